What follows belongs to an exercise in optimizing a design on an open flow for small area; a production flow would make more cautious choices.
Only simulation tests tie the RTL to the original design; equivalence was not proved.
Runs are listed by start time; runs that overlapped did not see each other's results, and the first one shown may already differ from the original design.
The series may have gaps, and a smaller design here may also do less where the tests do not look.
Power figures rest on the tool's default switching activity, not on a simulated workload.

$ cat flow/config.mk
export PLATFORM = sky130hd
export DESIGN_NAME = eemon_core
export DESIGN_NICKNAME = eemon_core
export VERILOG_FILES = /design/flow/design.v
export SDC_FILE = /design/flow/constraint.sdc
export NUM_CORES = 4
export LEC_CHECK = 0
export CAP_MARGIN = 20
export CORE_MARGIN = 2
export CORE_UTILIZATION = 40
export PLACE_DENSITY = 0.6
export SLEW_MARGIN = 20
export SYNTH_MEMORY_MAX_BITS = 16384
$ cat flow/constraint.sdc
create_clock -name core_clock -period 12.5 [get_ports {clk}]
set_input_delay 2.5000 -clock core_clock [delete_from_list [all_inputs] [get_ports {clk}]]
set_output_delay 2.5000 -clock core_clock [all_outputs]
set_load 0.01 [all_outputs]
$ cat flow/design.v
module eemon_regmap (
  input  wire [7:0]  idx,
  output reg  [20:0] entry
);
  always @* begin
    case (idx)
      8'd1: entry = {1'b1, 16'h248E, 4'd2};
      8'd6: entry = {1'b1, 16'h7D57, 4'd2};
      8'd7: entry = {1'b1, 16'hECAD, 4'd6};
      8'd8: entry = {1'b1, 16'h8A36, 4'd8};
      8'd11: entry = {1'b1, 16'h7071, 4'd5};
      8'd17: entry = {1'b1, 16'h1CA3, 4'd3};
      8'd20: entry = {1'b1, 16'h106F, 4'd5};
      8'd22: entry = {1'b1, 16'hCD65, 4'd4};
      8'd23: entry = {1'b1, 16'h21E3, 4'd3};
      8'd24: entry = {1'b1, 16'hA11D, 4'd3};
      8'd25: entry = {1'b1, 16'hFF9B, 4'd6};
      8'd26: entry = {1'b1, 16'hEAEE, 4'd2};
      8'd31: entry = {1'b1, 16'h879E, 4'd2};
      8'd35: entry = {1'b1, 16'h7E45, 4'd8};
      8'd39: entry = {1'b1, 16'h8686, 4'd6};
      8'd40: entry = {1'b1, 16'hCC7E, 4'd5};
      8'd41: entry = {1'b1, 16'h704A, 4'd2};
      8'd49: entry = {1'b1, 16'hFCAE, 4'd1};
      8'd50: entry = {1'b1, 16'h181F, 4'd1};
      8'd53: entry = {1'b1, 16'h4E41, 4'd2};
      8'd55: entry = {1'b1, 16'hD825, 4'd1};
      8'd56: entry = {1'b1, 16'hC500, 4'd6};
      8'd57: entry = {1'b1, 16'hEFA4, 4'd8};
      8'd58: entry = {1'b1, 16'h80B9, 4'd8};
      8'd59: entry = {1'b1, 16'h05E0, 4'd1};
      8'd62: entry = {1'b1, 16'h889D, 4'd5};
      8'd67: entry = {1'b1, 16'h391D, 4'd4};
      8'd68: entry = {1'b1, 16'hDE99, 4'd2};
      8'd70: entry = {1'b1, 16'hE84E, 4'd0};
      8'd71: entry = {1'b1, 16'h86DA, 4'd8};
      8'd74: entry = {1'b1, 16'h5B78, 4'd8};
      8'd75: entry = {1'b1, 16'h367B, 4'd4};
      8'd86: entry = {1'b1, 16'h65D7, 4'd2};
      8'd87: entry = {1'b1, 16'hBF71, 4'd2};
      8'd88: entry = {1'b1, 16'h004A, 4'd5};
      8'd90: entry = {1'b1, 16'hFA2A, 4'd0};
      8'd91: entry = {1'b1, 16'h3946, 4'd5};
      8'd92: entry = {1'b1, 16'h9D72, 4'd3};
      8'd93: entry = {1'b1, 16'h1DA8, 4'd3};
      8'd94: entry = {1'b1, 16'h2852, 4'd1};
      8'd96: entry = {1'b1, 16'hF8D3, 4'd1};
      8'd97: entry = {1'b1, 16'h4063, 4'd2};
      8'd107: entry = {1'b1, 16'hF358, 4'd8};
      8'd108: entry = {1'b1, 16'h548B, 4'd4};
      8'd114: entry = {1'b1, 16'hD8A5, 4'd3};
      8'd116: entry = {1'b1, 16'h66FD, 4'd4};
      8'd117: entry = {1'b1, 16'hCC48, 4'd5};
      8'd129: entry = {1'b1, 16'hE04E, 4'd8};
      8'd137: entry = {1'b1, 16'hE729, 4'd1};
      8'd139: entry = {1'b1, 16'h7EED, 4'd3};
      8'd141: entry = {1'b1, 16'h20C8, 4'd5};
      8'd143: entry = {1'b1, 16'h0AC5, 4'd8};
      8'd147: entry = {1'b1, 16'h75D1, 4'd3};
      8'd150: entry = {1'b1, 16'h03AE, 4'd1};
      8'd151: entry = {1'b1, 16'h1E24, 4'd3};
      8'd154: entry = {1'b1, 16'h2282, 4'd0};
      8'd158: entry = {1'b1, 16'hA92D, 4'd1};
      8'd160: entry = {1'b1, 16'h79DB, 4'd4};
      8'd162: entry = {1'b1, 16'hF888, 4'd3};
      8'd165: entry = {1'b1, 16'h43BE, 4'd7};
      8'd166: entry = {1'b1, 16'h7C6A, 4'd7};
      8'd169: entry = {1'b1, 16'hD06A, 4'd3};
      8'd173: entry = {1'b1, 16'h304B, 4'd1};
      8'd178: entry = {1'b1, 16'hDCB2, 4'd5};
      8'd179: entry = {1'b1, 16'hD8DF, 4'd6};
      8'd180: entry = {1'b1, 16'hEF1D, 4'd0};
      8'd183: entry = {1'b1, 16'h3263, 4'd0};
      8'd186: entry = {1'b1, 16'hCE24, 4'd5};
      8'd188: entry = {1'b1, 16'h37F2, 4'd3};
      8'd189: entry = {1'b1, 16'h6218, 4'd3};
      8'd193: entry = {1'b1, 16'hE5B0, 4'd2};
      8'd194: entry = {1'b1, 16'hD800, 4'd2};
      8'd195: entry = {1'b1, 16'h8E9D, 4'd7};
      8'd199: entry = {1'b1, 16'h7FE6, 4'd1};
      8'd205: entry = {1'b1, 16'hE2E2, 4'd8};
      8'd206: entry = {1'b1, 16'h3221, 4'd0};
      8'd207: entry = {1'b1, 16'h078E, 4'd1};
      8'd212: entry = {1'b1, 16'h7906, 4'd2};
      8'd221: entry = {1'b1, 16'hD015, 4'd7};
      8'd228: entry = {1'b1, 16'hF674, 4'd3};
      8'd233: entry = {1'b1, 16'hCD55, 4'd0};
      8'd235: entry = {1'b1, 16'h544B, 4'd6};
      8'd236: entry = {1'b1, 16'h011A, 4'd6};
      8'd237: entry = {1'b1, 16'h87C8, 4'd7};
      8'd240: entry = {1'b1, 16'h920C, 4'd6};
      8'd243: entry = {1'b1, 16'hF92C, 4'd2};
      8'd247: entry = {1'b1, 16'h613A, 4'd4};
      8'd253: entry = {1'b1, 16'h6F76, 4'd0};
      8'd254: entry = {1'b1, 16'h1F35, 4'd5};
      8'd255: entry = {1'b1, 16'h1D44, 4'd0};
      default: entry = 21'd0;
    endcase
  end
endmodule
module eemon_fmt (
  input  wire [3:0]  tag,
  input  wire [31:0] cin,          
  input  wire [31:0] vin,          
  output reg  [31:0] dec,          
  output reg  [31:0] enc,          
  output reg         repr,         
  output reg  [2:0]  nbytes        
);
  always @* begin
    case (tag)
      4'd0:    begin nbytes = 3'd1; dec = {24'd0, cin[7:0]};            end
      4'd1:    begin nbytes = 3'd2; dec = {16'd0, cin[15:0]};           end
      4'd2:    begin nbytes = 3'd4; dec = cin;                          end
      4'd3:    begin nbytes = 3'd1; dec = {{24{cin[7]}}, cin[7:0]};     end
      4'd4:    begin nbytes = 3'd2; dec = {{16{cin[15]}}, cin[15:0]};   end
      4'd5:    begin nbytes = 3'd4; dec = cin;                          end
      4'd6:    begin nbytes = 3'd4; dec = {8'd0, cin[23:0]};            end
      4'd7:    begin nbytes = 3'd4; dec = {{8{cin[23]}}, cin[23:0]};    end
      4'd8:    begin nbytes = 3'd4; dec = {4'd0, cin[27:0]};            end
      default: begin nbytes = 3'd4; dec = 32'd0;                        end
    endcase
    case (tag)
      4'd0:    begin repr = vin[31:8] == 24'd0;                                   enc = vin;                 end
      4'd1:    begin repr = vin[31:16] == 16'd0;                                  enc = vin;                 end
      4'd2:    begin repr = 1'b1;                                                 enc = vin;                 end
      4'd3:    begin repr = (vin[31:7] == 25'd0) || (vin[31:7] == {25{1'b1}});    enc = {24'd0, vin[7:0]};   end
      4'd4:    begin repr = (vin[31:15] == 17'd0) || (vin[31:15] == {17{1'b1}});  enc = {16'd0, vin[15:0]};  end
      4'd5:    begin repr = 1'b1;                                                 enc = vin;                 end
      4'd6:    begin repr = vin[31:24] == 8'd0;                                   enc = vin;                 end
      4'd7:    begin repr = (vin[31:23] == 9'd0) || (vin[31:23] == {9{1'b1}});    enc = vin;                 end
      4'd8:    begin repr = (vin[31:28] == 4'd0) &&
                            ((vin[27:23] == 5'd0) || (vin[27:23] == 5'b11111));   enc = vin;                 end
      default: begin repr = 1'b0;                                                 enc = 32'd0;               end
    endcase
  end
endmodule
module eemon_quad (
  input  wire        clk,
  input  wire        rst,
  input  wire        ev,           
  input  wire [1:0]  cur,          
  output reg  [1:0]  prev_pins,
  output reg  [31:0] sub_inc,
  output reg  [31:0] inv_cnt,
  output reg  [31:0] value
);
  reg        jump;
  reg [31:0] dir;
  reg [31:0] s_n;
  reg [31:0] i_n;
  reg [35:0] salvage;
  reg [35:0] t;
  always @* begin
    jump = (prev_pins ^ cur) == 2'b11;
    case ({prev_pins, cur})
      4'd13, 4'd4, 4'd2, 4'd11: dir = 32'd1;
      4'd14, 4'd8, 4'd1, 4'd7:  dir = 32'hFFFF_FFFF;
      default:                  dir = 32'd0;
    endcase
    s_n = jump ? sub_inc : sub_inc + dir;
    i_n = jump ? inv_cnt + 32'd1 : inv_cnt;
    if (s_n == 32'd0)
      salvage = 36'd0;
    else if (s_n[31])
      salvage = 36'd0 - {3'b000, i_n, 1'b0};
    else
      salvage = {3'b000, i_n, 1'b0};
    t = {{4{s_n[31]}}, s_n} + salvage;
  end
  always @(posedge clk) begin
    if (rst) begin
      prev_pins <= 2'b11;
      sub_inc   <= 32'd0;
      inv_cnt   <= 32'd0;
      value     <= 32'd0;
    end else if (ev && cur != prev_pins) begin
      prev_pins <= cur;
      if (cur == 2'b11) begin
        value   <= value + t[33:2];
        sub_inc <= 32'd0;
        inv_cnt <= 32'd0;
      end else begin
        sub_inc <= s_n;
        inv_cnt <= i_n;
      end
    end
  end
endmodule
module eemon_button #(
  parameter [31:0] DEBOUNCE_DEFAULT = 32'd20
) (
  input  wire        clk,
  input  wire        rst,
  input  wire        ev,           
  input  wire        lvl,          
  input  wire [31:0] now,
  input  wire        set_win,      
  input  wire [31:0] set_val,
  input  wire        drain,        
  output reg  [31:0] pending,
  output reg  [31:0] window
);
  reg [31:0] press_t;
  reg [31:0] rel_t;
  reg        press_v;
  reg        rel_v;
  wire [31:0] since_rel   = now - rel_t;
  wire [31:0] since_press = now - press_t;
  wire        rel_ok      = !rel_v   || (since_rel   >= window);
  wire        press_ok    = !press_v || (since_press >= {window[30:0], 1'b0});
  wire        accept      = ev && !lvl && rel_ok && press_ok;
  wire [31:0] pend_base   = drain ? 32'd0 : pending;
  always @(posedge clk) begin
    if (rst) begin
      press_t <= 32'd0;
      rel_t   <= 32'd0;
      press_v <= 1'b0;
      rel_v   <= 1'b0;
      pending <= 32'd0;
      window  <= DEBOUNCE_DEFAULT;
    end else begin
      if (ev && lvl) begin
        rel_t <= now;
        rel_v <= 1'b1;
      end
      if (accept) begin
        press_t <= now;
        press_v <= 1'b1;
      end
      if (accept && pend_base != 32'hFFFF_FFFF)
        pending <= pend_base + 32'd1;
      else
        pending <= pend_base;
      if (set_win)
        window <= set_val;
    end
  end
endmodule
module eemon_core (
  input  wire        clk,
  input  wire        rst,
  input  wire        cmd_valid,
  input  wire [31:0] cmd_data,
  output wire        cmd_ready,
  output reg         rsp_valid,
  output reg  [31:0] rsp_data,
  output wire [5:0]  cs_n,
  output wire [5:0]  cs_oe,
  input  wire [3:0]  cs_in,
  input  wire [2:0]  din,
  output wire        sclk,
  output wire        mosi,
  input  wire        miso,
  input  wire        tick
);
  localparam [7:0] RW_FLAG_READ  = 8'h80;
  localparam [7:0] RW_FLAG_WRITE = 8'h00;
  localparam       STATUS_ACTIVE_LEVEL = 1'b0;
  localparam [7:0] OP_BEGIN = 8'h01, OP_END   = 8'h02, OP_XCHG  = 8'h03,
                   OP_GSET  = 8'h04, OP_GRD   = 8'h05, OP_STAT  = 8'h06,
                   OP_ECLR  = 8'h07, OP_IRQT  = 8'h08, OP_RDREG = 8'h10,
                   OP_WRREG = 8'h11, OP_FDEC  = 8'h12, OP_FENC  = 8'h13,
                   OP_QREAD = 8'h20, OP_QSTAT = 8'h21, OP_BREAD = 8'h30,
                   OP_BDOWN = 8'h31, OP_BSETD = 8'h32;
  localparam [3:0] S_IDLE  = 4'd0,  S_OPND  = 4'd1,  S_EXEC  = 4'd2,
                   S_DRAIN = 4'd3,  S_ZRESP = 4'd4,  S_BEGA  = 4'd5,
                   S_BEGB  = 4'd6,  S_CSA   = 4'd7,  S_FETCH = 4'd8,
                   S_TX    = 4'd9,  S_RX    = 4'd10, S_CSD   = 4'd11,
                   S_ENDA  = 4'd12, S_ENDB  = 4'd13, S_DONE  = 4'd14;
  reg [3:0]  st;
  reg [31:0] cmd_r;
  reg [31:0] opnd_r;
  reg        active;
  reg [7:0]  depth;
  reg        dual_out;             
  reg [5:0]  cs_drv;
  reg [9:0]  gate_en;
  reg        irq_flag;
  reg [5:0]  err;
  reg [3:0]  last_res;
  reg [31:0] now;
  reg [2:0]  xfer_cs;
  reg        single;
  reg [7:0]  wlen;
  reg [7:0]  rlen;
  reg [7:0]  kb;                   
  reg [3:0]  bc;                   
  reg [55:0] txsr;
  reg [31:0] rxsr;
  reg [3:0]  tag_r;
  reg [6:0]  dcnt;                 
  reg [6:0]  rcnt;                 
  reg [1:0]  q_prev_obs;
  reg [3:0]  b_prev_obs;
  reg        s_prev_obs;
  wire [7:0] op  = cmd_r[31:24];
  wire [3:0] fu  = cmd_r[23:20];
  wire [3:0] ft  = cmd_r[19:16];
  wire [7:0] fa  = cmd_r[15:8];
  wire [7:0] fb  = cmd_r[7:0];
  wire [3:0] obs_cs  = dual_out ? cs_drv[3:0] : cs_in;
  wire [1:0] q_cur   = {obs_cs[0], obs_cs[1]};
  wire [3:0] b_lvl   = {din[1], din[0], obs_cs[3], obs_cs[2]};
  wire       s_lvl   = din[2];
  wire       ev_q    = (q_cur != q_prev_obs) && !(gate_en[0] && active);
  wire [3:0] ev_b;
  assign ev_b[0] = (b_lvl[0] != b_prev_obs[0]) && !(gate_en[1] && active);
  assign ev_b[1] = (b_lvl[1] != b_prev_obs[1]) && !(gate_en[2] && active);
  assign ev_b[2] = (b_lvl[2] != b_prev_obs[2]) && !(gate_en[3] && active);
  assign ev_b[3] = (b_lvl[3] != b_prev_obs[3]) && !(gate_en[4] && active);
  wire       ev_s    = (s_lvl != s_prev_obs) && !(gate_en[9] && active);
  wire       irq_set = ev_s && (s_lvl == STATUS_ACTIVE_LEVEL);
  wire [20:0] rm_entry;
  eemon_regmap u_regmap (.idx(fa), .entry(rm_entry));
  wire        rm_valid = rm_entry[20];
  wire [15:0] rm_addr  = rm_entry[19:4];
  wire [3:0]  rm_tag   = rm_entry[3:0];
  wire is_reg_cmd = (op == OP_RDREG) || (op == OP_WRREG);
  wire [3:0]  fmt_tag = (st == S_DONE) ? tag_r : (is_reg_cmd ? rm_tag : ft);
  wire [31:0] fmt_cin = (st == S_DONE) ? rxsr : opnd_r;
  wire [31:0] fmt_dec, fmt_enc;
  wire        fmt_repr;
  wire [2:0]  fmt_n;
  eemon_fmt u_fmt (.tag(fmt_tag), .cin(fmt_cin), .vin(opnd_r),
                   .dec(fmt_dec), .enc(fmt_enc), .repr(fmt_repr), .nbytes(fmt_n));
  wire exec = (st == S_EXEC);
  wire [1:0]  q_prev;
  wire [31:0] q_sub, q_inv, q_val;
  eemon_quad u_quad (.clk(clk), .rst(rst), .ev(ev_q), .cur(q_cur),
                     .prev_pins(q_prev), .sub_inc(q_sub), .inv_cnt(q_inv), .value(q_val));
  reg        defined, rsv_bad, needs_op;
  always @* begin
    case (op)
      OP_BEGIN, OP_END, OP_GRD, OP_STAT, OP_IRQT, OP_QREAD:
                           begin defined = 1'b1; rsv_bad = cmd_r[23:0] != 24'd0; end
      OP_XCHG:             begin defined = 1'b1; rsv_bad = ft != 4'd0; end
      OP_RDREG, OP_WRREG:  begin defined = 1'b1; rsv_bad = (ft != 4'd0) || (fb != 8'd0); end
      OP_FDEC, OP_FENC:    begin defined = 1'b1; rsv_bad = (fu != 4'd0) || (cmd_r[15:0] != 16'd0); end
      OP_QSTAT:            begin defined = 1'b1; rsv_bad = cmd_r[23:8] != 16'd0; end
      OP_BREAD, OP_BDOWN, OP_BSETD:
                           begin defined = 1'b1; rsv_bad = cmd_r[19:0] != 20'd0; end
      OP_GSET:             begin defined = 1'b1; rsv_bad = cmd_r[23:10] != 14'd0; end
      OP_ECLR:             begin defined = 1'b1; rsv_bad = cmd_r[23:6] != 18'd0; end
      default:             begin defined = 1'b0; rsv_bad = 1'b0; end
    endcase
  end
  wire [7:0] in_op = cmd_data[31:24];
  always @* needs_op = (in_op == OP_WRREG) || (in_op == OP_FDEC) ||
                       (in_op == OP_FENC)  || (in_op == OP_BSETD);
  reg [2:0] ecode;
  always @* begin
    ecode = 3'd0;
    if (!defined || rsv_bad)
      ecode = 3'd1;
    else begin
      case (op)
        OP_BEGIN: if (depth == 8'd255) ecode = 3'd6;
        OP_END:   if (depth == 8'd0)   ecode = 3'd5;
        OP_XCHG:  if (fu >= 4'd6)      ecode = 3'd3;
        OP_RDREG: if (fu >= 4'd6)      ecode = 3'd3;
                  else if (!rm_valid)  ecode = 3'd2;
        OP_WRREG: if (fu >= 4'd6)      ecode = 3'd3;
                  else if (!rm_valid)  ecode = 3'd2;
                  else if (!fmt_repr)  ecode = 3'd4;
        OP_FDEC:  if (ft > 4'd8)       ecode = 3'd3;
        OP_FENC:  if (ft > 4'd8)       ecode = 3'd3;
                  else if (!fmt_repr)  ecode = 3'd4;
        OP_QSTAT: if (fb > 8'd2)       ecode = 3'd3;
        OP_BREAD, OP_BDOWN:
                  if (fu >= 4'd4)      ecode = 3'd3;
        OP_BSETD: if (fu >= 4'd4)      ecode = 3'd3;
                  else if (opnd_r[31]) ecode = 3'd4;
        default:  ecode = 3'd0;
      endcase
    end
  end
  wire one_rsp = (op == OP_GRD)   || (op == OP_STAT)  || (op == OP_IRQT)  ||
                 (op == OP_QREAD) || (op == OP_QSTAT) || (op == OP_BREAD) ||
                 (op == OP_BDOWN) || (op == OP_RDREG) || (op == OP_FDEC)  ||
                 (op == OP_FENC);
  wire        ok_cmd    = exec && (ecode == 3'd0);
  wire [3:0]  bsel      = 4'd1 << fu[1:0];
  wire [31:0] b_pend [0:3];
  wire [31:0] b_win  [0:3];
  genvar gb;
  generate
    for (gb = 0; gb < 4; gb = gb + 1) begin : g_btn
      eemon_button u_btn (
        .clk(clk), .rst(rst), .ev(ev_b[gb]), .lvl(b_lvl[gb]), .now(now),
        .set_win(ok_cmd && op == OP_BSETD && bsel[gb]), .set_val(opnd_r),
        .drain(ok_cmd && op == OP_BREAD && bsel[gb]),
        .pending(b_pend[gb]), .window(b_win[gb]));
    end
  endgenerate
  wire [31:0] stat_word = {4'd0, last_res, 2'd0, err, depth, 4'd0,
                           irq_flag, s_lvl, depth != 8'd0, active};
  reg [31:0] rsp_val;
  always @* begin
    case (op)
      OP_GRD:   rsp_val = {22'd0, gate_en};
      OP_STAT:  rsp_val = stat_word;
      OP_IRQT:  rsp_val = {31'd0, irq_flag};
      OP_QREAD: rsp_val = q_val;
      OP_QSTAT: rsp_val = (fb == 8'd0) ? {30'd0, q_prev} : (fb == 8'd1) ? q_sub : q_inv;
      OP_BREAD: rsp_val = b_pend[fu[1:0]];
      OP_BDOWN: rsp_val = {31'd0, ~b_lvl[fu[1:0]]};
      OP_FDEC:  rsp_val = fmt_dec;
      OP_FENC:  rsp_val = fmt_enc;
      default:  rsp_val = 32'd0;
    endcase
  end
  reg [31:0] wr_bytes;
  always @* begin
    case (fmt_n)
      3'd1:    wr_bytes = {fmt_enc[7:0], 24'd0};
      3'd2:    wr_bytes = {fmt_enc[15:0], 16'd0};
      default: wr_bytes = fmt_enc;
    endcase
  end
  reg [31:0] rx_tail;
  always @* begin
    case (rlen[1:0])
      2'd1:    rx_tail = {rxsr[7:0], 24'd0};
      2'd2:    rx_tail = {rxsr[15:0], 16'd0};
      2'd3:    rx_tail = {rxsr[23:0], 8'd0};
      default: rx_tail = rxsr;
    endcase
  end
  wire is_xchg  = (op == OP_XCHG);
  wire byte_end = (bc == 4'd15);
  assign cmd_ready = (st == S_IDLE) || (st == S_OPND) || (st == S_DRAIN) || (st == S_FETCH);
  assign cs_n      = cs_drv;
  assign cs_oe     = {2'b11, {4{dual_out}}};
  assign sclk      = ((st == S_TX) || (st == S_RX)) && bc[0];
  assign mosi      = (st == S_TX) && txsr[55];
  always @(posedge clk) begin
    if (rst) begin
      st         <= S_IDLE;
      active     <= 1'b0;
      depth      <= 8'd0;
      dual_out   <= 1'b0;
      cs_drv     <= 6'b111111;
      gate_en    <= 10'h007;
      irq_flag   <= 1'b0;
      err        <= 6'd0;
      last_res   <= 4'd0;
      now        <= 32'd0;
      rsp_valid  <= 1'b0;
      rsp_data   <= 32'd0;
      q_prev_obs <= {cs_in[0], cs_in[1]};
      b_prev_obs <= {din[1], din[0], cs_in[3], cs_in[2]};
      s_prev_obs <= din[2];
    end else begin
      now        <= now + {31'd0, tick};
      q_prev_obs <= q_cur;
      b_prev_obs <= b_lvl;
      s_prev_obs <= s_lvl;
      if (irq_set)
        irq_flag <= 1'b1;
      rsp_valid <= 1'b0;
      case (st)
        S_IDLE: begin
          if (cmd_valid) begin
            cmd_r <= cmd_data;
            st    <= needs_op ? S_OPND : S_EXEC;
          end
        end
        S_OPND: begin
          if (cmd_valid) begin
            opnd_r <= cmd_data;
            st     <= S_EXEC;
          end
        end
        S_EXEC: begin
          st <= S_IDLE;
          if (ecode != 3'd0) begin
            err[ecode - 3'd1] <= 1'b1;
            last_res          <= {1'b0, ecode};
            if (defined && one_rsp) begin
              rsp_valid <= 1'b1;
              rsp_data  <= 32'd0;
            end
            if (is_xchg) begin
              dcnt <= {1'b0, fa[7:2]} + {6'd0, fa[1:0] != 2'd0};
              rcnt <= {1'b0, fb[7:2]} + {6'd0, fb[1:0] != 2'd0};
              if (fa != 8'd0)      st <= S_DRAIN;
              else if (fb != 8'd0) st <= S_ZRESP;
            end
          end else begin
            if (op != OP_STAT)
              last_res <= 4'd0;
            if (one_rsp && op != OP_RDREG) begin
              rsp_valid <= 1'b1;
              rsp_data  <= rsp_val;
            end
            case (op)
              OP_BEGIN: begin
                if (depth == 8'd0) st <= S_BEGA;
                else               depth <= depth + 8'd1;
              end
              OP_END: begin
                if (depth == 8'd1) st <= S_ENDA;
                else               depth <= depth - 8'd1;
              end
              OP_GSET: gate_en <= cmd_r[9:0] & 10'h21F;
              OP_ECLR: err     <= err & ~cmd_r[5:0];
              OP_IRQT: if (!irq_set) irq_flag <= 1'b0;
              OP_XCHG, OP_RDREG, OP_WRREG: begin
                xfer_cs <= fu[2:0];
                single  <= (depth == 8'd0);
                st      <= (depth == 8'd0) ? S_BEGA : S_CSA;
                tag_r   <= rm_tag;
                if (op == OP_XCHG) begin
                  wlen <= fa;
                  rlen <= fb;
                end else if (op == OP_RDREG) begin
                  wlen <= 8'd3;
                  rlen <= {5'd0, fmt_n};
                  txsr <= {RW_FLAG_READ, rm_addr, 32'd0};
                end else begin
                  wlen <= 8'd3 + {5'd0, fmt_n};
                  rlen <= 8'd0;
                  txsr <= {RW_FLAG_WRITE, rm_addr, wr_bytes};
                end
              end
              default: ;
            endcase
          end
        end
        S_DRAIN: begin
          if (cmd_valid) begin
            dcnt <= dcnt - 7'd1;
            if (dcnt == 7'd1)
              st <= (rcnt != 7'd0) ? S_ZRESP : S_IDLE;
          end
        end
        S_ZRESP: begin
          rsp_valid <= 1'b1;
          rsp_data  <= 32'd0;
          rcnt      <= rcnt - 7'd1;
          if (rcnt == 7'd1)
            st <= S_IDLE;
        end
        S_BEGA: begin
          active <= 1'b1;
          if (op == OP_BEGIN)
            depth <= 8'd1;
          st <= S_BEGB;
        end
        S_BEGB: begin
          dual_out <= 1'b1;
          st <= (op == OP_BEGIN) ? S_DONE : S_CSA;
        end
        S_CSA: begin
          cs_drv[xfer_cs] <= 1'b0;
          rxsr <= 32'd0;
          kb   <= 8'd0;
          bc   <= 4'd0;
          if (wlen != 8'd0)      st <= is_xchg ? S_FETCH : S_TX;
          else if (rlen != 8'd0) st <= S_RX;
          else                   st <= S_CSD;
        end
        S_FETCH: begin
          if (cmd_valid) begin
            txsr[55:24] <= cmd_data;
            st <= S_TX;
          end
        end
        S_TX: begin
          bc <= bc + 4'd1;
          if (bc[0])
            txsr <= {txsr[54:0], 1'b0};
          if (byte_end) begin
            if (kb + 8'd1 < wlen) begin
              kb <= kb + 8'd1;
              st <= (is_xchg && kb[1:0] == 2'd3) ? S_FETCH : S_TX;
            end else begin
              kb <= 8'd0;
              st <= (rlen != 8'd0) ? S_RX : S_CSD;
            end
          end
        end
        S_RX: begin
          bc <= bc + 4'd1;
          if (!bc[0])
            rxsr <= {rxsr[30:0], miso};
          if (byte_end) begin
            if (is_xchg && kb[1:0] == 2'd3) begin
              rsp_valid <= 1'b1;
              rsp_data  <= rxsr;
            end
            kb <= kb + 8'd1;
            st <= (kb + 8'd1 < rlen) ? S_RX : S_CSD;
          end
        end
        S_CSD: begin
          cs_drv <= 6'b111111;
          st <= single ? S_ENDA : S_DONE;
        end
        S_ENDA: begin
          dual_out <= 1'b0;
          st <= S_ENDB;
        end
        S_ENDB: begin
          active <= 1'b0;
          if (op == OP_END)
            depth <= 8'd0;
          st <= S_DONE;
        end
        S_DONE: begin
          last_res <= 4'd0;
          if (op == OP_RDREG) begin
            rsp_valid <= 1'b1;
            rsp_data  <= fmt_dec;
          end else if (is_xchg && rlen[1:0] != 2'd0) begin
            rsp_valid <= 1'b1;
            rsp_data  <= rx_tail;
          end
          st <= S_IDLE;
        end
        default: st <= S_IDLE;
      endcase
    end
  end
endmodule
$ cat flow/run.sh
#!/bin/bash
# synth_recipe.tcl (not shown) runs the flow's synth.tcl, then flattens the netlist and writes it again
# the make line also repeats each setting of config.mk as NAME=value (left out here)
make -C /OpenROAD-flow-scripts/flow DESIGN_CONFIG=/design/flow/config.mk WORK_HOME=/design/flow/orfs CLKGATE_MAP_FILE= SYNTH_SCRIPT=/design/flow/synth_recipe.tcl finish
==> impl_metrics.toml, run 1 <==
[synthesis]
ys_warn_count = 5
synth_comb_area_leader = "compound AO/OA/AOI/OAI gates"
synth_compound_area_share_pct = 22.2
yosysTopAreaCell = "dfxtp_1"
ys.flop_type = "dfxtp_1"
syn-cell-area_um2 = 71400
yosysUniqueCellTypes = 103
synth.area.mux_share_pct = 4.89
post-synth-top-count-cell = "nand2_1"
synthXorXnorAreaFrac_pct = 5.46
syn_avg_cell_area_um2 = 7.87
ys_top_cells_by_area = "dfxtp_1 21%, ha_1 12%, edfxtp_1 8.5%"
async_flop_share_pct = 0
synth_fa_ha_area_share_pct = 11.9
synth_edf_count = 202
synth_top_area_share_pct = 21.0
ys_top_cells_by_count = "1130 x nand2_1, 895 x a21oi_1, 782 x nor2_1"
yosys.area_share.simple_pct = 20.1
yosysSeqAreaShare_pct = 29.5
syn_inst = 9072
synth_seq_cells = 949

[timing]
period_share_pct = 94.4
tightest_slew_ns = 1.22
slew_viol_final = 0
maxSlewHeadroom_pct = 18.6
rsz0062_at_grt = "false"
setup-violations-final = 0
fin_skew_ns = 0.0896
max_freq_ghz = 0.0847
fin_ws_ns = 0.700
layout_min_cycle_time_ns = 11.80
hold_viol = 0

[global_route]
grt_usage_pct = 26.9
grt_pass1_wl_um = 383000
grt_pass1_vias = 64500
grt_max_degree = 95
overflow = 0
antenna_found_initial = 9

[cells_and_area]
areaGrowthSynthToFinish_pct = 11.3
instances_no_fill = 11500
nets = 9746
multiInputGateArea_um2 = 46300
seqCellArea_um2 = 21000
drive_above_1_share_pct = 7.26
n_fill_cell = 17500

[floorplanning]
die_width_um = 426
start_util_pct = 40.1
rows = 155
core_um2 = 178000
dieArea_um2 = 182000
die_h_um = 426
io_pins = 92

[pwr]
ir_drop_mv = 0.117
p_total_uw = 10900
powerDensity_nw_per_um2 = 137
leakage_uw = 0.0321

[setup_path]
r2r_setup_slack_ns = 1.79
crit_required_ns = 13.17
crit_buf_inv = 8
worst_path_largest_cell_delay_ns = 0.56
crit_fanout = 18
cp-end-kind = "flip-flop"
critPathArrivalTime_ns = 12.47
cpLargestDelayFamily = "compound AO/OA/AOI/OAI gates"
path_common_cell = "buf_4"
r2r_cells = 42
r2r_end = "u_quad.value[31]"
start_kind = "primary input"
critical_path_class = "primary input to flip-flop"
critPathSlowestCell = "mux4_2"
r2r_start = "dual_out"

[route]
dr.pass1.iters = 7
wl_per_cell_um = 21.9
wl_um = 251000
drt-initial-drc-count = 6328
ant_nets = 0
viasPerCell = 5.90
post-route-drc-count = 0
vias = 67800

[placement]
portBuffers = 89
dp_slack_ns = -0.143
dp_cells = 11300
dp_hpwl_um = 189000
place_congestion = 0.979

[hold_path]
worstHoldStart = "g_btn[0].u_btn.press_v"
hold_path_end = "g_btn[0].u_btn.press_v"
hold_class = "flip-flop to flip-flop"
hold_depth = 2

[clocking]
cts_num_sinks = 949
cts_tree = "built"
postCtsResizedCells = 0
path_clk_slew_ns = 0.06
clkLatencyLatePin_ns = 0.79
ctsHtreeMaxLevel = 3
cts_buffers = 110
postCtsSetupBuffers = 0
hold_buffers = 0
cts_root_buf = "clkbuf_16"
clk_path_buf_depth = 3

[job]
max_cap_violations = 0

[status]
status = "no timing/DRC/antenna violations"
metal layers:
metal  global-route usage [%]  share of wire, %  vias up
li1                         -                 -    32400
met1                     35.8                43    32200
met2                     42.9                45     2592
met3                     3.85               7.2      587
met4                     12.3               4.9        9
met5                        0             0.032        -
per-stage QoR:
step	cell area, µm²	setup TNS (ns)	hold WS [ns]	util (%)
6_report	79500	0	0.448	44.7
3_5_place_dp	75600	-0.308	0.438	42.5
5_1_grt	79500	0	0.461	44.7
2_1_floorplan	71400	0	0.408	-
3_3_place_gp	75500	-0.188	0.430	42.5
4_1_cts	79400	0	0.448	44.7
power breakdown:
part | switching, µW | internal, µW
sequential | 192 | 3320
combinational | 2320 | 1530
clock | 1480 | 2030
total | 4000 | 6880
logic make-up (layout without fill, tap and decap cells):
family / Yosys count / in the layout
fa+ha+maj: 671 / 671
other cells: 1 / 5
buf+inv: 1120 / 1166
compound gates: 2528 / 2528
xor+xnor: 441 / 441
mux: 291 / 291
simple gates: 3071 / 3071
flops: 949 / 949
cells in the final DEF, fill, tap and decap left out, types with 58 or more instances in the layout:
| cell | netlist | final |
|---|---|---|
| a211oi_1 | 71 | 71 |
| a21o_1 | 237 | 237 |
| a21oi_1 | 895 | 893 |
| a22oi_1 | 77 | 77 |
| a31oi_1 | 73 | 71 |
| and2_1 | 90 | 89 |
| and3_1 | 99 | 98 |
| buf_4 | 7 | 286 |
| clkbuf_16 | 0 | 112 |
| clkdlybuf4s50_1 | 0 | 88 |
| dfxtp_1 | 747 | 747 |
| edfxtp_1 | 202 | 202 |
| ha_1 | 660 | 660 |
| inv_1 | 586 | 585 |
| mux2i_1 | 224 | 218 |
| nand2_1 | 1130 | 1127 |
| nand2b_1 | 86 | 86 |
| nand3_1 | 196 | 196 |
| nand4_1 | 131 | 131 |
| nor2_1 | 782 | 776 |
| nor2b_1 | 67 | 67 |
| nor3_1 | 153 | 149 |
| o211ai_1 | 68 | 68 |
| o21a_1 | 63 | 63 |
| o21ai_0 | 510 | 508 |
| o21bai_1 | 58 | 58 |
| or3_1 | 80 | 79 |
| or4_1 | 66 | 66 |
| xnor2_1 | 281 | 281 |
| xor2_1 | 158 | 158 |
area by class of cell:
class                      count  share of cell area, %
multi-input combinational   7004                   58.3
sequential                   949                   26.5
clock buffer                 141                   3.88
timing repair buffer         375                   3.83
tap                         2355                   3.71
inverter                     591                   2.79
clock inverter                59                   1.02
antenna                        3                0.00945
sequential cells by signal, indices dropped and copies added (netlist names), 21 cells and up:
| register | count |
|---|---|
| rsp_data | 32 |
| g_btn.u_btn.press_t | 128 |
| g_btn.u_btn.window | 128 |
| u_quad.inv_cnt | 32 |
| cmd_r | 32 |
| rm_entry | 21 |
| g_btn.u_btn.pending | 128 |
| u_quad.value | 32 |
| now | 32 |
| txsr | 56 |
| opnd_r | 32 |
| u_quad.sub_inc | 32 |
| rxsr | 32 |
| g_btn.u_btn.rel_t | 128 |
worst max path at each step:
stage	from	end	slack, ns	cells past startpoint
after floorplan	cs_in[0]	u_quad.value[31]	0.48	39
after global placement	cs_in[1]	u_quad.value[31]	-0.12	43
after detailed placement	cs_in[1]	u_quad.value[31]	-0.14	42
after CTS	cs_in[1]	u_quad.value[31]	0.62	43
after global routing	cs_in[0]	u_quad.value[31]	0.006	47
final	cs_in[1]	u_quad.value[31]	0.70	43
tightest hold or removal path, delay by kind of cell, from the launching register on:
family,cells,cell delay (ns)
flops,1,0.31
buf+inv,1,0.05
compound gates,1,0.05
==> run 2: changes to the inputs <==
==> flow/design.v (replaced) <==
module eemon_regmap (
  input  wire [7:0]  idx,
  output wire [20:0] entry
);
  assign entry[20] = (~idx[7] & ~idx[5] & ~idx[3] & idx[2] & idx[1])
      | (~idx[7] & ~idx[6] & idx[3] & ~idx[2] & ~idx[1] & ~idx[0])
      | (~idx[7] & ~idx[6] & ~idx[5] & idx[4] & ~idx[3] & idx[2] & ~idx[0])
      | (~idx[7] & ~idx[6] & ~idx[5] & idx[4] & idx[2] & idx[1] & idx[0])
      | (idx[7] & ~idx[6] & idx[4] & ~idx[3] & idx[1] & idx[0])
      | (idx[7] & ~idx[6] & idx[5] & ~idx[4] & ~idx[3] & ~idx[2] & ~idx[0])
      | (~idx[7] & ~idx[6] & idx[5] & ~idx[4] & ~idx[3] & idx[1] & idx[0])
      | (idx[7] & ~idx[6] & idx[5] & ~idx[4] & idx[2] & ~idx[1] & idx[0])
      | (idx[7] & ~idx[6] & idx[5] & ~idx[4] & ~idx[3] & idx[1] & ~idx[0])
      | (idx[7] & ~idx[6] & idx[5] & idx[4] & idx[2] & ~idx[1] & ~idx[0])
      | (~idx[7] & ~idx[6] & idx[5] & idx[4] & idx[3] & ~idx[2])
      | (~idx[7] & ~idx[6] & idx[5] & idx[4] & idx[3] & idx[1] & ~idx[0])
      | (idx[7] & idx[6] & ~idx[5] & ~idx[4] & ~idx[3] & ~idx[2] & idx[1])
      | (~idx[7] & idx[6] & ~idx[5] & ~idx[4] & ~idx[3] & idx[2] & ~idx[0])
      | (~idx[7] & idx[6] & ~idx[5] & idx[3] & ~idx[2] & idx[1])
      | (idx[7] & idx[6] & ~idx[5] & ~idx[4] & idx[3] & idx[2] & idx[1])
      | (idx[7] & idx[6] & ~idx[5] & idx[4] & ~idx[3] & idx[2] & ~idx[1] & ~idx[0])
      | (~idx[7] & idx[6] & idx[5] & ~idx[4] & ~idx[3] & ~idx[2] & ~idx[1])
      | (idx[7] & idx[6] & idx[5] & ~idx[4] & idx[2] & ~idx[1] & ~idx[0])
      | (idx[6] & idx[5] & ~idx[4] & idx[3] & idx[2] & ~idx[1] & ~idx[0])
      | (idx[7] & idx[6] & idx[5] & idx[4] & ~idx[3] & ~idx[2] & ~idx[1] & ~idx[0])
      | (~idx[7] & idx[5] & idx[4] & ~idx[3] & ~idx[2] & idx[1] & ~idx[0])
      | (idx[7] & idx[5] & idx[4] & ~idx[3] & idx[1] & idx[0])
      | (~idx[7] & idx[6] & idx[5] & idx[4] & ~idx[3] & idx[2] & ~idx[1])
      | (idx[7] & idx[6] & idx[5] & idx[4] & idx[3] & idx[2] & idx[1])
      | (idx[7] & idx[6] & idx[3] & idx[2] & ~idx[1] & idx[0])
      | (idx[7] & ~idx[6] & ~idx[5] & ~idx[4] & idx[3] & idx[0])
      | (~idx[7] & ~idx[6] & idx[4] & ~idx[2] & ~idx[1] & idx[0])
      | (~idx[6] & idx[4] & idx[3] & ~idx[2] & idx[1] & ~idx[0])
      | (~idx[7] & idx[6] & ~idx[5] & idx[4] & idx[3] & ~idx[0])
      | (idx[6] & ~idx[5] & ~idx[4] & ~idx[3] & idx[1] & idx[0])
      | (idx[7] & idx[5] & ~idx[4] & idx[3] & ~idx[1] & idx[0])
      | (idx[7] & ~idx[5] & ~idx[4] & ~idx[3] & ~idx[2] & ~idx[1] & idx[0])
      | (idx[6] & idx[5] & ~idx[4] & idx[3] & ~idx[2] & idx[1] & idx[0])
      | (idx[7] & ~idx[6] & ~idx[5] & idx[4] & idx[2] & idx[1] & ~idx[0])
      | (~idx[7] & ~idx[6] & idx[5] & idx[4] & ~idx[3] & idx[2] & idx[0])
      | (~idx[7] & ~idx[6] & idx[5] & idx[3] & ~idx[2] & ~idx[1])
      | (~idx[6] & idx[5] & idx[4] & ~idx[2] & idx[1] & ~idx[0])
      | (idx[7] & idx[5] & idx[3] & idx[2] & ~idx[1] & idx[0])
      | (~idx[6] & ~idx[5] & ~idx[4] & ~idx[3] & ~idx[2] & ~idx[1] & idx[0])
      | (idx[6] & ~idx[5] & idx[4] & idx[3] & idx[2] & ~idx[1] & idx[0])
      | (~idx[7] & ~idx[5] & ~idx[4] & idx[3] & ~idx[2] & idx[1] & idx[0]);
  assign entry[4] = (~idx[6] & ~idx[5] & idx[4] & ~idx[1])
      | (~idx[6] & idx[5] & ~idx[4] & idx[3] & idx[2])
      | (~idx[7] & idx[5] & idx[1] & ~idx[0])
      | (~idx[7] & idx[4] & ~idx[3] & idx[1])
      | (~idx[6] & ~idx[5] & ~idx[4] & idx[1])
      | (~idx[7] & idx[6] & ~idx[4] & ~idx[1])
      | (~idx[5] & ~idx[4] & ~idx[2] & idx[1] & idx[0])
      | (~idx[6] & idx[5] & idx[4] & ~idx[3] & idx[2])
      | (~idx[6] & ~idx[3] & ~idx[2] & idx[1] & idx[0])
      | (idx[7] & idx[3] & idx[2] & idx[1] & ~idx[0])
      | (idx[7] & idx[6] & idx[3] & ~idx[2])
      | (~idx[7] & idx[4] & ~idx[3] & ~idx[0])
      | (~idx[6] & ~idx[3] & ~idx[1] & ~idx[0])
      | (idx[7] & ~idx[5] & idx[4] & idx[3] & ~idx[1])
      | (~idx[5] & idx[3] & ~idx[2] & ~idx[1] & idx[0]);
  assign entry[5] = (~idx[7] & ~idx[6] & ~idx[5] & idx[4] & idx[0])
      | (~idx[7] & ~idx[4] & ~idx[2] & ~idx[1])
      | (idx[6] & ~idx[5] & idx[4] & ~idx[0])
      | (~idx[6] & idx[5] & ~idx[4] & idx[2])
      | (idx[6] & ~idx[5] & ~idx[4] & idx[2] & idx[0])
      | (~idx[6] & idx[5] & idx[4] & ~idx[3] & ~idx[2])
      | (idx[3] & idx[2] & ~idx[1] & ~idx[0])
      | (~idx[5] & idx[4] & idx[3] & ~idx[2] & idx[1])
      | (~idx[6] & ~idx[4] & ~idx[3] & ~idx[1])
      | (~idx[7] & ~idx[4] & ~idx[3] & idx[1] & ~idx[0])
      | (idx[7] & idx[5] & ~idx[3] & idx[2] & idx[1])
      | (~idx[6] & idx[5] & ~idx[4] & ~idx[1])
      | (~idx[5] & idx[4] & ~idx[3] & ~idx[1])
      | (idx[7] & ~idx[5] & idx[4] & ~idx[3] & ~idx[0])
      | (idx[6] & ~idx[5] & idx[3] & ~idx[2] & idx[0])
      | (idx[6] & idx[5] & idx[4] & idx[3] & ~idx[1])
      | (idx[7] & idx[6] & idx[3] & ~idx[2] & idx[1]);
  assign entry[6] = (idx[4] & ~idx[3] & idx[2] & ~idx[0])
      | (~idx[6] & ~idx[4] & ~idx[3] & idx[0])
      | (idx[7] & ~idx[5] & ~idx[4] & idx[1] & idx[0])
      | (~idx[7] & ~idx[3] & idx[1] & ~idx[0])
      | (idx[7] & idx[6] & idx[4] & idx[3])
      | (~idx[6] & idx[3] & idx[2] & idx[1])
      | (~idx[7] & ~idx[6] & ~idx[5] & ~idx[0])
      | (idx[5] & idx[4] & ~idx[3] & ~idx[2] & idx[0])
      | (idx[7] & idx[6] & idx[5] & ~idx[3] & ~idx[1])
      | (~idx[7] & idx[5] & ~idx[3] & idx[1])
      | (~idx[7] & ~idx[6] & ~idx[4] & ~idx[0])
      | (~idx[7] & ~idx[3] & ~idx[2] & idx[1])
      | (idx[6] & idx[4] & ~idx[2] & idx[0])
      | (idx[7] & ~idx[5] & ~idx[3] & idx[2])
      | (idx[7] & idx[5] & idx[3] & ~idx[2] & ~idx[0])
      | (idx[7] & idx[6] & idx[5] & ~idx[2] & ~idx[1])
      | (idx[5] & idx[4] & ~idx[2] & ~idx[1] & idx[0]);
  assign entry[7] = (~idx[6] & ~idx[4] & ~idx[1] & idx[0])
      | (~idx[7] & idx[6] & ~idx[5] & ~idx[4])
      | (~idx[6] & idx[5] & ~idx[4] & ~idx[0])
      | (~idx[7] & ~idx[5] & idx[4] & ~idx[2] & ~idx[0])
      | (~idx[7] & idx[6] & idx[5] & idx[2])
      | (~idx[7] & ~idx[6] & idx[5] & idx[1] & ~idx[0])
      | (idx[5] & idx[4] & ~idx[3] & ~idx[2] & idx[0])
      | (idx[7] & ~idx[4] & ~idx[2] & idx[1] & idx[0])
      | (~idx[6] & ~idx[3] & ~idx[1] & ~idx[0])
      | (idx[5] & ~idx[4] & idx[3] & idx[2])
      | (~idx[7] & idx[3] & idx[2] & idx[0])
      | (idx[7] & ~idx[6] & idx[2] & idx[1] & ~idx[0])
      | (idx[6] & ~idx[4] & idx[3] & idx[1] & idx[0])
      | (idx[7] & idx[6] & idx[5] & idx[4] & ~idx[3])
      | (idx[7] & ~idx[6] & ~idx[1] & idx[0])
      | (~idx[7] & ~idx[5] & ~idx[4] & idx[2] & idx[0])
      | (~idx[5] & idx[4] & idx[3] & ~idx[2] & ~idx[1]);
  assign entry[8] = (idx[5] & idx[4] & idx[2] & ~idx[0])
      | (~idx[7] & ~idx[4] & idx[3] & idx[1])
      | (~idx[4] & ~idx[3] & ~idx[1] & ~idx[0])
      | (~idx[6] & idx[4] & ~idx[3] & ~idx[2] & idx[1])
      | (idx[7] & idx[4] & ~idx[1] & idx[0])
      | (~idx[7] & ~idx[6] & ~idx[4] & ~idx[0])
      | (~idx[7] & idx[6] & ~idx[3] & idx[1] & idx[0])
      | (~idx[7] & idx[6] & idx[4] & idx[2] & ~idx[0])
      | (idx[6] & ~idx[5] & ~idx[4] & ~idx[2] & idx[0])
      | (~idx[6] & ~idx[5] & idx[4] & idx[3] & ~idx[1])
      | (idx[7] & ~idx[4] & ~idx[1] & ~idx[0])
      | (~idx[7] & idx[3] & idx[2] & idx[1])
      | (~idx[4] & ~idx[3] & idx[2] & ~idx[1])
      | (~idx[7] & ~idx[6] & idx[5] & idx[1] & ~idx[0])
      | (idx[6] & idx[4] & ~idx[3] & idx[2] & idx[1])
      | (idx[7] & idx[6] & ~idx[2] & ~idx[1] & idx[0]);
  assign entry[9] = (idx[7] & ~idx[3] & idx[2] & idx[1])
      | (~idx[5] & ~idx[4] & idx[3] & ~idx[2])
      | (~idx[7] & ~idx[6] & ~idx[5] & idx[4] & ~idx[3])
      | (idx[7] & idx[2] & idx[1] & ~idx[0])
      | (idx[5] & idx[4] & idx[3] & ~idx[2] & idx[1])
      | (idx[6] & idx[5] & ~idx[3] & idx[1])
      | (idx[7] & ~idx[4] & ~idx[3] & idx[2])
      | (idx[6] & ~idx[4] & ~idx[3] & ~idx[1] & idx[0])
      | (~idx[7] & idx[4] & idx[2] & ~idx[1] & ~idx[0])
      | (~idx[7] & idx[4] & ~idx[3] & idx[1] & idx[0])
      | (~idx[7] & ~idx[5] & ~idx[2] & idx[1] & ~idx[0])
      | (idx[5] & idx[4] & ~idx[2] & ~idx[1] & idx[0])
      | (~idx[4] & idx[3] & ~idx[2] & ~idx[0])
      | (idx[7] & idx[5] & idx[4] & idx[3] & ~idx[0])
      | (idx[7] & idx[4] & ~idx[3] & idx[1] & ~idx[0])
      | (~idx[6] & ~idx[5] & ~idx[3] & idx[2] & idx[0])
      | (idx[6] & idx[5] & idx[4] & idx[3] & ~idx[1])
      | (~idx[7] & ~idx[5] & idx[3] & idx[2] & ~idx[1])
      | (idx[7] & ~idx[6] & idx[5] & idx[3] & ~idx[2])
      | (idx[6] & ~idx[5] & ~idx[4] & ~idx[1] & idx[0]);
  assign entry[10] = (idx[3] & ~idx[2] & idx[1] & idx[0])
      | (idx[5] & ~idx[4] & ~idx[2] & ~idx[1])
      | (~idx[7] & idx[6] & idx[2] & idx[1])
      | (~idx[7] & idx[4] & ~idx[3] & idx[2] & ~idx[1])
      | (~idx[4] & idx[3] & idx[2] & ~idx[1] & idx[0])
      | (~idx[6] & ~idx[2] & idx[1] & idx[0])
      | (~idx[7] & ~idx[6] & ~idx[5] & idx[1] & ~idx[0])
      | (idx[6] & idx[5] & idx[3] & idx[0])
      | (idx[6] & idx[4] & idx[3] & ~idx[1] & ~idx[0])
      | (idx[7] & idx[6] & ~idx[4] & ~idx[3] & idx[2])
      | (idx[7] & ~idx[6] & idx[5] & idx[2] & idx[1])
      | (~idx[4] & idx[3] & ~idx[2] & idx[1])
      | (~idx[6] & ~idx[4] & idx[3] & idx[2])
      | (idx[7] & ~idx[6] & ~idx[5] & ~idx[3] & ~idx[2])
      | (idx[4] & idx[3] & idx[2] & ~idx[1] & ~idx[0])
      | (~idx[7] & ~idx[5] & idx[4] & ~idx[3] & idx[1]);
  assign entry[11] = (idx[6] & ~idx[4] & idx[2] & idx[0])
      | (~idx[6] & idx[4] & ~idx[2] & idx[0])
      | (~idx[7] & idx[6] & idx[5] & ~idx[0])
      | (~idx[7] & ~idx[6] & idx[4] & idx[3] & idx[1])
      | (~idx[5] & ~idx[4] & idx[2] & idx[0])
      | (idx[7] & ~idx[6] & ~idx[3] & ~idx[2] & ~idx[0])
      | (~idx[7] & ~idx[5] & ~idx[1] & idx[0])
      | (idx[6] & ~idx[5] & ~idx[4] & ~idx[1])
      | (~idx[4] & ~idx[3] & idx[2] & idx[0])
      | (idx[7] & ~idx[5] & ~idx[2] & idx[1] & idx[0])
      | (idx[7] & ~idx[5] & idx[4] & ~idx[2])
      | (~idx[7] & ~idx[6] & ~idx[5] & idx[4] & idx[0])
      | (idx[7] & idx[4] & ~idx[3] & idx[1] & ~idx[0])
      | (idx[7] & ~idx[6] & idx[3] & ~idx[1] & ~idx[0])
      | (idx[6] & idx[4] & ~idx[3] & idx[1] & ~idx[0]);
  assign entry[12] = (~idx[7] & idx[4] & idx[3] & idx[0])
      | (idx[7] & idx[4] & idx[2] & ~idx[0])
      | (idx[6] & idx[4] & idx[1] & idx[0])
      | (idx[7] & idx[6] & idx[5] & idx[3] & ~idx[1])
      | (~idx[7] & ~idx[5] & idx[4] & ~idx[3] & idx[1])
      | (~idx[6] & idx[4] & idx[3] & ~idx[2] & ~idx[1])
      | (idx[7] & ~idx[6] & idx[5] & ~idx[3] & ~idx[1])
      | (idx[7] & idx[6] & idx[2] & idx[1] & idx[0])
      | (~idx[5] & idx[4] & ~idx[3] & ~idx[2] & idx[1])
      | (~idx[7] & ~idx[4] & idx[3] & idx[1] & ~idx[0])
      | (idx[4] & idx[3] & idx[2] & ~idx[1] & ~idx[0])
      | (idx[6] & ~idx[5] & ~idx[4] & ~idx[2] & ~idx[1])
      | (~idx[6] & ~idx[5] & ~idx[3] & idx[1] & ~idx[0])
      | (~idx[5] & idx[3] & ~idx[2] & ~idx[1] & idx[0])
      | (~idx[7] & idx[5] & idx[3] & idx[1] & idx[0])
      | (~idx[7] & ~idx[5] & ~idx[3] & ~idx[2] & idx[1]);
  assign entry[13] = (idx[6] & ~idx[4] & idx[2] & idx[0])
      | (idx[7] & idx[5] & idx[4] & ~idx[1])
      | (~idx[5] & idx[3] & ~idx[2] & idx[1] & ~idx[0])
      | (~idx[4] & ~idx[3] & idx[2] & ~idx[1])
      | (~idx[7] & idx[5] & ~idx[4] & idx[1])
      | (idx[7] & ~idx[6] & idx[2] & idx[1] & idx[0])
      | (~idx[5] & ~idx[4] & idx[3] & ~idx[0])
      | (idx[7] & ~idx[5] & idx[3] & ~idx[2])
      | (idx[4] & idx[3] & ~idx[2] & ~idx[1] & idx[0])
      | (idx[7] & idx[5] & idx[4] & idx[3] & ~idx[0])
      | (idx[6] & ~idx[5] & ~idx[4] & idx[3])
      | (~idx[7] & ~idx[6] & idx[5] & idx[2] & ~idx[1])
      | (~idx[7] & idx[6] & idx[2] & idx[1] & idx[0])
      | (idx[5] & ~idx[3] & idx[2] & ~idx[1] & ~idx[0])
      | (~idx[6] & idx[4] & idx[3] & idx[2] & idx[0])
      | (idx[7] & ~idx[5] & ~idx[4] & idx[1] & idx[0])
      | (idx[7] & ~idx[6] & idx[4] & ~idx[3] & idx[2]);
  assign entry[14] = (~idx[7] & idx[4] & ~idx[1] & idx[0])
      | (~idx[7] & ~idx[6] & ~idx[4] & ~idx[3])
      | (idx[7] & idx[6] & idx[5] & idx[3] & idx[0])
      | (~idx[7] & idx[6] & idx[2] & ~idx[1])
      | (idx[7] & ~idx[6] & idx[5] & idx[4] & ~idx[0])
      | (idx[6] & ~idx[5] & idx[2] & idx[1] & idx[0])
      | (idx[7] & ~idx[5] & ~idx[2] & idx[1] & idx[0])
      | (idx[5] & ~idx[3] & idx[2] & ~idx[0])
      | (~idx[6] & idx[5] & idx[3] & ~idx[1] & ~idx[0])
      | (~idx[6] & idx[4] & idx[3] & idx[1] & idx[0])
      | (~idx[7] & idx[4] & ~idx[3] & idx[2] & idx[1] & ~idx[0])
      | (idx[6] & idx[5] & idx[4] & idx[3])
      | (idx[6] & ~idx[5] & ~idx[4] & ~idx[3] & ~idx[1])
      | (idx[7] & ~idx[6] & ~idx[5] & idx[4] & idx[0])
      | (~idx[5] & idx[3] & ~idx[2] & ~idx[1] & idx[0])
      | (idx[6] & ~idx[5] & ~idx[4] & idx[3] & ~idx[2] & idx[0]);
  assign entry[15] = (~idx[4] & ~idx[2] & ~idx[0])
      | (~idx[7] & idx[4] & ~idx[1] & idx[0])
      | (idx[5] & ~idx[3] & ~idx[2] & idx[1])
      | (idx[6] & idx[4] & idx[3] & idx[1])
      | (~idx[7] & ~idx[5] & ~idx[4] & ~idx[0])
      | (idx[7] & ~idx[4] & ~idx[3] & idx[1])
      | (idx[7] & ~idx[6] & ~idx[4] & idx[1])
      | (idx[7] & idx[4] & ~idx[3] & idx[2] & ~idx[1])
      | (~idx[5] & idx[4] & idx[3] & idx[2] & ~idx[0])
      | (~idx[7] & ~idx[6] & idx[2] & idx[1] & ~idx[0])
      | (idx[7] & idx[5] & idx[1] & ~idx[0])
      | (~idx[7] & ~idx[3] & ~idx[2] & idx[1])
      | (idx[6] & idx[5] & idx[4] & idx[3])
      | (~idx[7] & idx[6] & idx[4] & idx[0])
      | (~idx[6] & ~idx[5] & ~idx[4] & idx[2] & idx[1])
      | (~idx[7] & idx[5] & idx[4] & ~idx[3] & idx[0])
      | (~idx[7] & ~idx[5] & idx[4] & ~idx[2] & idx[1])
      | (idx[6] & idx[3] & ~idx[2] & ~idx[1] & idx[0])
      | (idx[7] & ~idx[5] & ~idx[3] & idx[2] & idx[0]);
  assign entry[16] = (idx[4] & ~idx[3] & ~idx[2])
      | (idx[6] & idx[3] & ~idx[2] & idx[1])
      | (idx[5] & ~idx[4] & ~idx[3] & ~idx[0])
      | (~idx[5] & idx[4] & idx[2] & ~idx[1])
      | (~idx[7] & ~idx[4] & ~idx[2] & idx[1])
      | (idx[7] & idx[6] & idx[1] & ~idx[0])
      | (~idx[6] & idx[5] & ~idx[4] & idx[3] & idx[0])
      | (~idx[7] & ~idx[4] & idx[2] & ~idx[1])
      | (idx[7] & ~idx[6] & ~idx[3] & idx[1] & idx[0])
      | (~idx[5] & idx[4] & ~idx[1] & idx[0])
      | (~idx[6] & ~idx[4] & idx[2] & ~idx[0])
      | (idx[6] & ~idx[5] & idx[4] & idx[0])
      | (~idx[6] & ~idx[4] & ~idx[2] & idx[1])
      | (idx[6] & idx[5] & idx[3] & idx[1])
      | (idx[7] & idx[6] & ~idx[4] & ~idx[3] & idx[2])
      | (~idx[7] & idx[5] & idx[4] & ~idx[3] & idx[1])
      | (idx[4] & idx[3] & idx[2] & ~idx[1] & ~idx[0]);
  assign entry[17] = (~idx[5] & ~idx[4] & ~idx[1] & idx[0])
      | (~idx[6] & ~idx[5] & ~idx[2] & idx[1])
      | (idx[5] & ~idx[4] & ~idx[3] & ~idx[0])
      | (idx[6] & ~idx[5] & idx[4] & idx[1])
      | (idx[7] & idx[5] & idx[4] & idx[2] & ~idx[1])
      | (~idx[7] & ~idx[4] & ~idx[2] & idx[1] & idx[0])
      | (idx[7] & idx[6] & ~idx[3] & idx[2])
      | (~idx[4] & idx[2] & idx[1] & ~idx[0])
      | (~idx[7] & idx[3] & ~idx[2] & ~idx[1] & idx[0])
      | (~idx[6] & ~idx[5] & idx[4] & idx[3] & ~idx[0])
      | (~idx[7] & ~idx[6] & ~idx[5] & ~idx[3] & idx[2] & idx[0])
      | (idx[5] & ~idx[3] & idx[2] & ~idx[0])
      | (~idx[6] & idx[3] & idx[2] & ~idx[1])
      | (idx[6] & idx[4] & ~idx[2] & idx[0])
      | (idx[7] & ~idx[6] & idx[5] & idx[4] & idx[2])
      | (idx[5] & idx[4] & ~idx[2] & ~idx[1] & idx[0]);
  assign entry[18] = (idx[5] & ~idx[4] & ~idx[2])
      | (~idx[7] & idx[5] & ~idx[1])
      | (~idx[4] & ~idx[3] & ~idx[0])
      | (idx[7] & ~idx[6] & ~idx[2] & idx[0])
      | (idx[7] & idx[6] & ~idx[5] & ~idx[1])
      | (idx[6] & idx[5] & ~idx[3] & idx[1])
      | (~idx[7] & ~idx[5] & ~idx[2] & idx[1] & ~idx[0])
      | (idx[7] & ~idx[6] & ~idx[3] & ~idx[1])
      | (idx[7] & idx[4] & ~idx[1] & idx[0])
      | (idx[7] & ~idx[6] & idx[5] & ~idx[2])
      | (~idx[7] & ~idx[3] & idx[2] & idx[1] & ~idx[0])
      | (~idx[7] & ~idx[6] & ~idx[5] & ~idx[4] & idx[1])
      | (idx[7] & idx[6] & ~idx[3] & idx[2])
      | (idx[3] & ~idx[2] & ~idx[1] & idx[0])
      | (~idx[7] & idx[5] & idx[4] & ~idx[3] & idx[2]);
  assign entry[19] = (~idx[7] & ~idx[6] & idx[3] & ~idx[0])
      | (idx[7] & idx[6] & ~idx[3] & ~idx[2])
      | (idx[7] & ~idx[2] & ~idx[1] & idx[0])
      | (idx[6] & ~idx[4] & ~idx[3] & ~idx[0])
      | (idx[7] & ~idx[6] & idx[5] & ~idx[2] & idx[1])
      | (~idx[7] & ~idx[4] & idx[2] & idx[0])
      | (~idx[7] & idx[6] & idx[5] & idx[1])
      | (idx[5] & idx[4] & ~idx[2] & ~idx[1])
      | (~idx[6] & ~idx[5] & idx[4] & idx[3] & idx[2])
      | (idx[6] & ~idx[4] & idx[2] & ~idx[1] & idx[0])
      | (~idx[7] & idx[6] & idx[4] & ~idx[3] & idx[0])
      | (~idx[7] & idx[5] & idx[2] & idx[1])
      | (~idx[6] & idx[4] & idx[3] & ~idx[2] & ~idx[1])
      | (idx[6] & idx[4] & ~idx[2] & idx[1] & ~idx[0])
      | (idx[7] & ~idx[5] & idx[4] & idx[3] & ~idx[1])
      | (idx[7] & idx[5] & idx[4] & ~idx[3] & ~idx[0])
      | (~idx[5] & idx[3] & idx[2] & ~idx[1] & ~idx[0])
      | (~idx[7] & ~idx[6] & ~idx[5] & idx[4] & idx[1] & ~idx[0]);
  assign entry[0] = (idx[4] & idx[3] & idx[2] & ~idx[0])
      | (idx[5] & ~idx[3] & idx[1] & ~idx[0])
      | (idx[7] & ~idx[6] & idx[3] & ~idx[1])
      | (~idx[6] & ~idx[5] & idx[4] & ~idx[3] & idx[0])
      | (idx[7] & ~idx[4] & ~idx[3] & idx[2])
      | (idx[6] & ~idx[5] & idx[4] & idx[3] & idx[0])
      | (~idx[6] & idx[3] & ~idx[2] & idx[1] & idx[0])
      | (~idx[7] & ~idx[5] & idx[4] & ~idx[1] & ~idx[0])
      | (idx[7] & idx[6] & ~idx[5] & idx[1] & idx[0])
      | (~idx[7] & idx[5] & ~idx[4] & ~idx[2] & ~idx[0])
      | (idx[7] & idx[5] & idx[1] & ~idx[0])
      | (~idx[7] & idx[4] & ~idx[3] & ~idx[2])
      | (~idx[7] & idx[6] & idx[2] & ~idx[1] & idx[0])
      | (idx[5] & ~idx[4] & idx[2] & ~idx[1] & idx[0])
      | (idx[7] & idx[4] & ~idx[3] & idx[1] & ~idx[0])
      | (~idx[7] & idx[5] & idx[4] & idx[2] & idx[1]);
  assign entry[1] = (~idx[6] & ~idx[5] & idx[4] & idx[0])
      | (idx[7] & ~idx[2] & idx[1] & idx[0])
      | (~idx[6] & ~idx[4] & ~idx[3] & idx[2])
      | (idx[7] & idx[6] & ~idx[1] & ~idx[0])
      | (~idx[7] & ~idx[4] & ~idx[1] & idx[0])
      | (~idx[5] & idx[4] & idx[2] & idx[0])
      | (~idx[6] & idx[4] & idx[3] & ~idx[1] & ~idx[0])
      | (idx[7] & idx[6] & ~idx[3] & ~idx[2])
      | (~idx[7] & idx[6] & idx[4] & ~idx[3] & idx[1])
      | (idx[6] & ~idx[5] & idx[2] & ~idx[1] & ~idx[0])
      | (~idx[6] & idx[4] & idx[2] & ~idx[1] & idx[0])
      | (idx[5] & ~idx[4] & idx[1] & ~idx[0])
      | (~idx[7] & ~idx[6] & ~idx[5] & idx[4] & idx[3])
      | (idx[7] & ~idx[6] & idx[5] & ~idx[2] & idx[0])
      | (idx[7] & idx[6] & idx[5] & ~idx[4] & idx[2]);
  assign entry[2] = (~idx[6] & ~idx[5] & idx[2] & ~idx[1])
      | (~idx[7] & ~idx[5] & ~idx[2] & idx[1] & idx[0])
      | (idx[5] & ~idx[4] & idx[3] & ~idx[0])
      | (idx[5] & idx[2] & idx[1] & ~idx[0])
      | (idx[6] & idx[5] & idx[4] & ~idx[3] & idx[2])
      | (idx[7] & ~idx[6] & idx[5] & idx[4] & ~idx[2])
      | (~idx[6] & ~idx[4] & ~idx[3] & idx[2] & idx[0])
      | (idx[6] & idx[4] & ~idx[2] & ~idx[1])
      | (~idx[6] & idx[5] & ~idx[2] & ~idx[1] & ~idx[0])
      | (idx[7] & idx[6] & ~idx[4] & ~idx[2] & idx[1] & idx[0])
      | (~idx[7] & ~idx[6] & idx[4] & idx[2] & ~idx[0])
      | (idx[7] & ~idx[5] & idx[4] & idx[3] & ~idx[1])
      | (idx[6] & idx[5] & ~idx[4] & idx[3] & idx[2])
      | (~idx[7] & ~idx[5] & idx[3] & ~idx[2] & idx[0]);
  assign entry[3] = (~idx[7] & idx[6] & ~idx[4] & idx[2] & idx[0])
      | (~idx[7] & idx[5] & idx[3] & ~idx[2] & idx[1] & ~idx[0])
      | (~idx[5] & ~idx[4] & idx[3] & ~idx[2] & ~idx[0])
      | (~idx[7] & idx[5] & ~idx[4] & ~idx[2] & idx[1])
      | (~idx[6] & ~idx[4] & idx[3] & idx[2] & idx[1])
      | (idx[7] & ~idx[6] & ~idx[5] & ~idx[3] & ~idx[1])
      | (idx[6] & ~idx[5] & ~idx[4] & idx[3] & ~idx[1])
      | (~idx[7] & idx[5] & idx[4] & idx[3] & ~idx[1] & idx[0]);
endmodule
module eemon_fmt (
  input  wire [3:0]  tag,
  input  wire        enc,          
  input  wire [31:0] x,
  output wire [31:0] y,
  output reg         repr,         
  output reg  [2:0]  nbytes        
);
  reg [4:0] keep;
  reg [4:0] fill;
  reg       sb;
  always @* begin
    fill = 5'b00000;
    sb   = x[23];
    if (enc) begin
      case (tag)
        4'd0, 4'd1, 4'd2, 4'd5, 4'd6, 4'd7, 4'd8: keep = 5'b11111;
        4'd3:    keep = 5'b00001;
        4'd4:    keep = 5'b00011;
        default: keep = 5'b00000;
      endcase
    end else begin
      case (tag)
        4'd0:    keep = 5'b00001;
        4'd1:    keep = 5'b00011;
        4'd2:    keep = 5'b11111;
        4'd3:    begin keep = 5'b00001; fill = 5'b11110; sb = x[7];  end
        4'd4:    begin keep = 5'b00011; fill = 5'b11100; sb = x[15]; end
        4'd5:    keep = 5'b11111;
        4'd6:    keep = 5'b00111;
        4'd7:    begin keep = 5'b00111; fill = 5'b11000; end
        4'd8:    keep = 5'b01111;
        default: keep = 5'b00000;
      endcase
    end
  end
  wire [31:0] km = {{4{keep[4]}}, {4{keep[3]}}, {8{keep[2]}}, {8{keep[1]}}, {8{keep[0]}}};
  wire [31:0] fm = {{4{fill[4]}}, {4{fill[3]}}, {8{fill[2]}}, {8{fill[1]}}, {8{fill[0]}}};
  assign y = (x & km) | ({32{sb}} & fm);
  always @* begin
    case (tag)
      4'd0, 4'd3: nbytes = 3'd1;
      4'd1, 4'd4: nbytes = 3'd2;
      default:    nbytes = 3'd4;
    endcase
    case (tag)
      4'd0:    repr = x[31:8] == 24'd0;
      4'd1:    repr = x[31:16] == 16'd0;
      4'd2:    repr = 1'b1;
      4'd3:    repr = (x[31:7] == 25'd0) || (x[31:7] == {25{1'b1}});
      4'd4:    repr = (x[31:15] == 17'd0) || (x[31:15] == {17{1'b1}});
      4'd5:    repr = 1'b1;
      4'd6:    repr = x[31:24] == 8'd0;
      4'd7:    repr = (x[31:23] == 9'd0) || (x[31:23] == {9{1'b1}});
      4'd8:    repr = (x[31:28] == 4'd0) &&
                      ((x[27:23] == 5'd0) || (x[27:23] == 5'b11111));
      default: repr = 1'b0;
    endcase
  end
endmodule
module eemon_quad (
  input  wire        clk,
  input  wire        rst,
  input  wire        ev,           
  input  wire [1:0]  cur,          
  output reg  [1:0]  prev_pins,
  output reg  [31:0] sub_inc,
  output reg  [31:0] inv_cnt,
  output reg  [31:0] value
);
  wire       jump = (prev_pins ^ cur) == 2'b11;
  reg        fwd;
  always @* begin
    case ({prev_pins, cur})
      4'd13, 4'd4, 4'd2, 4'd11: fwd = 1'b1;
      default:                  fwd = 1'b0;
    endcase
  end
  wire [32:0] cs, ci;
  assign cs[0] = !jump;
  assign ci[0] = jump;
  genvar k;
  generate
    for (k = 0; k < 32; k = k + 1) begin : g_cnt
      assign cs[k+1] = cs[k] & (sub_inc[k] ^ ~fwd);
      assign ci[k+1] = ci[k] & inv_cnt[k];
    end
  endgenerate
  wire [31:0] s_n = sub_inc ^ cs[31:0];
  wire [31:0] i_n = inv_cnt ^ ci[31:0];
  wire        jmp    = (prev_pins == 2'b00);
  wire        s_is0  = (sub_inc == 32'd0);
  wire        s_is1  = (sub_inc == 32'd1);
  wire        s_ism1 = (sub_inc == 32'hFFFF_FFFF);
  wire        z_n    = prev_pins[1] ? s_ism1 : (prev_pins[0] ? s_is1 : s_is0);
  wire        neg    = prev_pins[1] ? (sub_inc[31] && !s_ism1) :
                       (prev_pins[0] ? (sub_inc[31] || s_is0) : sub_inc[31]);
  wire        i_wrap = jmp && (inv_cnt == 32'hFFFF_FFFF);
  wire        cneg   = neg && !i_wrap;
  wire        pos    = !neg && !z_n && !i_wrap;
  wire [33:0] x   = {1'b0, inv_cnt, 1'b0};
  wire [33:0] a   = {value, 2'b00};
  wire [33:0] b   = {{2{s_n[31]}}, s_n};
  wire [33:0] c   = cneg ? {~x[33:1], !jmp} : (pos ? x : 34'd0);
  wire        ci1 = pos ? jmp : (cneg && !jmp);
  wire        ci2 = pos && jmp;
  wire [33:0] ps  = a ^ b ^ c;
  wire [33:0] pc  = {((a[32:0] & b[32:0]) | (a[32:0] & c[32:0]) | (b[32:0] & c[32:0])), ci1};
  wire [33:0] t;
  eemon_bk34 u_add (.a(ps), .b(pc), .ci(ci2), .s(t));
  always @(posedge clk) begin
    if (rst) begin
      prev_pins <= 2'b11;
      sub_inc   <= 32'd0;
      inv_cnt   <= 32'd0;
      value     <= 32'd0;
    end else if (ev && cur != prev_pins) begin
      prev_pins <= cur;
      if (cur == 2'b11) begin
        value   <= t[33:2];
        sub_inc <= 32'd0;
        inv_cnt <= 32'd0;
      end else begin
        sub_inc <= s_n;
        inv_cnt <= i_n;
      end
    end
  end
endmodule
module eemon_bk34 (
  input  wire [33:0] a,
  input  wire [33:0] b,
  input  wire        ci,
  output wire [33:0] s
);
  wire [33:0] p = a ^ b;
  wire [33:0] g = a & b;
  wire g0c = g[0] | (p[0] & ci);
  wire G0 = g[1] | (p[1] & g0c);
  wire P0 = p[1] & p[0];
  wire G1 = g[3] | (p[3] & g[2]);
  wire P1 = p[3] & p[2];
  wire G2 = g[5] | (p[5] & g[4]);
  wire P2 = p[5] & p[4];
  wire G3 = g[7] | (p[7] & g[6]);
  wire P3 = p[7] & p[6];
  wire G4 = g[9] | (p[9] & g[8]);
  wire P4 = p[9] & p[8];
  wire G5 = g[11] | (p[11] & g[10]);
  wire P5 = p[11] & p[10];
  wire G6 = g[13] | (p[13] & g[12]);
  wire P6 = p[13] & p[12];
  wire G7 = g[15] | (p[15] & g[14]);
  wire P7 = p[15] & p[14];
  wire G8 = g[17] | (p[17] & g[16]);
  wire P8 = p[17] & p[16];
  wire G9 = g[19] | (p[19] & g[18]);
  wire P9 = p[19] & p[18];
  wire G10 = g[21] | (p[21] & g[20]);
  wire P10 = p[21] & p[20];
  wire G11 = g[23] | (p[23] & g[22]);
  wire P11 = p[23] & p[22];
  wire G12 = g[25] | (p[25] & g[24]);
  wire P12 = p[25] & p[24];
  wire G13 = g[27] | (p[27] & g[26]);
  wire P13 = p[27] & p[26];
  wire G14 = g[29] | (p[29] & g[28]);
  wire P14 = p[29] & p[28];
  wire G15 = g[31] | (p[31] & g[30]);
  wire P15 = p[31] & p[30];
  wire G16 = g[33] | (p[33] & g[32]);
  wire P16 = p[33] & p[32];
  wire G17 = G1 | (P1 & G0);
  wire P17 = P1 & P0;
  wire G18 = G3 | (P3 & G2);
  wire P18 = P3 & P2;
  wire G19 = G5 | (P5 & G4);
  wire P19 = P5 & P4;
  wire G20 = G7 | (P7 & G6);
  wire P20 = P7 & P6;
  wire G21 = G9 | (P9 & G8);
  wire P21 = P9 & P8;
  wire G22 = G11 | (P11 & G10);
  wire P22 = P11 & P10;
  wire G23 = G13 | (P13 & G12);
  wire P23 = P13 & P12;
  wire G24 = G15 | (P15 & G14);
  wire P24 = P15 & P14;
  wire G25 = G18 | (P18 & G17);
  wire P25 = P18 & P17;
  wire G26 = G20 | (P20 & G19);
  wire P26 = P20 & P19;
  wire G27 = G22 | (P22 & G21);
  wire P27 = P22 & P21;
  wire G28 = G24 | (P24 & G23);
  wire P28 = P24 & P23;
  wire G29 = G26 | (P26 & G25);
  wire P29 = P26 & P25;
  wire G30 = G28 | (P28 & G27);
  wire P30 = P28 & P27;
  wire G31 = G30 | (P30 & G29);
  wire P31 = P30 & P29;
  wire G32 = G27 | (P27 & G29);
  wire P32 = P27 & P29;
  wire G33 = G19 | (P19 & G25);
  wire P33 = P19 & P25;
  wire G34 = G21 | (P21 & G29);
  wire P34 = P21 & P29;
  wire G35 = G23 | (P23 & G32);
  wire P35 = P23 & P32;
  wire G36 = G2 | (P2 & G17);
  wire P36 = P2 & P17;
  wire G37 = G4 | (P4 & G25);
  wire P37 = P4 & P25;
  wire G38 = G6 | (P6 & G33);
  wire P38 = P6 & P33;
  wire G39 = G8 | (P8 & G29);
  wire P39 = P8 & P29;
  wire G40 = G10 | (P10 & G34);
  wire P40 = P10 & P34;
  wire G41 = G12 | (P12 & G32);
  wire P41 = P12 & P32;
  wire G42 = G14 | (P14 & G35);
  wire P42 = P14 & P35;
  wire G43 = G16 | (P16 & G31);
  wire P43 = P16 & P31;
  wire G44 = g[2] | (p[2] & G0);
  wire P44 = p[2] & P0;
  wire G45 = g[4] | (p[4] & G17);
  wire P45 = p[4] & P17;
  wire G46 = g[6] | (p[6] & G36);
  wire P46 = p[6] & P36;
  wire G47 = g[8] | (p[8] & G25);
  wire P47 = p[8] & P25;
  wire G48 = g[10] | (p[10] & G37);
  wire P48 = p[10] & P37;
  wire G49 = g[12] | (p[12] & G33);
  wire P49 = p[12] & P33;
  wire G50 = g[14] | (p[14] & G38);
  wire P50 = p[14] & P38;
  wire G51 = g[16] | (p[16] & G29);
  wire P51 = p[16] & P29;
  wire G52 = g[18] | (p[18] & G39);
  wire P52 = p[18] & P39;
  wire G53 = g[20] | (p[20] & G34);
  wire P53 = p[20] & P34;
  wire G54 = g[22] | (p[22] & G40);
  wire P54 = p[22] & P40;
  wire G55 = g[24] | (p[24] & G32);
  wire P55 = p[24] & P32;
  wire G56 = g[26] | (p[26] & G41);
  wire P56 = p[26] & P41;
  wire G57 = g[28] | (p[28] & G35);
  wire P57 = p[28] & P35;
  wire G58 = g[30] | (p[30] & G42);
  wire P58 = p[30] & P42;
  wire G59 = g[32] | (p[32] & G31);
  wire P59 = p[32] & P31;
  assign s = p ^ {G59, G31, G58, G42, G57, G35, G56, G41, G55, G32, G54, G40, G53, G34, G52, G39, G51, G29, G50, G38, G49, G33, G48, G37, G47, G25, G46, G36, G45, G17, G44, G0, g0c, ci};
endmodule
module eemon_button #(
  parameter [30:0] DEBOUNCE_DEFAULT = 31'd20
) (
  input  wire        clk,
  input  wire        rst,
  input  wire        ev,           
  input  wire        lvl,          
  input  wire        tick,
  input  wire        set_win,      
  input  wire [30:0] set_val,
  input  wire        drain,        
  output reg  [31:0] pending
);
  reg [30:0] window;
  reg [31:0] since_rel;
  reg [31:0] since_press;
  reg        press_v;
  reg        rel_v;
  wire        rel_ev = ev && lvl;
  wire [31:0] w1 = {1'b0, window};
  wire [31:0] w2 = {window, 1'b0};
  wire [32:0] ge_r, ge_p;
  assign ge_r[0] = 1'b1;
  assign ge_p[0] = 1'b1;
  genvar i;
  generate
    for (i = 0; i < 32; i = i + 1) begin : g_ge
      assign ge_r[i+1] = (since_rel[i]   & ~w1[i]) | ((since_rel[i]   | ~w1[i]) & ge_r[i]);
      assign ge_p[i+1] = (since_press[i] & ~w2[i]) | ((since_press[i] | ~w2[i]) & ge_p[i]);
    end
  endgenerate
  wire rel_ok   = !rel_v   || ge_r[32];
  wire press_ok = !press_v || ge_p[32];
  wire accept   = ev && !lvl && rel_ok && press_ok;
  wire [31:0] br = rel_ev ? 32'd0 : since_rel;
  wire [31:0] bp = accept ? 32'd0 : since_press;
  wire [32:0] cr, cp;
  assign cr[0] = tick;
  assign cp[0] = tick;
  generate
    for (i = 0; i < 32; i = i + 1) begin : g_inc
      assign cr[i+1] = br[i] & cr[i];
      assign cp[i+1] = bp[i] & cp[i];
    end
  endgenerate
  wire [31:0] nr = br ^ cr[31:0];
  wire [31:0] np = bp ^ cp[31:0];
  wire [31:0] bq = drain ? 32'd0 : pending;
  wire [32:0] cq;
  assign cq[0] = accept;
  generate
    for (i = 0; i < 32; i = i + 1) begin : g_pend
      assign cq[i+1] = bq[i] & cq[i];
    end
  endgenerate
  wire [31:0] nq = (bq ^ cq[31:0]) | {32{cq[32]}};
  always @(posedge clk) begin
    since_rel   <= nr;
    since_press <= np;
    if (rst) begin
      press_v <= 1'b0;
      rel_v   <= 1'b0;
      pending <= 32'd0;
      window  <= DEBOUNCE_DEFAULT;
    end else begin
      if (rel_ev)
        rel_v <= 1'b1;
      if (accept)
        press_v <= 1'b1;
      pending <= nq;
      if (set_win)
        window <= set_val;
    end
  end
endmodule
module eemon_core (
  input  wire        clk,
  input  wire        rst,
  input  wire        cmd_valid,
  input  wire [31:0] cmd_data,
  output wire        cmd_ready,
  output reg         rsp_valid,
  output wire [31:0] rsp_data,
  output wire [5:0]  cs_n,
  output wire [5:0]  cs_oe,
  input  wire [3:0]  cs_in,
  input  wire [2:0]  din,
  output wire        sclk,
  output wire        mosi,
  input  wire        miso,
  input  wire        tick
);
  localparam [7:0] RW_FLAG_READ  = 8'h80;
  localparam [7:0] RW_FLAG_WRITE = 8'h00;
  localparam       STATUS_ACTIVE_LEVEL = 1'b0;
  localparam [7:0] OP_BEGIN = 8'h01, OP_END   = 8'h02, OP_XCHG  = 8'h03,
                   OP_GSET  = 8'h04, OP_GRD   = 8'h05, OP_STAT  = 8'h06,
                   OP_ECLR  = 8'h07, OP_IRQT  = 8'h08, OP_RDREG = 8'h10,
                   OP_WRREG = 8'h11, OP_FDEC  = 8'h12, OP_FENC  = 8'h13,
                   OP_QREAD = 8'h20, OP_QSTAT = 8'h21, OP_BREAD = 8'h30,
                   OP_BDOWN = 8'h31, OP_BSETD = 8'h32;
  localparam [3:0] S_IDLE  = 4'd0,  S_OPND  = 4'd1,  S_EXEC  = 4'd2,
                   S_DRAIN = 4'd3,  S_ZRESP = 4'd4,  S_BEGA  = 4'd5,
                   S_BEGB  = 4'd6,  S_CSA   = 4'd7,  S_FETCH = 4'd8,
                   S_TX    = 4'd9,  S_RX    = 4'd10, S_CSD   = 4'd11,
                   S_ENDA  = 4'd12, S_ENDB  = 4'd13, S_DONE  = 4'd14;
  reg [3:0]  st;
  reg [31:0] cmd_r;
  reg        active;
  reg [7:0]  depth;
  reg        dual_out;             
  reg [5:0]  gate_r;               
  reg        irq_flag;
  reg [5:0]  err;
  reg [2:0]  last_res;
  reg [7:0]  kb;                   
  reg [3:0]  bc;                   
  reg [31:0] rxsr;
  reg [1:0]  q_prev_obs;
  reg [3:0]  b_prev_obs;
  reg        s_prev_obs;
  wire [9:0] gate_en = {gate_r[5], 4'd0, gate_r[4:0]};
  wire [7:0] op  = cmd_r[31:24];
  wire [3:0] fu  = cmd_r[23:20];
  wire [3:0] ft  = cmd_r[19:16];
  wire [7:0] fa  = cmd_r[15:8];
  wire [7:0] fb  = cmd_r[7:0];
  wire       cs_on  = (st == S_FETCH) || (st == S_TX) || (st == S_RX) || (st == S_CSD);
  wire [5:0] cs_drv;
  genvar gc;
  generate
    for (gc = 0; gc < 6; gc = gc + 1) begin : g_cs
      assign cs_drv[gc] = !(cs_on && fu[2:0] == gc);
    end
  endgenerate
  wire [3:0] obs_cs  = dual_out ? cs_drv[3:0] : cs_in;
  wire [1:0] q_cur   = {obs_cs[0], obs_cs[1]};
  wire [3:0] b_lvl   = {din[1], din[0], obs_cs[3], obs_cs[2]};
  wire       s_lvl   = din[2];
  wire       ev_q    = (q_cur != q_prev_obs) && !(gate_en[0] && active);
  wire [3:0] ev_b;
  assign ev_b[0] = (b_lvl[0] != b_prev_obs[0]) && !(gate_en[1] && active);
  assign ev_b[1] = (b_lvl[1] != b_prev_obs[1]) && !(gate_en[2] && active);
  assign ev_b[2] = (b_lvl[2] != b_prev_obs[2]) && !(gate_en[3] && active);
  assign ev_b[3] = (b_lvl[3] != b_prev_obs[3]) && !(gate_en[4] && active);
  wire       ev_s    = (s_lvl != s_prev_obs) && !(gate_en[9] && active);
  wire       irq_set = ev_s && (s_lvl == STATUS_ACTIVE_LEVEL);
  wire [20:0] rm_entry;
  eemon_regmap u_regmap (.idx(fa), .entry(rm_entry));
  wire        rm_valid = rm_entry[20];
  wire [15:0] rm_addr  = rm_entry[19:4];
  wire [3:0]  rm_tag   = rm_entry[3:0];
  wire is_reg_cmd = (op == OP_RDREG) || (op == OP_WRREG);
  wire [3:0]  fmt_tag = is_reg_cmd ? rm_tag : ft;
  wire        fmt_enc = (op == OP_FENC) || (op == OP_WRREG);
  wire [31:0] fmt_y;
  wire        fmt_repr;
  wire [2:0]  fmt_n;
  eemon_fmt u_fmt (.tag(fmt_tag), .enc(fmt_enc), .x(rxsr),
                   .y(fmt_y), .repr(fmt_repr), .nbytes(fmt_n));
  wire exec = (st == S_EXEC);
  wire [1:0]  q_prev;
  wire [31:0] q_sub, q_inv, q_val;
  eemon_quad u_quad (.clk(clk), .rst(rst), .ev(ev_q), .cur(q_cur),
                     .prev_pins(q_prev), .sub_inc(q_sub), .inv_cnt(q_inv), .value(q_val));
  reg        defined, rsv_bad, needs_op;
  always @* begin
    case (op)
      OP_BEGIN, OP_END, OP_GRD, OP_STAT, OP_IRQT, OP_QREAD:
                           begin defined = 1'b1; rsv_bad = cmd_r[23:0] != 24'd0; end
      OP_XCHG:             begin defined = 1'b1; rsv_bad = ft != 4'd0; end
      OP_RDREG, OP_WRREG:  begin defined = 1'b1; rsv_bad = (ft != 4'd0) || (fb != 8'd0); end
      OP_FDEC, OP_FENC:    begin defined = 1'b1; rsv_bad = (fu != 4'd0) || (cmd_r[15:0] != 16'd0); end
      OP_QSTAT:            begin defined = 1'b1; rsv_bad = cmd_r[23:8] != 16'd0; end
      OP_BREAD, OP_BDOWN, OP_BSETD:
                           begin defined = 1'b1; rsv_bad = cmd_r[19:0] != 20'd0; end
      OP_GSET:             begin defined = 1'b1; rsv_bad = cmd_r[23:10] != 14'd0; end
      OP_ECLR:             begin defined = 1'b1; rsv_bad = cmd_r[23:6] != 18'd0; end
      default:             begin defined = 1'b0; rsv_bad = 1'b0; end
    endcase
  end
  wire [7:0] in_op = cmd_data[31:24];
  always @* needs_op = (in_op == OP_WRREG) || (in_op == OP_FDEC) ||
                       (in_op == OP_FENC)  || (in_op == OP_BSETD);
  reg [2:0] ecode;
  always @* begin
    ecode = 3'd0;
    if (!defined || rsv_bad)
      ecode = 3'd1;
    else begin
      case (op)
        OP_BEGIN: if (depth == 8'd255) ecode = 3'd6;
        OP_END:   if (depth == 8'd0)   ecode = 3'd5;
        OP_XCHG:  if (fu >= 4'd6)      ecode = 3'd3;
        OP_RDREG: if (fu >= 4'd6)      ecode = 3'd3;
                  else if (!rm_valid)  ecode = 3'd2;
        OP_WRREG: if (fu >= 4'd6)      ecode = 3'd3;
                  else if (!rm_valid)  ecode = 3'd2;
                  else if (!fmt_repr)  ecode = 3'd4;
        OP_FDEC:  if (ft > 4'd8)       ecode = 3'd3;
        OP_FENC:  if (ft > 4'd8)       ecode = 3'd3;
                  else if (!fmt_repr)  ecode = 3'd4;
        OP_QSTAT: if (fb > 8'd2)       ecode = 3'd3;
        OP_BREAD, OP_BDOWN:
                  if (fu >= 4'd4)      ecode = 3'd3;
        OP_BSETD: if (fu >= 4'd4)      ecode = 3'd3;
                  else if (rxsr[31])   ecode = 3'd4;
        default:  ecode = 3'd0;
      endcase
    end
  end
  wire one_rsp = (op == OP_GRD)   || (op == OP_STAT)  || (op == OP_IRQT)  ||
                 (op == OP_QREAD) || (op == OP_QSTAT) || (op == OP_BREAD) ||
                 (op == OP_BDOWN) || (op == OP_RDREG) || (op == OP_FDEC)  ||
                 (op == OP_FENC);
  wire        ok_cmd    = exec && (ecode == 3'd0);
  wire [3:0]  bsel      = 4'd1 << fu[1:0];
  wire [31:0] b_pend [0:3];
  genvar gb;
  generate
    for (gb = 0; gb < 4; gb = gb + 1) begin : g_btn
      eemon_button u_btn (
        .clk(clk), .rst(rst), .ev(ev_b[gb]), .lvl(b_lvl[gb]), .tick(tick),
        .set_win(ok_cmd && op == OP_BSETD && bsel[gb]), .set_val(rxsr[30:0]),
        .drain(ok_cmd && op == OP_BREAD && bsel[gb]),
        .pending(b_pend[gb]));
    end
  endgenerate
  wire [31:0] stat_word = {4'd0, 1'b0, last_res, 2'd0, err, depth, 4'd0,
                           irq_flag, s_lvl, depth != 8'd0, active};
  reg [31:0] rsp_val;
  always @* begin
    case (op)
      OP_GRD:   rsp_val = {22'd0, gate_en};
      OP_STAT:  rsp_val = stat_word;
      OP_IRQT:  rsp_val = {31'd0, irq_flag};
      OP_QREAD: rsp_val = q_val;
      OP_QSTAT: rsp_val = (fb == 8'd0) ? {30'd0, q_prev} : (fb == 8'd1) ? q_sub : q_inv;
      OP_BREAD: rsp_val = b_pend[fu[1:0]];
      OP_BDOWN: rsp_val = {31'd0, ~b_lvl[fu[1:0]]};
      OP_FDEC,
      OP_FENC:  rsp_val = fmt_y;
      default:  rsp_val = 32'd0;
    endcase
  end
  wire is_xchg  = (op == OP_XCHG);
  wire is_rdreg = (op == OP_RDREG);
  wire byte_end = (bc == 4'd15);
  wire [7:0] wlen = is_xchg ? fa : (is_rdreg ? 8'd3 : 8'd3 + {5'd0, fmt_n});
  wire [7:0] rlen = is_xchg ? fb : (is_rdreg ? {5'd0, fmt_n} : 8'd0);
  wire [7:0] len_m1    = ((st == S_TX) || (st == S_DRAIN) ? wlen : rlen) - 8'd1;
  wire       last_byte = (kb == len_m1);
  wire       last_word = (kb[7:2] == len_m1[7:2]);
  wire [1:0] dbyte = is_xchg ? ~kb[1:0] : (fmt_n[1:0] + 2'd2 - kb[1:0]);
  wire [7:0] tx_byte_d = rxsr[{dbyte, 3'b000} +: 8];
  reg  [7:0] tx_byte;
  always @* begin
    if (is_xchg || kb > 8'd2) tx_byte = tx_byte_d;
    else case (kb[1:0])
      2'd0:    tx_byte = is_rdreg ? RW_FLAG_READ : RW_FLAG_WRITE;
      2'd1:    tx_byte = rm_addr[15:8];
      default: tx_byte = rm_addr[7:0];
    endcase
  end
  wire tx_bit = tx_byte[~bc[3:1]];
  wire       rx_part = is_xchg && (fb[1:0] != 2'd0) && (kb[7:2] == fb[7:2]);
  wire [3:0] rx_act;
  wire [31:0] rx_next;
  genvar gr;
  generate
    for (gr = 0; gr < 4; gr = gr + 1) begin : g_rxb
      assign rx_act[gr] = !rx_part || ({1'b0, fb[1:0]} + gr >= 4);
    end
    for (gr = 0; gr < 32; gr = gr + 1) begin : g_rx
      if (gr == 0) begin : g_lsb
        assign rx_next[gr] = rx_act[0] && miso;
      end else if (gr % 8 == 0) begin : g_byte
        assign rx_next[gr] = rx_act[gr/8] && (rx_act[gr/8-1] ? rxsr[gr-1] : miso);
      end else begin : g_bit
        assign rx_next[gr] = rx_act[gr/8] && rxsr[gr-1];
      end
    end
  endgenerate
  assign cmd_ready = (st == S_IDLE) || (st == S_OPND) || (st == S_DRAIN) || (st == S_FETCH);
  assign cs_n      = cs_drv;
  assign cs_oe     = {2'b11, {4{dual_out}}};
  assign sclk      = ((st == S_TX) || (st == S_RX)) && bc[0];
  assign mosi      = (st == S_TX) && tx_bit;
  assign rsp_data  = rxsr;
  always @(posedge clk) begin
    if (rst) begin
      st         <= S_IDLE;
      active     <= 1'b0;
      depth      <= 8'd0;
      dual_out   <= 1'b0;
      gate_r     <= 6'b000111;
      irq_flag   <= 1'b0;
      err        <= 6'd0;
      last_res   <= 3'd0;
      rsp_valid  <= 1'b0;
      q_prev_obs <= {cs_in[0], cs_in[1]};
      b_prev_obs <= {din[1], din[0], cs_in[3], cs_in[2]};
      s_prev_obs <= din[2];
    end else begin
      q_prev_obs <= q_cur;
      b_prev_obs <= b_lvl;
      s_prev_obs <= s_lvl;
      if (irq_set)
        irq_flag <= 1'b1;
      rsp_valid <= 1'b0;
      case (st)
        S_IDLE: begin
          if (cmd_valid) begin
            cmd_r <= cmd_data;
            st    <= needs_op ? S_OPND : S_EXEC;
          end
        end
        S_OPND: begin
          if (cmd_valid) begin
            rxsr   <= cmd_data;
            st     <= S_EXEC;
          end
        end
        S_EXEC: begin
          st <= S_IDLE;
          kb <= 8'd0;
          if (ecode != 3'd0) begin
            err[ecode - 3'd1] <= 1'b1;
            last_res          <= ecode;
            rxsr              <= 32'd0;
            if (defined && one_rsp)
              rsp_valid <= 1'b1;
            if (is_xchg) begin
              if (fa != 8'd0)      st <= S_DRAIN;
              else if (fb != 8'd0) st <= S_ZRESP;
            end
          end else begin
            if (op != OP_STAT)
              last_res <= 3'd0;
            if (one_rsp && op != OP_RDREG) begin
              rsp_valid <= 1'b1;
              rxsr      <= rsp_val;
            end
            case (op)
              OP_BEGIN: begin
                if (depth == 8'd0) st <= S_BEGA;
                else               depth <= depth + 8'd1;
              end
              OP_END: begin
                if (depth == 8'd1) st <= S_ENDA;
                else               depth <= depth - 8'd1;
              end
              OP_GSET: gate_r <= {cmd_r[9], cmd_r[4:0]};
              OP_ECLR: err    <= err & ~cmd_r[5:0];
              OP_IRQT: if (!irq_set) irq_flag <= 1'b0;
              OP_XCHG, OP_RDREG, OP_WRREG:
                st <= (depth == 8'd0) ? S_BEGA : S_CSA;
              default: ;
            endcase
          end
        end
        S_DRAIN: begin
          if (cmd_valid) begin
            kb <= kb + 8'd4;
            if (last_word) begin
              kb <= 8'd0;
              st <= (fb != 8'd0) ? S_ZRESP : S_IDLE;
            end
          end
        end
        S_ZRESP: begin
          rsp_valid <= 1'b1;
          kb        <= kb + 8'd4;
          if (last_word)
            st <= S_IDLE;
        end
        S_BEGA: begin
          active <= 1'b1;
          if (op == OP_BEGIN)
            depth <= 8'd1;
          st <= S_BEGB;
        end
        S_BEGB: begin
          dual_out <= 1'b1;
          st <= (op == OP_BEGIN) ? S_DONE : S_CSA;
        end
        S_CSA: begin
          kb   <= 8'd0;
          bc   <= 4'd0;
          if (wlen != 8'd0)      st <= is_xchg ? S_FETCH : S_TX;
          else if (rlen != 8'd0) st <= S_RX;
          else                   st <= S_CSD;
        end
        S_FETCH: begin
          if (cmd_valid) begin
            rxsr <= cmd_data;
            st <= S_TX;
          end
        end
        S_TX: begin
          bc <= bc + 4'd1;
          if (byte_end) begin
            if (!last_byte) begin
              kb <= kb + 8'd1;
              st <= (is_xchg && kb[1:0] == 2'd3) ? S_FETCH : S_TX;
            end else begin
              kb <= 8'd0;
              st <= (rlen != 8'd0) ? S_RX : S_CSD;
            end
          end
        end
        S_RX: begin
          bc <= bc + 4'd1;
          if (!bc[0])
            rxsr <= rx_next;
          if (byte_end) begin
            if (is_xchg && kb[1:0] == 2'd3)
              rsp_valid <= 1'b1;
            kb <= kb + 8'd1;
            st <= last_byte ? S_CSD : S_RX;
          end
        end
        S_CSD: begin
          st <= (depth == 8'd0) ? S_ENDA : S_DONE;
        end
        S_ENDA: begin
          dual_out <= 1'b0;
          st <= S_ENDB;
        end
        S_ENDB: begin
          active <= 1'b0;
          if (op == OP_END)
            depth <= 8'd0;
          st <= S_DONE;
        end
        S_DONE: begin
          last_res <= 3'd0;
          if (op == OP_RDREG) begin
            rsp_valid <= 1'b1;
            rxsr      <= fmt_y;
          end else if (is_xchg && fb[1:0] != 2'd0)
            rsp_valid <= 1'b1;
          st <= S_IDLE;
        end
        default: st <= S_IDLE;
      endcase
    end
  end
endmodule
==> run 2 against run 1 <==
Compared with the run above: setup slack better by 0.43 ns; largest power group unchanged; synthesized area down 37%; critical path type is now flip-flop to flip-flop; sequential power down about 20%; synthesized cell count down 41%; non-clock buffer count down 155; highest routed layer unchanged; sequential share of layout area up 3.7 points; critical endpoint is now g_btn[2].u_btn.pending[17].
==> impl_metrics.toml, run 2 <==
[status]
status = "no timing/DRC/antenna violations"

[timing]
tightest_slew_ns = 1.20
slew_viol_final = 0
period_share_pct = 90.9
layout_min_cycle_time_ns = 11.37
fin_skew_ns = 0.0390
rsz0062_at_grt = "false"
max_freq_ghz = 0.0880
hold_viol = 0
setup-violations-final = 0
maxSlewHeadroom_pct = 19.9
tns_ns = 0

[route]
viasPerCell = 5.78
ant_nets = 0
post-route-drc-count = 0
wl_per_cell_um = 22.0
vias = 39700
wl_um = 151000
dr.pass1.iters = 8
drt-initial-drc-count = 4016

[pwr]
powerDensity_nw_per_um2 = 168
leakage_uw = 0.0213
ir_drop_mv = 0.136

[clocking]
cts_num_sinks = 728
path_clk_slew_ns = 0.06
cts_root_buf = "clkbuf_16"
cts_tree = "built"
clk_path_buf_depth = 3
clkLatencyLatePin_ns = 0.69
hold_buffers = 0
ctsHtreeMaxLevel = 3
postCtsSetupBuffers = 0
cts_buffers = 85
postCtsResizedCells = 0

[floorplanning]
die_h_um = 341
core_um2 = 112000
die_width_um = 341
dieArea_um2 = 116000
rows = 123
io_pins = 92
start_util_pct = 40.3

[synthesis]
yosysSeqAreaShare_pct = 33.8
ys_warn_count = 4
synth_seq_cells = 728
syn-cell-area_um2 = 45300
yosysUniqueCellTypes = 111
async_flop_share_pct = 0
post-synth-top-count-cell = "dfxtp_1"
ys_top_cells_by_area = "dfxtp_1 29%, ha_1 13%, nor2_1 5.1%"
synth_top_area_share_pct = 28.8
ys_top_cells_by_count = "652 x dfxtp_1, 617 x nor2_1, 575 x nand2_1"
yosysTopAreaCell = "dfxtp_1"
synth_edf_count = 76
ys.flop_type = "dfxtp_1"
syn_avg_cell_area_um2 = 8.50
syn_inst = 5334

[global_route]
grt_pass1_vias = 37400
antenna_found_initial = 14
grt_usage_pct = 25.5
grt_max_degree = 110
overflow = 0
grt_pass1_wl_um = 230000

[cells_and_area]
areaGrowthSynthToFinish_pct = 12.1
fin_area_um2 = 50800
reg_top3 = "g_btn.u_btn.pending x128, g_btn.u_btn.since_press x128, g_btn.u_btn.since_rel x128"
mostFrequentLayoutCell = "dfxtp_1"
seqCellArea_um2 = 15300
nets = 5841
n_fill_cell = 10900
drive_above_1_share_pct = 7.29
multiInputGateArea_um2 = 27900
layout_common_cells = "652 x dfxtp_1, 614 x nor2_1, 574 x nand2_1"

[setup_path]
worst_path_largest_cell_delay_ns = 0.68
start_kind = "flip-flop"
path_common_cell = "ha_1"
critical_path_class = "flip-flop to flip-flop"
critPathSlowestCell = "edfxtp_1"
crit_required_ns = 13.01
crit_fanout = 32
critPathArrivalTime_ns = 11.88
cp-end-kind = "flip-flop"

[placement]
dp_hpwl_um = 110000
portBuffers = 89
postPlaceCellArea_um2 = 47800
place_congestion = 0.985

[job]
max_cap_violations = 0

[hold_path]
hold_class = "flip-flop to flip-flop"
[run 2: kinds of logic after synthesis]
family | count (synthesis) | synth area share, %
AO/OA/AOI/OAI | 1200 | 17.5
adder cells (fa/ha/maj) | 549 | 15.7
other | 1 | 0.00828
flip-flops | 728 | 33.8
AND/OR/NAND/NOR | 2047 | 21.7
XOR/XNOR | 108 | 2.12
buffers and inverters | 565 | 4.90
multiplexers | 136 | 4.21
[run 2: worst paths after layout]
check	start	to	slack (ns)	cells past startpoint
setup / recovery	cmd_r[15]	g_btn[2].u_btn.pending[17]	1.13	51
hold / removal	g_btn[2].u_btn.rel_v	g_btn[2].u_btn.rel_v	0.45	2
setup reg to reg	cmd_r[15]	g_btn[2].u_btn.pending[17]	1.13	51
hold reg to reg	g_btn[2].u_btn.rel_v	g_btn[2].u_btn.rel_v	0.45	2
[run 2: cell type report]
cell class,count,area share (%)
Antenna cell,5,0.0246
Clock buffer,125,4.94
Clock inverter,31,0.896
Inverter,218,1.61
Multi-Input combinational cell,4042,54.9
Sequential cell,728,30.2
Tap cell,1500,3.69
Timing Repair Buffer,220,3.80
[run 2: critical path, delay by kind of cell (launching register included)]
family / cells / cell delay, ns
AO/OA/AOI/OAI: 3 / 0.74
flip-flops: 1 / 0.68
adder cells (fa/ha/maj): 31 / 5.84
AND/OR/NAND/NOR: 13 / 2.64
buffers and inverters: 3 / 0.84
multiplexers: 1 / 0.42
[run 2: power by group]
group	internal (µW)	total, µW	switching [µW]
clock	1590	2650	1060
sequential	2560	2820	256
combinational	1160	3090	1930
[run 2: layer usage]
layer / share of wire, % / vias to the layer above / track usage, %
met5: 0.053 / - / 0
met4: 4.5 / 12 / 11.4
met3: 8.0 / 313 / 4.65
met2: 42 / 1462 / 38.3
met1: 45 / 19100 / 35.5
li1: - / 18900 / -
[run 2: through the flow]
step	worst slack (ns)	hold WS [ns]	utilization, %	cells	total power (µW)
after floorplan	2.69	0.426	-	5335	4940
after global placement	1.39	0.435	42.5	6708	5860
after detailed placement	1.23	0.442	42.5	6708	5880
after CTS	1.18	0.451	45.2	6864	8550
after global routing	0.386	0.470	45.2	6864	9010
final	1.13	0.451	45.2	6869	8560
==> run 3: changes to the inputs <==
==> flow/config.mk (replaced) <==
export PLATFORM = sky130hd
export DESIGN_NAME = eemon_core
export DESIGN_NICKNAME = eemon_core
export VERILOG_FILES = /design/flow/design.v
export SDC_FILE = /design/flow/constraint.sdc
export NUM_CORES = 4
export LEC_CHECK = 0
export ABC_AREA = 1
export CAP_MARGIN = 0
export CORE_MARGIN = 2
export CORE_UTILIZATION = 60
export CTS_BUF_LIST = sky130_fd_sc_hd__clkbuf_8
export CTS_CLUSTER_SIZE = 30
export PLACE_DENSITY = 0.7
export SLEW_MARGIN = 0
export SYNTH_MEMORY_MAX_BITS = 16384
==> run 3 against run 2 <==
Compared with the run above: setup slack worse by 0.50 ns; combinational power is 61% lower; clock power is 15% lower; highest routed layer is now met4; clock-buffer cell count is 33 higher; critical path depth is 6 higher; final cell count is 7.2% higher; core utilization is 21 points higher; still clean; largest cell class unchanged; critical endpoint is now g_btn[3].u_btn.pending[0].
==> impl_metrics.toml, run 3 <==
[synthesis]
synth_top_area_share_pct = 29.1
ys_warn_count = 4
yosysUniqueCellTypes = 68
syn_avg_cell_area_um2 = 7.21
synth_edf_count = 76
ys.flop_type = "dfxtp_1"
yosysTopAreaCell = "dfxtp_1"
syn_inst = 6222
synth_seq_cells = 728
async_flop_share_pct = 0
post-synth-top-count-cell = "nand2_1"
ys_top_cells_by_area = "dfxtp_1 29%, ha_1 13%, nand2_1 12%"
syn-cell-area_um2 = 44800
yosysSeqAreaShare_pct = 34.2
ys_top_cells_by_count = "1432 x nand2_1, 1135 x inv_1, 652 x dfxtp_1"

[status]
status = "no timing/DRC/antenna violations"

[floorplanning]
start_util_pct = 60.4
dieArea_um2 = 76900
io_pins = 92
rows = 100
die_h_um = 277
core_um2 = 74200
die_width_um = 277

[hold_path]
hold_class = "flip-flop to flip-flop"
hold_depth = 2

[setup_path]
r2r_cells = 57
path_common_cell = "ha_1"
critical_path_class = "flip-flop to flip-flop"
worst_path_largest_cell_delay_ns = 1.04
start_kind = "flip-flop"
critPathArrivalTime_ns = 12.49
crit_required_ns = 13.12
crit_fanout = 31
cp-end-kind = "flip-flop"
critPathSlowestCell = "edfxtp_1"
r2r_setup_slack_ns = 0.63

[global_route]
grt_pass1_wl_um = 236000
grt_max_degree = 97
overflow = 0
grt_pass1_vias = 40400
grt_usage_pct = 39.9
antenna_found_initial = 5

[clocking]
cts_num_sinks = 728
cts_tree = "built"
clkLatencyLatePin_ns = 0.82
postCtsSetupBuffers = 0
hold_buffers = 0
postCtsResizedCells = 0
cts_buffers = 131
clk_path_buf_depth = 3
path_clk_slew_ns = 0.06
ctsHtreeMaxLevel = 4
cts_root_buf = "clkbuf_8"

[placement]
place_congestion = 1.09
portBuffers = 89
dp_cells = 7129
dp_hpwl_um = 116000

[timing]
slew_viol_final = 0
tns_ns = 0
setup-violations-final = 0
fin_skew_ns = 0.0568
layout_min_cycle_time_ns = 11.87
period_share_pct = 94.9
tightest_slew_ns = 1.21
max_freq_ghz = 0.0843
rsz0062_at_grt = "false"
maxSlewHeadroom_pct = 19.1
hold_viol = 0

[route]
wl_per_cell_um = 21.3
viasPerCell = 5.88
vias = 43300
ant_nets = 0
dr.pass1.iters = 7
drt-initial-drc-count = 5210
post-route-drc-count = 0
wl_um = 157000

[cells_and_area]
layout_common_cells = "1431 x nand2_1, 1181 x inv_1, 652 x dfxtp_1"
reg_top3 = "g_btn.u_btn.pending x128, g_btn.u_btn.since_press x128, g_btn.u_btn.since_rel x128"
nets = 6840
instances_no_fill = 7362
drive_above_1_share_pct = 5.78
multiInputGateArea_um2 = 24200
mostFrequentLayoutCell = "nand2_1"
n_fill_cell = 6433
areaGrowthSynthToFinish_pct = 10.1
seqCellArea_um2 = 15300

[pwr]
powerDensity_nw_per_um2 = 122
ir_drop_mv = 0.148
power_frac_comb_pct = 20.3
leakage_uw = 0.0249
seqPwrFrac_pct = 42.5
power.share.clock_pct = 37.3
p_int_uw = 4050
p_sw_uw = 1990
switching_share_pct = 32.9

[job]
max_cap_violations = 0
## run 3: final cells by class
type	instances	area share, %
antenna	4	0.0203
clock buffer	158	4.40
clock inverter	70	0.876
inverter	1163	8.85
multi-input combinational	4087	49.1
sequential	728	31.0
tap	969	2.45
timing repair buffer	183	3.27
## run 3: metal layers
layer,vias up,GRT usage [%],wire (µm)
li1,20500,-,-
met1,20000,51.2,62400
met2,2342,60.2,66100
met3,556,10.3,17400
met4,0,24.6,10700
met5,-,0,0
## run 3: worst paths after layout
kind                                           start                        end
worst max-delay path                       cmd_r[13]  g_btn[3].u_btn.pending[0]
worst min-delay path            g_btn[0].u_btn.rel_v       g_btn[0].u_btn.rel_v
worst max register to register             cmd_r[13]  g_btn[3].u_btn.pending[0]
worst min register to register  g_btn[0].u_btn.rel_v       g_btn[0].u_btn.rel_v
## run 3: worst max-delay path: cells and delay by family, from the launching register on
kind | cells | cell delay (ns)
compound gates | 9 | 2.03
fa+ha+maj | 30 | 5.80
buf+inv | 9 | 1.42
flops | 1 | 1.04
simple gates | 9 | 1.34
## run 3: kinds of logic after synthesis
kind of cell             share of synthesized area [%]
other                                          0.00836
XOR/XNOR                                          1.81
buffers and inverters                             11.9
multiplexers                                    0.0223
AND/OR/NAND/NOR                                   19.8
flip-flops                                        34.2
adder cells (fa/ha/maj)                           14.8
AO/OA/AOI/OAI                                     17.5
## run 3: per-stage QoR
step	total power, µW	setup slack [ns]	cell area [µm²]	utilization [%]	hold slack, ns
after floorplan	3420	2.96	44800	-	0.436
after global placement	3770	1.40	46800	63.0	0.443
after detailed placement	3790	1.12	46800	63.0	0.452
after CTS	6020	0.925	49400	66.5	0.460
after global routing	6290	0.0924	49400	66.6	0.489
final	6040	0.633	49400	66.6	0.460
## run 3: power by group through the flow
stage / combinational (µW) / sequential, µW / clock (µW)
global placement: 1160 / 2610 / 0
global route: 1350 / 2570 / 2370
finish: 1220 / 2560 / 2250
floorplan: 855 / 2570 / 0
detailed placement: 1180 / 2610 / 0
CTS: 1190 / 2560 / 2270
==> run 4: changes to the inputs <==
--- a/flow/design.v
+++ b/flow/design.v
@@ -659,28 +659,26 @@
   wire rel_ok   = !rel_v   || ge_r[32];
   wire press_ok = !press_v || ge_p[32];
   wire accept   = ev && !lvl && rel_ok && press_ok;
-  wire [31:0] br = rel_ev ? 32'd0 : since_rel;
-  wire [31:0] bp = accept ? 32'd0 : since_press;
   wire [32:0] cr, cp;
   assign cr[0] = tick;
   assign cp[0] = tick;
+  genvar i2;
   generate
-    for (i = 0; i < 32; i = i + 1) begin : g_inc
-      assign cr[i+1] = br[i] & cr[i];
-      assign cp[i+1] = bp[i] & cp[i];
+    for (i2 = 0; i2 < 32; i2 = i2 + 1) begin : g_inc
+      assign cr[i2+1] = since_rel[i2]   & cr[i2];
+      assign cp[i2+1] = since_press[i2] & cp[i2];
     end
   endgenerate
-  wire [31:0] nr = br ^ cr[31:0];
-  wire [31:0] np = bp ^ cp[31:0];
-  wire [31:0] bq = drain ? 32'd0 : pending;
+  wire [31:0] nr = rel_ev ? {31'd0, tick} : (since_rel   ^ cr[31:0]);
+  wire [31:0] np = accept ? {31'd0, tick} : (since_press ^ cp[31:0]);
   wire [32:0] cq;
   assign cq[0] = accept;
   generate
-    for (i = 0; i < 32; i = i + 1) begin : g_pend
-      assign cq[i+1] = bq[i] & cq[i];
+    for (i2 = 0; i2 < 32; i2 = i2 + 1) begin : g_pend
+      assign cq[i2+1] = pending[i2] & cq[i2];
     end
   endgenerate
-  wire [31:0] nq = (bq ^ cq[31:0]) | {32{cq[32]}};
+  wire [31:0] nq = drain ? {31'd0, accept} : ((pending ^ cq[31:0]) | {32{cq[32]}});
   always @(posedge clk) begin
     since_rel   <= nr;
     since_press <= np;
==> flow/flow/run.sh (new file) <==
#!/bin/bash
set -e
cp standard.sh standard_sh.txt
export CTS_ARGS="-sink_clustering_enable -repair_clock_nets -dont_use_dummy_load"
bash standard.sh > standard_flow.log 2>&1
==> flow/standard.sh (new file) <==
#!/bin/bash
# synth_recipe.tcl (not shown) runs the flow's synth.tcl, then flattens the netlist and writes it again
# the make line also repeats each setting of config.mk as NAME=value (left out here)
make -C /OpenROAD-flow-scripts/flow DESIGN_CONFIG=/design/flow/config.mk WORK_HOME=/design/flow/orfs CLKGATE_MAP_FILE= SYNTH_SCRIPT=/design/flow/synth_recipe.tcl "${@:-finish}"
--- a/flow/config.mk
+++ b/flow/config.mk
@@ -9,8 +9,6 @@
 export CAP_MARGIN = 0
 export CORE_MARGIN = 2
 export CORE_UTILIZATION = 60
-export CTS_BUF_LIST = sky130_fd_sc_hd__clkbuf_8
-export CTS_CLUSTER_SIZE = 30
 export PLACE_DENSITY = 0.7
 export SLEW_MARGIN = 0
 export SYNTH_MEMORY_MAX_BITS = 16384
removed: flow/run.sh
==> run 4 against run 3 <==
Compared with the run above: clock power shrank 11%; via count shrank 3.8%; critical path depth grew 19; flip-flop and latch count is the same; critical path type unchanged.
==> impl_metrics.toml, run 4 <==
[status]
status = "no timing/DRC/antenna violations"

[floorplanning]
die_width_um = 275
die_h_um = 275
dieArea_um2 = 75600
start_util_pct = 60.5
core_um2 = 72800
rows = 99
io_pins = 92

[route]
viasPerCell = 5.97
post-route-drc-count = 0
wl_per_cell_um = 21.6
vias = 41700
drt-initial-drc-count = 4192
ant_nets = 0
dr.pass1.iters = 6
wl_um = 151000

[timing]
tns_ns = 0
rsz0062_at_grt = "false"
tightest_slew_ns = 1.22
maxSlewHeadroom_pct = 17.8
period_share_pct = 84.7
layout_min_cycle_time_ns = 10.59
fin_skew_ns = 0.0975
setup-violations-final = 0
max_freq_ghz = 0.0944
hold_viol = 0
slew_viol_final = 0

[cells_and_area]
layout_common_cells = "1279 x nand2_1, 885 x inv_1, 652 x dfxtp_1"
areaGrowthSynthToFinish_pct = 8.44
fin_area_um2 = 47700
n_fill_cell = 6364
instances_no_fill = 6980
nets = 6567
mostFrequentLayoutCell = "nand2_1"
drive_above_1_share_pct = 3.99
reg_top3 = "g_btn.u_btn.pending x128, g_btn.u_btn.since_press x128, g_btn.u_btn.since_rel x128"

[global_route]
grt_max_degree = 82
grt_usage_pct = 39.4
overflow = 0
grt_pass1_vias = 38800
antenna_found_initial = 6
grt_pass1_wl_um = 227000

[pwr]
leakage_uw = 0.0228
powerDensity_nw_per_um2 = 120
ir_drop_mv = 0.174

[synthesis]
ys_top_cells_by_area = "dfxtp_1 30%, ha_1 13%, nand2_1 11%"
synthXorXnorAreaFrac_pct = 1.98
synth_comb_area_leader = "simple AND/OR/NAND/NOR gates"
async_flop_share_pct = 0
synth.area.mux_share_pct = 0.455
synth_edf_count = 76
yosysSeqAreaShare_pct = 34.8
ys_top_cells_by_count = "1280 x nand2_1, 885 x inv_1, 652 x dfxtp_1"
synth_seq_cells = 728
syn_inst = 6028
yosysTopAreaCell = "dfxtp_1"
synth_fa_ha_area_share_pct = 15.1
yosysUniqueCellTypes = 73
syn-cell-area_um2 = 44000
syn_avg_cell_area_um2 = 7.30
yosys.area_share.simple_pct = 21.1
ys_warn_count = 4
synth_compound_area_share_pct = 16.6
ys.flop_type = "dfxtp_1"
synth_top_area_share_pct = 29.6
post-synth-top-count-cell = "nand2_1"

[clocking]
path_clk_slew_ns = 0.06
clkLatencyLatePin_ns = 0.64
cts_num_sinks = 728
ctsHtreeMaxLevel = 3
cts_root_buf = "clkbuf_16"
clk_path_buf_depth = 3
cts_tree = "built"
postCtsResizedCells = 0
cts_buffers = 79
hold_buffers = 0
postCtsSetupBuffers = 0

[placement]
portBuffers = 89
place_congestion = 1.07
postPlaceCellArea_um2 = 45800
dp_hpwl_um = 111000
dp_cells = 6898

[hold_path]
hold_class = "flip-flop to flip-flop"

[setup_path]
worst_path_largest_cell_delay_ns = 0.57
start_kind = "flip-flop"
critical_path_class = "flip-flop to flip-flop"
cp-end-kind = "flip-flop"
r2r_setup_slack_ns = 1.91
crit_required_ns = 12.97
critPathSlowestCell = "ha_1"
critPathArrivalTime_ns = 11.06
path_common_cell = "nand2_1"
crit_fanout = 35

[job]
max_cap_violations = 0
## run 4: routing by layer
metal	up-vias	track usage [%]	routed length, µm
li1	19800	-	-
met3	537	9.24	15900
met2	2074	61.4	65700
met4	6	23.8	10300
met1	19300	49.5	58900
met5	-	0	36
## run 4: final cells by class
class                      instances  area (µm²)  share of cell area [%]
inverter                         899        3380                    7.07
sequential                       728       15300                    32.1
multi-input combinational       4151       24400                    51.1
tap                              959        1200                    2.51
antenna                            3        7.51                  0.0157
clock buffer                      79        1980                    4.14
timing repair buffer             161        1430                    2.99
## run 4: critical path: cells and delay by family (launching register included)
kind / cells / cell delay [ns]
adders and majority gates: 31 / 6.56
and+or+nand+nor: 38 / 2.56
buffers and inverters: 4 / 0.76
DFF: 1 / 0.31
AOI/OAI and AO/OA: 3 / 0.29
## run 4: logic make-up (layout without fill, tap and decap cells)
family | after synthesis | count (layout)
xor gates and xnor gates | 96 | 96
muxes | 20 | 20
and+or+nand+nor | 2273 | 2273
AOI/OAI and AO/OA | 1257 | 1257
adders and majority gates | 503 | 503
other | 1 | 5
buffers and inverters | 1150 | 1139
DFF | 728 | 728
## run 4: final timing paths
check | start | endpoint | cells after the start
worst min register to register | g_btn[1].u_btn.press_v | g_btn[1].u_btn.press_v | 2
worst max register to register | g_btn[0].u_btn.window[3] | g_btn[0].u_btn.pending[0] | 76
worst min-delay path | g_btn[1].u_btn.press_v | g_btn[1].u_btn.press_v | 2
worst max-delay path | g_btn[0].u_btn.window[3] | g_btn[0].u_btn.pending[0] | 76
## run 4: metrics by stage
step | util, % | setup slack (ns) | total power [µW] | hold slack [ns]
after global routing | 65.5 | 1.15 | 5970 | 0.490
after global placement | 62.8 | 1.52 | 3740 | 0.447
after floorplan | - | 2.84 | 3390 | 0.436
after CTS | 65.5 | 1.93 | 5730 | 0.459
final | 65.6 | 1.91 | 5740 | 0.456
after detailed placement | 62.8 | 1.43 | 3760 | 0.451
## run 4: report_power, final
part / internal [µW] / total (µW) / switching [µW]
clock: 1110 / 2000 / 891
sequential: 2460 / 2560 / 101
combinational: 398 / 1190 / 791
==> run 5: changes to the inputs <==
==> flow/run.sh (new file) <==
#!/bin/bash
# synth_recipe.tcl (not shown) runs the flow's synth.tcl, then flattens the netlist and writes it again
# the make line also repeats each setting of config.mk as NAME=value (left out here)
make -C /OpenROAD-flow-scripts/flow DESIGN_CONFIG=/design/flow/config.mk WORK_HOME=/design/flow/orfs CLKGATE_MAP_FILE= SYNTH_SCRIPT=/design/flow/synth_recipe.tcl finish
--- a/flow/config.mk
+++ b/flow/config.mk
@@ -9,6 +9,8 @@
 export CAP_MARGIN = 0
 export CORE_MARGIN = 2
 export CORE_UTILIZATION = 60
+export CTS_BUF_LIST = sky130_fd_sc_hd__clkbuf_8
+export CTS_CLUSTER_SIZE = 30
 export PLACE_DENSITY = 0.7
 export SLEW_MARGIN = 0
 export SYNTH_MEMORY_MAX_BITS = 16384
removed: flow/flow/run.sh
removed: flow/standard.sh
==> run 5 against run 4 <==
Compared with the run above: sequential power is essentially flat; setup slack better by 0.053 ns; via count rose by 1.0%; still clean on timing, DRC and antenna; synthesized cell count did not move; combinational power about the same; clock skew is 0.041 ns lower.
==> impl_metrics.toml, run 5 <==
[timing]
fin_skew_ns = 0.0567
setup-violations-final = 0
maxSlewHeadroom_pct = 18.7
layout_min_cycle_time_ns = 10.54
tns_ns = 0
tightest_slew_ns = 1.22
hold_viol = 0
slew_viol_final = 0
max_freq_ghz = 0.0949
rsz0062_at_grt = "false"
period_share_pct = 84.3

[route]
wl_um = 151000
ant_nets = 0
post-route-drc-count = 0
vias = 42100
dr.pass1.iters = 8
wl_per_cell_um = 21.2
drt-initial-drc-count = 4236
viasPerCell = 5.92

[floorplanning]
die_h_um = 275
core_um2 = 72800
rows = 99
die_width_um = 275
io_pins = 92
dieArea_um2 = 75600
start_util_pct = 60.5

[global_route]
overflow = 0
antenna_found_initial = 8
grt_usage_pct = 39.3
grt_max_degree = 82
grt_pass1_wl_um = 227000
grt_pass1_vias = 39000

[clocking]
hold_buffers = 0
path_clk_slew_ns = 0.06
clk_path_buf_depth = 3
ctsHtreeMaxLevel = 3
cts_root_buf = "clkbuf_8"
postCtsResizedCells = 0
cts_tree = "built"
cts_num_sinks = 728
postCtsSetupBuffers = 0
cts_buffers = 116
clkLatencyLatePin_ns = 0.78

[hold_path]
hold_class = "flip-flop to flip-flop"

[placement]
portBuffers = 89
place_congestion = 1.07
dp_hpwl_um = 111000

[synthesis]
synth_fa_ha_area_share_pct = 15.1
ys.flop_type = "dfxtp_1"
yosys.area_share.simple_pct = 21.1
synth_seq_cells = 728
ys_top_cells_by_area = "dfxtp_1 30%, ha_1 13%, nand2_1 11%"
syn_inst = 6028
yosysUniqueCellTypes = 73
syn_avg_cell_area_um2 = 7.30
yosysTopAreaCell = "dfxtp_1"
synth.area.mux_share_pct = 0.455
syn-cell-area_um2 = 44000
ys_top_cells_by_count = "1280 x nand2_1, 885 x inv_1, 652 x dfxtp_1"
synthXorXnorAreaFrac_pct = 1.98
synth_compound_area_share_pct = 16.6
post-synth-top-count-cell = "nand2_1"
synth_top_area_share_pct = 29.6
synth_comb_area_leader = "simple AND/OR/NAND/NOR gates"
synth_edf_count = 76
async_flop_share_pct = 0
ys_warn_count = 4
yosysSeqAreaShare_pct = 34.8

[setup_path]
start_kind = "flip-flop"
cp-end-kind = "flip-flop"
cpLargestDelayFamily = "adder cells"
crit_buf_inv = 4
crit_fanout = 35
crit_required_ns = 13.12
critPathArrivalTime_ns = 11.15
critical_path_class = "flip-flop to flip-flop"
path_common_cell = "nand2_1"
critPathSlowestCell = "ha_1"
worst_path_largest_cell_delay_ns = 0.57

[pwr]
power.share.clock_pct = 36.2
p_int_uw = 3970
p_sw_uw = 1900
p_total_uw = 5870
leakage_uw = 0.0233
seqPwrFrac_pct = 43.5
powerDensity_nw_per_um2 = 122
switching_share_pct = 32.4
ir_drop_mv = 0.157
power_frac_comb_pct = 20.2

[cells_and_area]
mostFrequentLayoutCell = "nand2_1"
drive_above_1_share_pct = 5.41
layout_common_cells = "1279 x nand2_1, 925 x inv_1, 652 x dfxtp_1"
n_fill_cell = 6324
reg_top3 = "g_btn.u_btn.pending x128, g_btn.u_btn.since_press x128, g_btn.u_btn.since_rel x128"
nets = 6604
areaGrowthSynthToFinish_pct = 9.47

[job]
max_cap_violations = 0

[status]
status = "no timing/DRC/antenna violations"
run 5: path summary, 6_finish.rpt:
path | start | to | cells after the start | slack [ns]
setup / recovery | g_btn[0].u_btn.window[3] | g_btn[0].u_btn.pending[0] | 76 | 1.96
hold / removal | g_btn[1].u_btn.press_v | g_btn[1].u_btn.press_v | 2 | 0.46
setup reg to reg | g_btn[0].u_btn.window[3] | g_btn[0].u_btn.pending[0] | 76 | 1.96
hold reg to reg | g_btn[1].u_btn.press_v | g_btn[1].u_btn.press_v | 2 | 0.46
run 5: cell type report:
type                            count  area, µm²  area share [%]
Timing Repair Buffer              161       1430            2.96
Sequential cell                   728      15300            31.8
Tap cell                          959       1200            2.49
Clock inverter                     64        388           0.805
Antenna cell                        5       12.5          0.0260
Multi-Input combinational cell   4151      24400            50.7
Inverter                          899       3380            7.01
Clock buffer                      148       2040            4.23
run 5: worst min-delay path, stage by stage (launching register included):
cell and delay, ns:
dfxtp_1 0.30, inv_1 0.06, a21oi_1 0.06
run 5: cell families (layout without fill, tap and decap cells):
logic type,Yosys count,in the layout
flip-flops,728,728
multiplexers,20,20
adder cells (fa/ha/maj),503,503
buffers and inverters,1150,1272
AO/OA/AOI/OAI,1257,1257
other,1,7
XOR/XNOR,96,96
AND/OR/NAND/NOR,2273,2273
run 5: layer usage:
metal  up-vias  track usage [%]  part of all wire (%)
li1      20000                -                     -
met2      2101             61.1                    43
met4         2             24.6                   7.1
met5         -                0                0.0086
met1     19500             49.3                    39
met3       561             9.46                    10
run 5: stage by stage:
| stage | util [%] | worst slack (ns) | cell area, µm² | hold slack [ns] | instances |
|---|---|---|---|---|---|
| after CTS | 66.2 | 1.92 | 48200 | 0.460 | 7110 |
| after global placement | 62.8 | 1.52 | 45800 | 0.447 | 6898 |
| after detailed placement | 62.8 | 1.43 | 45800 | 0.451 | 6898 |
| after floorplan | - | 2.84 | 44000 | 0.436 | 6029 |
| after global routing | 66.2 | 1.09 | 48200 | 0.491 | 7111 |
| final | 66.2 | 1.96 | 48200 | 0.458 | 7115 |
run 5: power groups by stage:
| stage | clock network (µW) | logic (µW) | registers (µW) |
|---|---|---|---|
| 3_5_place_dp | 0 | 1160 | 2600 |
| 2_1_floorplan | 0 | 832 | 2560 |
| 4_1_cts | 2140 | 1160 | 2550 |
| 3_3_place_gp | 0 | 1140 | 2600 |
| 5_1_grt | 2240 | 1310 | 2560 |
| 6_report | 2130 | 1190 | 2560 |
==> run 6: changes to the inputs <==
--- a/flow/design.v
+++ b/flow/design.v
@@ -625,35 +625,33 @@
   wire P59 = p[32] & P31;
   assign s = p ^ {G59, G31, G58, G42, G57, G35, G56, G41, G55, G32, G54, G40, G53, G34, G52, G39, G51, G29, G50, G38, G49, G33, G48, G37, G47, G25, G46, G36, G45, G17, G44, G0, g0c, ci};
 endmodule
-module eemon_button #(
-  parameter [30:0] DEBOUNCE_DEFAULT = 31'd20
-) (
+module eemon_button (
   input  wire        clk,
   input  wire        rst,
   input  wire        ev,           
   input  wire        lvl,          
   input  wire        tick,
-  input  wire        set_win,      
-  input  wire [30:0] set_val,
+  input  wire        win_en,       
+  input  wire [30:0] win_val_n,    
   input  wire        drain,        
   output reg  [31:0] pending
 );
-  reg [30:0] window;
+  reg [30:0] window_n;             
   reg [31:0] since_rel;
   reg [31:0] since_press;
   reg        press_v;
   reg        rel_v;
   wire        rel_ev = ev && lvl;
-  wire [31:0] w1 = {1'b0, window};
-  wire [31:0] w2 = {window, 1'b0};
+  wire [31:0] w1n = {1'b1, window_n};         
+  wire [31:0] w2n = {window_n, 1'b1};         
   wire [32:0] ge_r, ge_p;
   assign ge_r[0] = 1'b1;
   assign ge_p[0] = 1'b1;
   genvar i;
   generate
     for (i = 0; i < 32; i = i + 1) begin : g_ge
-      assign ge_r[i+1] = (since_rel[i]   & ~w1[i]) | ((since_rel[i]   | ~w1[i]) & ge_r[i]);
-      assign ge_p[i+1] = (since_press[i] & ~w2[i]) | ((since_press[i] | ~w2[i]) & ge_p[i]);
+      assign ge_r[i+1] = (since_rel[i]   & w1n[i]) | ((since_rel[i]   | w1n[i]) & ge_r[i]);
+      assign ge_p[i+1] = (since_press[i] & w2n[i]) | ((since_press[i] | w2n[i]) & ge_p[i]);
     end
   endgenerate
   wire rel_ok   = !rel_v   || ge_r[32];
@@ -671,14 +669,22 @@
   endgenerate
   wire [31:0] nr = rel_ev ? {31'd0, tick} : (since_rel   ^ cr[31:0]);
   wire [31:0] np = accept ? {31'd0, tick} : (since_press ^ cp[31:0]);
-  wire [32:0] cq;
-  assign cq[0] = accept;
+  wire        lo_ones = &pending[15:0];
+  wire        all_ones = lo_ones && (&pending[31:16]);
+  wire [31:0] cq;
+  assign cq[0]  = accept;
+  assign cq[16] = accept && lo_ones;
   generate
-    for (i2 = 0; i2 < 32; i2 = i2 + 1) begin : g_pend
-      assign cq[i2+1] = pending[i2] & cq[i2];
+    for (i2 = 1; i2 < 32; i2 = i2 + 1) begin : g_pend
+      if (i2 != 16) begin : g_c
+        assign cq[i2] = pending[i2-1] & cq[i2-1];
+      end
     end
   endgenerate
-  wire [31:0] nq = drain ? {31'd0, accept} : ((pending ^ cq[31:0]) | {32{cq[32]}});
+  wire [31:0] nq = drain ? {31'd0, accept} : ((pending ^ cq) | {32{accept && all_ones}});
+  always @(posedge clk)
+    if (win_en)
+      window_n <= win_val_n;
   always @(posedge clk) begin
     since_rel   <= nr;
     since_press <= np;
@@ -686,15 +692,12 @@
       press_v <= 1'b0;
       rel_v   <= 1'b0;
       pending <= 32'd0;
-      window  <= DEBOUNCE_DEFAULT;
     end else begin
       if (rel_ev)
         rel_v <= 1'b1;
       if (accept)
         press_v <= 1'b1;
       pending <= nq;
-      if (set_win)
-        window <= set_val;
     end
   end
 endmodule
@@ -718,6 +721,7 @@
   localparam [7:0] RW_FLAG_READ  = 8'h80;
   localparam [7:0] RW_FLAG_WRITE = 8'h00;
   localparam       STATUS_ACTIVE_LEVEL = 1'b0;
+  localparam [30:0] DEBOUNCE_DEFAULT = 31'd20;
   localparam [7:0] OP_BEGIN = 8'h01, OP_END   = 8'h02, OP_XCHG  = 8'h03,
                    OP_GSET  = 8'h04, OP_GRD   = 8'h05, OP_STAT  = 8'h06,
                    OP_ECLR  = 8'h07, OP_IRQT  = 8'h08, OP_RDREG = 8'h10,
@@ -841,12 +845,13 @@
   wire        ok_cmd    = exec && (ecode == 3'd0);
   wire [3:0]  bsel      = 4'd1 << fu[1:0];
   wire [31:0] b_pend [0:3];
+  wire [30:0] win_val_n = ~(rst ? DEBOUNCE_DEFAULT : rxsr[30:0]);
   genvar gb;
   generate
     for (gb = 0; gb < 4; gb = gb + 1) begin : g_btn
       eemon_button u_btn (
         .clk(clk), .rst(rst), .ev(ev_b[gb]), .lvl(b_lvl[gb]), .tick(tick),
-        .set_win(ok_cmd && op == OP_BSETD && bsel[gb]), .set_val(rxsr[30:0]),
+        .win_en(rst || (ok_cmd && op == OP_BSETD && bsel[gb])), .win_val_n(win_val_n),
         .drain(ok_cmd && op == OP_BREAD && bsel[gb]),
         .pending(b_pend[gb]));
     end
==> flow/flow/run.sh (new file) <==
#!/bin/bash
# The standard layout (standard.sh) with these changes:
#  - synthesis maps the logic with an area-oriented ABC script (two rounds
#    of choice computation and &nf mapping with relaxed delay); the rest of
#    synthesis, and so every register, is the standard one;
#  - clock tree synthesis without dummy loads, with clkbuf_8 buffers and
#    clusters of at most 15 sinks within 60 um;
#  - port buffers of a smaller cell (every port still gets its own buffer).
# The whole flow's output goes to standard_flow.log in this folder; ORFS
# keeps each step's own log under orfs/logs/.
set -e
here=$(pwd)
rm -rf "$here/scripts"
cp -r "$FLOW_HOME/scripts" "$here/scripts"
cat > "$here/scripts/abc_area.script" <<'ABC'
&get -n
&st
&dch -f
&nf -R 1000
&st
&dch -f
&nf -R 1000
&put
topo
dnsize -c
ABC
export SCRIPTS_DIR="$here/scripts"
export CTS_ARGS="-sink_clustering_enable -repair_clock_nets -dont_use_dummy_load -buf_list sky130_fd_sc_hd__clkbuf_8 -sink_clustering_size 15 -sink_clustering_max_diameter 60"
export BUFFER_PORTS_ARGS="-buffer_cell sky130_fd_sc_hd__buf_2"
bash standard.sh > standard_flow.log 2>&1
==> flow/standard.sh (new file) <==
#!/bin/bash
# synth_recipe.tcl (not shown) runs the flow's synth.tcl, then flattens the netlist and writes it again
# the make line also repeats each setting of config.mk as NAME=value (left out here)
make -C /OpenROAD-flow-scripts/flow DESIGN_CONFIG=/design/flow/config.mk WORK_HOME=/design/flow/orfs CLKGATE_MAP_FILE= SYNTH_SCRIPT=/design/flow/synth_recipe.tcl "${@:-finish}"
--- a/flow/config.mk
+++ b/flow/config.mk
@@ -9,8 +9,6 @@
 export CAP_MARGIN = 0
 export CORE_MARGIN = 2
 export CORE_UTILIZATION = 60
-export CTS_BUF_LIST = sky130_fd_sc_hd__clkbuf_8
-export CTS_CLUSTER_SIZE = 30
 export PLACE_DENSITY = 0.7
 export SLEW_MARGIN = 0
 export SYNTH_MEMORY_MAX_BITS = 16384
removed: flow/run.sh
==> run 6 against run 5 <==
Compared with the run above: wire length fell by 18%; clock-buffer cell count fell by 87; sequential power rose by 4%; critical path type is now primary input to flip-flop; highest routed layer unchanged.
==> impl_metrics.toml, run 6 <==
[clocking]
postCtsResizedCells = 0
ctsHtreeMaxLevel = 2
path_clk_slew_ns = 0.09
cts_tree = "built"
postCtsSetupBuffers = 0
hold_buffers = 0
cts_num_sinks = 728
cts_buffers = 61
clkLatencyLatePin_ns = 0.74
clk_path_buf_depth = 3
cts_root_buf = "clkbuf_8"

[cells_and_area]
multiInputGateArea_um2 = 23400
instances_no_fill = 5204
areaGrowthSynthToFinish_pct = 7.46
final_util_pct = 65.3
drive_above_1_share_pct = 5.49
n_fill_cell = 5582
mostFrequentLayoutCell = "dfxtp_1"
reg_top3 = "g_btn.u_btn.pending x128, g_btn.u_btn.since_press x128, g_btn.u_btn.since_rel x128"
seqCellArea_um2 = 16600
nets = 4884
layout_common_cells = "528 x dfxtp_1, 453 x ha_1, 398 x nor2_1"

[timing]
max_freq_ghz = 0.0942
period_share_pct = 85.0
hold_viol = 0
layout_min_cycle_time_ns = 10.62
timing.hold.ws_ns = 0.446
tns_ns = 0
fin_skew_ns = 0.121
tightest_slew_ns = 1.26
setup-violations-final = 0
rsz0062_at_grt = "false"
maxSlewHeadroom_pct = 15.6
slew_viol_final = 0

[setup_path]
cp-end-kind = "flip-flop"
crit_fanout = 20
start_kind = "primary input"
critPathSlowestCell = "a31oi_1"
critPathArrivalTime_ns = 11.17
crit_required_ns = 13.05
critical_path_class = "primary input to flip-flop"
worst_path_largest_cell_delay_ns = 0.61
path_common_cell = "nand2b_1"

[placement]
dp_cells = 5141
portBuffers = 89
dp_hpwl_um = 91100
place_congestion = 1.04

[global_route]
overflow = 0
grt_pass1_wl_um = 191000
antenna_found_initial = 3
grt_max_degree = 79
grt_pass1_vias = 33000
grt_usage_pct = 35.1

[synthesis]
syn-cell-area_um2 = 40000
async_flop_share_pct = 0
yosysSeqAreaShare_pct = 41.4
ys.flop_type = "dfxtp_1"
synth_top_area_share_pct = 26.4
syn_inst = 4131
ys_warn_count = 4
synth_seq_cells = 728
yosysUniqueCellTypes = 65
post-synth-top-count-cell = "dfxtp_1"
ys_top_cells_by_area = "dfxtp_1 26%, edfxtp_1 15%, ha_1 14%"
yosysTopAreaCell = "dfxtp_1"
synth_edf_count = 200
ys_top_cells_by_count = "528 x dfxtp_1, 453 x ha_1, 407 x nor2_1"
syn_avg_cell_area_um2 = 9.69

[floorplanning]
io_pins = 92
core_um2 = 65900
start_util_pct = 60.8
dieArea_um2 = 68800
rows = 94
die_width_um = 262
die_h_um = 262

[route]
ant_nets = 0
wl_per_cell_um = 23.9
viasPerCell = 6.67
vias = 34700
dr.pass1.iters = 9
wl_um = 124000
post-route-drc-count = 0
drt-initial-drc-count = 4126

[hold_path]
hold_class = "flip-flop to flip-flop"

[pwr]
powerDensity_nw_per_um2 = 110
ir_drop_mv = 0.106
leakage_uw = 0.0180
p_total_uw = 4720

[job]
max_cap_violations = 0

[status]
status = "no timing/DRC/antenna violations"
[run 6: changes by cell type in the layout (fill, tap and decap cells not counted), sizes merged, moves of 86 or more]
cell / previous run / this run
and2: 1 / 107
inv: 933 / 0
nand2: 1286 / 345
dfxtp: 652 / 528
nor2b: 0 / 175
o21a: 2 / 125
a22oi: 15 / 125
edfxtp: 76 / 200
clkdlybuf4s50: 88 / 0
o21ai: 467 / 236
clkbuf: 148 / 61
nor2: 626 / 407
nand3: 174 / 88
[run 6: where the power goes]
part	leakage, µW	internal [µW]	switching, µW
combinational	0.0114	320	557
clock	0.000439	432	754
sequential	0.00608	2530	126
total	0.0180	3290	1440
[run 6: final cells by class]
class	instances	share of cell area, %
antenna	2	0.0116
sequential	728	38.5
clock buffer	61	1.95
multi-input combinational	3362	54.5
timing repair buffer	151	2.13
tap	864	2.51
inverter	36	0.314
[run 6: metrics by stage]
| stage | worst slack [ns] | instance area (µm²) |
|---|---|---|
| floorplan | 0.930 | 40000 |
| global placement | 1.22 | 42200 |
| detailed placement | 1.17 | 42200 |
| CTS | 1.88 | 43000 |
| global route | 0.954 | 43000 |
| finish | 1.88 | 43000 |
[run 6: cells by family (layout without fill, tap and decap cells)]
logic type / count (synthesis) / after routing / synth area share, %
other cells: 1 / 4 / 0.00937
buf+inv: 42 / 248 / 0.450
xor+xnor: 134 / 134 / 2.93
simple gates: 1449 / 1449 / 17.6
mux: 20 / 20 / 0.563
flops: 728 / 728 / 41.4
compound gates: 1254 / 1254 / 20.4
fa+ha+maj: 503 / 503 / 16.6
[run 6: final timing paths]
kind	cells after the start	start	endpoint	slack (ns)
setup / recovery	41	cs_in[0]	u_quad.value[31]	1.88
hold / removal	2	g_btn[3].u_btn.rel_v	g_btn[3].u_btn.rel_v	0.45
setup reg to reg	42	st[2]	u_quad.value[31]	2.51
hold reg to reg	2	g_btn[3].u_btn.rel_v	g_btn[3].u_btn.rel_v	0.45
[run 6: per-layer routing]
metal	GRT usage [%]	up-vias	wire (µm)
met1	46.7	16500	50000
met4	18.0	4	7010
met5	0.901	-	95
met2	54.7	1723	55500
li1	-	16100	-
met3	6.20	398	11600
[run 6: worst max-delay path, delay by kind of cell]
family | cells | cell delay (ns)
compound gates | 5 | 1.11
xor+xnor | 4 | 1.05
simple gates | 28 | 5.18
buf+inv | 1 | 0.08
fa+ha+maj | 3 | 1.21
==> run 7: changes to the inputs <==
--- a/flow/flow/run.sh
+++ b/flow/flow/run.sh
@@ -1,8 +1,9 @@
 #!/bin/bash
 # The standard layout (standard.sh) with these changes:
-#  - synthesis maps the logic with an area-oriented ABC script (two rounds
-#    of choice computation and &nf mapping with relaxed delay); the rest of
-#    synthesis, and so every register, is the standard one;
+#  - synthesis maps the logic with an area-oriented ABC script (deep
+#    AIG resynthesis, then two rounds of choice computation and &nf mapping
+#    with relaxed delay); the rest of synthesis, and so every register, is
+#    the standard one;
 #  - clock tree synthesis without dummy loads, with clkbuf_8 buffers and
 #    clusters of at most 15 sinks within 60 um;
 #  - port buffers of a smaller cell (every port still gets its own buffer).
@@ -15,6 +16,7 @@
 cat > "$here/scripts/abc_area.script" <<'ABC'
 &get -n
 &st
+&deepsyn -T 120
 &dch -f
 &nf -R 1000
 &st
--- a/flow/config.mk
+++ b/flow/config.mk
@@ -8,7 +8,7 @@
 export ABC_AREA = 1
 export CAP_MARGIN = 0
 export CORE_MARGIN = 2
-export CORE_UTILIZATION = 60
-export PLACE_DENSITY = 0.7
+export CORE_UTILIZATION = 50
+export PLACE_DENSITY = 0.6
 export SLEW_MARGIN = 0
 export SYNTH_MEMORY_MAX_BITS = 16384
==> run 7 against run 6 <==
Compared with the run above: die area increased by 16%; setup slack lost 0.87 ns; critical path depth is 7 higher; power increased by 15%; synthesized cell count fell by 6.8%; synthesized area is 2.9% lower; cell area down 2.0%; fmax down 7.5%; sequential power increased by 5%; via count fell by 5.5%; critical path type unchanged; critical endpoint unchanged; largest power group unchanged.
==> impl_metrics.toml, run 7 <==
[setup_path]
cpLargestDelayFamily = "compound AO/OA/AOI/OAI gates"
crit_cells = 48
critPathArrivalTime_ns = 12.07
crit_fanout = 5
critical_path_class = "primary input to flip-flop"
start_kind = "primary input"
worst_path_largest_cell_delay_ns = 0.48
r2r_cells = 49
crit_buf_inv = 1
cp-end-kind = "flip-flop"
critPathSlowestCell = "fa_1"
crit_required_ns = 13.08
path_common_cell = "a21o_1"

[cells_and_area]
nets = 4623
areaGrowthSynthToFinish_pct = 8.53
drive_above_1_share_pct = 6.16
n_fill_cell = 7063
reg_top3 = "g_btn.u_btn.pending x128, g_btn.u_btn.since_press x128, g_btn.u_btn.since_rel x128"
mostFrequentLayoutCell = "dfxtp_1"
layout_common_cells = "528 x dfxtp_1, 453 x ha_1, 306 x nand2_1"

[global_route]
grt_util_met1_pct = 41.6
grt_pass1_wl_um = 194000
busiest_layer = "met2"
antenna_found_initial = 4
grt_pass1_vias = 31100
use_met2_pct = 51.6
grtUsageMet3_pct = 5.91
overflow = 0
grt_usage_pct = 32.2
grt_max_degree = 66

[timing]
tns_ns = 0
slew_viol_final = 0
max_freq_ghz = 0.0871
fin_ws_ns = 1.01
tightest_slew_ns = 1.39
maxSlewHeadroom_pct = 6.77
hold_viol = 0
layout_min_cycle_time_ns = 11.49
period_share_pct = 91.9
fin_skew_ns = 0.115
setup-violations-final = 0
rsz0062_at_grt = "false"

[route]
viasPerCell = 6.41
post-route-drc-count = 0
ant_nets = 0
vias = 32800
drt-initial-drc-count = 3566
dr.pass1.iters = 10
wl_um = 130000
wl_per_cell_um = 25.4

[synthesis]
synth.area.mux_share_pct = 0.254
synth_top_area_share_pct = 27.2
synthXorXnorAreaFrac_pct = 2.28
yosysSeqAreaShare_pct = 42.7
syn-cell-area_um2 = 38800
synth_compound_area_share_pct = 20.7
yosys.area_share.simple_pct = 16.5
post-synth-top-count-cell = "dfxtp_1"
ys_top_cells_by_count = "528 x dfxtp_1, 453 x ha_1, 306 x nand2_1"
async_flop_share_pct = 0
ys.flop_type = "dfxtp_1"
syn_avg_cell_area_um2 = 10.1
ys_warn_count = 4
synth_seq_cells = 728
yosysTopAreaCell = "dfxtp_1"
synth_edf_count = 200
synth_comb_area_leader = "compound AO/OA/AOI/OAI gates"
syn_inst = 3849
ys_top_cells_by_area = "dfxtp_1 27%, edfxtp_1 15%, ha_1 15%"
synth_fa_ha_area_share_pct = 17.0
yosysUniqueCellTypes = 63

[status]
status = "no timing/DRC/antenna violations"

[clocking]
hold_buffers = 0
ctsHtreeMaxLevel = 3
cts_num_sinks = 728
path_clk_slew_ns = 0.09
cts_tree = "built"
clkLatencyLatePin_ns = 0.70
cts_buffers = 68
postCtsSetupBuffers = 0
clk_path_buf_depth = 3
postCtsResizedCells = 0
cts_root_buf = "clkbuf_8"

[floorplanning]
rows = 102
io_pins = 92
die_width_um = 283
core_um2 = 77200
dieArea_um2 = 79900
die_h_um = 283
start_util_pct = 50.3

[pwr]
ir_drop_mv = 0.105
powerDensity_nw_per_um2 = 129
leakage_uw = 0.0180

[placement]
dp_slack_ns = 0.351
dp_hpwl_um = 97500
portBuffers = 89
place_congestion = 1.03

[hold_path]
hold_class = "flip-flop to flip-flop"
hold_depth = 2

[job]
max_cap_violations = 0
-- run 7: changes by cell type in the layout (fill, tap and decap cells not counted), moves of 39 or more --
cell / previous run / this run
nand2_1: 345 / 306
a21oi_1: 334 / 220
nor2b_1: 173 / 227
o22ai_1: 98 / 164
a22o_1: 2 / 88
a22oi_1: 125 / 71
nor2_1: 398 / 237
o21ai_0: 235 / 189
-- run 7: power by group --
part           switching [µW]  internal (µW)  leakage (µW)  total [µW]
logic                     809            551        0.0114        1360
registers                 221           2580       0.00609        2800
clock network             785            487      0.000489        1270
total                    1820           3610        0.0180        5430
-- run 7: stage by stage --
| stage | util (%) | power [µW] | std cells | hold WS, ns | instance area [µm²] |
|---|---|---|---|---|---|
| finish | 54.6 | 5430 | 5121 | 0.455 | 42200 |
| global route | 54.6 | 5740 | 5118 | 0.469 | 42200 |
| CTS | 54.6 | 5460 | 5117 | 0.457 | 42100 |
| detailed placement | 53.4 | 4190 | 5049 | 0.442 | 41200 |
| global placement | 53.4 | 4160 | 5049 | 0.429 | 41200 |
| floorplan | - | 3740 | 3850 | 0.414 | 38800 |
-- run 7: area by class of cell --
type / count / area, µm² / share of cell area, %
clock buffer: 68 / 936 / 2.22
timing repair buffer: 165 / 1020 / 2.41
sequential: 728 / 16600 / 39.3
multi-input combinational: 3072 / 22200 / 52.5
inverter: 44 / 165 / 0.392
antenna: 4 / 10.0 / 0.0237
tap: 1040 / 1300 / 3.09
-- run 7: layer usage --
metal / vias up / wire [µm]
met3: 337 / 11000
met5: - / 10
li1: 15300 / -
met2: 1523 / 59000
met4: 2 / 7590
met1: 15700 / 52700
-- run 7: cells by family after synthesis --
| group | Yosys count |
|---|---|
| mux | 9 |
| simple gates | 1271 |
| other cells | 1 |
| compound gates | 1188 |
| fa+ha+maj | 501 |
| xor+xnor | 101 |
| buf+inv | 50 |
| flops | 728 |
-- run 7: worst paths after layout --
kind / endpoint / from / slack [ns]
worst min register to register: g_btn[0].u_btn.rel_v / g_btn[0].u_btn.rel_v / 0.46
worst max register to register: u_quad.value[31] / st[3] / 1.76
worst min-delay path: g_btn[0].u_btn.rel_v / g_btn[0].u_btn.rel_v / 0.46
worst max-delay path: u_quad.value[31] / cs_in[1] / 1.01
-- run 7: worst reg2reg max path: cells and delay by family (launching register included) --
kind | cells | cell delay, ns
simple gates | 9 | 2.02
flops | 1 | 0.67
compound gates | 33 | 6.18
fa+ha+maj | 3 | 1.15
xor+xnor | 4 | 0.74
==> run 8: changes to the inputs <==
--- a/flow/design.v
+++ b/flow/design.v
@@ -881,19 +881,19 @@
   wire [7:0] len_m1    = ((st == S_TX) || (st == S_DRAIN) ? wlen : rlen) - 8'd1;
   wire       last_byte = (kb == len_m1);
   wire       last_word = (kb[7:2] == len_m1[7:2]);
-  wire [1:0] dbyte = is_xchg ? ~kb[1:0] : (fmt_n[1:0] + 2'd2 - kb[1:0]);
-  wire [7:0] tx_byte_d = rxsr[{dbyte, 3'b000} +: 8];
-  reg  [7:0] tx_byte;
+  wire       tx_hdr = !is_xchg && (kb < 8'd3);
+  reg        hdr_bit;
   always @* begin
-    if (is_xchg || kb > 8'd2) tx_byte = tx_byte_d;
-    else case (kb[1:0])
-      2'd0:    tx_byte = is_rdreg ? RW_FLAG_READ : RW_FLAG_WRITE;
-      2'd1:    tx_byte = rm_addr[15:8];
-      default: tx_byte = rm_addr[7:0];
+    case (kb[1:0])
+      2'd0:    hdr_bit = is_rdreg && (bc[3:1] == 3'd0);
+      2'd1:    hdr_bit = rm_addr[{1'b1, ~bc[3:1]}];
+      default: hdr_bit = rm_addr[{1'b0, ~bc[3:1]}];
     endcase
   end
-  wire tx_bit = tx_byte[~bc[3:1]];
-  wire       rx_part = is_xchg && (fb[1:0] != 2'd0) && (kb[7:2] == fb[7:2]);
+  wire tx_bit   = tx_hdr ? hdr_bit : rxsr[31];
+  wire tx_shift = !tx_hdr ||
+                  (kb[1:0] == 2'd0 ? (fmt_n == 3'd1) : (fmt_n != 3'd4));
+  wire       rx_part = (st == S_RX) && is_xchg && (fb[1:0] != 2'd0) && (kb[7:2] == fb[7:2]);
   wire [3:0] rx_act;
   wire [31:0] rx_next;
   genvar gr;
@@ -1029,6 +1029,8 @@
         end
         S_TX: begin
           bc <= bc + 4'd1;
+          if (bc[0] && tx_shift)
+            rxsr <= rx_next;
           if (byte_end) begin
             if (!last_byte) begin
               kb <= kb + 8'd1;
==> run 8 against run 7 <==
Compared with the run above: via count about the same; largest cell class unchanged; synthesized cell count up 1.0%; core utilization up 0.35 points; critical endpoint unchanged; critical path type unchanged.
==> impl_metrics.toml, run 8 <==
[synthesis]
syn_inst = 3888
yosysSeqAreaShare_pct = 43.1
synth_top_area_share_pct = 27.5
syn_avg_cell_area_um2 = 9.89
yosysUniqueCellTypes = 70
syn-cell-area_um2 = 38500
async_flop_share_pct = 0
yosysTopAreaCell = "dfxtp_1"
post-synth-top-count-cell = "dfxtp_1"
synth_seq_cells = 728
ys.flop_type = "dfxtp_1"
ys_warn_count = 4
ys_top_cells_by_area = "dfxtp_1 27%, edfxtp_1 16%, ha_1 15%"
synth_edf_count = 200
ys_top_cells_by_count = "528 x dfxtp_1, 486 x nor2_1, 450 x ha_1"

[route]
wl_um = 130000
ant_nets = 0
wl_per_cell_um = 25.3
viasPerCell = 6.38
dr.pass1.iters = 9
post-route-drc-count = 0
vias = 32800
drt-initial-drc-count = 3407

[placement]
dp_cells = 5065
place_congestion = 1.02
dp_hpwl_um = 97300
portBuffers = 89
dp_slack_ns = 0.295

[status]
status = "no timing/DRC/antenna violations"

[cells_and_area]
mostFrequentLayoutCell = "dfxtp_1"
n_fill_cell = 7155
layout_common_cells = "528 x dfxtp_1, 482 x nor2_1, 450 x ha_1"
areaGrowthSynthToFinish_pct = 8.71
instances_no_fill = 5140
drive_above_1_share_pct = 6.11
seqCellArea_um2 = 16600
multiInputGateArea_um2 = 21900
reg_top3 = "g_btn.u_btn.pending x128, g_btn.u_btn.since_press x128, g_btn.u_btn.since_rel x128"
nets = 4648

[clocking]
cts_num_sinks = 728
cts_tree = "built"
path_clk_slew_ns = 0.09
cts_root_buf = "clkbuf_8"
cts_buffers = 70
clk_path_buf_depth = 3
postCtsResizedCells = 0
clkLatencyLatePin_ns = 0.72
hold_buffers = 0
ctsHtreeMaxLevel = 3
postCtsSetupBuffers = 0

[global_route]
grt_pass1_vias = 31200
overflow = 0
grt_usage_pct = 32.5
grt_max_degree = 58
antenna_found_initial = 8
grt_pass1_wl_um = 194000

[floorplanning]
dieArea_um2 = 79100
io_pins = 92
core_um2 = 76100
rows = 101
die_h_um = 281
start_util_pct = 50.5
die_width_um = 281

[timing]
layout_min_cycle_time_ns = 11.50
hold_viol = 0
rsz0062_at_grt = "false"
fin_ws_ns = 1.00
fin_skew_ns = 0.0896
setup-violations-final = 0
tightest_slew_ns = 1.33
maxSlewHeadroom_pct = 9.96
period_share_pct = 92.0
max_freq_ghz = 0.0870
slew_viol_final = 0
timing.hold.ws_ns = 0.443
tns_ns = 0

[pwr]
ir_drop_mv = 0.0968
leakage_uw = 0.0180
powerDensity_nw_per_um2 = 127
p_total_uw = 5300

[hold_path]
hold_class = "flip-flop to flip-flop"
hold_depth = 2
worstHoldStart = "g_btn[0].u_btn.rel_v"
hold_path_end = "g_btn[0].u_btn.rel_v"

[setup_path]
path_common_cell = "a21o_1"
r2r_start = "st[3]"
crit_required_ns = 13.12
r2r_cells = 49
r2r_setup_slack_ns = 1.64
critPathSlowestCell = "a21oi_1"
critical_path_class = "primary input to flip-flop"
start_kind = "primary input"
critPathArrivalTime_ns = 12.11
cp-end-kind = "flip-flop"
r2r_end = "u_quad.value[31]"
crit_fanout = 5
worst_path_largest_cell_delay_ns = 0.49

[job]
max_cap_violations = 0
==> run 8: changes by cell type in the layout (fill, tap and decap cells not counted), sizes merged, moves of 16 or more <==
cell / before / now
a211oi: 31 / 15
a21oi: 223 / 191
a221oi: 78 / 60
nor2: 241 / 486
nor2b: 229 / 210
nor3: 102 / 85
o21a: 129 / 5
==> run 8: power by group <==
| group | leakage [µW] | total (µW) | switching, µW | internal, µW |
|---|---|---|---|---|
| clock | 0.000503 | 1300 | 797 | 501 |
| sequential | 0.00609 | 2740 | 180 | 2560 |
| combinational | 0.0114 | 1260 | 769 | 492 |
| total | 0.0180 | 5300 | 1750 | 3560 |
==> run 8: metrics by stage <==
stage	util [%]	area [µm²]
3_3_place_gp	53.7	40800
3_5_place_dp	53.7	40800
6_report	54.9	41800
2_1_floorplan	-	38500
4_1_cts	54.9	41800
5_1_grt	54.9	41800
==> run 8: worst max-delay path by stage <==
stage / end / startpoint / depth (start not counted) / slack (ns)
floorplan: u_quad.value[31] / cs_in[0] / 43 / 1.23
global placement: u_quad.value[31] / cs_in[0] / 47 / 0.35
detailed placement: u_quad.value[31] / cs_in[0] / 47 / 0.30
CTS: u_quad.value[31] / cs_in[0] / 47 / 1.04
global route: u_quad.value[31] / cs_in[0] / 47 / 0.40
finish: u_quad.value[31] / cs_in[0] / 48 / 1.00
==> run 8: cell type report <==
class	instances	share of cell area, %
clock buffer	70	2.30
multi-input combinational	3115	52.3
antenna	5	0.0299
sequential	728	39.7
tap	1030	3.08
timing repair buffer	152	2.23
inverter	40	0.359
==> run 8: critical path: cells and delay by family <==
kind / cells / cell delay (ns)
AOI/OAI and AO/OA: 33 / 6.30
buffers and inverters: 1 / 0.11
and+or+nand+nor: 7 / 1.24
xor gates and xnor gates: 4 / 0.73
adders and majority gates: 3 / 1.17
==> run 8: kinds of logic after synthesis <==
group           synth area share, %
simple gates                   18.6
fa+ha+maj                      17.1
buf+inv                       0.508
mux                           0.338
compound gates                 18.1
other cells                 0.00975
flops                          43.1
xor+xnor                       2.21
==> run 8: routing by layer <==
metal  vias up  part of all wire, %  global-route usage, %
li1      15200                    -                      -
met1     15700                   40                   40.6
met2      1540                   45                   53.0
met3       385                  8.8                   7.38
met4         2                  5.9                   16.1
met5         -               0.0092                      0
==> run 9: changes to the inputs <==
--- a/flow/design.v
+++ b/flow/design.v
@@ -443,9 +443,10 @@
       default:                  fwd = 1'b0;
     endcase
   end
+  wire        chg = ev && (cur != prev_pins);
   wire [32:0] cs, ci;
-  assign cs[0] = !jump;
-  assign ci[0] = jump;
+  assign cs[0] = chg && !jump;
+  assign ci[0] = chg && jump;
   genvar k;
   generate
     for (k = 0; k < 32; k = k + 1) begin : g_cnt
@@ -481,15 +482,13 @@
       sub_inc   <= 32'd0;
       inv_cnt   <= 32'd0;
       value     <= 32'd0;
-    end else if (ev && cur != prev_pins) begin
-      prev_pins <= cur;
-      if (cur == 2'b11) begin
-        value   <= t[33:2];
-        sub_inc <= 32'd0;
-        inv_cnt <= 32'd0;
-      end else begin
-        sub_inc <= s_n;
-        inv_cnt <= i_n;
+    end else begin
+      sub_inc <= (chg && cur == 2'b11) ? 32'd0 : s_n;
+      inv_cnt <= (chg && cur == 2'b11) ? 32'd0 : i_n;
+      if (chg) begin
+        prev_pins <= cur;
+        if (cur == 2'b11)
+          value <= t[33:2];
       end
     end
   end
==> run 9 against run 8 <==
Compared with the run above: critical path depth shrank 3; synthesized cell count down 2.8%; largest power group unchanged; die area fell by 0.39%; power grew 3.9%; still clean; register-to-register slack improved by 0.25 ns; final cell count decreased by 2.4%; highest routed layer unchanged; global-route usage is 1.3 points lower; cell area is 0.82% lower; largest cell class unchanged; clock skew down 0.0022 ns; combinational power up 6%; synthesized area is 0.40% lower; clock power about the same.
==> impl_metrics.toml, run 9 <==
[status]
status = "no timing/DRC/antenna violations"

[route]
wl_met3_um = 9450
wl_met2_um = 55900
wl_per_cell_um = 24.7
post-route-drc-count = 0
wl_um = 124000
dr.pass1.iters = 7
drt-initial-drc-count = 3134
vias = 31400
drt-met1-wl_um = 53100
viasPerCell = 6.26
routed.top_layer = "met5"
ant_nets = 0

[timing]
hold_viol = 0
max_freq_ghz = 0.0882
fin_ws_ns = 1.16
rsz0062_at_grt = "false"
tns_ns = 0
fin_skew_ns = 0.0874
layout_min_cycle_time_ns = 11.34
maxSlewHeadroom_pct = 15.2
slew_viol_final = 0
period_share_pct = 90.7
tightest_slew_ns = 1.27
setup-violations-final = 0

[pwr]
p_total_uw = 5510
switching_share_pct = 34.3
power.share.clock_pct = 23.3
p_int_uw = 3620
ir_drop_mv = 0.0980
p_sw_uw = 1890
powerDensity_nw_per_um2 = 133
leakage_uw = 0.0176
seqPwrFrac_pct = 52.5
power_frac_comb_pct = 24.2

[setup_path]
crit_fanout = 5
path_common_cell = "a21o_1"
critPathSlowestCell = "fa_1"
cp-end-kind = "flip-flop"
crit_required_ns = 13.03
critical_path_class = "primary input to flip-flop"
start_kind = "primary input"
worst_path_largest_cell_delay_ns = 0.45
critPathArrivalTime_ns = 11.87

[hold_path]
hold_class = "flip-flop to flip-flop"

[synthesis]
ys_top_cells_by_area = "dfxtp_1 28%, edfxtp_1 16%, ha_1 15%"
post-synth-top-count-cell = "dfxtp_1"
ys_warn_count = 4
syn_inst = 3779
syn_avg_cell_area_um2 = 10.1
yosysSeqAreaShare_pct = 43.3
synth_edf_count = 200
yosysUniqueCellTypes = 65
synth_seq_cells = 728
ys.flop_type = "dfxtp_1"
yosysTopAreaCell = "dfxtp_1"
async_flop_share_pct = 0
ys_top_cells_by_count = "528 x dfxtp_1, 450 x ha_1, 315 x nand2_1"
synth_top_area_share_pct = 27.6
syn-cell-area_um2 = 38300

[clocking]
cts_tree = "built"
postCtsSetupBuffers = 0
clk_path_buf_depth = 3
ctsHtreeMaxLevel = 3
path_clk_slew_ns = 0.08
postCtsResizedCells = 0
clkLatencyLatePin_ns = 0.71
cts_root_buf = "clkbuf_8"
cts_buffers = 70
hold_buffers = 0
cts_num_sinks = 728

[floorplanning]
io_pins = 92
die_width_um = 281
dieArea_um2 = 78800
rows = 101
start_util_pct = 50.4
core_um2 = 75900
die_h_um = 281

[global_route]
grt_pass1_wl_um = 187000
grt_pass1_vias = 29600
grt_max_degree = 95
antenna_found_initial = 6
overflow = 0
grt_usage_pct = 31.2

[cells_and_area]
areaGrowthSynthToFinish_pct = 8.25
mostFrequentLayoutCell = "dfxtp_1"
reg_top3 = "g_btn.u_btn.pending x128, g_btn.u_btn.since_press x128, g_btn.u_btn.since_rel x128"
nets = 4529
layout_common_cells = "528 x dfxtp_1, 450 x ha_1, 315 x nand2_1"
drive_above_1_share_pct = 5.75

[placement]
dp_slack_ns = 0.535
dp_hpwl_um = 91500
portBuffers = 89
place_congestion = 0.981

[job]
max_cap_violations = 0
run 9: cell count changes in the layout (fill, tap and decap cells not counted), sizes merged, moves of 14 or more:
cell and change:
o21ai -26, a221oi +27, a22o -63, nand2 +16, and2 +62, nor2 -217
o22ai -18, nand4 -14, o21a +124
run 9: area by class of cell:
cell class / count / area [µm²]
Antenna cell: 3 / 7.51
Clock buffer: 70 / 963
Fill cell: 6975 / 34500
Inverter: 39 / 146
Multi-Input combinational cell: 3007 / 21600
Sequential cell: 728 / 16600
Tap cell: 1030 / 1290
Timing Repair Buffer: 142 / 843
run 9: final timing paths:
check,startpoint,endpoint,slack [ns],cells after the start
worst min-delay path,g_btn[0].u_btn.press_v,g_btn[0].u_btn.press_v,0.44,2
worst min register to register,g_btn[0].u_btn.press_v,g_btn[0].u_btn.press_v,0.44,2
worst max-delay path,cs_in[1],u_quad.value[31],1.16,45
worst max register to register,st[2],u_quad.value[31],1.89,47
run 9: through the flow:
stage               util (%)  hold slack [ns]  instance area [µm²]  cells
floorplan                  -            0.414                38300   3780
global placement        53.3            0.429                40500   4946
detailed placement      53.3            0.433                40500   4946
CTS                     54.6            0.446                41500   5016
global route            54.6            0.489                41500   5018
finish                  54.6            0.444                41500   5019
run 9: logic make-up (layout without fill, tap and decap cells):
| group | count (synthesis) | in the layout | share of synthesized area, % |
|---|---|---|---|
| simple gates | 1313 | 1313 | 17.2 |
| flops | 728 | 728 | 43.3 |
| compound gates | 1070 | 1070 | 18.9 |
| fa+ha+maj | 497 | 497 | 17.2 |
| buf+inv | 45 | 251 | 0.500 |
| xor+xnor | 112 | 112 | 2.56 |
| mux | 13 | 13 | 0.366 |
| other cells | 1 | 5 | 0.00979 |
run 9: power groups by stage:
stage          logic (µW)  clock network (µW)  registers [µW]
2_1_floorplan         851                   0            2870
3_3_place_gp         1300                   0            2940
3_5_place_dp         1310                   0            2930
4_1_cts              1310                1330            2880
5_1_grt              1470                1410            2910
6_report             1330                1290            2890
run 9: metal layers:
layer	global-route usage, %	vias to the layer above
met2	49.3	1289
met4	12.9	8
li1	-	14800
met3	5.89	257
met5	0	-
met1	42.0	15100
run 9: critical path, delay by kind of cell:
family | cells | cell delay (ns)
buffers and inverters | 1 | 0.12
xor gates and xnor gates | 5 | 0.98
muxes | 1 | 0.29
adders and majority gates | 3 | 1.19
AOI/OAI and AO/OA | 31 | 5.93
and+or+nand+nor | 4 | 0.85
==> run 10: changes to the inputs <==
--- a/flow/design.v
+++ b/flow/design.v
@@ -879,7 +879,7 @@
   wire [7:0] rlen = is_xchg ? fb : (is_rdreg ? {5'd0, fmt_n} : 8'd0);
   wire [7:0] len_m1    = ((st == S_TX) || (st == S_DRAIN) ? wlen : rlen) - 8'd1;
   wire       last_byte = (kb == len_m1);
-  wire       last_word = (kb[7:2] == len_m1[7:2]);
+  wire       last_word = (kb[5:0] == len_m1[7:2]);
   wire       tx_hdr = !is_xchg && (kb < 8'd3);
   reg        hdr_bit;
   always @* begin
@@ -990,7 +990,7 @@
         end
         S_DRAIN: begin
           if (cmd_valid) begin
-            kb <= kb + 8'd4;
+            kb <= kb + 8'd1;
             if (last_word) begin
               kb <= 8'd0;
               st <= (fb != 8'd0) ? S_ZRESP : S_IDLE;
@@ -999,7 +999,7 @@
         end
         S_ZRESP: begin
           rsp_valid <= 1'b1;
-          kb        <= kb + 8'd4;
+          kb        <= kb + 8'd1;
           if (last_word)
             st <= S_IDLE;
         end
==> run 10 against run 9 <==
Compared with the run above: flip-flop and latch count is the same; still clean on timing, DRC and antenna; global-route usage is 0.82 points higher; cell area up 0.56%; critical endpoint unchanged; sequential share of layout area decreased by 0.22 points; setup slack got worse by 0.0074 ns.
==> impl_metrics.toml, run 10 <==
[synthesis]
synth_fa_ha_area_share_pct = 17.0
async_flop_share_pct = 0
ys.flop_type = "dfxtp_1"
ys_top_cells_by_area = "dfxtp_1 28%, edfxtp_1 16%, ha_1 15%"
syn_inst = 3817
synth.area.mux_share_pct = 0.280
ys_warn_count = 4
synth_seq_cells = 728
synth_compound_area_share_pct = 19.5
yosysSeqAreaShare_pct = 43.1
synth_comb_area_leader = "compound AO/OA/AOI/OAI gates"
syn_avg_cell_area_um2 = 10.1
synth_edf_count = 200
ys_top_cells_by_count = "528 x dfxtp_1, 447 x ha_1, 334 x nand2_1"
yosysTopAreaCell = "dfxtp_1"
synthXorXnorAreaFrac_pct = 2.33
post-synth-top-count-cell = "dfxtp_1"
syn-cell-area_um2 = 38400
synth_top_area_share_pct = 27.5
yosysUniqueCellTypes = 65
yosys.area_share.simple_pct = 17.2

[setup_path]
path_common_cell = "a21o_1"
critPathArrivalTime_ns = 11.92
crit_required_ns = 13.08
critPathSlowestCell = "fa_1"
r2r_start = "cmd_r[21]"
r2r_end = "u_quad.value[31]"
r2r_cells = 47
crit_fanout = 7
r2r_setup_slack_ns = 1.51
cp-end-kind = "flip-flop"
worst_path_largest_cell_delay_ns = 0.50
start_kind = "primary input"
critical_path_class = "primary input to flip-flop"

[timing]
fin_skew_ns = 0.100
slew_viol_final = 0
fin_ws_ns = 1.15
maxSlewHeadroom_pct = 20.8
tns_ns = 0
rsz0062_at_grt = "false"
max_freq_ghz = 0.0881
period_share_pct = 90.8
layout_min_cycle_time_ns = 11.35
tightest_slew_ns = 1.19
setup-violations-final = 0
hold_viol = 0

[clocking]
cts_tree = "built"
hold_buffers = 0
ctsHtreeMaxLevel = 3
cts_num_sinks = 728
clkLatencyLatePin_ns = 0.71
postCtsResizedCells = 0
postCtsSetupBuffers = 0
cts_root_buf = "clkbuf_8"
path_clk_slew_ns = 0.09
cts_buffers = 68
clk_path_buf_depth = 3

[cells_and_area]
areaGrowthSynthToFinish_pct = 8.53
mostFrequentLayoutCell = "dfxtp_1"
nets = 4580
instances_no_fill = 5074
seqCellArea_um2 = 16600
drive_above_1_share_pct = 6.11
layout_common_cells = "528 x dfxtp_1, 447 x ha_1, 334 x nand2_1"
reg_top3 = "g_btn.u_btn.pending x128, g_btn.u_btn.since_press x128, g_btn.u_btn.since_rel x128"
n_fill_cell = 7105
multiInputGateArea_um2 = 21800
final_util_pct = 54.9

[global_route]
grt_pass1_vias = 30600
antenna_found_initial = 6
grt_usage_pct = 32.0
overflow = 0
grt_pass1_wl_um = 191000
grt_max_degree = 96

[route]
wl_per_cell_um = 25.0
viasPerCell = 6.25
dr.pass1.iters = 8
ant_nets = 0
post-route-drc-count = 0
wl_um = 127000
vias = 31700
drt-initial-drc-count = 3761

[floorplanning]
die_width_um = 281
dieArea_um2 = 79100
die_h_um = 281
start_util_pct = 50.6
rows = 101
io_pins = 92
core_um2 = 75900

[placement]
portBuffers = 89
dp_cells = 5002
place_congestion = 1.04
dp_slack_ns = 0.423
dp_hpwl_um = 94800

[pwr]
p_int_uw = 3390
powerDensity_nw_per_um2 = 119
leakage_uw = 0.0178
switching_share_pct = 31.4
power.share.clock_pct = 25.7
power_frac_comb_pct = 18.3
p_sw_uw = 1560
seqPwrFrac_pct = 55.9
ir_drop_mv = 0.0877

[status]
status = "no timing/DRC/antenna violations"

[hold_path]
hold_depth = 2
hold_class = "flip-flop to flip-flop"
hold_path_end = "g_btn[0].u_btn.press_v"
worstHoldStart = "g_btn[0].u_btn.press_v"

[job]
max_cap_violations = 0
[run 10: cell types whose count changed in the layout (fill, tap and decap cells not counted), sizes merged, moves of 12 or more]
cell    before  now
nand2      315  334
a22oi       91   73
a21oi      200  237
nor2b      211  158
and3        24   12
buf        142  160
o21ai      169  184
nor4        41   28
nand4       61   75
nor2       269  283
and2       143  200
a222oi      28   45
a221oi      87   73
o22ai      131  113
[run 10: power by group through the flow]
stage	clock, µW	combinational (µW)	sequential (µW)
2_1_floorplan	0	579	2760
3_3_place_gp	0	887	2810
3_5_place_dp	0	894	2810
4_1_cts	1320	898	2760
5_1_grt	1410	1000	2780
6_report	1270	908	2770
[run 10: worst max-delay path: cells and delay by family]
| kind | cells | cell delay [ns] |
|---|---|---|
| adder cells (fa/ha/maj) | 3 | 1.20 |
| buffers and inverters | 2 | 0.28 |
| AND/OR/NAND/NOR | 6 | 0.91 |
| AO/OA/AOI/OAI | 32 | 6.30 |
| XOR/XNOR | 4 | 0.74 |
[run 10: per-stage QoR]
stage / area (µm²) / hold slack (ns) / power (µW)
final: 41700 / 0.444 / 4950
after global routing: 41700 / 0.465 / 5190
after CTS: 41700 / 0.445 / 4980
after detailed placement: 40700 / 0.434 / 3710
after global placement: 40700 / 0.430 / 3700
after floorplan: 38400 / 0.415 / 3330
[run 10: kinds of logic after synthesis]
kind of cell,Yosys count
simple gates,1327
fa+ha+maj,494
other cells,1
buf+inv,42
mux,10
xor+xnor,102
flops,728
compound gates,1113
[run 10: cell type report]
cell class	count	share of cell area, %
Antenna cell	4	0.0240
Clock buffer	68	2.24
Inverter	36	0.324
Multi-Input combinational cell	3048	52.2
Sequential cell	728	39.8
Tap cell	1030	3.09
Timing Repair Buffer	160	2.35
[run 10: worst max-delay path by stage]
stage	depth (start not counted)	slack, ns	from	endpoint
final	47	1.15	cs_in[1]	u_quad.value[31]
after global routing	48	0.47	cs_in[1]	u_quad.value[31]
after CTS	48	1.14	cs_in[1]	u_quad.value[31]
after detailed placement	48	0.42	cs_in[1]	u_quad.value[31]
after global placement	48	0.55	cs_in[1]	u_quad.value[31]
after floorplan	46	0.99	cs_in[1]	u_quad.value[31]
[run 10: layer usage]
metal / part of all wire (%) / routed length [µm] / global-route usage (%) / vias to the layer above
li1: - / - / - / 15000
met1: 40 / 51000 / 40.6 / 15000
met2: 45 / 57500 / 51.8 / 1449
met3: 8.8 / 11100 / 6.63 / 355
met4: 5.5 / 7010 / 15.8 / 4
met5: 0.017 / 21 / 0 / -
==> run 11: changes to the inputs <==
--- a/flow/flow/run.sh
+++ b/flow/flow/run.sh
@@ -5,7 +5,7 @@
 #    with relaxed delay); the rest of synthesis, and so every register, is
 #    the standard one;
 #  - clock tree synthesis without dummy loads, with clkbuf_8 buffers and
-#    clusters of at most 15 sinks within 60 um;
+#    clusters of at most 16 sinks within 70 um;
 #  - port buffers of a smaller cell (every port still gets its own buffer).
 # The whole flow's output goes to standard_flow.log in this folder; ORFS
 # keeps each step's own log under orfs/logs/.
@@ -27,6 +27,6 @@
 dnsize -c
 ABC
 export SCRIPTS_DIR="$here/scripts"
-export CTS_ARGS="-sink_clustering_enable -repair_clock_nets -dont_use_dummy_load -buf_list sky130_fd_sc_hd__clkbuf_8 -sink_clustering_size 15 -sink_clustering_max_diameter 60"
+export CTS_ARGS="-sink_clustering_enable -repair_clock_nets -dont_use_dummy_load -buf_list sky130_fd_sc_hd__clkbuf_8 -sink_clustering_size 16 -sink_clustering_max_diameter 70"
 export BUFFER_PORTS_ARGS="-buffer_cell sky130_fd_sc_hd__buf_2"
 bash standard.sh > standard_flow.log 2>&1
==> run 11 against run 10 <==
Compared with the run above: via count barely moved; cell area down 0.44%; worst hold slack improved by 0.0014 ns; setup slack hardly changed; wire length fell by 0.23%; largest power group unchanged; sequential power about the same.
==> impl_metrics.toml, run 11 <==
[setup_path]
cp-end-kind = "flip-flop"
critical_path_class = "primary input to flip-flop"
start_kind = "primary input"
cp-endpoint = "u_quad.value[31]"
r2r_cells = 47
r2r_end = "u_quad.value[31]"
critPathSlowestCell = "fa_1"
r2r_setup_slack_ns = 1.49
worst_path_largest_cell_delay_ns = 0.50
crit_required_ns = 13.09
path_common_cell = "a21o_1"
r2r_start = "cmd_r[21]"
critPathArrivalTime_ns = 11.94
cp-startpoint = "cs_in[1]"
crit_fanout = 7

[timing]
slew_viol_final = 0
fin_skew_ns = 0.108
tns_ns = 0
maxSlewHeadroom_pct = 18.5
max_freq_ghz = 0.0881
hold_viol = 0
tightest_slew_ns = 1.22
period_share_pct = 90.8
layout_min_cycle_time_ns = 11.35
setup-violations-final = 0
rsz0062_at_grt = "false"

[route]
wl_per_cell_um = 25.0
ant_nets = 0
wl_um = 126000
vias = 31700
dr.pass1.iters = 8
post-route-drc-count = 0
drt-initial-drc-count = 3362
viasPerCell = 6.27

[pwr]
leakage_uw = 0.0177
p_total_uw = 4830
ir_drop_mv = 0.0916
powerDensity_nw_per_um2 = 116

[cells_and_area]
n_fill_cell = 7112
fin_area_um2 = 41500
layout_common_cells = "528 x dfxtp_1, 447 x ha_1, 334 x nand2_1"
areaGrowthSynthToFinish_pct = 8.06
drive_above_1_share_pct = 5.81
reg_top3 = "g_btn.u_btn.pending x128, g_btn.u_btn.since_press x128, g_btn.u_btn.since_rel x128"
instances_no_fill = 5060
mostFrequentLayoutCell = "dfxtp_1"
nets = 4567

[floorplanning]
core_um2 = 75900
rows = 101
die_h_um = 281
io_pins = 92
die_width_um = 281
start_util_pct = 50.6
dieArea_um2 = 79100

[global_route]
grt_pass1_vias = 30500
overflow = 0
antenna_found_initial = 6
grt_pass1_wl_um = 190000
grt_max_degree = 96
grt_usage_pct = 31.8

[clocking]
cts_tree = "built"
cts_root_buf = "clkbuf_8"
hold_buffers = 0
clk_path_buf_depth = 3
cts_num_sinks = 728
cts_buffers = 55
postCtsSetupBuffers = 0
postCtsResizedCells = 0
ctsHtreeMaxLevel = 2
path_clk_slew_ns = 0.10
clkLatencyLatePin_ns = 0.75

[placement]
dp_hpwl_um = 94800
postPlaceCellArea_um2 = 40700
portBuffers = 89
place_congestion = 1.04
dp_cells = 5002

[hold_path]
hold_depth = 2
hold_class = "flip-flop to flip-flop"

[synthesis]
synth_seq_cells = 728
ys.flop_type = "dfxtp_1"
synth_edf_count = 200
ys_warn_count = 4
async_flop_share_pct = 0
yosysUniqueCellTypes = 65
syn-cell-area_um2 = 38400
ys_top_cells_by_area = "dfxtp_1 28%, edfxtp_1 16%, ha_1 15%"
syn_avg_cell_area_um2 = 10.1
ys_top_cells_by_count = "528 x dfxtp_1, 447 x ha_1, 334 x nand2_1"
yosysTopAreaCell = "dfxtp_1"
synth_top_area_share_pct = 27.5
post-synth-top-count-cell = "dfxtp_1"
yosysSeqAreaShare_pct = 43.1
syn_inst = 3817

[job]
max_cap_violations = 0

[status]
status = "no timing/DRC/antenna violations"
-- run 11: cell counts after synthesis --
No cell type changed its count.
-- run 11: power by group --
group	total [µW]	internal (µW)	switching [µW]	leakage (µW)
clock network	1150	392	758	0.000395
registers	2770	2580	193	0.00608
logic	908	331	577	0.0112
-- run 11: worst min path at each step --
| stage | from | endpoint |
|---|---|---|
| floorplan | g_btn[0].u_btn.press_v | g_btn[0].u_btn.press_v |
| global placement | g_btn[3].u_btn.press_v | g_btn[3].u_btn.press_v |
| detailed placement | g_btn[0].u_btn.press_v | g_btn[0].u_btn.press_v |
| CTS | g_btn[0].u_btn.press_v | g_btn[0].u_btn.press_v |
| global route | g_btn[0].u_btn.press_v | g_btn[0].u_btn.press_v |
| finish | g_btn[2].u_btn.press_v | g_btn[2].u_btn.press_v |
-- run 11: cell families (layout without fill, tap and decap cells) --
group	count (synthesis)	in the layout	synth area share, %
and+or+nand+nor	1327	1327	17.2
buffers and inverters	42	251	0.469
DFF	728	728	43.1
other	1	5	0.00976
adders and majority gates	494	494	17.0
muxes	10	10	0.280
AOI/OAI and AO/OA	1113	1113	19.5
xor gates and xnor gates	102	102	2.33
-- run 11: layout make-up --
cell class	count	area, µm²	share of cell area (%)
Multi-Input combinational cell	3048	21800	52.4
Sequential cell	728	16600	39.9
Tap cell	1030	1290	3.10
Timing Repair Buffer	160	978	2.36
Clock buffer	55	757	1.82
Inverter	36	135	0.326
Antenna cell	3	7.51	0.0181
-- run 11: worst max-delay path: cells and delay by family --
kind	cells	cell delay, ns
AOI/OAI and AO/OA	32	6.31
buffers and inverters	2	0.29
xor gates and xnor gates	4	0.73
adders and majority gates	3	1.20
and+or+nand+nor	6	0.91
-- run 11: metal layers --
layer  track usage [%]  routed length, µm
met1              40.5              51100
met2              52.0              57600
met3              5.90              10900
met4              15.3               6760
met5                 0                 23
-- run 11: per-stage QoR --
step | utilization (%) | hold WS, ns | setup slack [ns]
after floorplan | - | 0.415 | 0.987
after global placement | 53.7 | 0.430 | 0.545
after detailed placement | 53.7 | 0.434 | 0.423
after CTS | 54.6 | 0.449 | 1.17
after global routing | 54.7 | 0.470 | 0.511
final | 54.7 | 0.446 | 1.15
==> run 12: changes to the inputs <==
--- a/flow/design.v
+++ b/flow/design.v
@@ -879,7 +879,7 @@
   wire [7:0] rlen = is_xchg ? fb : (is_rdreg ? {5'd0, fmt_n} : 8'd0);
   wire [7:0] len_m1    = ((st == S_TX) || (st == S_DRAIN) ? wlen : rlen) - 8'd1;
   wire       last_byte = (kb == len_m1);
-  wire       last_word = (kb[5:0] == len_m1[7:2]);
+  wire       last_word = (kb[7:2] == len_m1[7:2]);
   wire       tx_hdr = !is_xchg && (kb < 8'd3);
   reg        hdr_bit;
   always @* begin
@@ -990,7 +990,7 @@
         end
         S_DRAIN: begin
           if (cmd_valid) begin
-            kb <= kb + 8'd1;
+            kb <= kb + 8'd4;
             if (last_word) begin
               kb <= 8'd0;
               st <= (fb != 8'd0) ? S_ZRESP : S_IDLE;
@@ -999,7 +999,7 @@
         end
         S_ZRESP: begin
           rsp_valid <= 1'b1;
-          kb        <= kb + 8'd1;
+          kb        <= kb + 8'd4;
           if (last_word)
             st <= S_IDLE;
         end
==> run 12 against run 11 <==
Compared with the run above: clock skew down 0.028 ns; cell area fell by 0.62%; critical path depth is 1 higher; die area decreased by 0.38%; flip-flop and latch count unchanged; global-route usage up 0.39 points; final cell count fell by 1.4%; synthesized area fell by 0.38%; non-clock buffer count down 1; first-iteration DRC count grew 3.7%; largest cell class unchanged.
==> impl_metrics.toml, run 12 <==
[synthesis]
ys_top_cells_by_count = "528 x dfxtp_1, 450 x ha_1, 317 x nand2_1"
syn_avg_cell_area_um2 = 10.1
syn_inst = 3794
yosysTopAreaCell = "dfxtp_1"
syn-cell-area_um2 = 38300
post-synth-top-count-cell = "dfxtp_1"
yosysSeqAreaShare_pct = 43.3
ys.flop_type = "dfxtp_1"
synth_seq_cells = 728
ys_top_cells_by_area = "dfxtp_1 28%, edfxtp_1 16%, ha_1 15%"
ys_warn_count = 4
async_flop_share_pct = 0
yosysUniqueCellTypes = 65
synth_edf_count = 200
synth_top_area_share_pct = 27.6

[floorplanning]
rows = 101
io_pins = 92
die_h_um = 281
dieArea_um2 = 78800
core_um2 = 75800
start_util_pct = 50.5
die_width_um = 281

[timing]
setup-violations-final = 0
period_share_pct = 88.7
max_freq_ghz = 0.0902
layout_min_cycle_time_ns = 11.08
timing.hold.ws_ns = 0.451
hold_viol = 0
maxSlewHeadroom_pct = 22.4
tns_ns = 0
fin_skew_ns = 0.0793
tightest_slew_ns = 1.16
rsz0062_at_grt = "false"
slew_viol_final = 0

[hold_path]
hold_depth = 2
hold_path_end = "irq_flag"
hold_class = "flip-flop to flip-flop"
worstHoldStart = "s_prev_obs"

[setup_path]
cp-end-kind = "flip-flop"
path_common_cell = "a21o_1"
critPathArrivalTime_ns = 11.65
crit_buf_inv = 1
r2r_setup_slack_ns = 1.79
worst_path_largest_cell_delay_ns = 0.46
start_kind = "primary input"
crit_fanout = 4
crit_required_ns = 13.07
r2r_end = "u_quad.value[31]"
critical_path_class = "primary input to flip-flop"
critPathSlowestCell = "fa_1"
r2r_cells = 50
r2r_start = "st[3]"
cpLargestDelayFamily = "compound AO/OA/AOI/OAI gates"

[global_route]
grt_pass1_vias = 30100
grt_max_degree = 53
grt_usage_pct = 32.2
grt_pass1_wl_um = 191000
antenna_found_initial = 9
overflow = 0

[route]
drt-initial-drc-count = 3487
viasPerCell = 6.34
wl_per_cell_um = 25.7
vias = 31600
ant_nets = 0
dr.pass1.iters = 8
post-route-drc-count = 0
wl_um = 128000

[clocking]
cts_num_sinks = 728
postCtsResizedCells = 0
clk_path_buf_depth = 3
hold_buffers = 0
postCtsSetupBuffers = 0
ctsHtreeMaxLevel = 2
path_clk_slew_ns = 0.11
cts_root_buf = "clkbuf_8"
clkLatencyLatePin_ns = 0.73
cts_buffers = 54
cts_tree = "built"

[cells_and_area]
drive_above_1_share_pct = 5.72
layout_common_cells = "528 x dfxtp_1, 450 x ha_1, 317 x nand2_1"
mostFrequentLayoutCell = "dfxtp_1"
nets = 4545
n_fill_cell = 7024
reg_top3 = "g_btn.u_btn.pending x128, g_btn.u_btn.since_press x128, g_btn.u_btn.since_rel x128"
areaGrowthSynthToFinish_pct = 7.80
final_util_pct = 54.4
instances_no_fill = 4988

[pwr]
powerDensity_nw_per_um2 = 135
p_total_uw = 5550
leakage_uw = 0.0178
ir_drop_mv = 0.0951

[job]
max_cap_violations = 0

[placement]
portBuffers = 89
place_congestion = 0.994
dp_cells = 4926
dp_hpwl_um = 97100

[status]
status = "no timing/DRC/antenna violations"
run 12: cells by family (layout without fill, tap and decap cells):
group / count (synthesis) / in the layout / share of synthesized area [%]
AND/OR/NAND/NOR: 1329 / 1329 / 17.3
flip-flops: 728 / 728 / 43.3
XOR/XNOR: 109 / 109 / 2.49
other: 1 / 10 / 0.00980
adder cells (fa/ha/maj): 497 / 497 / 17.2
AO/OA/AOI/OAI: 1077 / 1077 / 18.9
buffers and inverters: 41 / 248 / 0.461
multiplexers: 12 / 12 / 0.350
run 12: worst register-to-register path: cells and delay by family (launching register included):
family                   cells  cell delay [ns]
AO/OA/AOI/OAI               33             6.33
XOR/XNOR                     4             0.63
adder cells (fa/ha/maj)      3             1.19
buffers and inverters        1             0.20
flip-flops                   1             0.61
AND/OR/NAND/NOR              9             1.67
run 12: area by class of cell:
class / instances / area, µm² / share of cell area, %
clock buffers: 54 / 743 / 1.80
diodes: 8 / 20.0 / 0.0485
flip-flops and latches: 728 / 16600 / 40.2
repair buffers: 159 / 971 / 2.35
multi-input cells: 3026 / 21600 / 52.3
inverters: 35 / 131 / 0.318
well taps: 978 / 1220 / 2.97
run 12: power by group:
part	internal, µW	switching (µW)
logic	538	961
clock network	385	759
registers	2640	269
run 12: worst max path at each step:
stage	cells after the start	slack, ns	endpoint	start
after floorplan	45	1.15	u_quad.value[31]	cs_in[1]
after global placement	47	0.95	u_quad.value[31]	cs_in[1]
after detailed placement	48	0.82	u_quad.value[31]	cs_in[0]
after CTS	49	1.50	u_quad.value[31]	cs_in[0]
after global routing	49	0.85	u_quad.value[31]	cs_in[0]
final	48	1.42	u_quad.value[31]	cs_in[0]
run 12: metal layers:
layer  GRT usage (%)  up-vias  part of all wire [%]
li1                -    14800                     -
met1            43.4    15200                    43
met2            50.1     1298                    44
met3            6.16      321                   8.4
met4            14.5        4                   5.1
met5               0        -                 0.013
run 12: through the flow:
step	cell area, µm²	setup slack [ns]
finish	41300	1.42
global route	41200	0.852
CTS	41200	1.50
detailed placement	40500	0.824
global placement	40500	0.946
floorplan	38300	1.15

[static timing again, ports no longer ideal]
In the flow no input, the clock included, has a driving cell. The finished layouts below were timed again as built, in two steps.
Step 1 sets driving cells, clkbuf_16 on the clock port and buf_2 on the other inputs (assumed; they add their load-dependent delay and slew).
Step 2 adds t to the input delays and takes it off the output delays; t is the mean of the earliest and latest rising clock arrival at the registers after step 1. Input paths then give back, and output paths get back, about the clock's delay inside the block.
a / b / c = ideal / step 1 / step 2; a / b = the first two.
run | t (ns) | slack for setup (ns) | worst setup path at the end | clock arrival spread, ns
run 1 | 0.841 | 0.700 / 0.767 / -0.074 | input to register | 0.096 / 0.096
run 2 | 0.742 | 1.133 / 1.133 / 1.133 | register to register | 0.039 / 0.039
run 3 | 0.865 | 0.633 / 0.633 / 0.633 | register to register | 0.057 / 0.057
run 4 | 0.668 | 1.909 / 1.909 / 1.370 | input to register | 0.098 / 0.098
run 5 | 0.824 | 1.962 / 1.962 / 1.418 | input to register | 0.057 / 0.057
run 6 | 0.747 | 1.880 / 1.821 / 1.182 | input to register | 0.121 / 0.122
run 7 | 0.711 | 1.014 / 1.047 / 0.336 | input to register | 0.115 / 0.116
run 8 | 0.738 | 1.002 / 1.047 / 0.309 | input to register | 0.089 / 0.090
run 9 | 0.728 | 1.158 / 1.201 / 0.473 | input to register | 0.089 / 0.089
run 10 | 0.727 | 1.150 / 1.193 / 0.466 | input to register | 0.105 / 0.105
run 11 | 0.769 | 1.151 / 1.192 / 0.423 | input to register | 0.108 / 0.108
run 12 | 0.756 | 1.418 / 1.457 / 0.702 | input to register | 0.083 / 0.083
Met with ideal ports but missed after step 2: setup timing in run 1. For run 1, which loses most, drivers alone change the setup slack by +0.067 ns; drivers and shift together by -0.774 ns.
